This design comes from an exercise in tuning for small area, a short achievable clock period and few clock cycles per item on the open sky130 flow, not from production work. Where RTL was checked, it was by simulation tests only, not by an equivalence proof against the original. Runs are listed by start time; runs that overlapped did not see each other's results, and the first one shown may already differ from the original design. The series may have gaps, and a smaller design here may also do less where the tests do not look. No functional check of the RTL was part of runs 3 to 10. Power is estimated from default activity; no workload was simulated.

File: design/flow/run.sh
#!/bin/bash
# synth_recipe.tcl (not shown) runs the flow's synth.tcl, then flattens the netlist and writes it again
# the make line also repeats each setting of config.mk as NAME=value (left out here)
make -C /OpenROAD-flow-scripts/flow DESIGN_CONFIG=/design/flow/config.mk WORK_HOME=/design/flow/orfs CLKGATE_MAP_FILE= SYNTH_SCRIPT=/design/flow/synth_recipe.tcl finish
File: design/flow/config.mk
export PLATFORM = sky130hd
export DESIGN_NAME = nru_itoa
export DESIGN_NICKNAME = nru_itoa
export VERILOG_FILES = /design/flow/design.v
export SDC_FILE = /design/flow/constraint.sdc
export NUM_CORES = 4
export LEC_CHECK = 0
export CAP_MARGIN = 20
export CORE_MARGIN = 2
export CORE_UTILIZATION = 40
export SLEW_MARGIN = 20
File: design/flow/constraint.sdc
create_clock -name core_clock -period 6.0 [get_ports {clk}]
set_input_delay 1.2000 -clock core_clock [delete_from_list [all_inputs] [get_ports {clk}]]
set_output_delay 1.2000 -clock core_clock [all_outputs]
set_load 0.01 [all_outputs]
File: design/flow/design.v
module nru_itoa (
    input  wire        clk,
    input  wire        rst_n,       
    input  wire        start,
    input  wire        ptr,         
    input  wire [63:0] value,       
    input  wire [31:0] prec,        
    input  wire [7:0]  flags,       
    output wire        ready,
    output reg         done,
    output wire [9:0]  span_start,
    output reg  [9:0]  span_len,
    output reg  [15:0] head,
    output reg  [1:0]  hlen,
    input  wire [8:0]  rd_addr,
    output wire [7:0]  rd_data
);
    localparam [1:0] R10 = 2'b00, R16 = 2'b01, R8 = 2'b10, R2 = 2'b11;
    wire        f_uc    = flags[0];
    wire        f_alt   = flags[1];
    wire        f_plus  = flags[2];
    wire        f_space = flags[3];
    wire        f_w64   = flags[4];
    wire        f_sgn   = flags[5];
    wire [1:0]  f_radix = flags[7:6];
    wire [63:0] u      = f_w64 ? value : {32'd0, value[31:0]};
    wire        sbit   = f_w64 ? value[63] : value[31];
    wire        is_neg = !ptr && f_sgn && sbit;
    wire [63:0] neg64  = 64'd0 - u;
    wire [63:0] mag_in = ptr    ? value :
                         is_neg ? (f_w64 ? neg64 : {32'd0, neg64[31:0]}) : u;
    wire        mag_nz = |mag_in;
    reg  [15:0] head_in;
    reg  [1:0]  hlen_in;
    always @(*) begin
        head_in = 16'd0;
        hlen_in = 2'd0;
        if (!ptr) begin
            if (f_sgn) begin
                if (is_neg)       begin head_in = 16'h002D; hlen_in = 2'd1; end
                else if (f_plus)  begin head_in = 16'h002B; hlen_in = 2'd1; end
                else if (f_space) begin head_in = 16'h0020; hlen_in = 2'd1; end
            end else if (f_alt) begin
                case (f_radix)
                    R8:  begin head_in = 16'h0030; hlen_in = 2'd1; end
                    R16: if (mag_nz) begin
                             head_in = f_uc ? 16'h5830 : 16'h7830; hlen_in = 2'd2;
                         end
                    R2:  begin head_in = f_uc ? 16'h4230 : 16'h6230; hlen_in = 2'd2; end
                    default: ;
                endcase
            end
        end
    end
    wire [9:0]  minlen_in = ptr     ? 10'd16 :
                            prec[31] ? 10'd1 : prec[9:0];
    reg         busy;
    reg  [6:0]  cnt;         
    reg  [1:0]  radix;
    reg         uc;
    reg  [9:0]  minlen;
    reg  [63:0] mag;         
    reg  [63:0] sh;          
    reg  [79:0] bcd;         
    assign ready = !busy;
    reg [79:0] bcd_adj;
    integer i;
    always @(*) begin
        for (i = 0; i < 20; i = i + 1)
            bcd_adj[4*i +: 4] = (bcd[4*i +: 4] >= 4'd5) ? bcd[4*i +: 4] + 4'd3
                                                         : bcd[4*i +: 4];
    end
    function [3:0] digit_at;
        input [6:0] k;
        begin
            case (radix)
                R10:     digit_at = (k < 7'd20) ? bcd[4*k +: 4] : 4'd0;
                R16:     digit_at = (k < 7'd16) ? mag[4*k +: 4] : 4'd0;
                R8:      digit_at = (k < 7'd21) ? {1'b0, mag[3*k +: 3]} :
                                    (k == 7'd21) ? {3'b000, mag[63]} : 4'd0;
                default: digit_at = {3'b000, mag[k[5:0]]};
            endcase
        end
    endfunction
    reg [6:0] ndig;
    integer k;
    always @(*) begin
        ndig = 7'd0;
        for (k = 0; k < 64; k = k + 1)
            if (digit_at(k[6:0]) != 4'd0)
                ndig = k[6:0] + 7'd1;
    end
    wire [9:0] span_len_w = ({3'd0, ndig} > minlen) ? {3'd0, ndig} : minlen;
    always @(posedge clk) begin
        if (!rst_n) begin
            busy <= 1'b0;
            done <= 1'b0;
        end else begin
            done <= 1'b0;
            if (!busy) begin
                if (start) begin
                    busy   <= 1'b1;
                    radix  <= ptr ? R16 : f_radix;
                    uc     <= ptr ? 1'b0 : f_uc;
                    minlen <= minlen_in;
                    mag    <= mag_in;
                    head   <= head_in;
                    hlen   <= hlen_in;
                    bcd    <= 80'd0;
                    if (!ptr && f_radix == R10) begin
                        cnt <= f_w64 ? 7'd64 : 7'd32;
                        sh  <= f_w64 ? mag_in : {mag_in[31:0], 32'd0};
                    end else begin
                        cnt <= 7'd0;
                        sh  <= 64'd0;
                    end
                end
            end else if (cnt != 7'd0) begin
                {bcd, sh} <= {bcd_adj[78:0], sh, 1'b0};
                cnt       <= cnt - 7'd1;
            end else begin
                busy     <= 1'b0;
                done     <= 1'b1;
                span_len <= span_len_w;
            end
        end
    end
    assign span_start = 10'd512 - span_len;
    wire [8:0] pos = 9'd511 - rd_addr;
    wire [3:0] d   = pos[8:6] == 3'd0 ? digit_at({1'b0, pos[5:0]}) : 4'd0;
    assign rd_data = (d < 4'd10) ? 8'h30 + {4'd0, d}
                                 : (uc ? 8'h37 : 8'h57) + {4'd0, d};
endmodule
==> results of run 1 <==
power breakdown:
group	internal [W]	total, W	leakage [nW]	switching [W]
Sequential	0.00212	0.00228	2.40	0.000162
Combinational	0.000464	0.00108	4.58	0.000618
Clock	0.00110	0.00185	0.472	0.000752
synth_stat cells (all sizes together), types with 36 or more instances:
cell    count
a21oi     125
buf        51
clkbuf     73
edfxtp    248
ha         52
inv        98
mux4       92
nand2     178
nand2b     39
nor2      211
nor3       73
nor4       36
o21ai     116
xnor2      60
xor2       49
stage by stage:
step                setup slack, ns  area, um2
floorplan                     0.257      18400
global placement              0.228      20400
detailed placement            0.207      20400
CTS                           0.202      21400
global route                 0.0309      21400
finish                        0.244      21400
per-layer routing:
metal,GRT usage,vias up
met5,0,-
met4,0.0737,0
met3,0.0360,140
met2,0.354,781
met1,0.331,7576
li1,-,7117
state kept, by name, indices dropped and copies added (netlist names):
name and cells:
bcd 80, busy 1, cnt 7, done 1, head 9, hlen 1, mag 64, minlen 10
radix 2, sh 64, span_len 10, uc 1
path summary, 6_finish.rpt:
path | start | to | slack, ns | cells after the start
setup / recovery | rd_addr[1] | rd_data[2] | 0.24 | 12
hold / removal | minlen[7]$_SDFFCE_PP0P_ | span_len[7]$_SDFFCE_PN0P_ | 0.46 | 0
setup reg to reg | mag[19]$_DFFE_PP_ | span_len[5]$_DFFE_PP_ | 0.85 | 20
hold reg to reg | minlen[7]$_SDFFCE_PP0P_ | span_len[7]$_SDFFCE_PN0P_ | 0.46 | 0
cell families (layout without fill, tap and decap cells):
| group | after synthesis | after routing | share of synthesized area |
|---|---|---|---|
| compound gates | 411 | 411 | 0.143 |
| xor+xnor | 109 | 109 | 0.0519 |
| fa+ha+maj | 52 | 52 | 0.0354 |
| buf+inv | 225 | 342 | 0.0511 |
| flops | 250 | 250 | 0.407 |
| mux | 119 | 119 | 0.128 |
| other cells | 1 | 6 | 0.000204 |
| simple gates | 680 | 680 | 0.183 |
timing repair:
| item | in CTS | in global routing |
|---|---|---|
| hold endpoints to repair | 0 | 0 |
| resized for setup | 0 | 4 |
| endpoints found under the setup margin | 0 | 1 |
area by class of cell:
type	count	area share
Sequential cell	250	0.349
Clock inverter	22	0.0117
Timing Repair Buffer	188	0.0862
Tap cell	600	0.0350
Multi-Input combinational cell	1377	0.466
Inverter	101	0.0177
Clock buffer	31	0.0342
worst max-delay path: stages:
cell	delay [ns]
buf_2	0.10
buf_12	0.21
mux4_2	0.53
mux4_2	0.51
mux4_2	0.46
a21oi_1	0.17
o221ai_1	0.17
nand2_1	0.15
ha_1	0.22
a21oi_1	0.08
a31oi_1	0.16
clkdlybuf4s50_1	0.56
==> reports/results.tsv, run 1 <==
stage	metric	value	unit
status	status	finished clean	
detailed_routing	wirelength	56000	um
synthesis	synthArstFlopShare	0	
min_path	hp-class	reg -> reg	
clocking	post-cts-setup-buffers	0	
detailed_routing	vias	15614	
finish	antennaDiodeCount	0	
detailed_routing	wl_met3	4770	um
detailed_routing	routed_via_density	6.08	
sta	maxSlewViolCount	0	
synthesis	ys_types	84	
detailed_routing	wl_met1	24100	um
sta	fin_crit	5.76	ns
synthesis	yosysTopAreaCell	edfxtp_1	
sta	holdWs	0.462	ns
placed_design	portBuffers	137	
detailed_routing	wl_met2	25200	um
sta	setup_viol_count_final	0	
placed_design	dp_cells	2515	
synthesis	synth_edf_count	248	
synthesis	synth-seq-area-share	0.407	
sta	hold_viol	0	
synthesis	netlist_area	18400	um2
sta	worst_pin_slew	1.16	ns
global_routing	grt_usage	0.230	
detailed_routing	drc	0	
power	leakage	7.45	nW
sta	maxSlewHeadroom	0.209	
worst_setup_path	cp_max_fo	32	
finish	final_layout_size_suffix_gt1_frac	0.123	
finish	area_growth	16.7	%
clocking	cts_root_buffer	clkbuf_16	
synthesis	syn_area_per_cell	9.95	um2
clocking	numClockSinks	250	
clocking	numCtsBuffers	29	
synthesis	synthTopCellsByArea	edfxtp_1, mux4_2, nor2_1	
finish	n_fill_cell	4248	
detailed_routing	top_layer	met4	
global_routing	antenna_found_initial	0	
detailed_routing	dr.pass1.iters	6	
worst_setup_path	path_class	in -> out	
floorplanning	die_h	218	um
finish	multi_input_area	10000	um2
worst_setup_path	required	4.80	ns
worst_setup_path	arrival	4.56	ns
power	power	0.00522	W
global_routing	grt_pass1_vias	14665	
finish	mostFrequentLayoutCells	edfxtp_1, nor2_1, nand2_1	
sta	skew	0.0217	ns
floorplanning	die-area	47700	um2
clocking	clkLatencyLatePin	0.57	ns
worst_setup_path	crit_path_end_kind	output pin	
synthesis	synthDominantCellAreaShare	0.405	
worst_setup_path	worst_setup_path_start_kind	primary input	
detailed_routing	antenna_left	0	
placed_design	dpl.hpwl	41000	um
clocking	cts_tree	done	
floorplanning	start_util	0.405	
power	peakVddDrop	0.177	mV
finish	nNetsFinal	2116	
sta	fmax	174	MHz
power	pwr_density_cell	243	nW/um2
sta	rsz0062_at_grt	no	
synthesis	yosys_most_used_dff	edfxtp_1	
floorplanning	io_pins	165	
floorplanning	die_w	218	um
clocking	htree_levels	1	
clocking	clk_pin_slew	0.06	ns
finish	final_common_cell	edfxtp_1	
global_routing	globalRoute.totalOverflow	0	
sta	tns	0	ns
finish	seq_area	7490	um2
sta	post-route-period-util	0.959	
global_routing	grt_pass1_wl	85500	um
clocking	clockBufferDepth	3	
clocking	cts-hold-fix-buffers	0	
placed_design	routabilityCongestion	0.927	
floorplanning	row_count	78	
detailed_routing	routedWlPerCell	21.8	um
finish	layout.cells.non_filler	2569	
synthesis	synthCells	1847	
job	drv_cap	0	
synthesis	ys_seq_elements	250	
finish	post-route-util	0.473	
synthesis	yosysWarnings	1	
detailed_routing	drtIter0Drc	1765	
floorplanning	coreArea	45400	um2
global_routing	grt_max_degree	99	
Testbench counts, summed over its fixed seeds: cycles 130,112, items 4,800.
==> run 2, diff against run 1 <==
==> design/flow/design.v (replaced) <==
module nru_itoa_dd3 (
    input  wire [3:0] a,
    output wire [3:0] f
);
    assign f[3] = a[3] | (a[2] & (a[1] | a[0]));
    assign f[2] = (a[3] & a[0]) | (a[2] & ~a[1] & ~a[0]);
    assign f[1] = (a[1] & (~a[2] | a[0])) | (a[3] & ~a[0]);
    assign f[0] = (a[0] & ~a[2] & ~a[3]) | (~a[0] & ((a[2] & a[1]) | a[3]));
endmodule
module nru_itoa (
    input  wire        clk,
    input  wire        rst_n,       
    input  wire        start,
    input  wire        ptr,         
    input  wire [63:0] value,       
    input  wire [31:0] prec,        
    input  wire [7:0]  flags,       
    output wire        ready,
    output reg         done,
    output wire [9:0]  span_start,
    output wire [9:0]  span_len,
    output reg  [15:0] head,
    output reg  [1:0]  hlen,
    input  wire [8:0]  rd_addr,
    output wire [7:0]  rd_data
);
    localparam [1:0] R10 = 2'b00, R16 = 2'b01, R8 = 2'b10, R2 = 2'b11;
    localparam integer K   = 8;                  
    localparam integer NCH = 64 / K;             
    localparam integer PW  = (NCH > 4) ? 3 : (NCH > 2) ? 2 : 1;   
    localparam integer DW  = 77;                 
    wire        f_uc    = flags[0];
    wire        f_alt   = flags[1];
    wire        f_plus  = flags[2];
    wire        f_space = flags[3];
    wire        f_w64   = flags[4];
    wire        f_sgn   = flags[5];
    wire [1:0]  f_radix = flags[7:6];
    wire        dec_in  = !ptr && f_radix == R10;
    wire [1:0]  rad_in  = ptr ? R16 : f_radix;
    wire        wide    = f_w64 || ptr;
    wire        sbit    = f_w64 ? value[63] : value[31];
    wire        is_neg  = !ptr && f_sgn && sbit;
    reg  [NCH-1:0] nzp, nzn;
    integer c;
    always @(*) begin
        for (c = 0; c < NCH; c = c + 1) begin
            nzp[c] = |value[c*K +: K] && (wide || c * K < 32);
            if (c == 0)
                nzn[c] = 1'b1;
            else
                nzn[c] = !(&value[c*K-1 +: K]) && (f_w64 || c * K < 32);
        end
    end
    wire [NCH-1:0] nz  = is_neg ? nzn : nzp;
    reg  [PW-1:0]  top_in;
    always @(*) begin
        top_in = {PW{1'b0}};
        for (c = 0; c < NCH; c = c + 1)
            if (nz[c]) top_in = c[PW-1:0];
    end
    wire        u_nz = |nzp;
    reg  [15:0] head_in;
    reg  [1:0]  hlen_in;
    always @(*) begin
        head_in = 16'd0;
        hlen_in = 2'd0;
        if (!ptr) begin
            if (f_sgn) begin
                if (is_neg)       begin head_in = 16'h002D; hlen_in = 2'd1; end
                else if (f_plus)  begin head_in = 16'h002B; hlen_in = 2'd1; end
                else if (f_space) begin head_in = 16'h0020; hlen_in = 2'd1; end
            end else if (f_alt) begin
                case (f_radix)
                    R8:  begin head_in = 16'h0030; hlen_in = 2'd1; end
                    R16: if (u_nz) begin
                             head_in = f_uc ? 16'h5830 : 16'h7830; hlen_in = 2'd2;
                         end
                    R2:  begin head_in = f_uc ? 16'h4230 : 16'h6230; hlen_in = 2'd2; end
                    default: ;
                endcase
            end
        end
    end
    wire [9:0]  minlen_in = ptr      ? 10'd16 :
                            prec[31] ? 10'd1 : prec[9:0];
    wire [63:0] u = wide ? value : {32'd0, value[31:0]};
    reg  [DW-1:0] oct_in;
    integer j;
    always @(*) begin
        oct_in = {DW{1'b0}};
        for (j = 0; j < 19; j = j + 1)
            oct_in[4*j +: 3] = u[3*j +: 3];
        oct_in[19] = u[57];
        oct_in[23] = u[58];
        oct_in[27] = u[59];
        oct_in[3]  = u[60];
        oct_in[7]  = u[61];
        oct_in[11] = u[62];
        oct_in[15] = u[63];
    end
    wire [DW-1:0] dig_in = dec_in ? {DW{1'b0}} :
                           (!ptr && f_radix == R8) ? oct_in : {{(DW-64){1'b0}}, u};
    reg           busy;
    reg  [PW-1:0] cp;           
    reg           neg;          
    reg  [1:0]    radix;
    reg           uc;
    reg  [9:0]    minlen;
    reg  [DW-1:0] dig;          
    reg  [63:0]   bin;          
    assign ready = !busy;
    reg  [NCH-1:0] bnz;
    reg  [NCH-1:0] lowz;        
    always @(*) begin
        for (c = 0; c < NCH; c = c + 1) bnz[c] = |bin[c*K +: K];
        lowz[0] = 1'b1;
        for (c = 1; c < NCH; c = c + 1) lowz[c] = lowz[c-1] & !bnz[c-1];
    end
    wire [K-1:0] bchunk = bin[cp*K +: K];
    wire [K-1:0] chunk  = neg ? ~bchunk + {{(K-1){1'b0}}, lowz[cp]} : bchunk;
    function integer ndd;       
        input integer l;
        integer i;
        reg [127:0] lim, p;
        begin
            lim = 128'd1 << (64 - K + l);
            p   = 128'd5;
            ndd = 0;
            for (i = 0; i < 19; i = i + 1) begin
                if (p < lim) ndd = i + 1;
                p = p * 10;
            end
        end
    endfunction
    wire [DW-1:0] lv [0:K];
    assign lv[0] = dig;
    genvar gl, gd;
    generate
        for (gl = 0; gl < K; gl = gl + 1) begin : lvl
            wire [DW-1:0] adj;
            for (gd = 0; gd < 19; gd = gd + 1) begin : dg
                if (gd < ndd(gl)) begin : c
                    nru_itoa_dd3 u (.a(lv[gl][4*gd +: 4]), .f(adj[4*gd +: 4]));
                end else begin : n
                    assign adj[4*gd +: 4] = lv[gl][4*gd +: 4];
                end
            end
            assign adj[DW-1:76] = lv[gl][DW-1:76];
            assign lv[gl+1] = {adj[DW-2:0], chunk[K-1-gl]};
        end
    endgenerate
    wire [DW-1:0] dd = lv[K];
    always @(posedge clk) begin
        if (!rst_n) begin
            busy <= 1'b0;
            done <= 1'b0;
        end else begin
            done <= 1'b0;
            if (!busy) begin
                if (start) begin
                    radix  <= rad_in;
                    uc     <= !ptr && f_uc;
                    minlen <= minlen_in;
                    head   <= head_in;
                    hlen   <= hlen_in;
                    dig    <= dig_in;
                    bin    <= value;
                    neg    <= is_neg;
                    cp     <= top_in;
                    if (dec_in && (is_neg || u_nz)) busy <= 1'b1;
                    else                            done <= 1'b1;
                end
            end else begin
                dig <= dd;
                cp  <= cp - 1'b1;
                if (cp == {PW{1'b0}}) begin
                    busy <= 1'b0;
                    done <= 1'b1;
                end
            end
        end
    end
    wire [79:0] digx = {{(80-DW){1'b0}}, dig};
    reg [63:0] dnz;             
    integer d;
    always @(*) begin
        dnz = 64'd0;
        case (radix)
            R2: dnz = dig[63:0];
            R8: begin
                for (d = 0; d < 19; d = d + 1) dnz[d] = |dig[4*d +: 3];
                dnz[19] = dig[19] | dig[23] | dig[27];
                dnz[20] = dig[3] | dig[7] | dig[11];
                dnz[21] = dig[15];
            end
            default:
                for (d = 0; d < 20; d = d + 1) dnz[d] = |digx[4*d +: 4];
        endcase
    end
    reg [6:0] ndig;
    integer n;
    always @(*) begin
        ndig = 7'd0;
        for (n = 0; n < 64; n = n + 1)
            if (dnz[n]) ndig = n[6:0] + 7'd1;
    end
    wire       use_min = minlen > {3'd0, ndig};
    assign span_len   = use_min ? minlen : {3'd0, ndig};
    assign span_start = 10'd512 - span_len;
    wire [8:0]  pos  = ~rd_addr;                     
    wire [4:0]  nsel = (radix == R2) ? {1'b0, pos[5:2]} : pos[4:0];
    wire [3:0]  nib  = (nsel < 5'd20) ? digx[4*nsel +: 4] : 4'd0;
    reg  [3:0]  dv;
    always @(*) begin
        case (radix)
            R2:  dv = (pos[8:6] == 3'd0) ? {3'd0, nib[pos[1:0]]} : 4'd0;
            R8:  dv = (pos[8:5] != 4'd0) ? 4'd0 :
                      (pos[4:0] == 5'd19) ? {1'b0, dig[27], dig[23], dig[19]} :
                      (pos[4:0] == 5'd20) ? {1'b0, dig[11], dig[7], dig[3]} :
                      (pos[4:0] == 5'd21) ? {3'd0, dig[15]} : {1'b0, nib[2:0]};
            default: dv = (pos[8:5] == 4'd0) ? nib : 4'd0;
        endcase
    end
    wire letter = dv[3] & (dv[2] | dv[1]);
    assign rd_data = letter ? {2'b01, ~uc, 2'b00, dv[2:0] - 3'd1} : {4'h3, dv};
endmodule
--- a/design/flow/config.mk
+++ b/design/flow/config.mk
@@ -11 +11,3 @@
 export SLEW_MARGIN = 20
+export SYNTH_HIERARCHICAL = 1
+export SYNTH_MINIMUM_KEEP_SIZE = 0
==> reports/results.tsv, run 2 <==
stage	metric	value	unit	change
placed_design	dp_slack	-0.645	ns	was 0.207 ns
global_routing	antenna_found_initial	1		was 0
synthesis	synth_edf_count	168		was 248
synthesis	yosys_most_used_dff	edfxtp_1		unchanged
finish	layout.cells.non_filler	3491		was 2569
sta	fin_ws	-0.110	ns	was 0.244 ns
finish	mostFrequentLayoutCells	a21oi_1, nand2b_1, buf_4		was edfxtp_1, nor2_1, nand2_1
worst_setup_path	path_class	reg -> out		was in -> out
synthesis	syn_area_per_cell	7.91	um2	was 9.95 um2
sta	hold_viol	0		unchanged
detailed_routing	antenna_left	0		unchanged
worst_setup_path	required	4.80	ns	about the same
power	leakage	9.55	nW	was 7.45 nW
global_routing	globalRoute.totalOverflow	0		unchanged
sta	maxSlewViolCount	0		unchanged
worst_setup_path	endpoint	span_start[5]		was rd_data[2]
placed_design	routabilityCongestion	0.973		was 0.927
synthesis	yosys-top-cells-count	a21oi_1, nand2b_1, o21ai_0, nor2_1, inv_1		was edfxtp_1, nor2_1, nand2_1, a21oi_1, o21ai_0
floorplanning	die_w	226	um	was 218 um
synthesis	yosys.cell_count.top_type	a21oi_1		was edfxtp_1
detailed_routing	wl_met1	31500	um	was 24100 um
status	status	finished with violations		was finished clean
sta	maxSlewHeadroom	0.323		was 0.209
sta	tns	-0.368	ns	was 0 ns
finish	nNetsFinal	2943		was 2116
detailed_routing	routed_via_density	6.06		was 6.08
synthesis	netlist_area	19700	um2	was 18400 um2
synthesis	ys_types	79		was 84
clocking	numClockSinks	170		was 250
synthesis	yosysWarnings	7		was 1
global_routing	grt_pass1_vias	19394		was 14665
detailed_routing	dr.pass1.iters	6		unchanged
global_routing	grt_usage	0.273		was 0.230
synthesis	synthArstFlopShare	0		unchanged
synthesis	synth-seq-area-share	0.258		was 0.407
clocking	htree_levels	4		was 1
detailed_routing	top_layer	met4		unchanged
synthesis	ys_seq_elements	170		was 250
floorplanning	die_h	226	um	was 218 um
sta	fin_crit	6.11	ns	was 5.76 ns
worst_setup_path	cp_max_fo	7		was 32
sta	fmax	164	MHz	was 174 MHz
status	check-failures	setup timing		
finish	post-route-util	0.505		was 0.473
detailed_routing	routedWlPerCell	20.4	um	was 21.8 um
sta	skew	0.0141	ns	was 0.0217 ns
floorplanning	start_util	0.404		was 0.405
worst_setup_path	worst_setup_path_start_kind	flip-flop		was primary input
sta	worst_pin_slew	1.02	ns	was 1.16 ns
worst_setup_path	reg2reg_depth	26		was 20
synthesis	synthTopCellsByArea	edfxtp_1, nand2b_1, a21oi_1		was edfxtp_1, mux4_2, nor2_1
detailed_routing	vias	21170		was 15614
finish	antennaDiodeCount	0		unchanged
worst_setup_path	reg2reg_slack	0.27	ns	was 0.85 ns
worst_setup_path	arrival	4.91	ns	was 4.56 ns
clocking	clkLatencyLatePin	0.47	ns	was 0.57 ns
sta	post-route-period-util	1.02		was 0.959
synthesis	synth_adder_area_share	0.00763		was 0.0354
clocking	cts-hold-fix-buffers	0		unchanged
synthesis	synthDominantCellAreaShare	0.256		was 0.405
sta	rsz0062_at_grt	yes		was no
synthesis	yosysTopAreaCell	edfxtp_1		unchanged
floorplanning	io_pins	165		unchanged
clocking	clk_pin_slew	0.08	ns	was 0.06 ns
worst_setup_path	reg2reg_from	bin[6]$_DFFE_PP_		was mag[19]$_DFFE_PP_
power	pwr_density_cell	351	nW/um2	was 243 nW/um2
finish	largest_reg_flops	77		was 80
synthesis	synth_compound_area_frac	0.401		was 0.143
floorplanning	coreArea	48700	um2	was 45400 um2
min_path	hp-class	reg -> reg		unchanged
detailed_routing	wirelength	71200	um	was 56000 um
worst_setup_path	crit_path_start	radix[0]$_SDFFCE_PP1P_		was rd_addr[1]
synthesis	synth-simple-area-share	0.218		was 0.183
worst_setup_path	r2r-end	dig[7]$_DFFE_PP_		was span_len[5]$_DFFE_PP_
detailed_routing	wl_met3	5370	um	was 4770 um
job	drv_cap	0		unchanged
global_routing	grt_pass1_wl	108000	um	was 85500 um
synthesis	synth.area.mux_share	0.0567		was 0.128
finish	fin_area	24600	um2	was 21400 um2
finish	area_growth	25.2	%	was 16.7%
worst_setup_path	crit_path_end_kind	output pin		unchanged
clocking	cts_root_buffer	clkbuf_16		unchanged
sta	setup_viol_count_final	6		was 0
synthesis	synth-xor-area-share	0.00757		was 0.0519
detailed_routing	drtIter0Drc	1880		was 1765
finish	final_common_cell	a21oi_1		was edfxtp_1
finish	n_fill_cell	4628		was 4248
finish	reg_top3	dig (77), bin (64), minlen (10)		was bcd (80), mag (64), sh (64)
placed_design	dp_cells	3425		was 2515
clocking	numCtsBuffers	17		was 29
placed_design	dpl.hpwl	55700	um	was 41000 um
placed_design	portBuffers	137		unchanged
clocking	clockBufferDepth	2		was 3
global_routing	grt_max_degree	92		was 99
power	peakVddDrop	0.230	mV	was 0.177 mV
synthesis	synth_comb_area_leader	compound AO/OA/AOI/OAI gates		was simple AND/OR/NAND/NOR gates
floorplanning	die-area	51000	um2	was 47700 um2
placed_design	placed_area	23200	um2	was 20400 um2
clocking	cts_tree	done		unchanged
finish	largest_register	dig		was bcd
synthesis	synthCells	2487		was 1847
detailed_routing	wl_met2	32500	um	was 25200 um
finish	final_layout_size_suffix_gt1_frac	0.206		was 0.123
detailed_routing	drc	0		unchanged
floorplanning	row_count	81		was 78
[run 2: changes by cell type after synthesis, moves of 43 or more]
| cell | delta |
|---|---|
| nand2b_1 | +264 |
| a21oi_1 | +208 |
| o21a_1 | +145 |
| a22o_2 | +142 |
| a22o_1 | +140 |
| o21ai_0 | +125 |
| edfxtp_1 | -80 |
| inv_1 | +79 |
| nand2_1 | -65 |
| mux4_2 | -58 |
| xnor2_1 | -49 |
| nor3_1 | -45 |
| xor2_1 | -43 |
[run 2: cell type report]
type	instances	area [um2]	area share
Clock buffer	17	425	0.0173
Clock inverter	15	158	0.00640
Inverter	177	668	0.0271
Multi-Input combinational cell	2077	14300	0.580
Sequential cell	170	5090	0.207
Tap cell	664	831	0.0337
Timing Repair Buffer	371	3170	0.129
[run 2: worst min path at each step]
| stage | from | to | cells past startpoint |
|---|---|---|---|
| 3_3_place_gp | busy$_SDFF_PN0_ | busy$_SDFF_PN0_ | 2 |
| 2_1_floorplan | busy$_SDFF_PN0_ | done$_SDFF_PN0_ | 3 |
| 4_1_cts | busy$_SDFF_PN0_ | done$_SDFF_PN0_ | 2 |
| 3_5_place_dp | busy$_SDFF_PN0_ | done$_SDFF_PN0_ | 2 |
| 5_1_grt | busy$_SDFF_PN0_ | done$_SDFF_PN0_ | 2 |
| 6_report | busy$_SDFF_PN0_ | done$_SDFF_PN0_ | 2 |
[run 2: routing by layer]
layer	GRT usage	vias to the layer above
li1	-	10134
met3	0.0472	111
met5	0	-
met2	0.448	755
met1	0.368	10170
met4	0.0808	0
[run 2: logic make-up (layout without fill, tap and decap cells)]
kind of cell / Yosys count / after routing
compound gates: 1165 / 1165
xor+xnor: 17 / 17
fa+ha+maj: 12 / 12
buf+inv: 245 / 580
flops: 170 / 170
mux: 66 / 66
other cells: 1 / 6
simple gates: 811 / 811
[run 2: critical path: stages, from the launching register on]
cell and delay, ns:
edfxtp_1 0.45, buf_6 0.19, buf_4 0.16, clkinvlp_4 0.13
o21ai_2 0.11, buf_4 0.14, buf_4 0.12, buf_4 0.12
buf_4 0.12, buf_4 0.12, buf_4 0.12, buf_4 0.12
buf_4 0.12, buf_4 0.12, a211oi_2 0.25, o21ai_2 0.12
a311oi_2 0.24, o21ai_2 0.13, a211o_1 0.32, and3_4 0.20
buf_6 0.14, or3_4 0.38, a211oi_2 0.25, xnor2_1 0.14
buf_2 0.15
[run 2: repair_timing]
item,CTS,global route
pin swaps,24,16
setup buffers,24,10
gates resized for setup,118,81
cloned,1,0
setup endpoints to repair,21,47
[run 2: per-stage QoR]
step           power (W)  hold slack (ns)
2_1_floorplan    0.00598            0.660
3_3_place_gp     0.00700            0.546
3_5_place_dp     0.00727            0.525
4_1_cts          0.00843            0.539
5_1_grt          0.00936            0.584
6_report         0.00864            0.529
[run 2: per-module statistics from Yosys (local to each module, per instance)]
module | cell area (um2) | cells inside | flip-flops and latches
nru_itoa | 11000 | 1067 | 170
nru_itoa_dd3 | 61.3 | 10 | 0
[run 2: power by group]
part	leakage [nW]	switching [W]	internal (W)	total [W]
Sequential	1.59	0.0000614	0.00140	0.00146
Clock	0.283	0.000547	0.000552	0.00110
Combinational	7.68	0.00347	0.00262	0.00608
Total	9.55	0.00408	0.00456	0.00864
Testbench counts for the RTL of run 2, summed over its fixed seeds: cycles 13,482, items 4,800.
==> run 3, diff against run 2 <==
--- a/design/flow/design.v
+++ b/design/flow/design.v
@@ -103,8 +103,31 @@
                            (!ptr && f_radix == R8) ? oct_in : {{(DW-64){1'b0}}, u};
+    reg  [63:0] lo_nz;          
+    integer b;
+    always @(*) begin
+        lo_nz[0] = 1'b0;
+        for (b = 1; b < 64; b = b + 1) lo_nz[b] = lo_nz[b-1] | u[b-1];
+    end
+    wire [63:0] mag_in = (u ^ ({64{is_neg}} & lo_nz)) & {{32{f_w64}}, 32'hFFFF_FFFF};
+    reg  [6:0]  blen;
+    always @(*) begin
+        blen = 7'd0;
+        for (b = 0; b < 64; b = b + 1)
+            if (u[b]) blen = b[6:0] + 7'd1;
+    end
+    reg  [4:0]  oct_len;        
+    integer t;
+    always @(*) begin
+        oct_len = 5'd0;
+        for (t = 1; t <= 64; t = t + 1)
+            if (blen == t[6:0]) oct_len = (t + 2) / 3;
+    end
+    wire [6:0]  ndig_in = (f_radix == R2) ? blen :
+                          (f_radix == R8) ? {2'd0, oct_len} : {1'b0, blen[6:2]} + {6'd0, |blen[1:0]};
+    wire [9:0]  sl_in = (dec_in || ptr || minlen_in > {3'd0, ndig_in}) ? minlen_in : {3'd0, ndig_in};
     reg           busy;
     reg  [PW-1:0] cp;           
-    reg           neg;          
     reg  [1:0]    radix;
     reg           uc;
-    reg  [9:0]    minlen;
+    reg  [9:0]    sl;           
+    reg           dec;          
     reg  [DW-1:0] dig;          
@@ -112,11 +135,3 @@
     assign ready = !busy;
-    reg  [NCH-1:0] bnz;
-    reg  [NCH-1:0] lowz;        
-    always @(*) begin
-        for (c = 0; c < NCH; c = c + 1) bnz[c] = |bin[c*K +: K];
-        lowz[0] = 1'b1;
-        for (c = 1; c < NCH; c = c + 1) lowz[c] = lowz[c-1] & !bnz[c-1];
-    end
-    wire [K-1:0] bchunk = bin[cp*K +: K];
-    wire [K-1:0] chunk  = neg ? ~bchunk + {{(K-1){1'b0}}, lowz[cp]} : bchunk;
+    wire [K-1:0] chunk = bin[cp*K +: K];
     function integer ndd;       
@@ -163,3 +178,4 @@
                     uc     <= !ptr && f_uc;
-                    minlen <= minlen_in;
+                    sl     <= sl_in;
+                    dec    <= dec_in;
                     head   <= head_in;
@@ -167,4 +183,3 @@
                     dig    <= dig_in;
-                    bin    <= value;
-                    neg    <= is_neg;
+                    bin    <= mag_in;
                     cp     <= top_in;
@@ -184,28 +199,20 @@
     wire [79:0] digx = {{(80-DW){1'b0}}, dig};
-    reg [63:0] dnz;             
+    reg  [19:0] dz;             
+    reg  [19:0] ge;             
     integer d;
     always @(*) begin
-        dnz = 64'd0;
-        case (radix)
-            R2: dnz = dig[63:0];
-            R8: begin
-                for (d = 0; d < 19; d = d + 1) dnz[d] = |dig[4*d +: 3];
-                dnz[19] = dig[19] | dig[23] | dig[27];
-                dnz[20] = dig[3] | dig[7] | dig[11];
-                dnz[21] = dig[15];
-            end
-            default:
-                for (d = 0; d < 20; d = d + 1) dnz[d] = |digx[4*d +: 4];
-        endcase
-    end
-    reg [6:0] ndig;
-    integer n;
-    always @(*) begin
-        ndig = 7'd0;
-        for (n = 0; n < 64; n = n + 1)
-            if (dnz[n]) ndig = n[6:0] + 7'd1;
-    end
-    wire       use_min = minlen > {3'd0, ndig};
-    assign span_len   = use_min ? minlen : {3'd0, ndig};
-    assign span_start = 10'd512 - span_len;
+        for (d = 0; d < 20; d = d + 1) begin
+            dz[d] = |digx[4*d +: 4];
+            ge[d] = sl <= d + 1;
+        end
+    end
+    reg  [4:0]  dn;             
+    always @(*) begin
+        dn = 5'd0;
+        for (d = 0; d < 20; d = d + 1)
+            if (dz[d]) dn = d + 1;
+    end
+    wire        use_dn = dec && (|(dz & ge));
+    assign span_len   = use_dn ? {5'd0, dn} : sl;
+    assign span_start = use_dn ? 10'd512 - {5'd0, dn} : 10'd512 - sl;
     wire [8:0]  pos  = ~rd_addr;                     
--- a/design/flow/config.mk
+++ b/design/flow/config.mk
@@ -10,2 +10,3 @@
 export CORE_UTILIZATION = 40
+export SETUP_SLACK_MARGIN = 1.5
 export SLEW_MARGIN = 20
==> reports/results.tsv, run 3 <==
stage	metric	value	unit	change
status	status	finished clean		was finished with violations
clocking	cts-hold-fix-buffers	0		unchanged
worst_setup_path	cp_max_fo	6		was 7
placed_design	routabilityCongestion	0.978		was 0.973
detailed_routing	routed_via_density	6.12		was 6.06
power	pwr_density_cell	333	nW/um2	was 351 nW/um2
sta	fmax	194	MHz	was 164 MHz
synthesis	yosysTopAreaCell	edfxtp_1		unchanged
clocking	htree_levels	4		unchanged
clocking	numCtsBuffers	17		unchanged
global_routing	antenna_found_initial	4		was 1
detailed_routing	antenna_left	0		unchanged
floorplanning	die_h	236	um	was 226 um
floorplanning	row_count	84		was 81
sta	post-route-period-util	0.858		was 1.02
sta	rsz0062_at_grt	yes		unchanged
sta	setup_viol_count_final	0		was 6
detailed_routing	routedWlPerCell	20.7	um	was 20.4 um
clocking	numClockSinks	170		unchanged
finish	final_layout_size_suffix_gt1_frac	0.245		was 0.206
synthesis	yosysWarnings	7		unchanged
power	power	0.00902	W	was 0.00864 W
clocking	clockBufferDepth	2		unchanged
worst_setup_path	crit_path_end_kind	output pin		unchanged
global_routing	grt_usage	0.269		was 0.273
sta	skew	0.0125	ns	was 0.0141 ns
global_routing	grt_pass1_wl	118000	um	was 108000 um
power	peakVddDrop	0.196	mV	was 0.230 mV
power	leakage	10.7	nW	was 9.55 nW
detailed_routing	drc	0		unchanged
finish	reg_top3	dig (77), bin (64), sl (10)		was dig (77), bin (64), minlen (10)
detailed_routing	vias	23226		was 21170
detailed_routing	dr.pass1.iters	5		was 6
worst_setup_path	arrival	3.95	ns	was 4.91 ns
sta	maxSlewHeadroom	0.323		about the same
clocking	cts_root_buffer	clkbuf_16		unchanged
synthesis	synth_edf_count	168		unchanged
floorplanning	coreArea	52900	um2	was 48700 um2
worst_setup_path	reg2reg_slack	1.69	ns	was 0.27 ns
placed_design	portBuffers	137		unchanged
global_routing	grt_max_degree	89		was 92
worst_setup_path	worst_setup_path_start_kind	primary input		was flip-flop
floorplanning	io_pins	165		unchanged
finish	nNetsFinal	3225		was 2943
detailed_routing	wirelength	78700	um	was 71200 um
detailed_routing	drtIter0Drc	1860		was 1880
synthesis	synthCells	2791		was 2487
global_routing	globalRoute.totalOverflow	0		unchanged
synthesis	synth-seq-area-share	0.237		was 0.258
synthesis	synthTopCellsByArea	edfxtp_1, nand2b_1, a21oi_1		unchanged
synthesis	synthArstFlopShare	0		unchanged
global_routing	grt_pass1_vias	21202		was 19394
sta	worst_pin_slew	1.02	ns	about the same
job	drv_cap	0		unchanged
floorplanning	start_util	0.406		was 0.404
synthesis	synthDominantCellAreaShare	0.235		was 0.256
synthesis	yosys-top-cells-count	a21oi_1, nand2b_1, o21ai_0, nor2_1, inv_1		unchanged
sta	fin_crit	5.15	ns	was 6.11 ns
floorplanning	die_w	236	um	was 226 um
worst_setup_path	required	4.80	ns	about the same
synthesis	yosys_most_used_dff	edfxtp_1		unchanged
synthesis	syn_area_per_cell	7.69	um2	was 7.91 um2
finish	mostFrequentLayoutCells	nand2b_1, a21oi_1, buf_4		was a21oi_1, nand2b_1, buf_4
sta	maxSlewViolCount	0		unchanged
synthesis	ys_types	90		was 79
clocking	cts_tree	done		unchanged
finish	area_growth	26.3	%	was 25.2%
floorplanning	die-area	55500	um2	was 51000 um2
finish	largest_reg_flops	77		unchanged
sta	hold_viol	0		unchanged
worst_setup_path	path_class	in -> out		was reg -> out
finish	largest_register	dig		unchanged
synthesis	yosys.cell_count.top_type	a21oi_1		unchanged
clocking	clk_pin_slew	0.08	ns	about the same
placed_design	dpl.hpwl	59100	um	was 55700 um
synthesis	ys_seq_elements	170		unchanged
synthesis	netlist_area	21500	um2	was 19700 um2
finish	final_common_cell	nand2b_1		was a21oi_1
sta	holdWs	0.942	ns	was 0.529 ns
min_path	hp-class	reg -> reg		unchanged
clocking	clkLatencyLatePin	0.47	ns	about the same
==> run 3: final timing paths <==
kind	depth (start not counted)	endpoint	start
setup reg to reg	19	dig[7]$_DFFE_PP_	cp[0]$_DFFE_PP_
hold / removal	3	dig[0]$_DFFE_PP_	busy$_SDFF_PN0_
setup / recovery	14	rd_data[1]	rd_addr[2]
hold reg to reg	3	dig[0]$_DFFE_PP_	busy$_SDFF_PN0_
==> run 3: per-layer routing <==
layer | share of wire | GRT usage
met5 | 0.00034 | 0
met2 | 0.46 | 0.449
met1 | 0.43 | 0.355
met4 | 0.037 | 0.101
met3 | 0.067 | 0.0354
==> run 3: layout make-up <==
| class | count | area (um2) |
|---|---|---|
| fillers | 5004 | 25800 |
| multi-input cells | 2319 | 16400 |
| flip-flops and latches | 170 | 5090 |
| repair buffers | 412 | 3520 |
| well taps | 688 | 861 |
| inverters | 175 | 657 |
| clock buffers | 17 | 425 |
| clock inverters | 15 | 153 |
| diodes | 1 | 2.50 |
==> run 3: critical path: stages <==
cell and delay, ns:
buf_8 0.10, and3_4 0.18, a21oi_4 0.16, buf_12 0.15
mux4_2 0.53, a311oi_2 0.26, a221oi_2 0.06, a21oi_2 0.17
a21oi_2 0.05, a211oi_2 0.27, ha_2 0.32, inv_2 0.05
o32a_1 0.24, buf_2 0.18
==> run 3: kinds of logic (layout without fill, tap and decap cells) <==
group / count (synthesis) / after routing / synth area share
buf+inv: 307 / 619 / 0.0571
compound gates: 1212 / 1212 / 0.383
other cells: 1 / 7 / 0.000175
flops: 170 / 170 / 0.237
mux: 93 / 93 / 0.0598
xor+xnor: 72 / 72 / 0.0294
simple gates: 922 / 922 / 0.225
fa+ha+maj: 14 / 14 / 0.00804
==> run 3: what timing repair did <==
action | 4_1_cts | 5_1_grt
setup endpoints to repair | 47 | 94
pin swaps | 54 | 53
gates resized for setup | 296 | 170
cloned | 1 | 0
setup buffers | 76 | 56
==> run 3: report_power, final <==
group | internal [W] | total, W | switching (W)
combinational | 0.00267 | 0.00639 | 0.00372
clock | 0.000589 | 0.00115 | 0.000561
sequential | 0.00141 | 0.00148 | 0.0000760
==> run 3: Yosys stat by module (local to each module, per instance) <==
| module | cells inside | flops+latches |
|---|---|---|
| nru_itoa_dd3 | 10 | 0 |
| nru_itoa | 1371 | 170 |
==> run 3: stage by stage <==
| stage | setup TNS [ns] | util | setup WS [ns] | cells | instance area, um2 |
|---|---|---|---|---|---|
| 2_1_floorplan | 0 | - | 1.14 | 2796 | 21700 |
| 3_3_place_gp | -0.132 | 0.462 | -0.0953 | 3631 | 24400 |
| 3_5_place_dp | -0.209 | 0.462 | -0.113 | 3631 | 24400 |
| 4_1_cts | 0 | 0.495 | 0.839 | 3740 | 26200 |
| 5_1_grt | 0 | 0.513 | 0.742 | 3796 | 27100 |
| 6_report | 0 | 0.513 | 0.853 | 3797 | 27100 |
==> run 4, diff against run 3 <==
--- a/design/flow/config.mk
+++ b/design/flow/config.mk
@@ -10,3 +10,2 @@
 export CORE_UTILIZATION = 40
-export SETUP_SLACK_MARGIN = 1.5
 export SLEW_MARGIN = 20
==> reports/results.tsv, run 4 <==
stage	metric	value	unit	change
worst_setup_path	worst_path_max_delay_cell	clkdlybuf4s50_1		was mux4_2
synthesis	netlist_area	21500	um2	unchanged
finish	nNetsFinal	3149		was 3225
worst_setup_path	path_delay_family	buffers and inverters		was compound AO/OA/AOI/OAI gates
clocking	numClockSinks	170		unchanged
synthesis	yosys-top-cells-count	a21oi_1, nand2b_1, o21ai_0, nor2_1, inv_1		unchanged
synthesis	yosysWarnings	7		unchanged
detailed_routing	wirelength	75300	um	was 78700 um
worst_setup_path	reg2reg_depth	18		was 19
placed_design	dpl.hpwl	59800	um	was 59100 um
sta	hold_viol	0		unchanged
power	pwr_density_cell	343	nW/um2	was 333 nW/um2
worst_setup_path	worst_setup_path_start_kind	primary input		unchanged
finish	seq_area	5090	um2	unchanged
sta	post-route-period-util	0.969		was 0.858
worst_setup_path	required	4.80	ns	about the same
synthesis	yosys.cell_count.top_type	a21oi_1		unchanged
sta	fmax	172	MHz	was 194 MHz
sta	maxSlewHeadroom	0.316		was 0.323
clocking	cts-hold-fix-buffers	0		unchanged
power	leakage	9.98	nW	was 10.7 nW
sta	holdWs	0.845	ns	was 0.942 ns
clocking	clk_pin_slew	0.08	ns	about the same
min_path	min_from	busy$_SDFF_PN0_		unchanged
clocking	cts_tree	done		unchanged
detailed_routing	dr.pass1.iters	7		was 5
global_routing	antenna_found_initial	2		was 4
detailed_routing	antenna_left	0		unchanged
worst_setup_path	cp_cell_sequence	clkdlybuf4s50_1, buf_4, mux2_2, a21oi_1, a32oi_1, o2111a_1, o31ai_2, mux2i_1, a211oi_2, ha_2, nor2_1, a211oi_2, buf_4, clkdlybuf4s50_1		was buf_8, and3_4, a21oi_4, buf_12, mux4_2, a311oi_2, a221oi_2, a21oi_2, a21oi_2, a211oi_2, ha_2, inv_2, o32a_1, buf_2
sta	fin_ws	0.184	ns	was 0.853 ns
min_path	holdPathEnd	dig[0]$_DFFE_PP_		unchanged
detailed_routing	routedWlPerCell	20.2	um	was 20.7 um
sta	worst_pin_slew	1.03	ns	was 1.02 ns
synthesis	synthCells	2791		unchanged
synthesis	ys_seq_elements	170		unchanged
finish	reg_top3	dig (77), bin (64), sl (10)		unchanged
clocking	htree_levels	4		unchanged
placed_design	routabilityCongestion	0.971		was 0.978
clocking	numCtsBuffers	17		unchanged
worst_setup_path	cp_max_fo	8		was 6
synthesis	yosys_most_used_dff	edfxtp_1		unchanged
detailed_routing	drtIter0Drc	1760		was 1860
synthesis	synthArstFlopShare	0		unchanged
finish	area_growth	18.1	%	was 26.3%
placed_design	dp_slack	-0.277	ns	was -0.113 ns
min_path	hold_path_depth	3		unchanged
sta	maxSlewViolCount	0		unchanged
worst_setup_path	max_stage_delay	0.54	ns	was 0.53 ns
global_routing	grt_pass1_wl	115000	um	was 118000 um
power	peakVddDrop	0.211	mV	was 0.196 mV
clocking	clockBufferDepth	2		unchanged
finish	largest_reg_flops	77		unchanged
finish	largest_register	dig		unchanged
finish	multi_input_area	15200	um2	was 16400 um2
detailed_routing	routed_via_density	6.06		was 6.12
synthesis	synth-seq-area-share	0.237		unchanged
sta	skew	0.0171	ns	was 0.0125 ns
worst_setup_path	path_class	in -> out		unchanged
detailed_routing	vias	22565		was 23226
finish	final_layout_size_suffix_gt1_frac	0.150		was 0.245
synthesis	synthTopCellsByArea	edfxtp_1, nand2b_1, a21oi_1		unchanged
global_routing	grt_max_degree	89		unchanged
synthesis	syn_area_per_cell	7.69	um2	unchanged
job	drv_cap	0		unchanged
worst_setup_path	cp_num_buf_inv	4		unchanged
clocking	clkLatencyLatePin	0.47	ns	about the same
sta	setup_viol_count_final	0		unchanged
clocking	cts_root_buffer	clkbuf_16		unchanged
detailed_routing	drc	0		unchanged
status	status	finished clean		unchanged
global_routing	grt_pass1_vias	20753		was 21202
floorplanning	die_w	236	um	unchanged
floorplanning	start_util	0.406		unchanged
finish	n_fill_cell	5156		was 5004
global_routing	globalRoute.totalOverflow	0		unchanged
synthesis	synth_edf_count	168		unchanged
floorplanning	die-area	55500	um2	unchanged
worst_setup_path	reg2reg_from	cp[0]$_DFFE_PP_		unchanged
placed_design	portBuffers	137		unchanged
worst_setup_path	reg2reg_slack	1.07	ns	was 1.69 ns
min_path	hp-class	reg -> reg		unchanged
finish	mostFrequentLayoutCells	a21oi_1, nand2b_1, o21ai_0		was nand2b_1, a21oi_1, buf_4
sta	fin_crit	5.82	ns	was 5.15 ns
synthesis	ys_types	90		unchanged
finish	final_common_cell	a21oi_1		was nand2b_1
synthesis	yosysTopAreaCell	edfxtp_1		unchanged
synthesis	synthDominantCellAreaShare	0.235		unchanged
worst_setup_path	r2r-end	dig[6]$_DFFE_PP_		was dig[7]$_DFFE_PP_
floorplanning	io_pins	165		unchanged
floorplanning	coreArea	52900	um2	unchanged
global_routing	grt_usage	0.261		was 0.269
worst_setup_path	crit_path_end_kind	output pin		unchanged
floorplanning	row_count	84		unchanged
floorplanning	die_h	236	um	unchanged
worst_setup_path	arrival	4.62	ns	was 3.95 ns
[run 4: report_power, final]
| group | switching [W] | internal (W) |
|---|---|---|
| Clock | 0.000584 | 0.000561 |
| Sequential | 0.0000904 | 0.00141 |
| Combinational | 0.00353 | 0.00251 |
| Total | 0.00421 | 0.00448 |
[run 4: logic make-up (layout without fill, tap and decap cells)]
logic type,after synthesis,in the layout,share of synthesized area
multiplexers,93,93,0.0598
AND/OR/NAND/NOR,922,922,0.225
other,1,7,0.000175
buffers and inverters,307,543,0.0571
adder cells (fa/ha/maj),14,14,0.00804
flip-flops,170,170,0.237
AO/OA/AOI/OAI,1212,1212,0.383
XOR/XNOR,72,72,0.0294
[run 4: area by class of cell]
class / count / share of cell area
diodes: 1 / 0.0000987
repair buffers: 336 / 0.115
multi-input cells: 2319 / 0.601
inverters: 175 / 0.0259
clock buffers: 17 / 0.0168
clock inverters: 15 / 0.00671
well taps: 688 / 0.0340
flip-flops and latches: 170 / 0.201
[run 4: Yosys stat by module (local to each module, per instance)]
module	cells inside	flops+latches	copies in the design
nru_itoa_dd3	10	0	142
nru_itoa	1371	170	1
[run 4: stage by stage]
step                      area [um2]  std cells  TNS [ns]  utilization  total power [W]
after floorplan                21500       2796         0            -          0.00606
after global placement         24700       3687     -1.09        0.467          0.00720
after detailed placement       24700       3687     -1.59        0.467          0.00746
after CTS                      25300       3719    -0.121        0.479          0.00863
after global routing           25400       3721   -0.0187        0.480          0.00941
final                          25400       3721         0        0.480          0.00869
[run 4: how the worst max path moves through the flow]
| stage | start | endpoint | slack (ns) | depth (start not counted) |
|---|---|---|---|---|
| after CTS | rd_addr[2] | rd_data[2] | -0.12 | 15 |
| after global routing | rd_addr[3] | rd_data[2] | -0.02 | 14 |
| after detailed placement | rd_addr[2] | rd_data[2] | -0.28 | 15 |
| after global placement | rd_addr[2] | rd_data[2] | -0.30 | 15 |
| after floorplan | value[37] | sl[0]$_DFFE_PP_ | 0.79 | 21 |
| final | rd_addr[3] | rd_data[2] | 0.18 | 14 |
[run 4: repair_timing]
item	CTS	global route
setup endpoints to repair	3	4
pin swaps	1	3
resized for setup	4	9
setup buffers	0	1
[run 4: worst register-to-register path, cell delays in order (launching register included)]
cell and delay (ns):
edfxtp_1 0.78, mux4_2 0.61, mux2_2 0.34, nand2b_1 0.16, a22o_1 0.24, o21a_1 0.19
a21oi_1 0.28, a21oi_1 0.11, a21oi_1 0.29, nor2_1 0.09, a22o_2 0.27, o21a_1 0.19
a21oi_1 0.24, o21ai_0 0.14, nand2b_1 0.20, inv_1 0.08, a22o_1 0.21, nand2_1 0.06
o21ai_0 0.16
[run 4: routing by layer]
layer	up-vias	track usage	wire length, um	share of wire
met3	130	0.0392	5120	0.068
met1	10785	0.351	33400	0.44
met4	0	0.0988	2580	0.034
li1	10884	-	-	-
met5	-	0	0	0
met2	766	0.422	34200	0.45
==> run 5, diff against run 4 <==
--- a/design/flow/design.v
+++ b/design/flow/design.v
@@ -107,20 +107,22 @@
         lo_nz[0] = 1'b0;
-        for (b = 1; b < 64; b = b + 1) lo_nz[b] = lo_nz[b-1] | u[b-1];
-    end
-    wire [63:0] mag_in = (u ^ ({64{is_neg}} & lo_nz)) & {{32{f_w64}}, 32'hFFFF_FFFF};
-    reg  [6:0]  blen;
-    always @(*) begin
-        blen = 7'd0;
-        for (b = 0; b < 64; b = b + 1)
-            if (u[b]) blen = b[6:0] + 7'd1;
-    end
-    reg  [4:0]  oct_len;        
-    integer t;
-    always @(*) begin
-        oct_len = 5'd0;
-        for (t = 1; t <= 64; t = t + 1)
-            if (blen == t[6:0]) oct_len = (t + 2) / 3;
-    end
-    wire [6:0]  ndig_in = (f_radix == R2) ? blen :
-                          (f_radix == R8) ? {2'd0, oct_len} : {1'b0, blen[6:2]} + {6'd0, |blen[1:0]};
+        for (b = 1; b < 64; b = b + 1) lo_nz[b] = lo_nz[b-1] | value[b-1];
+    end
+    wire [63:0] mag_in = value ^ ({64{is_neg}} & lo_nz);
+    reg  [6:0]  bdig;           
+    reg  [4:0]  odig;           
+    reg  [4:0]  hdig;           
+    integer b2;
+    always @(*) begin
+        bdig = 7'd0;
+        for (b2 = 0; b2 < 64; b2 = b2 + 1)
+            if (u[b2]) bdig = b2[6:0] + 7'd1;
+        odig = 5'd0;
+        for (b2 = 0; b2 < 22; b2 = b2 + 1)
+            if (|((u >> (3 * b2)) & 64'd7)) odig = b2[4:0] + 5'd1;
+        hdig = 5'd0;
+        for (b2 = 0; b2 < 16; b2 = b2 + 1)
+            if (|u[4*b2 +: 4]) hdig = b2[4:0] + 5'd1;
+    end
+    wire [6:0]  ndig_in = (f_radix == R2) ? bdig :
+                          (f_radix == R8) ? {2'd0, odig} : {2'd0, hdig};
     wire [9:0]  sl_in = (dec_in || ptr || minlen_in > {3'd0, ndig_in}) ? minlen_in : {3'd0, ndig_in};
@@ -231,4 +233,15 @@
     end
-    wire letter = dv[3] & (dv[2] | dv[1]);
-    assign rd_data = letter ? {2'b01, ~uc, 2'b00, dv[2:0] - 3'd1} : {4'h3, dv};
+    reg  [7:0]  chr;
+    always @(*) begin
+        case (dv)
+            4'hA:    chr = uc ? 8'h41 : 8'h61;
+            4'hB:    chr = uc ? 8'h42 : 8'h62;
+            4'hC:    chr = uc ? 8'h43 : 8'h63;
+            4'hD:    chr = uc ? 8'h44 : 8'h64;
+            4'hE:    chr = uc ? 8'h45 : 8'h65;
+            4'hF:    chr = uc ? 8'h46 : 8'h66;
+            default: chr = {4'h3, dv};
+        endcase
+    end
+    assign rd_data = chr;
 endmodule
--- a/design/flow/config.mk
+++ b/design/flow/config.mk
@@ -7,2 +7,3 @@
 export LEC_CHECK = 0
+export ABC_CLOCK_PERIOD_IN_PS = 3500
 export CAP_MARGIN = 20
@@ -10,2 +11,3 @@
 export CORE_UTILIZATION = 40
+export SETUP_SLACK_MARGIN = 2
 export SLEW_MARGIN = 20
==> reports/results.tsv, run 5 <==
stage	metric	value	unit	change
synthesis	yosysTopAreaCell	edfxtp_1		unchanged
synthesis	syn_area_per_cell	7.53	um2	was 7.69 um2
global_routing	antenna_found_initial	1		was 2
floorplanning	coreArea	53600	um2	was 52900 um2
sta	setup_viol_count_final	0		unchanged
worst_setup_path	worst_path_max_delay_cell	clkdlybuf4s50_1		unchanged
finish	layout.cells.non_filler	4161		was 3721
clocking	clkLatencyLatePin	0.47	ns	about the same
clocking	clockBufferDepth	2		unchanged
floorplanning	row_count	85		was 84
floorplanning	die_h	236	um	about the same
min_path	hp-class	reg -> reg		unchanged
worst_setup_path	required	6.22	ns	was 4.80 ns
detailed_routing	routed_via_density	6.22		was 6.06
synthesis	yosys-top-cells-count	a21oi_1, nand2b_1, o21ai_0, nor2_1, inv_1		unchanged
global_routing	grt_max_degree	73		was 89
synthesis	synth_edf_count	168		unchanged
global_routing	met1_usage	0.391		was 0.351
global_routing	grt_usage	0.294		was 0.261
synthesis	synth-seq-area-share	0.236		was 0.237
finish	area_growth	59.0	%	was 18.1%
floorplanning	die-area	55800	um2	was 55500 um2
worst_setup_path	cp_max_fo	11		was 8
worst_setup_path	worst_setup_path_start_kind	primary input		unchanged
floorplanning	die_w	236	um	about the same
finish	largest_reg_flops	77		unchanged
clocking	numClockSinks	170		unchanged
synthesis	synthTopCellsByArea	edfxtp_1, a21oi_1, nand2b_1		was edfxtp_1, nand2b_1, a21oi_1
detailed_routing	vias	25889		was 22565
global_routing	grt_pass1_vias	23008		was 20753
worst_setup_path	max_stage_delay	0.46	ns	was 0.54 ns
sta	skew	0.0137	ns	was 0.0171 ns
finish	largest_register	dig		unchanged
synthesis	ys_types	84		was 90
synthesis	synthArstFlopShare	0		unchanged
detailed_routing	routedWlPerCell	22.8	um	was 20.2 um
worst_setup_path	path_class	in -> reg		was in -> out
global_routing	use_met2	0.497		was 0.422
sta	fmax	204	MHz	was 172 MHz
placed_design	portBuffers	137		unchanged
finish	n_fill_cell	4221		was 5156
clocking	cts_tree	done		unchanged
synthesis	yosys.cell_count.top_type	a21oi_1		unchanged
worst_setup_path	cp_cell_sequence	clkdlybuf4s50_1, buf_4, o21ai_0, nand4_1, o211ai_1, a21oi_2, a21oi_2, o221ai_2, buf_4, ha_4, nor2b_4, o21a_1, o21a_1, o21a_1, o21a_1, o21a_1, o22ai_2, nor4bb_4, buf_4, mux2_4		was clkdlybuf4s50_1, buf_4, mux2_2, a21oi_1, a32oi_1, o2111a_1, o31ai_2, mux2i_1, a211oi_2, ha_2, nor2_1, a211oi_2, buf_4, clkdlybuf4s50_1
worst_setup_path	cp_common_cell	o21a_1		
synthesis	synthDominantCellAreaShare	0.234		was 0.235
detailed_routing	drtIter0Drc	2245		was 1760
detailed_routing	wirelength	94800	um	was 75300 um
worst_setup_path	cp_num_buf_inv	4		unchanged
finish	final_common_cell	buf_4		was a21oi_1
detailed_routing	dr.pass1.iters	6		was 7
sta	fin_crit	4.91	ns	was 5.82 ns
finish	multi_input_area	21100	um2	was 15200 um2
clocking	htree_levels	4		unchanged
worst_setup_path	crit_path_end_kind	flip-flop		was output pin
sta	hold_viol	0		unchanged
synthesis	ys_seq_elements	170		unchanged
synthesis	netlist_area	21600	um2	was 21500 um2
synthesis	yosysWarnings	7		unchanged
power	peakVddDrop	0.337	mV	was 0.211 mV
status	status	finished clean		unchanged
global_routing	globalRoute.totalOverflow	0		unchanged
finish	nNetsFinal	3579		was 3149
sta	maxSlewViolCount	0		unchanged
global_routing	grt_pass1_wl	130000	um	was 115000 um
floorplanning	io_pins	165		unchanged
power	pwr_density_cell	414	nW/um2	was 343 nW/um2
finish	mostFrequentLayoutCells	buf_4, nor2_1, edfxtp_1		was a21oi_1, nand2b_1, o21ai_0
synthesis	synthCells	2869		was 2791
placed_design	placed_area	24700	um2	about the same
sta	worst_pin_slew	1.14	ns	was 1.03 ns
sta	post-route-period-util	0.818		was 0.969
job	drv_cap	0		unchanged
detailed_routing	drc	0		unchanged
finish	final_layout_size_suffix_gt1_frac	0.485		was 0.150
worst_setup_path	path_delay_family	compound AO/OA/AOI/OAI gates		was buffers and inverters
sta	rsz0062_at_grt	yes		
placed_design	routabilityCongestion	0.950		was 0.971
detailed_routing	antenna_left	0		unchanged
finish	post-route-util	0.640		was 0.480
floorplanning	start_util	0.403		was 0.406
finish	reg_top3	dig (77), bin (64), sl (10)		unchanged
finish	antennaDiodeCount	0		was 1
power	leakage	13.6	nW	was 9.98 nW
worst_setup_path	arrival	5.12	ns	was 4.62 ns
finish	fin_area	34300	um2	was 25400 um2
placed_design	dpl.hpwl	62300	um	was 59800 um
clocking	cts_root_buffer	clkbuf_16		unchanged
global_routing	grt_use_met3	0.0405		was 0.0392
clocking	numCtsBuffers	17		unchanged
sta	maxSlewHeadroom	0.236		was 0.316
synthesis	yosys_most_used_dff	edfxtp_1		unchanged
global_routing	grt-busiest-layer	met2		unchanged
placed_design	dp_cells	3717		was 3687
clocking	clk_pin_slew	0.08	ns	about the same
finish	seq_area	5090	um2	unchanged
==> run 5: cell count changes after synthesis, sizes merged, moves of 6 or more <==
cell     before  now
nor3         30   53
mux4         26   18
o21ai       259  275
o21a        149  159
and3         18   25
and2         47   14
or3           7   16
nor2        248  260
nand3        20   35
o211ai       12    3
buf          32   39
a21o          9    3
a21oi       359  380
a2111oi       3    9
==> run 5: cell type report <==
type | count | share of cell area
timing repair buffer | 702 | 0.175
inverter | 178 | 0.0198
sequential | 170 | 0.148
clock buffer | 17 | 0.0124
clock inverter | 15 | 0.00514
multi-input combinational | 2383 | 0.614
tap | 696 | 0.0254
==> run 5: kinds of logic after synthesis <==
| kind of cell | share of synthesized area |
|---|---|
| AO/OA/AOI/OAI | 0.387 |
| adder cells (fa/ha/maj) | 0.00580 |
| other | 0.000174 |
| AND/OR/NAND/NOR | 0.231 |
| flip-flops | 0.236 |
| multiplexers | 0.0519 |
| XOR/XNOR | 0.0296 |
| buffers and inverters | 0.0590 |
==> run 5: per-module statistics from Yosys, one instance, submodules excluded <==
module / cell area [um2] / flip-flops and latches / cells inside / copies in the design
nru_itoa: 12900 / 170 / 1449 / 1
nru_itoa_dd3: 61.3 / 0 / 10 / 142
==> run 5: through the flow <==
stage / hold slack (ns) / setup WS, ns / total power [W] / TNS (ns)
after floorplan: 0.735 / 1.01 / 0.00613 / 0
after global placement: 0.719 / -0.0398 / 0.00739 / -0.146
after detailed placement: 0.711 / -0.0920 / 0.00765 / -0.333
after CTS: 0.740 / 1.01 / 0.00992 / 0
after global routing: 0.829 / 0.988 / 0.0149 / 0
final: 0.785 / 1.09 / 0.0142 / 0
==> run 5: what timing repair did <==
item                                    CTS  global route
gates resized for setup                 629          1013
hold buffers                              0             0
endpoints found under the setup margin  112           115
setup buffers                           186           225
pin swaps                               168           387
==> run 5: worst register-to-register path: cells and delay by family, from the launching register on <==
family	cells	cell delay, ns
AND/OR/NAND/NOR	5	0.42
multiplexers	2	0.87
flip-flops	1	0.38
AO/OA/AOI/OAI	11	2.27
buffers and inverters	2	0.25
==> run 5: routing by layer <==
layer	up-vias	routed length [um]
li1	11882	-
met1	12784	38700
met2	1026	46200
met3	195	6670
met4	2	3150
met5	-	12
==> run 5: path summary, 6_finish.rpt <==
check,startpoint,endpoint,slack (ns),depth (start not counted)
worst max-delay path,value[15],sl[0]$_DFFE_PP_,1.09,20
worst max register to register,cp[0]$_DFFE_PP_,dig[3]$_DFFE_PP_,1.54,20
worst min-delay path,busy$_SDFF_PN0_,cp[2]$_DFFE_PP_,0.79,1
worst min register to register,busy$_SDFF_PN0_,cp[2]$_DFFE_PP_,0.79,1
==> run 5: power breakdown <==
part	leakage, nW	internal (W)	switching, W
clock network	0.293	0.000598	0.000579
logic	11.7	0.00537	0.00621
registers	1.62	0.00141	0.0000649
==> run 6, diff against run 5 <==
--- a/design/flow/config.mk
+++ b/design/flow/config.mk
@@ -11,3 +11,3 @@
 export CORE_UTILIZATION = 40
-export SETUP_SLACK_MARGIN = 2
+export SETUP_SLACK_MARGIN = 1
 export SLEW_MARGIN = 20
==> reports/results.tsv, run 6 <==
stage	metric	value	unit	change
worst_setup_path	worst_setup_path_start_kind	primary input		unchanged
worst_setup_path	reg2reg_slack	1.33	ns	was 1.54 ns
worst_setup_path	cp_max_fo	5		was 11
synthesis	netlist_area	21600	um2	unchanged
finish	final_layout_size_suffix_gt1_frac	0.217		was 0.485
detailed_routing	routed_via_density	6.09		was 6.22
clocking	htree_levels	4		unchanged
sta	setup_viol_count_final	0		unchanged
clocking	clockBufferDepth	2		unchanged
finish	final_common_cell	a21oi_1		was buf_4
sta	fin_crit	4.93	ns	was 4.91 ns
clocking	clkLatencyLatePin	0.47	ns	about the same
worst_setup_path	required	4.80	ns	was 6.22 ns
finish	mostFrequentLayoutCells	a21oi_1, nand2b_1, o21ai_0		was buf_4, nor2_1, edfxtp_1
worst_setup_path	crit_path_end_kind	output pin		was flip-flop
power	p_seq_frac	0.166		was 0.103
power	p_sw	0.00443	W	was 0.00685 W
sta	fin_ws	1.07	ns	was 1.09 ns
synthesis	yosysWarnings	7		unchanged
detailed_routing	routedWlPerCell	21.1	um	was 22.8 um
finish	largest_reg_flops	77		unchanged
floorplanning	coreArea	53600	um2	unchanged
floorplanning	start_util	0.403		unchanged
global_routing	globalRoute.totalOverflow	0		unchanged
finish	n_fill_cell	5272		was 4221
floorplanning	row_count	85		unchanged
worst_setup_path	path_class	in -> out		was in -> reg
clocking	clk_pin_slew	0.08	ns	about the same
sta	skew	0.0137	ns	about the same
power	combPwrFrac	0.712		was 0.814
synthesis	ys_seq_elements	170		unchanged
sta	maxSlewHeadroom	0.270		was 0.236
power	leakage	10.6	nW	was 13.6 nW
synthesis	yosysTopAreaCell	edfxtp_1		unchanged
power	power	0.00896	W	was 0.0142 W
synthesis	synthTopCellsByArea	edfxtp_1, a21oi_1, nand2b_1		unchanged
synthesis	synthCells	2869		unchanged
placed_design	placed_area	24600	um2	was 24700 um2
synthesis	yosys.cell_count.top_type	a21oi_1		unchanged
worst_setup_path	arrival	3.73	ns	was 5.12 ns
detailed_routing	drc	0		unchanged
detailed_routing	dr.pass1.iters	6		unchanged
sta	maxSlewViolCount	0		unchanged
global_routing	grt_pass1_vias	21792		was 23008
placed_design	routabilityCongestion	0.971		was 0.950
synthesis	synthDominantCellAreaShare	0.234		unchanged
finish	antennaDiodeCount	0		unchanged
floorplanning	die_w	236	um	unchanged
synthesis	synth_edf_count	168		unchanged
clocking	cts_root_buffer	clkbuf_16		unchanged
detailed_routing	vias	23578		was 25889
global_routing	antenna_found_initial	2		was 1
job	drv_cap	0		unchanged
floorplanning	die_h	236	um	unchanged
power	p_int	0.00453	W	was 0.00737 W
min_path	hp-class	reg -> reg		unchanged
sta	hold_viol	0		unchanged
detailed_routing	drtIter0Drc	1859		was 2245
finish	reg_top3	dig (77), bin (64), sl (10)		unchanged
sta	rsz0062_at_grt	yes		unchanged
synthesis	yosys_most_used_dff	edfxtp_1		unchanged
floorplanning	die-area	55800	um2	unchanged
detailed_routing	antenna_left	0		unchanged
floorplanning	io_pins	165		unchanged
global_routing	grt_usage	0.282		was 0.294
synthesis	syn_area_per_cell	7.53	um2	unchanged
placed_design	dp_slack	-0.0584	ns	was -0.0920 ns
power	p_sw_frac	0.495		was 0.482
global_routing	grt_max_degree	82		was 73
placed_design	dpl.hpwl	62600	um	was 62300 um
clocking	numCtsBuffers	17		unchanged
synthesis	synth-seq-area-share	0.236		unchanged
power	peakVddDrop	0.203	mV	was 0.337 mV
clocking	cts_tree	done		unchanged
synthesis	synthArstFlopShare	0		unchanged
placed_design	portBuffers	137		unchanged
finish	fin_area	27000	um2	was 34300 um2
clocking	numClockSinks	170		unchanged
sta	post-route-period-util	0.821		was 0.818
power	pwr_density_cell	332	nW/um2	was 414 nW/um2
finish	nNetsFinal	3290		was 3579
synthesis	ys_types	84		unchanged
sta	worst_pin_slew	1.09	ns	was 1.14 ns
global_routing	grt_pass1_wl	124000	um	was 130000 um
power	pwr-share-clk	0.122		was 0.083
synthesis	yosys-top-cells-count	a21oi_1, nand2b_1, o21ai_0, nor2_1, inv_1		unchanged
status	status	finished clean		unchanged
finish	area_growth	24.9	%	was 59.0%
detailed_routing	wirelength	81700	um	was 94800 um
finish	largest_register	dig		unchanged
sta	fmax	203	MHz	was 204 MHz
[run 6: routing by layer]
metal | global-route usage | up-vias | wire length [um]
li1 | - | 11259 | -
met1 | 0.381 | 11333 | 35400
met2 | 0.471 | 850 | 38100
met3 | 0.0355 | 132 | 5860
met4 | 0.0830 | 4 | 2330
met5 | 0 | - | 32
[run 6: final cells by class]
| cell class | instances | area, um2 | area share |
|---|---|---|---|
| multi-input cells | 2384 | 16300 | 0.604 |
| flip-flops and latches | 170 | 5090 | 0.189 |
| repair buffers | 412 | 3490 | 0.129 |
| well taps | 696 | 871 | 0.0323 |
| inverters | 178 | 668 | 0.0248 |
| clock buffers | 17 | 425 | 0.0158 |
| clock inverters | 15 | 133 | 0.00492 |
[run 6: final timing paths]
path | start | end | cells after the start
worst max-delay path | rd_addr[1] | rd_data[2] | 12
worst min-delay path | busy$_SDFF_PN0_ | cp[2]$_DFFE_PP_ | 1
worst max register to register | cp[0]$_DFFE_PP_ | dig[7]$_DFFE_PP_ | 19
worst min register to register | busy$_SDFF_PN0_ | cp[2]$_DFFE_PP_ | 1
[run 6: stage by stage]
step	instances	TNS, ns	utilization	hold slack, ns
after detailed placement	3731	-0.109	0.458	0.643
after CTS	3820	0	0.486	0.659
after global placement	3731	-0.156	0.458	0.644
after global routing	3872	0	0.503	0.676
after floorplan	2874	0	-	0.735
final	3872	0	0.503	0.676
[run 6: cells by family after synthesis]
family          synth area share
compound gates             0.387
xor+xnor                  0.0296
fa+ha+maj                0.00580
buf+inv                   0.0590
flops                      0.236
mux                       0.0519
other cells             0.000174
simple gates               0.231
[run 6: what timing repair did]
item	in CTS	in global routing
pin swaps	49	57
hold buffers	0	0
gates cloned	0	3
gates resized for setup	206	155
setup endpoints to repair	24	30
setup buffers	57	49
[run 6: critical path, cell delays in order]
cell and delay [ns]:
buf_2 0.12, a21bo_2 0.26, and2_4 0.20, buf_4 0.14
o41ai_2 0.34, nor4_1 0.08, a211o_1 0.34, or3_1 0.33
a22oi_2 0.14, buf_4 0.14, a31oi_1 0.11, dlygate4sd2_1 0.30
[run 6: power by group through the flow]
| stage | clock network [W] | logic (W) | registers, W |
|---|---|---|---|
| after global placement | 0 | 0.00581 | 0.00153 |
| after CTS | 0.00111 | 0.00621 | 0.00148 |
| after global routing | 0.00115 | 0.00703 | 0.00149 |
| after floorplan | 0 | 0.00460 | 0.00149 |
| final | 0.00109 | 0.00638 | 0.00148 |
| after detailed placement | 0 | 0.00607 | 0.00153 |
[run 6: modules after synthesis, one instance, submodules excluded]
module | cells inside | copies in the design
nru_itoa_dd3 | 10 | 142
nru_itoa | 1449 | 1
==> run 7, diff against run 6 <==
==> design/flow/design.v (replaced) <==
module nru_itoa_dd3 (
    input  wire [3:0] a,
    output wire [3:0] f
);
    assign f[3] = a[3] | (a[2] & (a[1] | a[0]));
    assign f[2] = (a[3] & a[0]) | (a[2] & ~a[1] & ~a[0]);
    assign f[1] = (a[1] & (~a[2] | a[0])) | (a[3] & ~a[0]);
    assign f[0] = (a[0] & ~a[2] & ~a[3]) | (~a[0] & ((a[2] & a[1]) | a[3]));
endmodule
module nru_itoa (
    input  wire        clk,
    input  wire        rst_n,       
    input  wire        start,
    input  wire        ptr,         
    input  wire [63:0] value,       
    input  wire [31:0] prec,        
    input  wire [7:0]  flags,       
    output wire        ready,
    output reg         done,
    output wire [9:0]  span_start,
    output wire [9:0]  span_len,
    output reg  [15:0] head,
    output reg  [1:0]  hlen,
    input  wire [8:0]  rd_addr,
    output wire [7:0]  rd_data
);
    localparam [1:0] R10 = 2'b00, R16 = 2'b01, R8 = 2'b10, R2 = 2'b11;
    wire        f_uc    = flags[0];
    wire        f_alt   = flags[1];
    wire        f_plus  = flags[2];
    wire        f_space = flags[3];
    wire        f_w64   = flags[4];
    wire        f_sgn   = flags[5];
    wire [1:0]  f_radix = flags[7:6];
    wire        dec_in  = !ptr && f_radix == R10;
    wire        oct_in  = !ptr && f_radix == R8;
    wire [1:0]  rad_in  = ptr ? R16 : f_radix;
    wire        wide    = f_w64 || ptr;
    wire        sbit    = f_w64 ? value[63] : value[31];
    wire        is_neg  = !ptr && f_sgn && sbit;
    wire [63:0] u = wide ? value : {32'd0, value[31:0]};
    reg  [7:0]  nzp, nzn;
    integer c;
    always @(*) begin
        for (c = 0; c < 8; c = c + 1) begin
            nzp[c] = |u[8*c +: 8];
            if (c == 0)
                nzn[c] = 1'b1;
            else
                nzn[c] = !(&value[8*c-1 +: 8]) && (f_w64 || c < 4);
        end
    end
    wire [7:0]  nz = is_neg ? nzn : nzp;
    reg  [2:0]  top_in;
    always @(*) begin
        top_in = 3'd0;
        for (c = 0; c < 8; c = c + 1)
            if (nz[c]) top_in = c[2:0];
    end
    wire        u_nz = |nzp;
    reg  [15:0] head_in;
    reg  [1:0]  hlen_in;
    always @(*) begin
        head_in = 16'd0;
        hlen_in = 2'd0;
        if (!ptr) begin
            if (f_sgn) begin
                if (is_neg)       begin head_in = 16'h002D; hlen_in = 2'd1; end
                else if (f_plus)  begin head_in = 16'h002B; hlen_in = 2'd1; end
                else if (f_space) begin head_in = 16'h0020; hlen_in = 2'd1; end
            end else if (f_alt) begin
                case (f_radix)
                    R8:  begin head_in = 16'h0030; hlen_in = 2'd1; end
                    R16: if (u_nz) begin
                             head_in = f_uc ? 16'h5830 : 16'h7830; hlen_in = 2'd2;
                         end
                    R2:  begin head_in = f_uc ? 16'h4230 : 16'h6230; hlen_in = 2'd2; end
                    default: ;
                endcase
            end
        end
    end
    wire [9:0]  minlen_in = ptr      ? 10'd16 :
                            prec[31] ? 10'd1 : prec[9:0];
    reg  [63:0] lo_nz;          
    integer b;
    always @(*) begin
        lo_nz[0] = 1'b0;
        for (b = 1; b < 64; b = b + 1) lo_nz[b] = lo_nz[b-1] | u[b-1];
    end
    wire [63:0] mag_in = (u ^ ({64{is_neg}} & lo_nz)) & {{32{wide}}, 32'hFFFF_FFFF};
    reg  [87:0] r_in;
    integer k;
    always @(*) begin
        r_in = 88'd0;
        if (dec_in)
            r_in[63:0] = mag_in;
        else if (oct_in)
            for (k = 0; k < 22; k = k + 1)
                r_in[4*(21-k) +: 3] = (u >> (3 * k)) & 64'd7;
        else
            for (k = 0; k < 16; k = k + 1)
                r_in[4*(21-k) +: 4] = u[4*k +: 4];
    end
    reg  [6:0]  bdig;           
    always @(*) begin
        bdig = 7'd0;
        for (b = 0; b < 64; b = b + 1)
            if (u[b]) bdig = b[6:0] + 7'd1;
    end
    wire        bin_in = !ptr && f_radix == R2;
    wire [9:0]  sl_in  = (bin_in && minlen_in < {3'd0, bdig}) ? {3'd0, bdig} : minlen_in;
    reg         busy;
    reg  [2:0]  cp;             
    reg  [1:0]  radix;
    reg         uc;
    reg  [9:0]  sl;             
    reg  [87:0] r;              
    assign ready = !busy;
    wire [7:0]  chunk = r[8*cp +: 8];
    wire [79:0] bcd;
    genvar gi;
    generate
        for (gi = 0; gi < 20; gi = gi + 1) begin : bd
            assign bcd[4*gi +: 4] = r[4*(21-gi) +: 4];
        end
    endgenerate
    function integer ndd;       
        input integer l;
        integer i;
        reg [127:0] lim, p;
        begin
            lim = 128'd1 << (56 + l);
            p   = 128'd5;
            ndd = 0;
            for (i = 0; i < 19; i = i + 1) begin
                if (p < lim) ndd = i + 1;
                p = p * 10;
            end
        end
    endfunction
    wire [79:0] lv [0:8];
    assign lv[0] = bcd;
    genvar gl, gd;
    generate
        for (gl = 0; gl < 8; gl = gl + 1) begin : lvl
            wire [79:0] adj;
            for (gd = 0; gd < 20; gd = gd + 1) begin : dg
                if (gd < ndd(gl)) begin : c
                    nru_itoa_dd3 u (.a(lv[gl][4*gd +: 4]), .f(adj[4*gd +: 4]));
                end else begin : n
                    assign adj[4*gd +: 4] = lv[gl][4*gd +: 4];
                end
            end
            assign lv[gl+1] = {adj[78:0], chunk[7-gl]};
        end
    endgenerate
    reg  [87:0] r_dd;
    always @(*) begin
        for (k = 0; k < 20; k = k + 1)
            r_dd[4*(21-k) +: 4] = lv[8][4*k +: 4];
        r_dd[7:0] = 8'd0;
        for (k = 0; k < 8; k = k + 1)
            if (k[2:0] <= cp) r_dd[8*k +: 8] = 8'd0;
    end
    reg  [87:0] r_en;           
    always @(*) begin
        r_en = {88{1'b1}};
        for (k = 0; k < 8; k = k + 1)
            if (k[2:0] < cp) r_en[8*k +: 8] = 8'd0;
    end
    always @(posedge clk) begin
        if (!rst_n) begin
            busy <= 1'b0;
            done <= 1'b0;
        end else begin
            done <= 1'b0;
            if (!busy) begin
                if (start) begin
                    radix  <= rad_in;
                    uc     <= !ptr && f_uc;
                    sl     <= sl_in;
                    head   <= head_in;
                    hlen   <= hlen_in;
                    cp     <= top_in;
                    if (dec_in && (is_neg || u_nz)) busy <= 1'b1;
                    else                            done <= 1'b1;
                end
            end else begin
                cp <= cp - 3'd1;
                if (cp == 3'd0) begin
                    busy <= 1'b0;
                    done <= 1'b1;
                end
            end
        end
    end
    integer q;
    always @(posedge clk) begin
        for (q = 0; q < 88; q = q + 1) begin
            if (!busy && start)
                r[q] <= r_in[q];
            else if (busy && r_en[q])
                r[q] <= r_dd[q];
        end
    end
    reg  [21:0] dz;             
    reg  [21:0] ge;             
    integer d;
    always @(*) begin
        for (d = 0; d < 22; d = d + 1) begin
            dz[d] = |r[4*(21-d) +: 4];
            ge[d] = sl <= d + 1;
        end
    end
    reg  [4:0]  dn;             
    always @(*) begin
        dn = 5'd0;
        for (d = 0; d < 22; d = d + 1)
            if (dz[d]) dn = d + 1;
    end
    wire        use_dn = radix != R2 && (|(dz & ge));
    assign span_len   = use_dn ? {5'd0, dn} : sl;
    assign span_start = use_dn ? 10'd512 - {5'd0, dn} : 10'd512 - sl;
    wire        r2   = radix == R2;
    wire [4:0]  msel = r2 ? {1'b1, rd_addr[5:2]} : rd_addr[4:0];
    reg  [3:0]  nib;
    always @(*) begin
        nib = 4'd0;
        for (d = 10; d < 32; d = d + 1)
            if (msel == d) nib = r[4*(d-10) +: 4];
    end
    wire        inr  = r2 ? (rd_addr[8:6] == 3'b111) : (rd_addr[8:5] == 4'b1111);
    wire        bit2 = nib[~rd_addr[1:0]];
    wire [3:0]  dv   = !inr ? 4'd0 : r2 ? {3'd0, bit2} : nib;
    reg  [7:0]  chr;
    always @(*) begin
        case (dv)
            4'hA:    chr = uc ? 8'h41 : 8'h61;
            4'hB:    chr = uc ? 8'h42 : 8'h62;
            4'hC:    chr = uc ? 8'h43 : 8'h63;
            4'hD:    chr = uc ? 8'h44 : 8'h64;
            4'hE:    chr = uc ? 8'h45 : 8'h65;
            4'hF:    chr = uc ? 8'h46 : 8'h66;
            default: chr = {4'h3, dv};
        endcase
    end
    assign rd_data = chr;
endmodule
==> reports/results.tsv, run 7 <==
stage	metric	value	unit	change
worst_setup_path	cp_max_fo	6		was 5
synthesis	synthArstFlopShare	0		unchanged
detailed_routing	antenna_left	0		unchanged
sta	fin_crit	5.09	ns	was 4.93 ns
finish	nNetsFinal	3296		was 3290
clocking	cts-hold-fix-buffers	0		unchanged
synthesis	yosys-top-cells-count	a21oi_1, nand2b_1, nor2_1, o21ai_0, inv_1		was a21oi_1, nand2b_1, o21ai_0, nor2_1, inv_1
global_routing	grt_pass1_vias	22719		was 21792
min_path	hp-class	reg -> reg		unchanged
job	drv_cap	0		unchanged
status	status	finished clean		unchanged
clocking	cts_tree	done		unchanged
clocking	htree_levels	4		unchanged
sta	fin_ws	0.909	ns	was 1.07 ns
sta	tns	0	ns	unchanged
worst_setup_path	required	4.80	ns	about the same
worst_setup_path	worst_setup_path_start_kind	primary input		unchanged
synthesis	netlist_area	20500	um2	was 21600 um2
sta	hold_viol	0		unchanged
finish	final_common_cell	a21oi_1		unchanged
floorplanning	row_count	82		was 85
finish	area_growth	22.9	%	was 24.9%
finish	largest_register	r		was dig
floorplanning	die-area	53000	um2	was 55800 um2
sta	rsz0062_at_grt	yes		unchanged
clocking	cts_root_buffer	clkbuf_16		unchanged
sta	post-route-period-util	0.848		was 0.821
detailed_routing	dr.pass1.iters	8		was 6
sta	maxSlewViolCount	0		unchanged
detailed_routing	wirelength	88500	um	was 81700 um
placed_design	portBuffers	137		unchanged
floorplanning	start_util	0.407		was 0.403
finish	fin_area	25100	um2	was 27000 um2
synthesis	yosys.cell_count.top_type	a21oi_1		unchanged
finish	reg_top3	r (88), sl (10), head (9)		was dig (77), bin (64), sl (10)
global_routing	grt_max_degree	48		was 82
detailed_routing	drc	0		unchanged
global_routing	grt_pass1_wl	132000	um	was 124000 um
global_routing	antenna_found_initial	2		unchanged
synthesis	synth_edf_count	114		was 168
synthesis	synthTopCellsByArea	edfxtp_1, a21oi_1, nand2b_1		unchanged
detailed_routing	vias	24685		was 23578
placed_design	dpl.hpwl	66800	um	was 62600 um
sta	holdWs	0.736	ns	was 0.676 ns
placed_design	dp_slack	0.0726	ns	was -0.0584 ns
finish	largest_reg_flops	88		was 77
synthesis	yosys_most_used_dff	edfxtp_1		unchanged
floorplanning	die_h	230	um	was 236 um
synthesis	yosysWarnings	7		unchanged
worst_setup_path	crit_path_end_kind	output pin		unchanged
global_routing	globalRoute.totalOverflow	0		unchanged
detailed_routing	routedWlPerCell	23.0	um	was 21.1 um
sta	setup_viol_count_final	0		unchanged
detailed_routing	drtIter0Drc	2725		was 1859
sta	maxSlewHeadroom	0.253		was 0.270
placed_design	placed_area	23100	um2	was 24600 um2
synthesis	ys_seq_elements	116		was 170
clocking	clkLatencyLatePin	0.44	ns	was 0.47 ns
floorplanning	coreArea	50300	um2	was 53600 um2
clocking	clk_pin_slew	0.05	ns	was 0.08 ns
synthesis	yosysTopAreaCell	edfxtp_1		unchanged
finish	mostFrequentLayoutCells	a21oi_1, nand2b_1, nor2_1		was a21oi_1, nand2b_1, o21ai_0
clocking	numCtsBuffers	17		unchanged
clocking	numClockSinks	116		was 170
synthesis	syn_area_per_cell	7.02	um2	was 7.53 um2
floorplanning	io_pins	165		unchanged
synthesis	synth-seq-area-share	0.169		was 0.236
synthesis	synthDominantCellAreaShare	0.167		was 0.234
synthesis	ys_types	98		was 84
sta	fmax	196	MHz	was 203 MHz
floorplanning	die_w	230	um	was 236 um
finish	antennaDiodeCount	0		unchanged
worst_setup_path	arrival	3.89	ns	was 3.73 ns
finish	final_layout_size_suffix_gt1_frac	0.177		was 0.217
synthesis	synthCells	2913		was 2869
worst_setup_path	path_class	in -> out		unchanged
sta	worst_pin_slew	1.11	ns	was 1.09 ns
detailed_routing	routed_via_density	6.41		was 6.09
placed_design	routabilityCongestion	0.977		was 0.971
sta	skew	0.00996	ns	was 0.0137 ns
clocking	clockBufferDepth	2		unchanged
global_routing	grt_usage	0.320		was 0.282
[run 7: cell types whose count changed in the layout (fill, tap and decap cells not counted), sizes merged, moves of 16 or more]
cell,delta
buf,-34
and3,-16
mux2i,-22
nand3,+17
edfxtp,-54
a31oi,+22
xnor2,-26
nor2,+23
a22oi,+33
dlymetal6s2s,-16
nor3,-16
clkdlybuf4s50,+45
[run 7: critical path, cell delays in order]
cell      delay (ns)
buf_8           0.11
buf_12          0.12
nand3b_1        0.22
or4b_4          0.60
and2_4          0.16
o211ai_1        0.18
or4_4           0.16
a21oi_2         0.04
a221o_1         0.38
buf_6           0.14
a311oi_4        0.27
xor2_1          0.16
buf_2           0.15
[run 7: area by class of cell]
class / count / area (um2)
Timing Repair Buffer: 380 / 3320
Tap cell: 672 / 841
Fill cell: 4939 / 25100
Clock buffer: 20 / 437
Clock inverter: 12 / 161
Inverter: 188 / 709
Sequential cell: 116 / 3460
Multi-Input combinational cell: 2464 / 16200
[run 7: logic make-up (layout without fill, tap and decap cells)]
family | count (synthesis) | count (layout) | synth area share
AOI/OAI and AO/OA | 1377 | 1377 | 0.463
and+or+nand+nor | 970 | 970 | 0.245
buffers and inverters | 338 | 600 | 0.0660
DFF | 116 | 116 | 0.169
xor gates and xnor gates | 56 | 56 | 0.0240
muxes | 43 | 43 | 0.0253
adders and majority gates | 12 | 12 | 0.00734
other | 1 | 6 | 0.000183
[run 7: Yosys stat by module (local to each module, per instance)]
| module | cell area, um2 | copies in the design | cells inside | flops+latches |
|---|---|---|---|---|
| nru_itoa_dd3 | 61.3 | 142 | 10 | 0 |
| nru_itoa | 11800 | 1 | 1493 | 116 |
[run 7: path summary, 6_finish.rpt]
check                    end  slack, ns       startpoint  depth (start not counted)
max               rd_data[0]       0.91       rd_addr[3]                         13
min          cp[2]$_DFFE_PP_       0.74  busy$_SDFF_PN0_                          1
max reg2reg  r[87]$_DFFE_PP_       1.29  cp[1]$_DFFE_PP_                         19
min reg2reg  cp[2]$_DFFE_PP_       0.74  busy$_SDFF_PN0_                          1
[run 7: repair_timing]
action / in CTS / in global routing
setup buffers: 53 / 50
gates cloned: 5 / 0
endpoints found under the setup margin: 21 / 48
gates resized for setup: 124 / 61
pin swaps: 33 / 27
[run 7: metrics by stage]
stage / utilization / std cells
after global placement: 0.459 / 3711
after floorplan: - / 2918
after global routing: 0.500 / 3852
after detailed placement: 0.459 / 3711
final: 0.500 / 3852
after CTS: 0.487 / 3801
[run 7: routing by layer]
layer  part of all wire  vias up  GRT usage
met5           0.000090        -          0
met4              0.053        2      0.164
met3              0.096      264     0.0525
met2               0.45     1231      0.513
met1               0.41    11722      0.412
li1                   -    11466          -
Power of run 7 is left out: the tool's default activity adds up to more than one toggle a clock period on the data nets, which glitch-free logic cannot reach.
==> run 8, diff against run 7 <==
==> design/flow/flow/run.sh (new file) <==
#!/bin/bash
# The standard layout, with port buffers that timing repair may resize.
set -euo pipefail
bash standard.sh MATCH_CELL_FOOTPRINT=0 'BUFFER_PORTS_ARGS=-buffer_cell sky130_fd_sc_hd__buf_2' finish > flow.log 2>&1
==> design/flow/standard.sh (new file) <==
#!/bin/bash
# synth_recipe.tcl (not shown) runs the flow's synth.tcl, then flattens the netlist and writes it again
# the make line also repeats each setting of config.mk as NAME=value (left out here)
make -C /OpenROAD-flow-scripts/flow DESIGN_CONFIG=/design/flow/config.mk WORK_HOME=/design/flow/orfs CLKGATE_MAP_FILE= SYNTH_SCRIPT=/design/flow/synth_recipe.tcl "${@:-finish}"
removed: design/flow/run.sh
==> reports/results.tsv, run 8 <==
stage	metric	value	unit	change
detailed_routing	drtIter0Drc	2722		was 2725
worst_setup_path	arrival	3.71	ns	was 3.89 ns
finish	multi_input_area	16100	um2	was 16200 um2
sta	tns	0	ns	unchanged
floorplanning	coreArea	50300	um2	unchanged
global_routing	globalRoute.totalOverflow	0		unchanged
finish	largest_reg_flops	88		unchanged
global_routing	grt_pass1_vias	21745		was 22719
worst_setup_path	path_class	in -> out		unchanged
sta	rsz0062_at_grt	no		was yes
sta	skew	0.0114	ns	was 0.00996 ns
detailed_routing	vias	24179		was 24685
placed_design	portBuffers	137		unchanged
status	status	finished clean		unchanged
sta	fmax	203	MHz	was 196 MHz
detailed_routing	routedWlPerCell	23.2	um	was 23.0 um
global_routing	grt_pass1_wl	127000	um	was 132000 um
detailed_routing	routed_via_density	6.52		was 6.41
synthesis	synth_edf_count	114		unchanged
floorplanning	die-area	53000	um2	unchanged
clocking	cts_tree	done		unchanged
finish	largest_register	r		unchanged
worst_setup_path	reg2reg_depth	20		was 19
synthesis	yosysTopAreaCell	edfxtp_1		unchanged
worst_setup_path	reg2reg_from	cp[1]$_DFFE_PP_		unchanged
clocking	numCtsBuffers	17		unchanged
clocking	clk_pin_slew	0.07	ns	was 0.05 ns
worst_setup_path	required	4.80	ns	about the same
finish	mostFrequentLayoutCells	a21oi_1, nand2b_1, nor2_1		unchanged
clocking	clockBufferDepth	2		unchanged
synthesis	synthTopCellsByArea	edfxtp_1, a21oi_1, nand2b_1		unchanged
finish	seq_area	3460	um2	unchanged
clocking	cts_root_buffer	clkbuf_16		unchanged
synthesis	ys_types	98		unchanged
synthesis	synthDominantCellAreaShare	0.167		unchanged
worst_setup_path	reg2reg_slack	1.23	ns	was 1.29 ns
detailed_routing	drc	0		unchanged
min_path	hp-class	reg -> reg		unchanged
finish	reg_top3	r (88), sl (10), head (9)		unchanged
synthesis	synth-seq-area-share	0.169		unchanged
clocking	clkLatencyLatePin	0.44	ns	about the same
finish	final_common_cell	a21oi_1		unchanged
global_routing	antenna_found_initial	0		was 2
synthesis	yosys_most_used_dff	edfxtp_1		unchanged
synthesis	ys_seq_elements	116		unchanged
worst_setup_path	r2r-end	r[87]$_DFFE_PP_		unchanged
placed_design	placed_area	21600	um2	was 23100 um2
finish	n_fill_cell	5150		was 4939
worst_setup_path	cp_max_fo	14		was 6
min_path	holdPathEnd	cp[2]$_DFFE_PP_		unchanged
floorplanning	start_util	0.407		unchanged
sta	maxSlewViolCount	0		unchanged
sta	post-route-period-util	0.819		was 0.848
finish	fin_area	23200	um2	was 25100 um2
sta	holdWs	0.765	ns	was 0.736 ns
floorplanning	die_h	230	um	unchanged
synthesis	netlist_area	20500	um2	unchanged
global_routing	grt_usage	0.309		was 0.320
synthesis	yosysWarnings	7		unchanged
clocking	numClockSinks	116		unchanged
job	drv_cap	0		unchanged
synthesis	yosys.cell_count.top_type	a21oi_1		unchanged
global_routing	grt_max_degree	38		was 48
worst_setup_path	crit_path_end_kind	output pin		unchanged
min_path	min_from	busy$_SDFF_PN0_		unchanged
sta	maxSlewHeadroom	0.243		was 0.253
finish	nNetsFinal	3153		was 3296
worst_setup_path	worst_setup_path_start_kind	primary input		unchanged
detailed_routing	antenna_left	0		unchanged
detailed_routing	wirelength	85900	um	was 88500 um
finish	antennaDiodeCount	0		unchanged
min_path	hold_path_depth	1		unchanged
sta	setup_viol_count_final	0		unchanged
sta	worst_pin_slew	1.12	ns	was 1.11 ns
synthesis	synthArstFlopShare	0		unchanged
placed_design	routabilityCongestion	0.962		was 0.977
floorplanning	die_w	230	um	unchanged
detailed_routing	dr.pass1.iters	6		was 8
finish	post-route-util	0.462		was 0.500
clocking	htree_levels	4		unchanged
finish	area_growth	13.4	%	was 22.9%
finish	final_layout_size_suffix_gt1_frac	0.179		was 0.177
synthesis	syn_area_per_cell	7.02	um2	unchanged
placed_design	dpl.hpwl	65800	um	was 66800 um
floorplanning	row_count	82		unchanged
synthesis	synthCells	2913		unchanged
sta	fin_crit	4.91	ns	was 5.09 ns
floorplanning	io_pins	165		unchanged
synthesis	yosys-top-cells-count	a21oi_1, nand2b_1, nor2_1, o21ai_0, inv_1		unchanged
sta	hold_viol	0		unchanged
==> run 8: cell counts after synthesis <==
No cell type changed its count.
==> run 8: metrics by stage <==
| stage | cells | setup WS [ns] |
|---|---|---|
| after floorplan | 2918 | 1.32 |
| after global placement | 3613 | 0.433 |
| after detailed placement | 3613 | 0.460 |
| after CTS | 3661 | 0.930 |
| after global routing | 3709 | 1.00 |
| final | 3709 | 1.09 |
==> run 8: Yosys stat by module (local to each module, per instance) <==
| module | cell area [um2] | cells inside | flops+latches |
|---|---|---|---|
| nru_itoa | 11800 | 1493 | 116 |
| nru_itoa_dd3 | 61.3 | 10 | 0 |
==> run 8: worst max-delay path, stage by stage <==
cell and delay [ns]:
buf_6 0.19, a21bo_2 0.32, and3_1 0.24, a21o_1 0.16
a222oi_1 0.50, nand4_1 0.34, nand2_1 0.27, a211oi_4 0.07
buf_4 0.14, xor2_1 0.13, buf_2 0.14
==> run 8: what timing repair did <==
action / CTS / global route
cloned: 0 / 0
pin swaps: 5 / 17
hold endpoints to repair: 0 / 0
setup buffers: 16 / 48
gates resized for setup: 38 / 71
setup endpoints to repair: 28 / 41
hold buffers: 0 / 0
==> run 8: worst max-delay path by stage <==
stage,end,from
6_report,rd_data[0],rd_addr[0]
5_1_grt,rd_data[1],rd_addr[2]
3_3_place_gp,rd_data[0],rd_addr[2]
2_1_floorplan,rd_data[0],rd_addr[5]
3_5_place_dp,rd_data[0],rd_addr[2]
4_1_cts,rd_data[0],rd_addr[4]
==> run 8: cell families after synthesis <==
kind of cell,Yosys count,share of synthesized area
multiplexers,43,0.0253
buffers and inverters,338,0.0660
XOR/XNOR,56,0.0240
AO/OA/AOI/OAI,1377,0.463
flip-flops,116,0.169
other,1,0.000183
AND/OR/NAND/NOR,970,0.245
adder cells (fa/ha/maj),12,0.00734
==> run 8: final cells by class <==
type,instances,area share
Multi-Input combinational cell,2464,0.695
Sequential cell,116,0.149
Timing Repair Buffer,237,0.0641
Tap cell,672,0.0362
Inverter,188,0.0306
Clock buffer,17,0.0183
Clock inverter,15,0.00647
==> run 8: routing by layer <==
metal | share of wire | routed length (um) | vias up | global-route usage
li1 | - | - | 11196 | -
met1 | 0.42 | 35700 | 11524 | 0.407
met2 | 0.45 | 38200 | 1215 | 0.495
met3 | 0.088 | 7590 | 244 | 0.0469
met4 | 0.051 | 4360 | 0 | 0.144
met5 | 0 | 0 | - | 0
Power of run 8 is left out for the same reason.
==> run 9, diff against run 8 <==
--- a/design/flow/design.v
+++ b/design/flow/design.v
@@ -104,10 +104,26 @@
     end
-    reg  [6:0]  bdig;           
-    always @(*) begin
-        bdig = 7'd0;
-        for (b = 0; b < 64; b = b + 1)
-            if (u[b]) bdig = b[6:0] + 7'd1;
-    end
+    reg  [15:0] v4;
+    reg  [1:0]  p4 [0:15];
+    reg  [3:0]  v16;
+    reg  [3:0]  p16 [0:3];
+    reg         v64;
+    reg  [5:0]  p64;
+    integer g;
+    always @(*) begin
+        for (g = 0; g < 16; g = g + 1) begin
+            v4[g] = |u[4*g +: 4];
+            p4[g] = u[4*g+3] ? 2'd3 : u[4*g+2] ? 2'd2 : u[4*g+1] ? 2'd1 : 2'd0;
+        end
+        for (g = 0; g < 4; g = g + 1) begin
+            v16[g] = |v4[4*g +: 4];
+            p16[g] = v4[4*g+3] ? {2'd3, p4[4*g+3]} : v4[4*g+2] ? {2'd2, p4[4*g+2]} :
+                     v4[4*g+1] ? {2'd1, p4[4*g+1]} : {2'd0, p4[4*g]};
+        end
+        v64 = |v16;
+        p64 = v16[3] ? {2'd3, p16[3]} : v16[2] ? {2'd2, p16[2]} :
+              v16[1] ? {2'd1, p16[1]} : {2'd0, p16[0]};
+    end
+    wire [6:0]  bdig = {1'b0, p64} + 7'd1;    
     wire        bin_in = !ptr && f_radix == R2;
-    wire [9:0]  sl_in  = (bin_in && minlen_in < {3'd0, bdig}) ? {3'd0, bdig} : minlen_in;
+    wire [9:0]  sl_in  = (bin_in && v64 && minlen_in <= {4'd0, p64}) ? {3'd0, bdig} : minlen_in;
     reg         busy;
@@ -118,4 +134,8 @@
     reg  [87:0] r;              
+    reg  [7:0]  ck;             
     assign ready = !busy;
-    wire [7:0]  chunk = r[8*cp +: 8];
+    wire [7:0]  chunk = ck;
+    wire [7:0]  ck_in = mag_in[8*top_in +: 8];       
+    wire [2:0]  cpn   = cp - 3'd1;
+    wire [7:0]  ck_nx = r[8*cpn +: 8];                
     wire [79:0] bcd;
@@ -185,2 +205,3 @@
                     cp     <= top_in;
+                    ck     <= ck_in;
                     if (dec_in && (is_neg || u_nz)) busy <= 1'b1;
@@ -189,3 +210,4 @@
             end else begin
-                cp <= cp - 3'd1;
+                cp <= cpn;
+                ck <= ck_nx;
                 if (cp == 3'd0) begin
@@ -225,12 +247,15 @@
     wire        r2   = radix == R2;
-    wire [4:0]  msel = r2 ? {1'b1, rd_addr[5:2]} : rd_addr[4:0];
+    reg  [21:0] sel;            
     reg  [3:0]  nib;
-    always @(*) begin
+    integer m;
+    always @(*) begin
+        for (m = 0; m < 22; m = m + 1)
+            sel[m] = r2 ? (m >= 6 && rd_addr[8:6] == 3'b111 && rd_addr[5:2] == m - 6)
+                        : (rd_addr[8:5] == 4'b1111 && rd_addr[4:0] == m + 10);
         nib = 4'd0;
-        for (d = 10; d < 32; d = d + 1)
-            if (msel == d) nib = r[4*(d-10) +: 4];
-    end
-    wire        inr  = r2 ? (rd_addr[8:6] == 3'b111) : (rd_addr[8:5] == 4'b1111);
+        for (m = 0; m < 22; m = m + 1)
+            nib = nib | ({4{sel[m]}} & r[4*m +: 4]);
+    end
     wire        bit2 = nib[~rd_addr[1:0]];
-    wire [3:0]  dv   = !inr ? 4'd0 : r2 ? {3'd0, bit2} : nib;
+    wire [3:0]  dv   = r2 ? {3'd0, bit2} : nib;
     reg  [7:0]  chr;
--- a/design/flow/config.mk
+++ b/design/flow/config.mk
@@ -11,3 +11,3 @@
 export CORE_UTILIZATION = 40
-export SETUP_SLACK_MARGIN = 1
+export SETUP_SLACK_MARGIN = 2.5
 export SLEW_MARGIN = 20
==> reports/results.tsv, run 9 <==
stage	metric	value	unit	change
global_routing	grt_pass1_vias	24849		was 21745
finish	final_layout_size_suffix_gt1_frac	0.536		was 0.179
sta	rsz0062_at_grt	yes		was no
sta	fin_crit	5.52	ns	was 4.91 ns
sta	fmax	181	MHz	was 203 MHz
synthesis	synth-xor-area-share	0.0319		was 0.0240
placed_design	routabilityCongestion	0.975		was 0.962
clocking	numClockSinks	124		was 116
synthesis	yosysTopAreaCell	edfxtp_1		unchanged
finish	mostFrequentLayoutCells	buf_4, nor2_1, nand2_1		was a21oi_1, nand2b_1, nor2_1
synthesis	synth_comb_area_leader	compound AO/OA/AOI/OAI gates		unchanged
worst_setup_path	crit_path_end_kind	output pin		unchanged
clocking	cts_tree	done		unchanged
global_routing	grt_max_degree	44		was 38
synthesis	yosys-top-cells-count	a21oi_1, nand2b_1, o21ai_0, nor2_1, nand2_1		was a21oi_1, nand2b_1, nor2_1, o21ai_0, inv_1
clocking	htree_levels	4		unchanged
detailed_routing	routedWlPerCell	27.2	um	was 23.2 um
worst_setup_path	path_class	reg -> out		was in -> out
global_routing	grt_pass1_wl	150000	um	was 127000 um
finish	largest_register	r		unchanged
worst_setup_path	arrival	4.32	ns	was 3.71 ns
detailed_routing	dr.pass1.iters	9		was 6
placed_design	dpl.hpwl	72700	um	was 65800 um
floorplanning	row_count	83		was 82
synthesis	synthDominantCellAreaShare	0.176		was 0.167
sta	hold_viol	0		unchanged
status	status	finished clean		unchanged
placed_design	portBuffers	137		unchanged
job	drv_cap	0		unchanged
sta	setup_viol_count_final	0		unchanged
sta	post-route-period-util	0.920		was 0.819
sta	maxSlewViolCount	0		unchanged
floorplanning	io_pins	165		unchanged
floorplanning	coreArea	51400	um2	was 50300 um2
floorplanning	die_w	232	um	was 230 um
detailed_routing	wirelength	114000	um	was 85900 um
finish	seq_area	3700	um2	was 3460 um2
finish	reg_top3	r (88), sl (10), head (9)		unchanged
detailed_routing	routed_via_density	6.66		was 6.52
clocking	clk_pin_slew	0.07	ns	about the same
synthesis	synth.area.mux_share	0.0448		was 0.0253
finish	nNetsFinal	3613		was 3153
synthesis	synth_adder_area_share	0.00827		was 0.00734
synthesis	synth_edf_count	122		was 114
synthesis	synth_compound_area_frac	0.431		was 0.463
synthesis	synth-simple-area-share	0.243		was 0.245
worst_setup_path	cp_max_fo	11		was 14
synthesis	synthCells	2872		was 2913
finish	n_fill_cell	3883		was 5150
synthesis	ys_seq_elements	124		was 116
sta	tns	0	ns	unchanged
floorplanning	die_h	232	um	was 230 um
synthesis	synthTopCellsByArea	edfxtp_1, a21oi_1, nand2b_1		unchanged
sta	maxSlewHeadroom	0.230		was 0.243
floorplanning	start_util	0.406		was 0.407
floorplanning	die-area	54000	um2	was 53000 um2
worst_setup_path	worst_setup_path_start_kind	flip-flop		was primary input
synthesis	yosysWarnings	11		was 7
synthesis	yosys_most_used_dff	edfxtp_1		unchanged
sta	worst_pin_slew	1.15	ns	was 1.12 ns
worst_setup_path	reg2reg_depth	22		was 20
global_routing	grt_usage	0.368		was 0.309
worst_setup_path	required	4.80	ns	about the same
sta	skew	0.0197	ns	was 0.0114 ns
synthesis	netlist_area	20900	um2	was 20500 um2
finish	area_growth	65.8	%	was 13.4%
synthesis	synthArstFlopShare	0		unchanged
min_path	hp-class	reg -> reg		unchanged
min_path	hold_path_depth	2		was 1
detailed_routing	drtIter0Drc	3307		was 2722
clocking	numCtsBuffers	17		unchanged
synthesis	synth-seq-area-share	0.177		was 0.169
detailed_routing	antenna_left	0		unchanged
synthesis	yosys.cell_count.top_type	a21oi_1		unchanged
finish	final_common_cell	buf_4		was a21oi_1
synthesis	ys_types	100		was 98
finish	multi_input_area	22600	um2	was 16100 um2
clocking	clkLatencyLatePin	0.46	ns	was 0.44 ns
detailed_routing	drc	0		unchanged
global_routing	antenna_found_initial	1		was 0
finish	largest_reg_flops	88		unchanged
clocking	clockBufferDepth	2		unchanged
detailed_routing	vias	27829		was 24179
global_routing	globalRoute.totalOverflow	0		unchanged
synthesis	syn_area_per_cell	7.27	um2	was 7.02 um2
clocking	cts_root_buffer	clkbuf_16		unchanged
run 9: cell types whose count changed in the layout (fill, tap and decap cells not counted), moves of 138 or more:
cell      previous run  this run
buf_4               99       461
a21oi_1            369       117
o21ai_0            258        68
a22o_4               1       143
nand2b_1           295       153
buf_6                4       142
run 9: critical path, cell delays in order (launching register included):
cell      delay [ns]
edfxtp_1        0.63
nor2_1          0.45
o21ai_0         0.24
a22oi_1         0.29
o21ai_0         0.20
o41ai_4         0.48
mux2i_2         0.38
ha_4            0.19
or4b_4          0.49
a32oi_2         0.32
buf_2           0.19
run 9: worst paths after layout:
| kind | endpoint | from | slack, ns |
|---|---|---|---|
| worst max-delay path | span_start[4] | sl[3]$_DFFE_PP_ | 0.48 |
| worst max register to register | r[83]$_DFFE_PP_ | r[84]$_DFFE_PP_ | 1.20 |
| worst min register to register | r[84]$_DFFE_PP_ | ck[0]$_DFFE_PP_ | 0.55 |
| worst min-delay path | r[84]$_DFFE_PP_ | ck[0]$_DFFE_PP_ | 0.55 |
run 9: through the flow:
step / utilization / worst slack (ns) / hold slack (ns) / std cells / cell area [um2]
floorplan: - / 1.55 / 0.495 / 2877 / 22000
global placement: 0.453 / 0.551 / 0.506 / 3622 / 23300
detailed placement: 0.453 / 0.513 / 0.535 / 3622 / 23300
CTS: 0.585 / 0.953 / 0.552 / 3996 / 30100
global route: 0.673 / 0.544 / 0.594 / 4177 / 34600
finish: 0.673 / 0.482 / 0.550 / 4178 / 34600
run 9: final cells by class:
class,count,share of cell area
Timing Repair Buffer,725,0.177
Sequential cell,124,0.107
Antenna cell,2,0.000145
Tap cell,680,0.0246
Inverter,179,0.0200
Clock inverter,15,0.00506
Clock buffer,17,0.0123
Multi-Input combinational cell,2436,0.654
run 9: layer usage:
layer	share of wire	up-vias	track usage
met3	0.097	519	0.0544
met2	0.46	1727	0.590
met5	0	-	0
met1	0.37	13486	0.471
met4	0.068	0	0.213
li1	-	12097	-
run 9: per-module statistics from Yosys (local to each module, per instance):
module        flops+latches  cells inside  area (um2)  copies in the design
nru_itoa                124          1452       12200                     1
nru_itoa_dd3              0            10        61.3                   142
run 9: what timing repair did:
action	4_1_cts	5_1_grt
pin swaps	335	284
setup buffers	341	180
setup endpoints to repair	114	113
hold buffers	0	0
gates cloned	1	0
resized for setup	884	659
run 9: logic make-up (layout without fill, tap and decap cells):
kind of cell    Yosys count  after routing
compound gates         1305           1306
fa+ha+maj                14             14
flops                   124            124
other cells               1              8
buf+inv                 318            936
xor+xnor                 76             76
mux                      65             65
simple gates            969            969
Power of run 9 is left out for the same reason.
==> run 10, diff against run 9 <==
--- a/design/flow/config.mk
+++ b/design/flow/config.mk
@@ -11,3 +11,3 @@
 export CORE_UTILIZATION = 40
-export SETUP_SLACK_MARGIN = 2.5
+export SETUP_SLACK_MARGIN = 1.5
 export SLEW_MARGIN = 20
==> reports/results.tsv, run 10 <==
stage	metric	value	unit	change
floorplanning	start_util	0.406		unchanged
finish	seq_area	3700	um2	unchanged
sta	hold_viol	0		unchanged
sta	post-route-period-util	0.840		was 0.920
global_routing	globalRoute.totalOverflow	0		unchanged
synthesis	yosys.cell_count.top_type	a21oi_1		unchanged
placed_design	dpl.hpwl	71900	um	was 72700 um
synthesis	ys_types	100		unchanged
finish	n_fill_cell	5139		was 3883
synthesis	yosys_most_used_dff	edfxtp_1		unchanged
synthesis	synth_comb_area_leader	compound AO/OA/AOI/OAI gates		unchanged
detailed_routing	drtIter0Drc	2639		was 3307
synthesis	ys_seq_elements	124		unchanged
synthesis	netlist_area	20900	um2	unchanged
detailed_routing	routed_via_density	6.46		was 6.66
synthesis	yosysTopAreaCell	edfxtp_1		unchanged
synthesis	synthCells	2872		unchanged
global_routing	grt_pass1_wl	136000	um	was 150000 um
detailed_routing	drc	0		unchanged
finish	fin_area	25400	um2	was 34600 um2
placed_design	portBuffers	137		unchanged
synthesis	synth.area.mux_share	0.0448		unchanged
global_routing	grt_usage	0.333		was 0.368
sta	fin_crit	5.04	ns	was 5.52 ns
worst_setup_path	path_class	reg -> out		unchanged
clocking	cts-hold-fix-buffers	0		unchanged
finish	final_layout_size_suffix_gt1_frac	0.255		was 0.536
floorplanning	die-area	54000	um2	unchanged
clocking	numCtsBuffers	17		unchanged
job	drv_cap	0		unchanged
detailed_routing	antenna_left	0		unchanged
synthesis	synth_compound_area_frac	0.431		unchanged
synthesis	synth_edf_count	122		unchanged
synthesis	yosysWarnings	11		unchanged
sta	holdWs	0.564	ns	was 0.550 ns
worst_setup_path	reg2reg_depth	19		was 22
finish	final_common_cell	nand2b_1		was buf_4
detailed_routing	routedWlPerCell	24.8	um	was 27.2 um
sta	maxSlewViolCount	0		unchanged
min_path	hold_path_depth	2		unchanged
global_routing	antenna_found_initial	9		was 1
clocking	clk_pin_slew	0.06	ns	was 0.07 ns
floorplanning	coreArea	51400	um2	unchanged
synthesis	synthDominantCellAreaShare	0.176		unchanged
floorplanning	row_count	83		unchanged
finish	mostFrequentLayoutCells	nand2b_1, a21oi_1, nor2_1		was buf_4, nor2_1, nand2_1
status	status	finished clean		unchanged
detailed_routing	vias	24527		was 27829
min_path	min_from	ck[0]$_DFFE_PP_		unchanged
detailed_routing	dr.pass1.iters	7		was 9
finish	multi_input_area	17100	um2	was 22600 um2
synthesis	synthArstFlopShare	0		unchanged
sta	fmax	198	MHz	was 181 MHz
floorplanning	die_h	232	um	unchanged
global_routing	grt_max_degree	40		was 44
synthesis	synth-seq-area-share	0.177		unchanged
worst_setup_path	crit_path_start	r[46]$_DFFE_PP_		was sl[3]$_DFFE_PP_
clocking	cts_tree	done		unchanged
synthesis	yosys-top-cells-count	a21oi_1, nand2b_1, o21ai_0, nor2_1, nand2_1		unchanged
finish	nNetsFinal	3222		was 3613
worst_setup_path	cp_max_fo	3		was 11
clocking	cts_root_buffer	clkbuf_16		unchanged
finish	reg_top3	r (88), sl (10), head (9)		unchanged
clocking	clkLatencyLatePin	0.46	ns	about the same
worst_setup_path	arrival	3.84	ns	was 4.32 ns
detailed_routing	wirelength	94100	um	was 114000 um
sta	rsz0062_at_grt	yes		unchanged
sta	maxSlewHeadroom	0.215		was 0.230
sta	worst_pin_slew	1.18	ns	was 1.15 ns
sta	tns	0	ns	unchanged
synthesis	synth_adder_area_share	0.00827		unchanged
synthesis	syn_area_per_cell	7.27	um2	unchanged
floorplanning	die_w	232	um	unchanged
placed_design	placed_area	22500	um2	was 23300 um2
synthesis	synth-simple-area-share	0.243		unchanged
clocking	numClockSinks	124		unchanged
synthesis	synthTopCellsByArea	edfxtp_1, a21oi_1, nand2b_1		unchanged
synthesis	synth-xor-area-share	0.0319		unchanged
worst_setup_path	reg2reg_slack	1.71	ns	was 1.20 ns
sta	skew	0.0110	ns	was 0.0197 ns
finish	largest_reg_flops	88		unchanged
worst_setup_path	worst_setup_path_start_kind	flip-flop		unchanged
global_routing	grt_pass1_vias	22174		was 24849
sta	setup_viol_count_final	0		unchanged
worst_setup_path	crit_path_end_kind	output pin		unchanged
clocking	clockBufferDepth	2		unchanged
clocking	htree_levels	4		unchanged
floorplanning	io_pins	165		unchanged
finish	largest_register	r		unchanged
worst_setup_path	reg2reg_from	r[77]$_DFFE_PP_		was r[84]$_DFFE_PP_
finish	area_growth	21.5	%	was 65.8%
placed_design	routabilityCongestion	0.972		was 0.975
worst_setup_path	required	4.80	ns	about the same
min_path	hp-class	reg -> reg		unchanged
==> run 10: worst max-delay path, stage by stage, from the launching register on <==
cell      delay, ns
edfxtp_1       0.38
buf_6          0.14
nor4_4         0.47
buf_4          0.23
nand2_4        0.06
o311ai_4       0.27
a41oi_2        0.18
o41ai_4        0.25
buf_6          0.17
mux2i_4        0.28
ha_4           0.16
or4b_4         0.46
a32oi_2        0.18
buf_2          0.16
==> run 10: cell families after synthesis <==
group / Yosys count
AOI/OAI and AO/OA: 1305
buffers and inverters: 318
xor gates and xnor gates: 76
muxes: 65
other: 1
adders and majority gates: 14
and+or+nand+nor: 969
DFF: 124
==> run 10: modules after synthesis, one instance, submodules excluded <==
module / flops+latches / cells / copies in the design
nru_itoa: 124 / 1452 / 1
nru_itoa_dd3: 0 / 10 / 142
==> run 10: per-layer routing <==
layer,global-route usage,vias to the layer above,share of wire
li1,-,11288,-
met1,0.419,11745,0.40
met2,0.541,1235,0.46
met3,0.0585,259,0.087
met4,0.181,0,0.059
met5,0,-,0
==> run 10: final timing paths <==
check / endpoint
worst max-delay path: span_start[4]
worst min-delay path: r[84]$_DFFE_PP_
worst min register to register: r[84]$_DFFE_PP_
worst max register to register: r[62]$_DFFE_PP_
==> run 10: final cells by class <==
cell class,instances,share of cell area
diodes,9,0.000888
clock buffers,17,0.0168
clock inverters,15,0.00646
inverters,179,0.0269
multi-input cells,2435,0.675
flip-flops and latches,124,0.146
well taps,680,0.0335
repair buffers,335,0.0946
==> run 10: per-stage QoR <==
stage / worst slack, ns / instances / util
final: 0.960 / 3794 / 0.493
after global placement: 0.535 / 3643 / 0.438
after CTS: 0.924 / 3742 / 0.475
after floorplan: 1.49 / 2877 / -
after global routing: 0.895 / 3792 / 0.493
after detailed placement: 0.458 / 3643 / 0.438
==> run 10: repair_timing <==
item                                    4_1_cts  5_1_grt
setup buffers                                65       43
cloned                                        2        0
resized for setup                           165      164
endpoints found under the setup margin       31       97
pin swaps                                    43       32
Power of run 10 is left out for the same reason.
==> run 11, diff against run 10 <==
--- a/design/flow/design.v
+++ b/design/flow/design.v
@@ -84,9 +84,15 @@
                             prec[31] ? 10'd1 : prec[9:0];
-    reg  [63:0] lo_nz;          
-    integer b;
-    always @(*) begin
-        lo_nz[0] = 1'b0;
-        for (b = 1; b < 64; b = b + 1) lo_nz[b] = lo_nz[b-1] | u[b-1];
-    end
-    wire [63:0] mag_in = (u ^ ({64{is_neg}} & lo_nz)) & {{32{wide}}, 32'hFFFF_FFFF};
+    function [7:0] mchunk;
+        input [7:0] c;
+        input       ng;         
+        input       lz;         
+        begin
+            mchunk = ng ? ~c + {7'd0, lz} : c;
+        end
+    endfunction
+    reg  [7:0]  lzp;            
+    always @(*) begin
+        lzp[0] = 1'b1;
+        for (c = 1; c < 8; c = c + 1) lzp[c] = lzp[c-1] & !nzp[c-1];
+    end
     reg  [87:0] r_in;
@@ -96,3 +102,4 @@
         if (dec_in)
-            r_in[63:0] = mag_in;
+            for (k = 0; k < 8; k = k + 1)      
+                r_in[8*k +: 8] = (|(nz >> k)) ? u[8*k +: 8] : 8'd0;
         else if (oct_in)
@@ -135,7 +142,13 @@
     reg  [7:0]  ck;             
+    reg         neg;            
     assign ready = !busy;
     wire [7:0]  chunk = ck;
-    wire [7:0]  ck_in = mag_in[8*top_in +: 8];       
+    wire [7:0]  ck_in = mchunk(u[8*top_in +: 8], is_neg, lzp[top_in]);    
     wire [2:0]  cpn   = cp - 3'd1;
-    wire [7:0]  ck_nx = r[8*cpn +: 8];                
+    reg  [7:0]  lzr;            
+    always @(*) begin
+        lzr[0] = 1'b1;
+        for (c = 1; c < 8; c = c + 1) lzr[c] = lzr[c-1] & !(|r[8*(c-1) +: 8]);
+    end
+    wire [7:0]  ck_nx = mchunk(r[8*cpn +: 8], neg, lzr[cpn]);              
     wire [79:0] bcd;
@@ -206,2 +219,3 @@
                     ck     <= ck_in;
+                    neg    <= is_neg;
                     if (dec_in && (is_neg || u_nz)) busy <= 1'b1;
@@ -228,6 +242,11 @@
     end
-    reg  [21:0] dz;             
+    reg  [23:0] dz;             
     reg  [21:0] ge;             
+    reg  [5:0]  gv;             
+    reg  [1:0]  gp [0:5];       
+    reg  [5:0]  glead;          
+    reg  [4:0]  h;              
     integer d;
     always @(*) begin
+        dz = 24'd0;
         for (d = 0; d < 22; d = d + 1) begin
@@ -236,12 +255,16 @@
         end
-    end
-    reg  [4:0]  dn;             
-    always @(*) begin
-        dn = 5'd0;
-        for (d = 0; d < 22; d = d + 1)
-            if (dz[d]) dn = d + 1;
-    end
-    wire        use_dn = radix != R2 && (|(dz & ge));
-    assign span_len   = use_dn ? {5'd0, dn} : sl;
-    assign span_start = use_dn ? 10'd512 - {5'd0, dn} : 10'd512 - sl;
+        for (d = 0; d < 6; d = d + 1) begin
+            gv[d] = |dz[4*d +: 4];
+            gp[d] = dz[4*d+3] ? 2'd3 : dz[4*d+2] ? 2'd2 : dz[4*d+1] ? 2'd1 : 2'd0;
+        end
+        for (d = 0; d < 6; d = d + 1)
+            glead[d] = gv[d] && ((gv >> (d + 1)) == 6'd0);
+        h = 5'd0;
+        for (d = 0; d < 6; d = d + 1)
+            h = h | ({5{glead[d]}} & {d[2:0], gp[d]});
+    end
+    wire        use_dn = radix != R2 && (|(dz[21:0] & ge));
+    wire [9:0]  sl_neg = 10'd512 - sl;
+    assign span_len   = use_dn ? {5'd0, h + 5'd1} : sl;
+    assign span_start = use_dn ? {5'b01111, ~h} : sl_neg;
     wire        r2   = radix == R2;
--- a/design/flow/config.mk
+++ b/design/flow/config.mk
@@ -7,3 +7,3 @@
 export LEC_CHECK = 0
-export ABC_CLOCK_PERIOD_IN_PS = 3500
+export ABC_CLOCK_PERIOD_IN_PS = 2000
 export CAP_MARGIN = 20
==> reports/results.tsv, run 11 <==
stage	metric	value	unit	change
worst_setup_path	crit_path_end_kind	output pin		unchanged
finish	final_layout_size_suffix_gt1_frac	0.236		was 0.255
finish	nNetsFinal	3119		was 3222
sta	rsz0062_at_grt	yes		unchanged
sta	maxSlewViolCount	0		unchanged
worst_setup_path	worst_setup_path_start_kind	primary input		was flip-flop
global_routing	grt_pass1_wl	123000	um	was 136000 um
placed_design	routabilityCongestion	0.951		was 0.972
global_routing	grt_pass1_vias	21174		was 22174
synthesis	synthTopCellsByArea	edfxtp_1, nand2b_1, a21oi_1		was edfxtp_1, a21oi_1, nand2b_1
finish	largest_register	r		unchanged
detailed_routing	wirelength	84700	um	was 94100 um
status	status	finished clean		unchanged
synthesis	synthDominantCellAreaShare	0.183		was 0.176
clocking	numClockSinks	125		was 124
floorplanning	row_count	82		was 83
finish	mostFrequentLayoutCells	a21oi_1, nand2b_1, nor2_1		was nand2b_1, a21oi_1, nor2_1
global_routing	globalRoute.totalOverflow	0		unchanged
sta	setup_viol_count_final	0		unchanged
synthesis	syn_area_per_cell	7.28	um2	was 7.27 um2
sta	maxSlewHeadroom	0.231		was 0.215
floorplanning	die_w	228	um	was 232 um
detailed_routing	antenna_left	0		unchanged
worst_setup_path	arrival	3.44	ns	was 3.84 ns
clocking	cts_tree	done		unchanged
clocking	cts_root_buffer	clkbuf_16		unchanged
detailed_routing	dr.pass1.iters	7		unchanged
synthesis	yosysTopAreaCell	edfxtp_1		unchanged
finish	post-route-util	0.486		was 0.493
placed_design	dp_cells	3501		was 3643
clocking	cts-hold-fix-buffers	0		unchanged
clocking	htree_levels	4		unchanged
sta	hold_viol	0		unchanged
worst_setup_path	path_class	in -> out		was reg -> out
sta	fmax	216	MHz	was 198 MHz
placed_design	placed_area	21500	um2	was 22500 um2
finish	n_fill_cell	4991		was 5139
detailed_routing	routedWlPerCell	23.1	um	was 24.8 um
finish	layout.cells.non_filler	3669		was 3794
worst_setup_path	cp_max_fo	7		was 3
synthesis	ys_seq_elements	125		was 124
synthesis	netlist_area	20100	um2	was 20900 um2
clocking	clockBufferDepth	2		unchanged
placed_design	portBuffers	137		unchanged
worst_setup_path	worst_path_max_delay_cell	a2111oi_4		was nor4_4
sta	fin_crit	4.64	ns	was 5.04 ns
detailed_routing	drtIter0Drc	2508		was 2639
synthesis	yosys.cell_count.top_type	a21oi_1		unchanged
synthesis	synthArstFlopShare	0		unchanged
detailed_routing	routed_via_density	6.48		was 6.46
detailed_routing	top_layer	met5		was met4
min_path	hp-class	reg -> reg		unchanged
sta	post-route-period-util	0.773		was 0.840
global_routing	grt_max_degree	61		was 40
sta	skew	0.0136	ns	was 0.0110 ns
placed_design	dpl.hpwl	63400	um	was 71900 um
synthesis	synthCells	2767		was 2872
worst_setup_path	required	4.80	ns	about the same
detailed_routing	wl_met1	34800	um	was 37400 um
worst_setup_path	cp_cell_sequence	clkbuf_4, and4_4, buf_4, a41oi_1, o21ai_0, a221oi_2, nand4_1, a2111oi_4, a31o_2, a21oi_4, xnor2_1, buf_2		was buf_6, nor4_4, buf_4, nand2_4, o311ai_4, a41oi_2, o41ai_4, buf_6, mux2i_4, ha_4, or4b_4, a32oi_2, buf_2
global_routing	antenna_found_initial	3		was 9
finish	largest_reg_flops	88		unchanged
sta	tns	0	ns	unchanged
floorplanning	io_pins	165		unchanged
detailed_routing	vias	23763		was 24527
floorplanning	die_h	228	um	was 232 um
synthesis	yosys_most_used_dff	edfxtp_1		unchanged
detailed_routing	drc	0		unchanged
floorplanning	start_util	0.403		was 0.406
synthesis	synth_edf_count	123		was 122
detailed_routing	wl_met3	8160	um	was 8190 um
global_routing	grt_usage	0.302		was 0.333
detailed_routing	wl_met2	38700	um	was 42900 um
sta	worst_pin_slew	1.15	ns	was 1.18 ns
worst_setup_path	max_stage_delay	0.44	ns	was 0.47 ns
clocking	clkLatencyLatePin	0.44	ns	was 0.46 ns
floorplanning	coreArea	50000	um2	was 51400 um2
finish	area_growth	20.7	%	was 21.5%
synthesis	yosys-top-cells-count	a21oi_1, nand2b_1, nor2_1, o21ai_0, inv_1		was a21oi_1, nand2b_1, o21ai_0, nor2_1, nand2_1
synthesis	yosysWarnings	13		was 11
finish	fin_area	24300	um2	was 25400 um2
synthesis	synth-seq-area-share	0.185		was 0.177
finish	final_common_cell	a21oi_1		was nand2b_1
clocking	clk_pin_slew	0.06	ns	about the same
synthesis	ys_types	103		was 100
clocking	numCtsBuffers	17		unchanged
finish	reg_top3	r (88), sl (10), head (9)		unchanged
floorplanning	die-area	52100	um2	was 54000 um2
job	drv_cap	0		unchanged
-- run 11: layout make-up --
class / instances / area (um2) / share of cell area
diodes: 2 / 5.00 / 0.000206
clock buffers: 20 / 437 / 0.0180
clock inverters: 12 / 121 / 0.00499
inverters: 178 / 678 / 0.0279
multi-input cells: 2358 / 16400 / 0.674
flip-flops and latches: 125 / 3730 / 0.154
well taps: 672 / 841 / 0.0346
repair buffers: 302 / 2110 / 0.0870
-- run 11: per-module statistics from Yosys, one instance, submodules excluded --
| module | flip-flops and latches | times used |
|---|---|---|
| nru_itoa_dd3 | 0 | 142 |
| nru_itoa | 125 | 1 |
-- run 11: final timing paths --
| path | depth (start not counted) | from | slack, ns | to |
|---|---|---|---|---|
| worst min register to register | 2 | ck[0]$_DFFE_PP_ | 0.55 | r[84]$_DFFE_PP_ |
| worst min-delay path | 2 | ck[0]$_DFFE_PP_ | 0.55 | r[84]$_DFFE_PP_ |
| worst max-delay path | 12 | rd_addr[5] | 1.36 | rd_data[0] |
| worst max register to register | 18 | r[55]$_DFFE_PP_ | 1.64 | r[49]$_DFFE_PP_ |
-- run 11: repair_timing --
action                                  CTS  global route
endpoints found under the setup margin   35            92
setup buffers                            43            88
hold endpoints to repair                  0             0
gates cloned                              1             2
pin swaps                                24            41
gates resized for setup                  93           169
-- run 11: cell families (layout without fill, tap and decap cells) --
logic type,count (synthesis),count (layout),share of synthesized area
buf+inv,289,512,0.0579
flops,125,125,0.185
compound gates,1269,1269,0.435
fa+ha+maj,21,21,0.0129
other cells,1,8,0.000186
xor+xnor,24,24,0.0104
mux,63,63,0.0452
simple gates,975,975,0.253
-- run 11: through the flow --
stage | hold slack (ns) | setup WS, ns
after floorplan | 0.484 | 1.46
after global placement | 0.521 | 0.729
after detailed placement | 0.518 | 0.760
after CTS | 0.529 | 1.41
after global routing | 0.589 | 1.27
final | 0.546 | 1.36
-- run 11: worst max-delay path, delay by kind of cell --
family          cells  cell delay, ns
compound gates      6            1.26
buf+inv             3            0.46
simple gates        2            0.37
xor+xnor            1            0.15
-- run 11: layer usage --
layer / global-route usage / vias to the layer above
met2: 0.495 / 1109
met3: 0.0669 / 201
met4: 0.105 / 2
met5: 0 / -
li1: - / 10937
met1: 0.392 / 11514
Testbench counts for the RTL of run 11, summed over its fixed seeds: cycles 13,482, items 4,800.
Power of run 11 is left out for the same reason.
==> run 12, diff against run 11 <==
--- a/design/flow/config.mk
+++ b/design/flow/config.mk
@@ -7,3 +7,3 @@
 export LEC_CHECK = 0
-export ABC_CLOCK_PERIOD_IN_PS = 2000
+export ABC_CLOCK_PERIOD_IN_PS = 3500
 export CAP_MARGIN = 20
@@ -11,3 +11,3 @@
 export CORE_UTILIZATION = 40
-export SETUP_SLACK_MARGIN = 1.5
+export SETUP_SLACK_MARGIN = 1
 export SLEW_MARGIN = 20
==> reports/results.tsv, run 12 <==
stage	metric	value	unit	change
status	status	finished clean		unchanged
detailed_routing	antenna_left	0		unchanged
global_routing	grt_usage	0.305		was 0.302
floorplanning	start_util	0.403		unchanged
worst_setup_path	worst_setup_path_start_kind	primary input		unchanged
synthesis	synth_edf_count	123		unchanged
worst_setup_path	cp_num_buf_inv	3		unchanged
synthesis	yosys_most_used_dff	edfxtp_1		unchanged
clocking	cts_tree	done		unchanged
worst_setup_path	path_delay_family	compound AO/OA/AOI/OAI gates		unchanged
clocking	clkLatencyLatePin	0.46	ns	was 0.44 ns
synthesis	yosysTopAreaCell	edfxtp_1		unchanged
synthesis	synthArstFlopShare	0		unchanged
sta	maxSlewHeadroom	0.267		was 0.231
clocking	cts_root_buffer	clkbuf_16		unchanged
sta	fin_ws	1.07	ns	was 1.36 ns
floorplanning	row_count	82		unchanged
sta	worst_pin_slew	1.10	ns	was 1.15 ns
finish	mostFrequentLayoutCells	a21oi_1, nand2b_1, nor2_1		unchanged
detailed_routing	drc	0		unchanged
floorplanning	die_h	228	um	unchanged
clocking	numCtsBuffers	17		unchanged
placed_design	portBuffers	137		unchanged
min_path	hp-class	reg -> reg		unchanged
worst_setup_path	cp_cell_sequence	clkbuf_4, mux4_2, a21oi_1, o2bb2ai_1, a221o_1, nor3_2, a21oi_1, inv_1, xnor2_1, buf_2		was clkbuf_4, and4_4, buf_4, a41oi_1, o21ai_0, a221oi_2, nand4_1, a2111oi_4, a31o_2, a21oi_4, xnor2_1, buf_2
synthesis	synthDominantCellAreaShare	0.183		unchanged
finish	final_layout_size_suffix_gt1_frac	0.153		was 0.236
sta	fmax	203	MHz	was 216 MHz
detailed_routing	dr.pass1.iters	9		was 7
finish	largest_register	r		unchanged
synthesis	synth-seq-area-share	0.185		unchanged
global_routing	globalRoute.totalOverflow	0		unchanged
synthesis	synthCells	2767		unchanged
floorplanning	die-area	52100	um2	unchanged
finish	reg_top3	r (88), sl (10), head (9)		unchanged
sta	skew	0.0137	ns	was 0.0136 ns
floorplanning	coreArea	50000	um2	unchanged
clocking	clk_pin_slew	0.06	ns	about the same
synthesis	syn_area_per_cell	7.28	um2	unchanged
worst_setup_path	cp_max_fo	16		was 7
detailed_routing	wl_met2	37900	um	was 38700 um
worst_setup_path	path_class	in -> out		unchanged
worst_setup_path	cp_common_cell	a21oi_1		
finish	final_common_cell	a21oi_1		unchanged
sta	setup_viol_count_final	0		unchanged
detailed_routing	routedWlPerCell	23.3	um	was 23.1 um
synthesis	ys_types	103		unchanged
detailed_routing	vias	22888		was 23763
sta	hold_viol	0		unchanged
detailed_routing	wirelength	82700	um	was 84700 um
detailed_routing	wl_met3	7810	um	was 8160 um
worst_setup_path	required	4.80	ns	about the same
worst_setup_path	arrival	3.73	ns	was 3.44 ns
global_routing	antenna_found_initial	8		was 3
sta	rsz0062_at_grt	yes		unchanged
placed_design	dp_slack	0.668	ns	was 0.760 ns
worst_setup_path	reg2reg_slack	1.33	ns	was 1.64 ns
clocking	htree_levels	4		unchanged
finish	largest_reg_flops	88		unchanged
sta	fin_crit	4.93	ns	was 4.64 ns
synthesis	netlist_area	20100	um2	unchanged
placed_design	dpl.hpwl	65300	um	was 63400 um
sta	tns	0	ns	unchanged
floorplanning	io_pins	165		unchanged
synthesis	ys_seq_elements	125		unchanged
global_routing	grt_pass1_vias	21013		was 21174
synthesis	yosys.cell_count.top_type	a21oi_1		unchanged
placed_design	routabilityCongestion	0.979		was 0.951
worst_setup_path	crit_path_end_kind	output pin		unchanged
detailed_routing	wl_met1	33600	um	was 34800 um
worst_setup_path	max_stage_delay	0.57	ns	was 0.44 ns
detailed_routing	top_layer	met5		unchanged
job	drv_cap	0		unchanged
worst_setup_path	worst_path_max_delay_cell	mux4_2		was a2111oi_4
finish	nNetsFinal	2992		was 3119
synthesis	yosysWarnings	13		unchanged
synthesis	yosys-top-cells-count	a21oi_1, nand2b_1, nor2_1, o21ai_0, inv_1		unchanged
detailed_routing	routed_via_density	6.46		was 6.48
clocking	clockBufferDepth	2		unchanged
finish	area_growth	10.5	%	was 20.7%
global_routing	grt_pass1_wl	123000	um	about the same
synthesis	synthTopCellsByArea	edfxtp_1, nand2b_1, a21oi_1		unchanged
global_routing	grt_max_degree	53		was 61
floorplanning	die_w	228	um	unchanged
detailed_routing	drtIter0Drc	2679		was 2508
clocking	numClockSinks	125		unchanged
sta	maxSlewViolCount	0		unchanged
sta	post-route-period-util	0.822		was 0.773
==> run 12: cell count changes in the layout (fill, tap and decap cells not counted), sizes merged <==
| cell | previous run | this run |
|---|---|---|
| inv | 175 | 176 |
| clkinvlp | 5 | 4 |
| diode | 2 | 4 |
| buf | 298 | 171 |
| clkbuf | 24 | 22 |
| clkinv | 8 | 9 |
| bufinv | 2 | 3 |
==> run 12: logic make-up (layout without fill, tap and decap cells) <==
| kind of cell | count (synthesis) | count (layout) | share of synthesized area |
|---|---|---|---|
| DFF | 125 | 125 | 0.185 |
| AOI/OAI and AO/OA | 1269 | 1269 | 0.435 |
| other | 1 | 10 | 0.000186 |
| xor gates and xnor gates | 24 | 24 | 0.0104 |
| adders and majority gates | 21 | 21 | 0.0129 |
| buffers and inverters | 289 | 385 | 0.0579 |
| muxes | 63 | 63 | 0.0452 |
| and+or+nand+nor | 975 | 975 | 0.253 |
==> run 12: path summary, 6_finish.rpt <==
check / from / endpoint / depth (start not counted)
worst max-delay path: rd_addr[0] / rd_data[0] / 10
worst min-delay path: ck[0]$_DFFE_PP_ / r[84]$_DFFE_PP_ / 2
worst max register to register: r[37]$_DFFE_PP_ / r[35]$_DFFE_PP_ / 18
worst min register to register: ck[0]$_DFFE_PP_ / r[84]$_DFFE_PP_ / 2
==> run 12: metal layers <==
metal,vias up,GRT usage
li1,10676,-
met1,10968,0.387
met2,1029,0.507
met3,211,0.0620
met4,4,0.120
met5,-,0
==> run 12: stage by stage <==
step / instance area, um2 / util / std cells / hold slack [ns]
floorplan: 20100 / - / 2772 / 0.484
global placement: 21400 / 0.429 / 3502 / 0.521
detailed placement: 21400 / 0.429 / 3502 / 0.520
CTS: 22100 / 0.442 / 3534 / 0.526
global route: 22200 / 0.445 / 3543 / 0.541
finish: 22200 / 0.445 / 3544 / 0.520
==> run 12: final cells by class <==
class                      count  area [um2]
inverter                     178         672
fill                        5143       27700
clock inverter                14         170
clock buffer                  18         429
multi-input combinational   2358       15400
antenna                        4        10.0
timing repair buffer         175         981
sequential                   125        3730
tap                          672         841
==> run 12: what timing repair did <==
action / 4_1_cts / 5_1_grt
hold endpoints to repair: 0 / 0
pin swaps: 0 / 1
hold buffers: 0 / 0
endpoints found under the setup margin: 7 / 19
cloned: 0 / 0
gates resized for setup: 11 / 21
setup buffers: 0 / 6
==> run 12: Yosys stat by module, one instance, submodules excluded <==
module        cell area [um2]  copies in the design  cells
nru_itoa                11400                     1   1347
nru_itoa_dd3             61.3                   142     10
==> run 12: tightest hold or removal path: stages (launching register included) <==
cell      delay [ns]
edfxtp_1        0.32
nand2_1         0.05
nand2_1         0.05
Power of run 12 is left out for the same reason.
==> run 13, diff against run 12 <==
--- a/design/flow/config.mk
+++ b/design/flow/config.mk
@@ -7,3 +7,3 @@
 export LEC_CHECK = 0
-export ABC_CLOCK_PERIOD_IN_PS = 3500
+export ABC_AREA = 1
 export CAP_MARGIN = 20
==> reports/results.tsv, run 13 <==
stage	metric	value	unit	change
detailed_routing	wirelength	79400	um	was 82700 um
sta	tns	0	ns	unchanged
global_routing	grt_usage	0.288		was 0.305
placed_design	routabilityCongestion	1.01		was 0.979
finish	multi_input_area	14800	um2	was 15400 um2
worst_setup_path	reg2reg_depth	15		was 18
synthesis	synthTopCellsByArea	nand2_1, edfxtp_1, inv_1		was edfxtp_1, nand2b_1, a21oi_1
worst_setup_path	crit_path_start	rd_addr[7]		was rd_addr[0]
synthesis	ys_types	58		was 103
clocking	clkLatencyLatePin	0.45	ns	was 0.46 ns
floorplanning	row_count	83		was 82
placed_design	portBuffers	137		unchanged
detailed_routing	antenna_left	0		unchanged
synthesis	netlist_area	20700	um2	was 20100 um2
clocking	numCtsBuffers	17		unchanged
floorplanning	coreArea	51200	um2	was 50000 um2
synthesis	ys_seq_elements	125		unchanged
clocking	cts_root_buffer	clkbuf_16		unchanged
status	status	finished clean		unchanged
placed_design	dpl.hpwl	64600	um	was 65300 um
clocking	cts_tree	done		unchanged
worst_setup_path	max_stage_delay	0.23	ns	was 0.57 ns
worst_setup_path	r2r-end	ck[6]$_DFFE_PP_		was r[35]$_DFFE_PP_
global_routing	grt_pass1_wl	121000	um	was 123000 um
detailed_routing	drtIter0Drc	2949		was 2679
finish	mostFrequentLayoutCells	nand2_1, inv_1, nor2_1		was a21oi_1, nand2b_1, nor2_1
finish	area_growth	10.2	%	was 10.5%
finish	final_layout_size_suffix_gt1_frac	0.0976		was 0.153
min_path	min_from	ck[0]$_DFFE_PP_		unchanged
worst_setup_path	crit_path_end_kind	output pin		unchanged
synthesis	synth_edf_count	123		unchanged
worst_setup_path	cp_cell_sequence	buf_2, nand3_1, nor2_4, nand2_1, nor2_4, nand2_1, o22ai_2, nand2_1, o21ai_1, nor2_1, nand2_1, nor2_1, nand2_1, nand2_1, nor2_1, nor2_4, inv_4, nand2_1, buf_2		was clkbuf_4, mux4_2, a21oi_1, o2bb2ai_1, a221o_1, nor3_2, a21oi_1, inv_1, xnor2_1, buf_2
synthesis	yosys-top-cells-count	nand2_1, inv_1, nor2_1, o21ai_0, nand3_1		was a21oi_1, nand2b_1, nor2_1, o21ai_0, inv_1
worst_setup_path	required	4.80	ns	about the same
min_path	holdPathEnd	r[84]$_DFFE_PP_		unchanged
synthesis	synthDominantCellAreaShare	0.360		was 0.183
floorplanning	io_pins	165		unchanged
synthesis	synthArstFlopShare	0		unchanged
detailed_routing	dr.pass1.iters	8		was 9
clocking	clk_pin_slew	0.06	ns	about the same
global_routing	grt_pass1_vias	22436		was 21013
global_routing	antenna_found_initial	0		was 8
sta	setup_viol_count_final	0		unchanged
sta	fin_crit	4.90	ns	was 4.93 ns
min_path	hp-class	reg -> reg		unchanged
detailed_routing	drc	0		unchanged
synthesis	yosysTopAreaCell	nand2_1		was edfxtp_1
sta	maxSlewViolCount	0		unchanged
worst_setup_path	cp_common_cell	nand2_1		was a21oi_1
worst_setup_path	path_class	in -> out		unchanged
floorplanning	die-area	53600	um2	was 52100 um2
worst_setup_path	reg2reg_from	cp[0]$_DFFE_PP_		was r[37]$_DFFE_PP_
finish	largest_reg_flops	88		unchanged
finish	reg_top3	r (88), sl (10), head (9)		unchanged
sta	rsz0062_at_grt	yes		unchanged
global_routing	grt_max_degree	65		was 53
synthesis	synth-seq-area-share	0.180		was 0.185
finish	nNetsFinal	4293		was 2992
synthesis	yosys.cell_count.top_type	nand2_1		was a21oi_1
detailed_routing	vias	25933		was 22888
sta	hold_viol	0		unchanged
clocking	clockBufferDepth	2		unchanged
synthesis	synthCells	4047		was 2767
sta	maxSlewHeadroom	0.300		was 0.267
synthesis	yosys_most_used_dff	edfxtp_1		unchanged
worst_setup_path	worst_path_max_delay_cell	o22ai_2		was mux4_2
worst_setup_path	reg2reg_slack	1.86	ns	was 1.33 ns
worst_setup_path	cp_max_fo	5		was 16
min_path	hold_path_depth	2		unchanged
detailed_routing	routedWlPerCell	16.4	um	was 23.3 um
sta	skew	0.0167	ns	was 0.0137 ns
finish	seq_area	3730	um2	unchanged
finish	final_common_cell	nand2_1		was a21oi_1
sta	worst_pin_slew	1.05	ns	was 1.10 ns
floorplanning	die_w	231	um	was 228 um
clocking	numClockSinks	125		unchanged
detailed_routing	routed_via_density	5.35		was 6.46
finish	antennaDiodeCount	0		was 4
finish	n_fill_cell	5760		was 5143
sta	fmax	204	MHz	was 203 MHz
floorplanning	start_util	0.404		was 0.403
worst_setup_path	worst_setup_path_start_kind	primary input		unchanged
floorplanning	die_h	231	um	was 228 um
job	drv_cap	0		unchanged
synthesis	yosysWarnings	13		unchanged
clocking	htree_levels	4		unchanged
sta	post-route-period-util	0.816		was 0.822
global_routing	globalRoute.totalOverflow	0		unchanged
synthesis	syn_area_per_cell	5.11	um2	was 7.28 um2
finish	largest_register	r		unchanged
worst_setup_path	arrival	3.70	ns	was 3.73 ns
==> run 13: changes by cell type in the layout (fill, tap and decap cells not counted), moves of 105 or more <==
| cell | previous run | this run |
|---|---|---|
| nand3_1 | 54 | 159 |
| o21ai_1 | 4 | 154 |
| inv_1 | 174 | 368 |
| o21a_1 | 145 | 3 |
| a21oi_1 | 362 | 85 |
| a22o_2 | 142 | 0 |
| nand2_1 | 161 | 1982 |
| a22o_1 | 158 | 2 |
| nand2b_1 | 295 | 0 |
| inv_2 | 1 | 147 |
==> run 13: worst max-delay path by stage <==
stage,endpoint,slack (ns),cells after the start
6_report,rd_data[5],1.10,19
5_1_grt,rd_data[5],0.96,17
4_1_cts,rd_data[5],0.99,17
3_5_place_dp,rd_data[5],0.70,18
3_3_place_gp,rd_data[5],0.69,18
2_1_floorplan,rd_data[5],1.63,16
==> run 13: area by class of cell <==
| cell class | count | share of cell area |
|---|---|---|
| Multi-Input combinational cell | 3330 | 0.648 |
| Sequential cell | 125 | 0.164 |
| Inverter | 520 | 0.0859 |
| Timing Repair Buffer | 161 | 0.0385 |
| Tap cell | 680 | 0.0373 |
| Clock buffer | 17 | 0.0187 |
| Clock inverter | 15 | 0.00774 |
==> run 13: per-layer routing <==
layer	vias to the layer above	part of all wire	global-route usage
met4	0	0.044	0.111
li1	13212	-	-
met5	-	0	0
met2	1115	0.42	0.444
met3	215	0.095	0.0481
met1	11391	0.44	0.400
==> run 13: Yosys stat by module (local to each module, per instance) <==
module        flip-flops and latches  copies in the design
nru_itoa_dd3                       0                   142
nru_itoa                         125                     1
==> run 13: critical path: cells and delay by family <==
kind                   cells  cell delay (ns)
buffers and inverters      3             0.35
AND/OR/NAND/NOR           14             1.77
AO/OA/AOI/OAI              2             0.36
==> run 13: timing repair <==
action / 4_1_cts / 5_1_grt
setup endpoints to repair: 6 / 14
cloned: 0 / 0
hold buffers: 0 / 0
pin swaps: 0 / 2
gates resized for setup: 10 / 18
setup buffers: 0 / 2
==> run 13: metrics by stage <==
stage | area, um2 | std cells | utilization | hold WS, ns | setup WS, ns
after CTS | 22700 | 4846 | 0.444 | 0.663 | 0.993
after global placement | 22100 | 4814 | 0.431 | 0.587 | 0.689
after detailed placement | 22100 | 4814 | 0.431 | 0.643 | 0.699
final | 22800 | 4848 | 0.445 | 0.674 | 1.10
after floorplan | 20700 | 4052 | - | 0.500 | 1.63
after global routing | 22800 | 4848 | 0.445 | 0.682 | 0.958
==> run 13: cells by family (layout without fill, tap and decap cells) <==
logic type	after synthesis	in the layout	share of synthesized area
buf+inv	597	713	0.113
flops	125	125	0.180
fa+ha+maj	21	21	0.0127
xor+xnor	11	11	0.00466
compound gates	698	698	0.193
simple gates	2594	2594	0.496
other cells	1	6	0.000181
Power of run 13 is left out for the same reason.
==> run 14, diff against run 13 <==
--- a/design/flow/config.mk
+++ b/design/flow/config.mk
@@ -7,3 +7,3 @@
 export LEC_CHECK = 0
-export ABC_AREA = 1
+export ABC_CLOCK_PERIOD_IN_PS = 3500
 export CAP_MARGIN = 20
@@ -11,3 +11,3 @@
 export CORE_UTILIZATION = 40
-export SETUP_SLACK_MARGIN = 1
+export SETUP_SLACK_MARGIN = 1.25
 export SLEW_MARGIN = 20
==> reports/results.tsv, run 14 <==
stage	metric	value	unit	change
status	status	finished clean		unchanged
synthesis	synthArstFlopShare	0		unchanged
synthesis	synth-seq-area-share	0.185		was 0.180
synthesis	syn_area_per_cell	7.28	um2	was 5.11 um2
worst_setup_path	worst_setup_path_start_kind	primary input		unchanged
synthesis	yosys_most_used_dff	edfxtp_1		unchanged
worst_setup_path	reg2reg_from	r[47]$_DFFE_PP_		was cp[0]$_DFFE_PP_
worst_setup_path	required	6.20	ns	was 4.80 ns
floorplanning	die-area	52100	um2	was 53600 um2
global_routing	grt_pass1_vias	20828		was 22436
global_routing	grt_usage	0.304		was 0.288
finish	final_common_cell	a21oi_1		was nand2_1
detailed_routing	drtIter0Drc	2351		was 2949
min_path	min_from	ck[0]$_DFFE_PP_		unchanged
finish	final_layout_size_suffix_gt1_frac	0.177		was 0.0976
finish	layout.cells.non_filler	3581		was 4848
synthesis	synthDominantCellAreaShare	0.183		was 0.360
sta	worst_pin_slew	1.15	ns	was 1.05 ns
clocking	numClockSinks	125		unchanged
finish	largest_register	r		unchanged
sta	hold_viol	0		unchanged
clocking	clockBufferDepth	2		unchanged
placed_design	routabilityCongestion	0.998		was 1.01
clocking	htree_levels	4		unchanged
synthesis	yosys-top-cells-count	a21oi_1, nand2b_1, nor2_1, o21ai_0, inv_1		was nand2_1, inv_1, nor2_1, o21ai_0, nand3_1
placed_design	portBuffers	137		unchanged
sta	maxSlewViolCount	0		unchanged
finish	largest_reg_flops	88		unchanged
worst_setup_path	cp_cell_sequence	buf_2, or4_1, nor2_2, o21ai_2, or2_1, nor3_2, buf_4, o211ai_1, o31ai_1, ha_1, nand3_1, or4b_1, and3_1		was buf_2, nand3_1, nor2_4, nand2_1, nor2_4, nand2_1, o22ai_2, nand2_1, o21ai_1, nor2_1, nand2_1, nor2_1, nand2_1, nand2_1, nor2_1, nor2_4, inv_4, nand2_1, buf_2
sta	skew	0.0126	ns	was 0.0167 ns
synthesis	yosysTopAreaCell	edfxtp_1		was nand2_1
worst_setup_path	path_delay_family	simple AND/OR/NAND/NOR gates		unchanged
detailed_routing	routedWlPerCell	23.2	um	was 16.4 um
clocking	cts-hold-fix-buffers	0		unchanged
sta	post-route-period-util	0.791		was 0.816
sta	tns	0	ns	unchanged
detailed_routing	vias	23100		was 25933
synthesis	synthCells	2767		was 4047
clocking	numCtsBuffers	17		unchanged
worst_setup_path	cp_num_buf_inv	2		was 3
worst_setup_path	worst_path_max_delay_cell	or4_1		was o22ai_2
clocking	cts_root_buffer	clkbuf_16		unchanged
finish	reg_top3	r (88), sl (10), head (9)		unchanged
placed_design	dpl.hpwl	64900	um	was 64600 um
sta	fin_crit	4.75	ns	was 4.90 ns
floorplanning	io_pins	165		unchanged
detailed_routing	wirelength	83000	um	was 79400 um
floorplanning	row_count	82		was 83
placed_design	dp_cells	3499		was 4814
worst_setup_path	arrival	4.95	ns	was 3.70 ns
sta	rsz0062_at_grt	yes		unchanged
finish	mostFrequentLayoutCells	a21oi_1, nand2b_1, nor2_1		was nand2_1, inv_1, nor2_1
detailed_routing	antenna_left	0		unchanged
global_routing	globalRoute.totalOverflow	0		unchanged
worst_setup_path	max_stage_delay	0.57	ns	was 0.23 ns
clocking	cts_tree	done		unchanged
global_routing	grt_pass1_wl	123000	um	was 121000 um
sta	maxSlewHeadroom	0.226		was 0.300
sta	setup_viol_count_final	0		unchanged
clocking	clkLatencyLatePin	0.45	ns	about the same
floorplanning	die_w	228	um	was 231 um
floorplanning	die_h	228	um	was 231 um
finish	area_growth	13.5	%	was 10.2%
worst_setup_path	path_class	in -> reg		was in -> out
worst_setup_path	cp_max_fo	10		was 5
detailed_routing	routed_via_density	6.45		was 5.35
worst_setup_path	crit_path_start	value[49]		was rd_addr[7]
sta	fmax	211	MHz	was 204 MHz
floorplanning	coreArea	50000	um2	was 51200 um2
finish	nNetsFinal	3031		was 4293
global_routing	grt_max_degree	53		was 65
worst_setup_path	crit_path_end_kind	flip-flop		was output pin
synthesis	yosysWarnings	13		unchanged
job	drv_cap	0		unchanged
min_path	hp-class	reg -> reg		unchanged
synthesis	yosys.cell_count.top_type	a21oi_1		was nand2_1
detailed_routing	drc	0		unchanged
synthesis	ys_seq_elements	125		unchanged
floorplanning	start_util	0.403		was 0.404
global_routing	antenna_found_initial	5		was 0
synthesis	synth_edf_count	123		unchanged
synthesis	ys_types	103		was 58
clocking	clk_pin_slew	0.06	ns	about the same
synthesis	netlist_area	20100	um2	was 20700 um2
synthesis	synthTopCellsByArea	edfxtp_1, nand2b_1, a21oi_1		was nand2_1, edfxtp_1, inv_1
detailed_routing	dr.pass1.iters	8		unchanged
==> run 14: cell count changes after synthesis, moves of 30 or more <==
cell	before	now
nor2_1	336	260
mux2i_1	0	31
o22ai_1	33	3
a21oi_1	86	363
a22o_2	0	142
a22o_1	2	158
inv_2	147	1
inv_1	369	174
o21ai_1	152	3
o21ai_0	276	231
nand2b_1	0	295
nand2_1	1986	162
nand3_1	159	54
o21a_1	3	145
==> run 14: cells by family after synthesis <==
group / Yosys count / synth area share
muxes: 63 / 0.0452
DFF: 125 / 0.185
adders and majority gates: 21 / 0.0129
and+or+nand+nor: 975 / 0.253
other: 1 / 0.000186
buffers and inverters: 289 / 0.0579
AOI/OAI and AO/OA: 1269 / 0.435
xor gates and xnor gates: 24 / 0.0104
==> run 14: tightest hold or removal path, cell delays in order (launching register included) <==
cell	delay, ns
edfxtp_1	0.32
nand2_1	0.05
nand2_1	0.05
==> run 14: layout make-up <==
type,instances,area (um2)
Sequential cell,125,3730
Inverter,178,672
Multi-Input combinational cell,2358,15700
Fill cell,5091,27100
Timing Repair Buffer,213,1350
Tap cell,672,841
Timing Repair inverter,1,5.00
Clock inverter,15,161
Antenna cell,2,5.00
Clock buffer,17,425
==> run 14: per-stage QoR <==
step / utilization / area, um2 / worst slack (ns) / hold slack (ns)
5_1_grt: 0.457 / 22800 / 1.17 / 0.542
3_5_place_dp: 0.429 / 21400 / 0.525 / 0.509
6_report: 0.457 / 22800 / 1.25 / 0.526
3_3_place_gp: 0.429 / 21400 / 0.580 / 0.512
4_1_cts: 0.444 / 22200 / 1.24 / 0.524
2_1_floorplan: - / 20200 / 1.26 / 0.484
==> run 14: layer usage <==
metal / GRT usage / wire (um)
met4: 0.149 / 4180
met1: 0.384 / 34200
met3: 0.0711 / 7180
met5: 0 / 28
met2: 0.488 / 37500
==> run 14: final timing paths <==
kind,slack [ns],to,cells past startpoint
worst max-delay path,1.25,ck[5]$_DFFE_PP_,13
worst min-delay path,0.53,r[84]$_DFFE_PP_,2
worst max register to register,1.57,r[35]$_DFFE_PP_,17
worst min register to register,0.53,r[84]$_DFFE_PP_,2
==> run 14: per-module statistics from Yosys, one instance, submodules excluded <==
module,flops+latches,copies in the design,area [um2]
nru_itoa_dd3,0,142,61.3
nru_itoa,125,1,11400
==> run 14: repair_timing <==
action	CTS	global route
pin swaps	2	9
setup endpoints to repair	20	57
gates cloned	0	1
hold endpoints to repair	0	0
setup buffers	2	44
gates resized for setup	38	50
Power of run 14 is left out for the same reason.
==> run 15, diff against run 14 <==
--- a/design/flow/config.mk
+++ b/design/flow/config.mk
@@ -10,4 +10,6 @@
 export CORE_MARGIN = 2
-export CORE_UTILIZATION = 40
-export SETUP_SLACK_MARGIN = 1.25
+export CORE_UTILIZATION = 60
+export GPL_TIMING_DRIVEN = 0
+export PLACE_DENSITY = 0.75
+export SETUP_SLACK_MARGIN = 1
 export SLEW_MARGIN = 20
==> reports/results.tsv, run 15 <==
stage	metric	value	unit	change
worst_setup_path	cp_max_fo	10		unchanged
synthesis	synthDominantCellAreaShare	0.183		unchanged
clocking	clkLatencyLatePin	0.44	ns	was 0.45 ns
detailed_routing	routedWlPerCell	24.8	um	was 23.2 um
synthesis	synth_edf_count	123		unchanged
synthesis	synthTopCellsByArea	edfxtp_1, nand2b_1, a21oi_1		unchanged
synthesis	synthArstFlopShare	0		unchanged
synthesis	yosys_most_used_dff	edfxtp_1		unchanged
status	status	finished clean		unchanged
sta	skew	0.0153	ns	was 0.0126 ns
synthesis	yosys-top-cells-count	a21oi_1, nand2b_1, nor2_1, o21ai_0, inv_1		unchanged
floorplanning	start_util	0.605		was 0.403
sta	worst_pin_slew	1.08	ns	was 1.15 ns
detailed_routing	drtIter0Drc	3310		was 2351
floorplanning	row_count	67		was 82
sta	tns	0	ns	unchanged
worst_setup_path	cp_cell_sequence	clkbuf_1, nand4_1, or4_1, o221ai_2, a211o_4, nand2_4, buf_6, a311oi_1, o211a_2, nand3_1, or4b_1, and3_1		was buf_2, or4_1, nor2_2, o21ai_2, or2_1, nor3_2, buf_4, o211ai_1, o31ai_1, ha_1, nand3_1, or4b_1, and3_1
worst_setup_path	path_class	in -> reg		unchanged
synthesis	netlist_area	20100	um2	unchanged
clocking	clk_pin_slew	0.07	ns	was 0.06 ns
clocking	cts_tree	done		unchanged
floorplanning	die_h	187	um	was 228 um
sta	rsz0062_at_grt	yes		unchanged
clocking	clockBufferDepth	2		unchanged
worst_setup_path	max_stage_delay	0.78	ns	was 0.57 ns
finish	largest_reg_flops	88		unchanged
detailed_routing	dr.pass1.iters	16		was 8
worst_setup_path	crit_path_end_kind	flip-flop		unchanged
job	drv_cap	0		unchanged
synthesis	ys_types	103		unchanged
worst_setup_path	worst_setup_path_start_kind	primary input		unchanged
synthesis	yosysWarnings	13		unchanged
finish	n_fill_cell	2892		was 5091
finish	area_growth	10.5	%	was 13.5%
synthesis	ys_seq_elements	125		unchanged
sta	fmax	199	MHz	was 211 MHz
worst_setup_path	arrival	5.22	ns	was 4.95 ns
floorplanning	coreArea	33300	um2	was 50000 um2
worst_setup_path	cp_num_buf_inv	2		unchanged
detailed_routing	vias	24213		was 23100
worst_setup_path	required	6.19	ns	was 6.20 ns
sta	fin_crit	5.03	ns	was 4.75 ns
clocking	cts_root_buffer	clkbuf_16		unchanged
placed_design	dpl.hpwl	64600	um	was 64900 um
global_routing	grt_pass1_wl	125000	um	was 123000 um
synthesis	synthCells	2767		unchanged
finish	reg_top3	r (88), sl (10), head (9)		unchanged
global_routing	grt_pass1_vias	22393		was 20828
detailed_routing	drc	0		unchanged
clocking	numCtsBuffers	17		unchanged
min_path	hp-class	reg -> reg		unchanged
sta	post-route-period-util	0.839		was 0.791
placed_design	portBuffers	107		was 137
detailed_routing	antenna_left	0		unchanged
finish	final_common_cell	a21oi_1		unchanged
synthesis	yosys.cell_count.top_type	a21oi_1		unchanged
global_routing	globalRoute.totalOverflow	0		unchanged
floorplanning	die_w	187	um	was 228 um
sta	hold_viol	0		unchanged
worst_setup_path	worst_path_max_delay_cell	clkbuf_1		was or4_1
floorplanning	io_pins	165		unchanged
sta	setup_viol_count_final	0		unchanged
global_routing	antenna_found_initial	8		was 5
placed_design	routabilityCongestion	1.09		was 0.998
finish	final_layout_size_suffix_gt1_frac	0.152		was 0.177
global_routing	grt_usage	0.458		was 0.304
clocking	numClockSinks	125		unchanged
synthesis	syn_area_per_cell	7.28	um2	unchanged
worst_setup_path	path_delay_family	simple AND/OR/NAND/NOR gates		unchanged
floorplanning	die-area	35000	um2	was 52100 um2
sta	maxSlewHeadroom	0.280		was 0.226
finish	mostFrequentLayoutCells	a21oi_1, nand2b_1, nor2_1		unchanged
finish	nNetsFinal	3041		was 3031
clocking	cts-hold-fix-buffers	0		unchanged
detailed_routing	routed_via_density	7.19		was 6.45
finish	largest_register	r		unchanged
detailed_routing	wirelength	83500	um	was 83000 um
sta	maxSlewViolCount	0		unchanged
synthesis	yosysTopAreaCell	edfxtp_1		unchanged
worst_setup_path	reg2reg_slack	1.27	ns	was 1.57 ns
clocking	htree_levels	4		unchanged
global_routing	grt_max_degree	33		was 53
synthesis	synth-seq-area-share	0.185		unchanged
run 15: layout make-up:
class | count | area [um2] | area share
buffer | 111 | 538 | 0.0242
multi-input combinational | 2358 | 15600 | 0.699
sequential | 125 | 3730 | 0.168
antenna | 4 | 10.0 | 0.000450
clock inverter | 15 | 170 | 0.00765
clock buffer | 17 | 425 | 0.0191
tap | 448 | 561 | 0.0252
inverter | 178 | 676 | 0.0304
timing repair buffer | 113 | 581 | 0.0261
run 15: logic make-up after synthesis:
group	after synthesis	synth area share
DFF	125	0.185
muxes	63	0.0452
xor gates and xnor gates	24	0.0104
other	1	0.000186
and+or+nand+nor	975	0.253
adders and majority gates	21	0.0129
buffers and inverters	289	0.0579
AOI/OAI and AO/OA	1269	0.435
run 15: worst min-delay path, delay by kind of cell (launching register included):
kind / cells / cell delay (ns)
and+or+nand+nor: 2 / 0.15
DFF: 1 / 0.32
run 15: final timing paths:
check,startpoint,end,cells past startpoint
worst max register to register,r[32]$_DFFE_PP_,r[31]$_DFFE_PP_,18
worst min-delay path,ck[0]$_DFFE_PP_,r[84]$_DFFE_PP_,2
worst max-delay path,value[14],ck[5]$_DFFE_PP_,12
worst min register to register,ck[0]$_DFFE_PP_,r[84]$_DFFE_PP_,2
run 15: repair_timing:
| item | 4_1_cts | 5_1_grt |
|---|---|---|
| gates resized for setup | 35 | 75 |
| endpoints found under the setup margin | 31 | 30 |
| setup buffers | 0 | 6 |
| pin swaps | 0 | 3 |
| gates cloned | 0 | 0 |
run 15: metal layers:
layer / global-route usage / part of all wire / vias up
met5: 0 / 0.00055 / -
met4: 0.329 / 0.085 / 2
met3: 0.120 / 0.13 / 453
met2: 0.717 / 0.43 / 1694
met1: 0.546 / 0.36 / 11292
li1: - / - / 10772
run 15: per-module statistics from Yosys (local to each module, per instance):
module        times used  cell area [um2]  flops+latches
nru_itoa               1            11400            125
nru_itoa_dd3         142             61.3              0
run 15: through the flow:
stage | instance area, um2 | std cells | utilization | hold slack, ns | setup WS (ns)
6_report | 22300 | 3369 | 0.669 | 0.578 | 0.967
5_1_grt | 22300 | 3368 | 0.669 | 0.607 | 0.980
4_1_cts | 21900 | 3359 | 0.659 | 0.579 | 1.02
3_5_place_dp | 21300 | 3327 | 0.639 | 0.567 | 0.0948
2_1_floorplan | 20100 | 2772 | - | 0.484 | 1.16
3_3_place_gp | 21200 | 3327 | 0.638 | 0.562 | 0.102
Power of run 15 is left out for the same reason.
==> run 16, diff against run 15 <==
--- a/design/flow/config.mk
+++ b/design/flow/config.mk
@@ -11,3 +11,2 @@
 export CORE_UTILIZATION = 60
-export GPL_TIMING_DRIVEN = 0
 export PLACE_DENSITY = 0.75
==> reports/results.tsv, run 16 <==
stage	metric	value	unit	change
worst_setup_path	reg2reg_from	r[32]$_DFFE_PP_		unchanged
sta	worst_pin_slew	1.11	ns	was 1.08 ns
sta	tns	0	ns	unchanged
worst_setup_path	path_class	in -> out		was in -> reg
finish	reg_top3	r (88), sl (10), head (9)		unchanged
synthesis	yosys_most_used_dff	edfxtp_1		unchanged
sta	hold_viol	0		unchanged
worst_setup_path	required	4.80	ns	was 6.19 ns
worst_setup_path	worst_setup_path_start_kind	primary input		unchanged
clocking	clkLatencyLatePin	0.45	ns	was 0.44 ns
finish	largest_register	r		unchanged
synthesis	yosys.cell_count.top_type	a21oi_1		unchanged
sta	fin_crit	4.95	ns	was 5.03 ns
finish	layout.cells.non_filler	3306		was 3369
synthesis	ys_types	103		unchanged
global_routing	grt_pass1_vias	21253		was 22393
sta	fmax	202	MHz	was 199 MHz
sta	maxSlewHeadroom	0.255		was 0.280
detailed_routing	drtIter0Drc	2817		was 3310
min_path	hp-class	reg -> reg		unchanged
clocking	clockBufferDepth	2		unchanged
finish	area_growth	8.30	%	was 10.5%
worst_setup_path	reg2reg_depth	18		unchanged
global_routing	grt_pass1_wl	117000	um	was 125000 um
sta	post-route-period-util	0.826		was 0.839
worst_setup_path	worst_path_max_delay_cell	a21oi_1		was clkbuf_1
floorplanning	die_h	187	um	unchanged
clocking	cts-hold-fix-buffers	0		unchanged
sta	skew	0.0138	ns	was 0.0153 ns
worst_setup_path	r2r-end	r[31]$_DFFE_PP_		unchanged
placed_design	portBuffers	137		was 107
detailed_routing	drc	0		unchanged
synthesis	yosysWarnings	13		unchanged
synthesis	netlist_area	20100	um2	unchanged
finish	largest_reg_flops	88		unchanged
synthesis	synthDominantCellAreaShare	0.183		unchanged
clocking	numCtsBuffers	17		unchanged
worst_setup_path	cp_max_fo	15		was 10
global_routing	antenna_found_initial	4		was 8
global_routing	globalRoute.totalOverflow	0		unchanged
finish	final_layout_size_suffix_gt1_frac	0.149		was 0.152
floorplanning	row_count	67		unchanged
floorplanning	coreArea	33300	um2	unchanged
worst_setup_path	arrival	3.75	ns	was 5.22 ns
synthesis	syn_area_per_cell	7.28	um2	unchanged
detailed_routing	wirelength	77800	um	was 83500 um
synthesis	synthTopCellsByArea	edfxtp_1, nand2b_1, a21oi_1		unchanged
synthesis	synth_edf_count	123		unchanged
floorplanning	die-area	35000	um2	unchanged
clocking	numClockSinks	125		unchanged
synthesis	ys_seq_elements	125		unchanged
worst_setup_path	cp_num_buf_inv	2		unchanged
detailed_routing	vias	23247		was 24213
worst_setup_path	cp.depth	11		was 12
placed_design	routabilityCongestion	1.02		was 1.09
synthesis	synth-seq-area-share	0.185		unchanged
finish	n_fill_cell	2961		was 2892
finish	nNetsFinal	2977		was 3041
placed_design	dpl.hpwl	59500	um	was 64600 um
clocking	cts_tree	done		unchanged
synthesis	yosys-top-cells-count	a21oi_1, nand2b_1, nor2_1, o21ai_0, inv_1		unchanged
worst_setup_path	path_delay_family	compound AO/OA/AOI/OAI gates		was simple AND/OR/NAND/NOR gates
synthesis	synthCells	2767		unchanged
worst_setup_path	cp_cell_sequence	buf_2, and2_1, nand4_1, a21oi_1, a22o_1, a221oi_1, and4_1, a31o_2, a21oi_1, xnor2_1, buf_2		was clkbuf_1, nand4_1, or4_1, o221ai_2, a211o_4, nand2_4, buf_6, a311oi_1, o211a_2, nand3_1, or4b_1, and3_1
worst_setup_path	max_stage_delay	0.53	ns	was 0.78 ns
status	status	finished clean		unchanged
detailed_routing	dr.pass1.iters	9		was 16
detailed_routing	routedWlPerCell	23.5	um	was 24.8 um
placed_design	dp_cells	3267		was 3327
global_routing	grt_usage	0.428		was 0.458
finish	final_common_cell	a21oi_1		unchanged
synthesis	yosysTopAreaCell	edfxtp_1		unchanged
detailed_routing	routed_via_density	7.03		was 7.19
clocking	clk_pin_slew	0.06	ns	was 0.07 ns
worst_setup_path	endpoint	rd_data[0]		was ck[5]$_DFFE_PP_
worst_setup_path	reg2reg_slack	1.47	ns	was 1.27 ns
floorplanning	start_util	0.605		unchanged
global_routing	grt_max_degree	54		was 33
floorplanning	die_w	187	um	unchanged
sta	maxSlewViolCount	0		unchanged
job	drv_cap	0		unchanged
finish	mostFrequentLayoutCells	a21oi_1, nand2b_1, nor2_1		unchanged
clocking	cts_root_buffer	clkbuf_16		unchanged
clocking	htree_levels	4		unchanged
floorplanning	io_pins	165		unchanged
sta	setup_viol_count_final	0		unchanged
detailed_routing	antenna_left	0		unchanged
sta	rsz0062_at_grt	yes		unchanged
synthesis	synthArstFlopShare	0		unchanged
sta	holdWs	0.542	ns	was 0.578 ns
worst_setup_path	crit_path_start	rd_addr[1]		was value[14]
worst_setup_path	crit_path_end_kind	output pin		was flip-flop
==> run 16: cell count changes in the layout (fill, tap and decap cells not counted), sizes merged <==
cell,before,now
buf,147,157
diode,4,5
inv,176,185
bufinv,3,0
clkinv,7,4
clkinvlp,7,4
clkbuf,94,20
==> run 16: kinds of logic (layout without fill, tap and decap cells) <==
family / Yosys count / in the layout / synth area share
multiplexers: 63 / 63 / 0.0452
AND/OR/NAND/NOR: 975 / 975 / 0.253
XOR/XNOR: 24 / 24 / 0.0104
other: 1 / 11 / 0.000186
AO/OA/AOI/OAI: 1269 / 1269 / 0.435
flip-flops: 125 / 125 / 0.185
adder cells (fa/ha/maj): 21 / 21 / 0.0129
buffers and inverters: 289 / 370 / 0.0579
==> run 16: metal layers <==
| metal | vias up | global-route usage | share of wire |
|---|---|---|---|
| li1 | 10639 | - | - |
| met1 | 10905 | 0.505 | 0.37 |
| met2 | 1365 | 0.698 | 0.45 |
| met3 | 336 | 0.127 | 0.12 |
| met4 | 2 | 0.231 | 0.062 |
| met5 | - | 0.0179 | 0.0012 |
==> run 16: area by class of cell <==
cell class,instances,area (um2),area share
Clock buffer,17,425,0.0195
Sequential cell,125,3730,0.171
Multi-Input combinational cell,2358,15400,0.706
Timing Repair Buffer,160,866,0.0397
Tap cell,448,561,0.0257
Clock inverter,15,143,0.00654
Antenna cell,5,12.5,0.000574
Inverter,178,672,0.0308
==> run 16: worst min-delay path by stage <==
| stage | slack (ns) | to | from | cells past startpoint |
|---|---|---|---|---|
| CTS | 0.55 | r[84]$_DFFE_PP_ | ck[0]$_DFFE_PP_ | 2 |
| global route | 0.57 | r[84]$_DFFE_PP_ | ck[0]$_DFFE_PP_ | 2 |
| floorplan | 0.48 | r[84]$_DFFE_PP_ | ck[0]$_DFFE_PP_ | 2 |
| global placement | 0.54 | r[84]$_DFFE_PP_ | ck[0]$_DFFE_PP_ | 2 |
| detailed placement | 0.53 | r[84]$_DFFE_PP_ | ck[0]$_DFFE_PP_ | 2 |
| finish | 0.54 | r[84]$_DFFE_PP_ | ck[0]$_DFFE_PP_ | 2 |
==> run 16: Yosys stat by module (local to each module, per instance) <==
module | cell area (um2) | times used | flip-flops and latches | cells
nru_itoa | 11400 | 1 | 125 | 1347
nru_itoa_dd3 | 61.3 | 142 | 0 | 10
==> run 16: worst min-delay path, cell delays in order, from the launching register on <==
cell,delay (ns)
edfxtp_1,0.32
nand2_1,0.04
nand2_1,0.07
==> run 16: through the flow <==
stage	cell area [um2]	setup WS (ns)	util
floorplan	20100	1.16	-
global placement	21100	0.643	0.633
detailed placement	21100	0.664	0.633
CTS	21700	1.03	0.652
global route	21800	0.938	0.655
finish	21800	1.05	0.655
==> run 16: repair_timing <==
item	in CTS	in global routing
setup endpoints to repair	7	18
cloned	0	0
pin swaps	0	1
setup buffers	0	2
gates resized for setup	15	13
Power of run 16 is left out for the same reason.
==> run 17, diff against run 16 <==
--- a/design/flow/config.mk
+++ b/design/flow/config.mk
@@ -12,3 +12,3 @@
 export PLACE_DENSITY = 0.75
-export SETUP_SLACK_MARGIN = 1
+export SETUP_SLACK_MARGIN = 1.25
 export SLEW_MARGIN = 20
==> reports/results.tsv, run 17 <==
stage	metric	value	unit	change
status	status	finished clean		unchanged
floorplanning	die_w	187	um	unchanged
clocking	cts-hold-fix-buffers	0		unchanged
sta	setup_viol_count_final	0		unchanged
job	drv_cap	0		unchanged
placed_design	dpl.hpwl	59900	um	was 59500 um
synthesis	synthDominantCellAreaShare	0.183		unchanged
synthesis	synthCells	2767		unchanged
floorplanning	die-area	35000	um2	unchanged
detailed_routing	vias	23622		was 23247
sta	hold_viol	0		unchanged
detailed_routing	dr.pass1.iters	10		was 9
clocking	numCtsBuffers	17		unchanged
worst_setup_path	worst_path_max_delay_cell	a311oi_1		was a21oi_1
sta	tns	0	ns	unchanged
floorplanning	row_count	67		unchanged
finish	area_growth	11.5	%	was 8.30%
finish	nNetsFinal	3014		was 2977
synthesis	synthTopCellsByArea	edfxtp_1, nand2b_1, a21oi_1		unchanged
synthesis	ys_types	103		unchanged
clocking	numClockSinks	125		unchanged
detailed_routing	drtIter0Drc	2985		was 2817
placed_design	routabilityCongestion	1.03		was 1.02
sta	maxSlewViolCount	0		unchanged
min_path	hp-class	reg -> reg		unchanged
global_routing	antenna_found_initial	4		unchanged
floorplanning	die_h	187	um	unchanged
worst_setup_path	reg2reg_depth	17		was 18
finish	largest_reg_flops	88		unchanged
global_routing	grt_pass1_vias	21624		was 21253
global_routing	grt_max_degree	54		unchanged
worst_setup_path	arrival	4.96	ns	was 3.75 ns
synthesis	yosys.cell_count.top_type	a21oi_1		unchanged
finish	reg_top3	r (88), sl (10), head (9)		unchanged
finish	mostFrequentLayoutCells	a21oi_1, nand2b_1, nor2_1		unchanged
min_path	min_from	ck[0]$_DFFE_PP_		unchanged
sta	skew	0.0165	ns	was 0.0138 ns
global_routing	use_met2	0.671		was 0.698
sta	fmax	209	MHz	was 202 MHz
synthesis	yosys-top-cells-count	a21oi_1, nand2b_1, nor2_1, o21ai_0, inv_1		unchanged
sta	fin_crit	4.77	ns	was 4.95 ns
clocking	clkLatencyLatePin	0.44	ns	was 0.45 ns
clocking	clockBufferDepth	2		unchanged
synthesis	yosysWarnings	13		unchanged
clocking	cts_root_buffer	clkbuf_16		unchanged
global_routing	grt_usage	0.431		was 0.428
detailed_routing	antenna_left	0		unchanged
clocking	clk_pin_slew	0.06	ns	about the same
detailed_routing	routed_via_density	7.07		was 7.03
global_routing	met1_usage	0.507		was 0.505
global_routing	grt_use_met3	0.137		was 0.127
finish	largest_register	r		unchanged
placed_design	portBuffers	137		unchanged
synthesis	ys_seq_elements	125		unchanged
detailed_routing	drc	0		unchanged
clocking	cts_tree	done		unchanged
detailed_routing	routedWlPerCell	23.5	um	about the same
min_path	hold_path_depth	2		unchanged
sta	post-route-period-util	0.796		was 0.826
worst_setup_path	required	6.19	ns	was 4.80 ns
sta	rsz0062_at_grt	no		was yes
sta	worst_pin_slew	1.08	ns	was 1.11 ns
worst_setup_path	crit_path_start	value[63]		was rd_addr[1]
worst_setup_path	max_stage_delay	0.69	ns	was 0.53 ns
placed_design	placed_area	21100	um2	about the same
sta	maxSlewHeadroom	0.277		was 0.255
floorplanning	io_pins	165		unchanged
synthesis	synthArstFlopShare	0		unchanged
finish	final_common_cell	a21oi_1		unchanged
synthesis	syn_area_per_cell	7.28	um2	unchanged
floorplanning	coreArea	33300	um2	unchanged
worst_setup_path	path_class	in -> reg		was in -> out
worst_setup_path	worst_setup_path_start_kind	primary input		unchanged
synthesis	yosys_most_used_dff	edfxtp_1		unchanged
finish	fin_area	22400	um2	was 21800 um2
worst_setup_path	reg2reg_from	r[79]$_DFFE_PP_		was r[32]$_DFFE_PP_
global_routing	grt_pass1_wl	119000	um	was 117000 um
detailed_routing	wirelength	78600	um	was 77800 um
finish	n_fill_cell	2841		was 2961
synthesis	yosysTopAreaCell	edfxtp_1		unchanged
worst_setup_path	crit_path_end_kind	flip-flop		was output pin
worst_setup_path	cp_max_fo	16		was 15
floorplanning	start_util	0.605		unchanged
global_routing	grt-busiest-layer	met2		unchanged
clocking	htree_levels	4		unchanged
global_routing	globalRoute.totalOverflow	0		unchanged
finish	final_layout_size_suffix_gt1_frac	0.174		was 0.149
synthesis	synth-seq-area-share	0.185		unchanged
synthesis	synth_edf_count	123		unchanged
synthesis	netlist_area	20100	um2	unchanged
worst_setup_path	cp_cell_sequence	buf_2, mux2_2, nand2_2, inv_2, o22ai_4, a21oi_2, nand2_4, a311oi_1, o221ai_2, nor2_1, or4b_1, and3_1		was buf_2, and2_1, nand4_1, a21oi_1, a22o_1, a221oi_1, and4_1, a31o_2, a21oi_1, xnor2_1, buf_2
## run 17: path summary, 6_finish.rpt
path | endpoint | slack, ns
hold reg to reg | r[84]$_DFFE_PP_ | 0.58
hold / removal | r[84]$_DFFE_PP_ | 0.58
setup / recovery | ck[5]$_DFFE_PP_ | 1.23
setup reg to reg | r[79]$_DFFE_PP_ | 1.56
## run 17: per-module statistics from Yosys (local to each module, per instance)
| module | times used | cells | area (um2) | flops+latches |
|---|---|---|---|---|
| nru_itoa | 1 | 1347 | 11400 | 125 |
| nru_itoa_dd3 | 142 | 10 | 61.3 | 0 |
## run 17: timing repair
action	4_1_cts	5_1_grt
cloned	0	1
setup endpoints to repair	14	42
pin swaps	1	14
setup buffers	1	37
resized for setup	28	75
## run 17: cell type report
cell class	count	area [um2]	area share
tap	448	561	0.0250
antenna	3	7.51	0.000335
multi-input combinational	2358	15600	0.697
clock buffer	17	425	0.0190
clock inverter	15	176	0.00786
timing repair buffer	197	1210	0.0539
sequential	125	3730	0.166
inverter	178	676	0.0301
## run 17: per-stage QoR
stage          hold WS [ns]  setup WS (ns)  cells   util
3_3_place_gp          0.558          0.691   3267  0.633
5_1_grt               0.585           1.23   3341  0.674
3_5_place_dp          0.559          0.663   3267  0.634
4_1_cts               0.571           1.19   3300  0.655
6_report              0.585           1.23   3341  0.674
2_1_floorplan         0.484           1.26   2772      -
## run 17: logic make-up after synthesis
| logic type | count (synthesis) | share of synthesized area |
|---|---|---|
| multiplexers | 63 | 0.0452 |
| XOR/XNOR | 24 | 0.0104 |
| adder cells (fa/ha/maj) | 21 | 0.0129 |
| AND/OR/NAND/NOR | 975 | 0.253 |
| flip-flops | 125 | 0.185 |
| AO/OA/AOI/OAI | 1269 | 0.435 |
| buffers and inverters | 289 | 0.0579 |
| other | 1 | 0.000186 |
## run 17: worst max-delay path: cells and delay by family
kind,cells,cell delay [ns]
buffers and inverters,2,0.57
and+or+nand+nor,5,1.18
AOI/OAI and AO/OA,4,1.71
muxes,1,0.29
## run 17: layer usage
metal | routed length (um) | up-vias
met5 | 0 | -
met3 | 9740 | 370
li1 | - | 10720
met4 | 5900 | 0
met2 | 34500 | 1431
met1 | 28500 | 11101
Power of run 17 is left out for the same reason.

static timing again, ports no longer ideal:
How much do the figures lean on ideal ports? The routed layouts below were timed once more, with nothing changed but the port constraints.
Step 1 assumes that a clkbuf_16 drives the clock port and a buf_2 every other input.
Step 2 moves the port delays by t, midway between the first and last clock arrival at a register: inputs arrive t later, outputs are due t later. That takes back most of the time a late clock gives input paths.
Three values: no drivers, after step 1, after step 2; two values: the first two.
run | t, ns | slack for setup (ns) | worst setup path after step 2 | worst data-port slew with drivers (ns)
run 1 | 0.621 | 0.244 / 0.183 / 0.183 | input to output | 0.08
run 2 | 0.520 | -0.110 / -0.168 / 0.252 | input to output | 0.06
run 3 | 0.520 | 0.853 / 0.815 / 0.501 | input to register | 0.14
run 4 | 0.513 | 0.184 / 0.163 / -0.187 | input to register | 0.09
run 5 | 0.518 | 1.094 / 1.046 / 0.598 | input to register | 0.15
run 6 | 0.512 | 1.071 / 1.040 / 0.577 | input to register | 0.08
run 7 | 0.487 | 0.909 / 0.866 / 0.690 | input to register | 0.06
run 8 | 0.494 | 1.086 / 1.037 / 0.830 | input to register | 0.06
run 9 | 0.514 | 0.482 / 0.421 / 0.935 | register to output | 0.10
run 10 | 0.512 | 0.960 / 0.899 / 1.021 | input to output | 0.17
run 11 | 0.479 | 1.362 / 1.197 / 1.107 | input to register | 0.18
run 12 | 0.510 | 1.068 / 1.033 / 0.762 | input to register | 0.08
run 13 | 0.496 | 1.103 / 1.082 / 0.852 | input to register | 0.06
run 14 | 0.497 | 1.251 / 1.261 / 0.776 | input to register | 0.10
run 15 | 0.489 | 0.967 / 0.990 / 0.501 | input to register | 0.10
run 16 | 0.490 | 1.046 / 1.014 / 0.634 | input to register | 0.09
run 17 | 0.477 | 1.225 / 1.136 / 0.775 | input to register | 0.16
Met with ideal ports but missed after step 2: setup timing in run 4. The setup slack of run 5, which loses most, moves by -0.048 ns with the drivers and by -0.496 ns with both steps.
